Background: an optimization exercise with open tools, aiming at small area. Do not read the settings as production practice.
Where RTL was checked, it was by simulation tests only, not by an equivalence proof against the original.
The runs stand in the order in which they began. Some may have run side by side, so a run need not build on the results above it, and the first need not be the original design.
Some runs may be left out. An edit can pass the tests and still lose a function that they never use.
Function not checked in run 10: the RTL went through the layout flow alone.

===== design/flow/design.v =====
module aqa32_core (
    input  wire        clk,
    input  wire        rst,           
    output wire        mem_req,
    output wire        mem_we,
    output wire [7:0]  mem_addr,
    output wire [31:0] mem_wdata,
    input  wire        mem_ready,
    input  wire [31:0] mem_rdata,
    output wire        out_valid,
    output wire        out_chr,       
    output wire [31:0] out_value,
    input  wire        inp_avail,
    output wire        inp_take,
    output wire        halted,
    output wire        fault,
    output wire [2:0]  fault_code,
    output wire [31:0] fault_pc
);
    localparam [4:0] OP_LDR = 5'd0,  OP_STR = 5'd1,  OP_ADD = 5'd2,  OP_SUB = 5'd3,
                     OP_MOV = 5'd4,  OP_CMP = 5'd5,  OP_B   = 5'd6,  OP_BEQ = 5'd7,
                     OP_BNE = 5'd8,  OP_BGT = 5'd9,  OP_BLT = 5'd10, OP_AND = 5'd11,
                     OP_ORR = 5'd12, OP_EOR = 5'd13, OP_MVN = 5'd14, OP_LSL = 5'd15,
                     OP_LSR = 5'd16, OP_HALT = 5'd17, OP_INP = 5'd18, OP_OUT = 5'd19;
    localparam [4:0] S_INIT  = 5'd0,    
                     S_FETCH = 5'd1,
                     S_DEC   = 5'd2,
                     S_STAT  = 5'd3,
                     S_OP    = 5'd4,    
                     S_CHK   = 5'd5,
                     S_MEM   = 5'd6,
                     S_LDD   = 5'd7,
                     S_WBW   = 5'd8,
                     S_WB    = 5'd9,    
                     S_OUTV  = 5'd10,
                     S_INP   = 5'd11,
                     S_INCW  = 5'd12,
                     S_INC   = 5'd13,   
                     S_ROT   = 5'd14,   
                     S_SHO   = 5'd15,   
                     S_FCW   = 5'd16,
                     S_FCAP  = 5'd17,   
                     S_FAULT = 5'd18,
                     S_HALT  = 5'd19;
    reg  [4:0]  st;
    reg  [4:0]  cnt;
    reg  [31:0] W;
    reg  [31:0] Y;
    reg  [7:0]  A8;
    reg  [8:0]  P;
    reg         pcc;      
    reg         alc;      
    reg         acc;      
    reg         gt;       
    reg         cz;       
    reg         cn;       
    reg  [2:0]  fcode;
    wire [4:0]  opcode = W[31:27];
    wire [3:0]  rn     = W[26:23];
    wire [3:0]  rd     = W[22:19];
    wire [2:0]  mode   = W[18:16];
    wire [15:0] o2     = W[15:0];
    wire is_ldr  = opcode == OP_LDR;
    wire is_str  = opcode == OP_STR;
    wire is_cmp  = opcode == OP_CMP;
    wire is_lsl  = opcode == OP_LSL;
    wire is_lsr  = opcode == OP_LSR;
    wire is_out  = opcode == OP_OUT;
    wire is_br   = (opcode >= OP_B) && (opcode <= OP_BLT);
    wire is_shift = is_lsl || is_lsr;
    wire alu_wr  = (opcode == OP_ADD) || (opcode == OP_SUB) || (opcode == OP_MOV) ||
                   (opcode == OP_AND) || (opcode == OP_ORR) || (opcode == OP_EOR) ||
                   (opcode == OP_MVN);
    wire uses_rn = (opcode == OP_ADD) || (opcode == OP_SUB) || (opcode == OP_AND) ||
                   (opcode == OP_ORR) || (opcode == OP_EOR) || (opcode == OP_LSL) ||
                   (opcode == OP_LSR) || (opcode == OP_CMP) || (opcode == OP_OUT);
    wire uses_rd = alu_wr || is_ldr || is_str || is_shift;
    wire f_op   = opcode >= 5'd20;
    wire f_mode = mode >= 3'd2;
    wire f_rng  = ((mode == 3'd0) && (o2 >= 16'd14)) ||
                  (uses_rn && (rn >= 4'd14)) || (uses_rd && (rd >= 4'd14));
    wire sfault = f_op || f_mode || f_rng;
    wire [2:0] scode = f_op ? 3'd3 : f_mode ? 3'd4 : 3'd2;
    wire c0    = cnt == 5'd0;
    wire c31   = cnt == 5'd31;
    wire pc_lo = cnt < 5'd9;
    wire a8_lo = cnt < 5'd8;
    wire hi8   = cnt >= 5'd8;
    wire pass  = (st == S_INIT) || (st == S_OP) || (st == S_WB) || (st == S_INC) ||
                 (st == S_ROT) || (st == S_SHO) || (st == S_FCAP);
    wire cc  = c0 ? (st != S_FCAP) : pcc;
    wire pcs = pc_lo && (P[0] ^ cc);
    wire [12:0] rb;
    genvar k;
    generate
        for (k = 0; k < 13; k = k + 1) begin : R
            reg [31:0] q;
            assign rb[k] = q[0];
        end
    endgenerate
    function rsel(input [3:0] idx, input [12:0] bits, input pcb);
        if (idx == 4'd13) rsel = pcb;
        else if (idx < 4'd13) rsel = bits[idx];
        else rsel = 1'b0;
    endfunction
    wire [3:0] sel_a = is_str ? rd : rn;
    wire a    = rsel(sel_a, rb, pcs);
    wire breg = rsel(o2[3:0], rb, pcs);
    wire wm   = W[cnt];
    wire imm  = wm && !cnt[4];
    wire op2  = mode[0] ? imm : breg;
    wire sub = (opcode == OP_SUB) || is_cmp;
    wire bb  = op2 ^ sub;
    wire ac  = c0 ? sub : alc;
    wire sum = a ^ bb ^ ac;
    wire co  = (a & bb) | (a & ac) | (bb & ac);
    reg  y;
    always @(*) begin
        case (opcode)
            OP_ADD, OP_SUB: y = sum;
            OP_AND:         y = a & op2;
            OP_ORR:         y = a | op2;
            OP_EOR:         y = a ^ op2;
            OP_MVN:         y = ~op2;
            default:        y = op2;
        endcase
    end
    reg taken;
    always @(*) begin
        case (opcode)
            OP_B:    taken = 1'b1;
            OP_BEQ:  taken = !cz;
            OP_BNE:  taken = cz;
            OP_BGT:  taken = cz && !cn;
            OP_BLT:  taken = cn;
            default: taken = 1'b0;
        endcase
    end
    wire [4:0] s   = A8[4:0];
    wire big       = acc || (A8[7:5] != 3'd0);
    wire lt        = cnt < s;
    wire shout     = Y[0] && !(is_lsl && lt);
    reg wbit;
    always @(*) begin
        case (st)
            S_OP:    wbit = y;
            S_WB:    wbit = wm;
            S_SHO:   wbit = shout;
            default: wbit = 1'b0;
        endcase
    end
    wire [3:0] wsel = (st == S_WB) ? A8[3:0] : rd;
    wire wrd   = ((st == S_OP) && alu_wr) || (st == S_SHO) || (st == S_WB);
    wire fin   = (st == S_INIT) || (st == S_WB) || (st == S_INC) || (st == S_SHO) ||
                 ((st == S_OP) && (alu_wr || is_cmp || is_br));
    wire pwr   = (st == S_INIT) || (wrd && (wsel == 4'd13)) ||
                 ((st == S_OP) && is_br && taken);
    wire pin   = pwr ? wbit : fin ? (P[0] ^ cc) : P[0];
    generate
        for (k = 0; k < 13; k = k + 1) begin : RW
            wire we = (st == S_INIT) || (wrd && (wsel == k));
            always @(posedge clk)
                R[k].q <= {we ? wbit : R[k].q[0], R[k].q[31:1]};
        end
    endgenerate
    wire dev_bad = acc || (A8[7:2] != 6'd0) || !(A8[0] ^ A8[1]);
    wire kbit    = !cnt[4] || (cnt == 5'd20);    
    reg [4:0] nst;
    always @(*) begin
        nst = st;
        case (st)
            S_INIT:  if (c31) nst = S_FETCH;
            S_FETCH: begin
                if (acc) nst = S_FAULT;
                else if (P[8]) nst = S_FCW;
                else if (mem_ready) nst = S_DEC;
            end
            S_DEC:   nst = S_STAT;
            S_STAT: begin
                if (sfault) nst = S_FCW;
                else if (opcode == OP_HALT) nst = S_HALT;
                else if (opcode == OP_INP) nst = S_INP;
                else if (c31) nst = S_OP;
            end
            S_OP: if (c31) nst = (is_ldr || is_str || is_out) ? S_CHK :
                                 is_shift ? S_ROT : S_FETCH;
            S_CHK: begin
                if (is_out) nst = (dev_bad || (gt && A8[1])) ? S_FCW : S_OUTV;
                else nst = acc ? S_FCW : S_MEM;
            end
            S_MEM:   if (mem_ready) nst = is_str ? S_INCW : S_LDD;
            S_LDD:   nst = S_WBW;
            S_WBW:   if (c31) nst = S_WB;
            S_WB:    if (c31) nst = S_FETCH;
            S_OUTV:  nst = S_INCW;
            S_INP:   if (inp_avail) nst = S_INCW;
            S_INCW:  if (c31) nst = S_INC;
            S_INC:   if (c31) nst = S_FETCH;
            S_ROT:   if (c31) nst = S_SHO;
            S_SHO:   if (c31) nst = S_FETCH;
            S_FCW:   if (c31) nst = S_FCAP;
            S_FCAP:  if (c31) nst = S_FAULT;
            default: ;
        endcase
    end
    always @(posedge clk) begin
        if (rst) begin
            st  <= S_INIT;
            cnt <= 5'd0;
        end else begin
            st  <= nst;
            cnt <= cnt + 5'd1;
        end
    end
    always @(posedge clk) begin
        if (st == S_FETCH) fcode <= 3'd2;
        else if (st == S_STAT) fcode <= scode;
        else if (st == S_CHK) fcode <= !is_out ? 3'd2 : dev_bad ? 3'd5 : 3'd6;
        if ((st == S_DEC) || (st == S_LDD)) W <= mem_rdata;
        pcc <= cc & P[0];
        if (pass && pc_lo) P <= {pin, P[8:1]};
        if ((st == S_OP) && a8_lo) A8 <= {op2, A8[7:1]};
        else if ((st == S_MEM) && mem_ready) A8[3:0] <= rd;
        if (pass) begin
            if (st == S_OP) Y <= {pwr ? wbit : a, Y[31:1]};
            else if (st == S_FCAP) Y <= {pcs, Y[31:1]};
            else if (st == S_ROT) begin
                if (big || (lt ^ is_lsl)) Y <= {(is_lsr || big) ? 1'b0 : Y[0], Y[31:1]};
            end else Y <= {wbit, Y[31:1]};
        end
        if ((st == S_OP) || fin)
            acc <= c0 ? 1'b0 : (acc || (hi8 && (fin ? (pwr && wbit) : op2)));
        alc <= co;
        gt  <= kbit ? (a && gt && !c0) : (a || gt);
        if (st == S_INIT) begin
            cz <= 1'b0;
            cn <= 1'b0;
        end else if ((st == S_OP) && is_cmp) begin
            cz <= (cz && !c0) || sum;
            if (c31) cn <= !co;
        end
    end
    assign mem_req   = (st == S_FETCH) || (st == S_MEM);
    assign mem_we    = (st == S_MEM) && is_str;
    assign mem_addr  = (st == S_FETCH) ? P[7:0] : A8;
    assign mem_wdata = Y;
    assign out_valid = st == S_OUTV;
    assign out_chr   = A8[1];
    assign out_value = Y;
    assign inp_take  = (st == S_INP) && inp_avail;
    assign halted    = st == S_HALT;
    assign fault     = st == S_FAULT;
    assign fault_code = fcode;
    assign fault_pc  = Y;
endmodule

===== design/flow/run.sh =====
#!/bin/bash
# synth_recipe.tcl (not shown) runs the flow's synth.tcl, then flattens the netlist and writes it again
# the make line also repeats each setting of config.mk as NAME=value (left out here)
make -C /OpenROAD-flow-scripts/flow DESIGN_CONFIG=/design/flow/config.mk WORK_HOME=/design/flow/orfs CLKGATE_MAP_FILE= SYNTH_SCRIPT=/design/flow/synth_recipe.tcl finish

===== design/flow/config.mk =====
export PLATFORM = sky130hd
export DESIGN_NAME = aqa32_core
export DESIGN_NICKNAME = aqa32_core
export VERILOG_FILES = /design/flow/design.v
export SDC_FILE = /design/flow/constraint.sdc
export NUM_CORES = 4
export LEC_CHECK = 0
export CAP_MARGIN = 20
export CORE_MARGIN = 2
export CORE_UTILIZATION = 40
export PLACE_DENSITY = 0.6
export SLEW_MARGIN = 20

===== design/flow/constraint.sdc =====
create_clock -name core_clock -period 12.0 [get_ports {clk}]
set_input_delay 2.4000 -clock core_clock [delete_from_list [all_inputs] [get_ports {clk}]]
set_output_delay 2.4000 -clock core_clock [all_outputs]
set_load 0.01 [all_outputs]

==> reports/metrics.cfg, run 1 <==
[sta]
max_slew.worst_pin.slew_ps = 964
whs_ps = 321
slew_headroom_pct = 35.6
finClkSkew_ps = 15.8
hold_viol = 0
tns_ps = 0
fmax_mhz = 166
rsz0062_at_grt = false
post-route-min-period_ps = 6020
slew_violations = 0
timing.final.crit_share_pct = 50.2
layout_setup_ws_ps = 5980
setup_violations = 0

[worst_setup_path]
crit_top_cell = clkdlybuf4s50_1
critPathTopFamily = buffers and inverters
critical_path_required_ps = 9600
path_class = in -> out
crit_chain = clkdlybuf4s50_1, and4_1, clkdlybuf4s50_1
cp.arrival_ps = 3620
end_kind = primary output
slowest_stage = clkdlybuf4s50_1
crit_buf_inv = 2
worstPathMaxFanout = 2
start_kind = input pin
slowest_delay_ps = 540

[routing]
drt-vias-per-instance = 4.73
vias = 7823
dr.pass1.iters = 5
drc = 0
top_layer = met4
met2_length_mm = 12.0
ant_nets = 0
route.layer.met1.wl_mm = 12.8
totalWireLength_mm = 27.3
wl_met3_mm = 1.64
drt_iter0_drc = 322
wl_per_cell_um = 16.5

[job]
cap_viol_max_count = 0

[logic_synthesis]
synth_warnings = 1
syn_inst = 1040
synth_edf_count = 82
synth_ff_type = dfxtp_1
ys_ff_latch = 516
synthDominantCellAreaShare_pct = 59.4
syn-cell-area_sq_mm = 0.0146
yosysTopAreaCell = dfxtp_1
synth_cell_types = 72
synth_area_per_cell_sq_um = 14.1
synth.area.top_cells = dfxtp_1 (59%), edfxtp_1 (17%), buf_4 (3.3%), mux2_2 (1.5%), nand2_1 (1.3%)
ys_seq_area_share_pct = 76.3
syn-num-nets = 1088
async_flop_share_pct = 0

[placed_design]
dp_hpwl_mm = 18.3
pre_cts_ws_ps = 5980
port_buffers = 149
place_inst = 1565
gp_congestion = 0.827

[floorplan]
core_area_sq_mm = 0.0363
die_w_um = 195
io_pins = 150
die_h_um = 195
floorplan.die_area_sq_mm = 0.0381
rows = 70
initial_core_util_pct = 40.3

[layout]
fin_nets = 1195
area_growth_pct = 21.7
seq_area_sq_mm = 0.0112
drive_above_1_share_pct = 10.5
final_cell_count_no_fill = 1655
n_antenna_cell = 0
multi_input_area_sq_mm = 0.00278
fill_cells = 3141

[clock_network]
htreeDepth = 2
tritoncts = built
clock-sinks = 516
post_cts_buffers = 0
cts_resized = 0
cts_root_buf = clkbuf_16
cts_inserted_buffers = 48
path_clk_slew_ps = 60
clockBufferDepth = 3
clk_latency_ps = 560
cts-hold-fix-buffers = 0

[global_routing]
track_usage_pct = 14.4
antenna_found_initial = 0
grt_max_degree = 33
grt_overflow = 0
grt_pass1_vias = 7592
grt_pass1_wl_mm = 43.2

[status]
status = finished clean

[hold_path]
hold_class = reg -> reg

-- worst register-to-register path, delay by kind of cell, from the launching register on --
| family | cells | cell delay [ps] |
|---|---|---|
| multiplexers | 1 | 290 |
| buffers and inverters | 1 | 150 |
| adder cells (fa/ha/maj) | 3 | 1020 |
| AO/OA/AOI/OAI | 8 | 1530 |
| flip-flops | 1 | 820 |
| XOR/XNOR | 1 | 210 |
| AND/OR/NAND/NOR | 3 | 900 |
-- cells in the mapped netlist, drive strengths merged, types with 4 or more instances --
master	number
o22ai	5
a31oi	9
a21oi	34
edfxtp	82
mux2	20
and3	4
o21ai	31
mux4	7
nor2b	4
a2111oi	5
clkbuf	24
nor2	45
mux2i	16
nand2b	9
and3b	4
nor3b	4
o21a	5
nand2	52
o211ai	6
xnor2	4
a21boi	6
nor3	21
dfxtp	434
nand3	21
nor4	8
nand3b	8
buf	73
a221oi	4
ha	11
a211oi	8
o31ai	8
inv	20
-- routing by layer --
| layer | track usage [%] | up-vias |
|---|---|---|
| met2 | 22.4 | 255 |
| met1 | 19.6 | 3723 |
| li1 | - | 3784 |
| met5 | 0 | - |
| met4 | 5.82 | 0 |
| met3 | 3.33 | 61 |
-- cell type report --
| class | count | area share [%] |
|---|---|---|
| sequential | 516 | 62.6 |
| inverter | 21 | 0.443 |
| timing repair buffer | 154 | 8.59 |
| clock inverter | 18 | 0.991 |
| multi-input combinational | 406 | 15.6 |
| clock buffer | 72 | 8.41 |
| tap | 468 | 3.29 |
-- metrics by stage --
step                util, %  area [sq um]
CTS                    49.1         17800
floorplan                 -         14600
global route           49.1         17800
finish                 49.1         17800
global placement       44.5         16100
detailed placement     44.5         16100
-- state kept, by name, summed over array words and instances, names as in the netlist --
| name | cells |
|---|---|
| A8 | 8 |
| P | 9 |
| R.q | 416 |
| W | 32 |
| Y | 32 |
| acc | 1 |
| alc | 1 |
| cn | 1 |
| cnt | 5 |
| cz | 1 |
| fcode | 3 |
| gt | 1 |
| pcc | 1 |
| st | 5 |
-- cells by family after synthesis --
family,after synthesis,synth area share [%]
flops,516,76.3
fa+ha+maj,12,1.08
mux,43,3.71
simple gates,199,6.99
buf+inv,118,4.78
xor+xnor,7,0.419
compound gates,145,6.74
-- layout by cell type (no fill, tap or decap), types with 4 or more instances in the layout --
cell             netlist  final
o21a_1                 5      5
a221oi_1               4      4
dfxtp_1              434    434
clkinv_2               0      9
nor2b_1                4      4
buf_4                 64      5
o31ai_1                8      8
nand3b_1               8      8
o21ai_0               30     30
o211ai_1               6      6
nand2b_1               9      9
inv_1                 20     20
a21boi_0               6      6
edfxtp_1              82     82
mux4_2                 7      7
clkbuf_8               0     12
a21oi_1               34     33
mux2i_1               16     16
a211oi_1               8      8
nor2_1                44     44
clkdlybuf4s50_1        0    149
o22ai_1                5      5
xnor2_1                4      4
and3b_1                4      4
nand3_1               21     21
nor3_1                20     20
clkbuf_1              24      7
a31oi_1                8      8
and3_1                 4      4
a2111oi_0              4      4
nor4_1                 8      8
clkbuf_16              0     52
mux2_2                20     20
nand2_1               52     52
ha_1                  11     11
-- worst paths after layout --
path | start | end | slack, ps | depth (start not counted)
worst min-delay path | R[1].q[7] | R[1].q[6] | 320 | 0
worst max register to register | cnt[0] | P[8] | 6830 | 17
worst max-delay path | inp_avail | inp_take | 5980 | 3
worst min register to register | R[1].q[7] | R[1].q[6] | 320 | 0
Power of run 1 is not shown: the default activity estimate is doubtful for this run.
==> run 2: changes to the inputs <==
--- a/design/flow/config.mk
+++ b/design/flow/config.mk
@@ -5,8 +5,10 @@
 export SDC_FILE = /design/flow/constraint.sdc
 export NUM_CORES = 4
 export LEC_CHECK = 0
+export ABC_AREA = 1
 export CAP_MARGIN = 20
 export CORE_MARGIN = 2
 export CORE_UTILIZATION = 40
+export CTS_BUF_LIST = sky130_fd_sc_hd__clkbuf_4
 export PLACE_DENSITY = 0.6
 export SLEW_MARGIN = 20
==> run 2 against run 1 <==
Still clean on timing, DRC and antenna. Cell count up 16%. Design area down 0.94%. Critical path type unchanged. Core utilization up 0.36 points. Synthesized cell count up 13%. Register-to-register slack better by 640 ps. First-iteration DRC count up 56%. Synthesized area down 0.47%.
==> reports/metrics.cfg, run 2 <==
[status]
status = finished clean  ; unchanged

[placed_design]
gp_congestion = 0.894  ; was 0.827
dp_hpwl_mm = 18.1  ; was 18.3 mm
port_buffers = 149  ; unchanged

[layout]
drive_above_1_share_pct = 16.3  ; was 10.5%
area_growth_pct = 21.2  ; was 21.7%
final_common_cell = dfxtp_1  ; unchanged
final_cell_mix = dfxtp_1 (434), clkbuf_4 (176), nand2_1 (164)  ; was dfxtp_1 (434), clkdlybuf4s50_1 (149), edfxtp_1 (82)
fin_nets = 1417  ; was 1195
fill_cells = 3238  ; was 3141
top_register = R.q  ; unchanged
largest_reg_flops = 416  ; unchanged
reg_top3 = R.q: 416 flops, W: 32 flops, Y: 32 flops  ; unchanged

[routing]
ant_nets = 0  ; unchanged
wl_per_cell_um = 13.7  ; was 16.5 um
dr.pass1.iters = 5  ; unchanged
drc = 0  ; unchanged
totalWireLength_mm = 26.3  ; was 27.3 mm
drt_iter0_drc = 501  ; was 322
vias = 8486  ; was 7823
drt-vias-per-instance = 4.41  ; was 4.73

[clock_network]
cts-hold-fix-buffers = 0  ; unchanged
clock-sinks = 516  ; unchanged
cts_inserted_buffers = 116  ; was 48
clk_latency_ps = 800  ; was 560 ps
cts_resized = 0  ; unchanged
post_cts_buffers = 0  ; unchanged
cts_root_buf = clkbuf_4  ; was clkbuf_16
tritoncts = built  ; unchanged
path_clk_slew_ps = 70  ; was 60 ps
htreeDepth = 3  ; was 2
clockBufferDepth = 3  ; unchanged

[sta]
post-route-min-period_ps = 6040  ; was 6020 ps
slew_violations = 0  ; unchanged
rsz0062_at_grt = false  ; unchanged
fmax_mhz = 166  ; about the same
max_slew.worst_pin.slew_ps = 997  ; was 964 ps
tns_ps = 0  ; unchanged
timing.final.crit_share_pct = 50.3  ; was 50.2%
slew_headroom_pct = 33.4  ; was 35.6%
setup_violations = 0  ; unchanged
whs_ps = 263  ; was 321 ps
finClkSkew_ps = 93.0  ; was 15.8 ps
hold_viol = 0  ; unchanged

[floorplan]
die_h_um = 195  ; about the same
die_w_um = 195  ; about the same
floorplan.die_area_sq_mm = 0.0379  ; was 0.0381 sq mm
core_area_sq_mm = 0.0357  ; was 0.0363 sq mm
initial_core_util_pct = 40.8  ; was 40.3%
rows = 69  ; was 70
io_pins = 150  ; unchanged

[job]
cap_viol_max_count = 0  ; unchanged

[logic_synthesis]
synth_cell_types = 51  ; was 72
synth_most_common_cell = dfxtp_1  ; unchanged
async_flop_share_pct = 0  ; unchanged
ys_seq_area_share_pct = 76.6  ; was 76.3%
synth_ff_type = dfxtp_1  ; unchanged
synth_area_per_cell_sq_um = 12.4  ; was 14.1 sq um
syn-cell-area_sq_mm = 0.0146  ; about the same
synth.area.top_cells = dfxtp_1 (60%), edfxtp_1 (17%), nand2_1 (4.2%), buf_4 (3.5%), inv_1 (2.4%)  ; was dfxtp_1 (59%), edfxtp_1 (17%), buf_4 (3.3%), mux2_2 (1.5%), nand2_1 (1.3%)
synth_warnings = 1  ; unchanged
ys_ff_latch = 516  ; unchanged
synthDominantCellAreaShare_pct = 59.7  ; was 59.4%
synth_commonest_cells = dfxtp_1 (434), nand2_1 (164), inv_1 (93)  ; was dfxtp_1 (434), edfxtp_1 (82), buf_4 (64)
yosysTopAreaCell = dfxtp_1  ; unchanged
syn-num-nets = 1223  ; was 1088
synth_edf_count = 82  ; unchanged
syn_inst = 1175  ; was 1040

[global_routing]
grt_pass1_wl_mm = 41.9  ; was 43.2 mm
grt_overflow = 0  ; unchanged
antenna_found_initial = 1  ; was 0
grt_max_degree = 33  ; unchanged
grt_pass1_vias = 8173  ; was 7592
track_usage_pct = 14.0  ; was 14.4%

[hold_path]
hold_class = reg -> reg  ; unchanged
hold_path_depth = 0  ; unchanged
hp-start = R[6].q[2]  ; was R[1].q[7]
worstHoldEndpoint = R[6].q[1]  ; was R[1].q[6]

[worst_setup_path]
critical_path_required_ps = 9600  ; about the same
regToRegSetupSlack_ps = 7470  ; was 6830 ps
cp.arrival_ps = 3640  ; was 3620 ps
start_kind = input pin  ; unchanged
rr_endpoint = acc  ; was P[8]
path_class = in -> out  ; unchanged
r2r_start = cnt[0]  ; unchanged
rr_worst_depth = 21  ; was 17
worstPathMaxFanout = 2  ; unchanged
end_kind = primary output  ; unchanged

-- run 2: worst max-delay path by stage --
stage | from | end | cells past startpoint
finish | inp_avail | inp_take | 4
floorplan | inp_avail | inp_take | 2
global placement | inp_avail | inp_take | 4
global route | inp_avail | inp_take | 4
detailed placement | inp_avail | inp_take | 4
CTS | inp_avail | inp_take | 4
-- run 2: final cells by class --
type	instances	area, sq um	share of cell area (%)
clock buffer	176	1320	7.49
timing repair buffer	150	1500	8.50
antenna	1	2.50	0.0142
multi-input combinational	479	2480	14.1
tap	461	577	3.27
sequential	516	11200	63.2
inverter	106	400	2.27
clock inverter	37	203	1.15
-- run 2: metal layers --
layer	global-route usage, %	routed length (um)	up-vias
met1	19.5	13100	3924
met2	20.3	11100	262
met3	4.03	1490	49
met5	0	0	-
met4	6.16	580	0
li1	-	-	4251
-- run 2: cell families (layout without fill, tap and decap cells) --
logic type      after synthesis  in the layout  share of synthesized area (%)
flops                       516            516                           76.6
simple gates                330            330                           10.3
buf+inv                     180            469                           6.44
compound gates              135            135                           5.47
fa+ha+maj                    12             12                           1.08
xor+xnor                      2              2                          0.120
other cells                   0              1                              0
-- run 2: metrics by stage --
stage               utilization, %  instances  setup slack [ps]  area, sq um
global route                  49.5       1926              5930        17600
detailed placement            45.2       1712              5950        16100
floorplan                        -       1175              6860        14600
finish                        49.5       1926              5960        17600
CTS                           49.4       1925              5950        17600
global placement              45.2       1712              5960        16100
-- run 2: worst max-delay path, stage by stage --
cell	delay, ps
clkdlybuf4s50_1	450
inv_1	50
nor3_1	170
clkdlybuf4s50_1	560
Power of run 2 is not shown: the default activity estimate is doubtful for this run.
==> run 3: changes to the inputs <==
==> design/flow/flow/run.sh (new file) <==
#!/bin/bash
# Standard ORFS layout, with two changes: port buffers use the smallest buffer
# cell, and clock tree synthesis uses clkbuf_4 without dummy loads.
set -euo pipefail
bash standard.sh \
  "BUFFER_PORTS_ARGS=-buffer_cell sky130_fd_sc_hd__buf_1" \
  "CTS_ARGS=-sink_clustering_enable -repair_clock_nets -buf_list sky130_fd_sc_hd__clkbuf_4 -dont_use_dummy_load" \
  finish > standard.log 2>&1
==> design/flow/standard.sh (new file) <==
#!/bin/bash
# synth_recipe.tcl (not shown) runs the flow's synth.tcl, then flattens the netlist and writes it again
# the make line also repeats each setting of config.mk as NAME=value (left out here)
make -C /OpenROAD-flow-scripts/flow DESIGN_CONFIG=/design/flow/config.mk WORK_HOME=/design/flow/orfs CLKGATE_MAP_FILE= SYNTH_SCRIPT=/design/flow/synth_recipe.tcl "${@:-finish}"
--- a/design/flow/config.mk
+++ b/design/flow/config.mk
@@ -9,6 +9,5 @@
 export CAP_MARGIN = 20
 export CORE_MARGIN = 2
 export CORE_UTILIZATION = 40
-export CTS_BUF_LIST = sky130_fd_sc_hd__clkbuf_4
 export PLACE_DENSITY = 0.6
 export SLEW_MARGIN = 20
removed: design/flow/run.sh
==> run 3 against run 2 <==
Count of clock-buffer cells in the layout decreased by 62. Critical endpoint unchanged. Worst hold slack improved by 24 ps. Setup slack improved by 770 ps. Maximum frequency grew 15%. Register-to-register slack improved by 50 ps. First-iteration DRC count decreased by 7.2%. Critical path depth unchanged.
==> reports/metrics.cfg, run 3 <==
[logic_synthesis]
synth_fa_ha_area_share_pct = 1.08  ; unchanged
muxShareOfSynthArea_pct = 0  ; unchanged
ys_ff_latch = 516  ; unchanged
yosysTopAreaCell = dfxtp_1  ; unchanged
async_flop_share_pct = 0  ; unchanged
synth_compound_area_share_pct = 5.47  ; unchanged
synth_commonest_cells = dfxtp_1 (434), nand2_1 (164), inv_1 (93)  ; unchanged
synth_area_per_cell_sq_um = 12.4  ; unchanged
syn_inst = 1175  ; unchanged
synth_cell_types = 51  ; unchanged
synth-xor-area-share_pct = 0.120  ; unchanged
syn-num-nets = 1223  ; unchanged
synthSimpleGateAreaFrac_pct = 10.3  ; unchanged
synth.area.top_cells = dfxtp_1 (60%), edfxtp_1 (17%), nand2_1 (4.2%), buf_4 (3.5%), inv_1 (2.4%)  ; unchanged
syn-cell-area_sq_mm = 0.0146  ; unchanged
synth_ff_type = dfxtp_1  ; unchanged
ys_seq_area_share_pct = 76.6  ; unchanged
synth_comb_area_leader = simple AND/OR/NAND/NOR gates  ; unchanged
synth_edf_count = 82  ; unchanged
synth_warnings = 1  ; unchanged
synth_most_common_cell = dfxtp_1  ; unchanged
synthDominantCellAreaShare_pct = 59.7  ; unchanged

[worst_setup_path]
critPathTopFamily = buffers and inverters  ; unchanged
start_kind = input pin  ; unchanged
slowest_stage = nor3_1  ; was clkdlybuf4s50_1
worstPathMaxFanout = 2  ; unchanged
cp.arrival_ps = 2870  ; was 3640 ps
crit_top_cell = buf_1  ; was clkdlybuf4s50_1
crit_chain = buf_1, inv_1, nor3_1, buf_1  ; was clkdlybuf4s50_1, inv_1, nor3_1, clkdlybuf4s50_1
path_class = in -> out  ; unchanged
critical_path_required_ps = 9600  ; about the same
end_kind = primary output  ; unchanged
slowest_delay_ps = 190  ; was 560 ps
crit_buf_inv = 3  ; unchanged

[layout]
final_common_cell = dfxtp_1  ; unchanged
reg_top3 = R.q: 416 flops, W: 32 flops, Y: 32 flops  ; unchanged
top_register = R.q  ; unchanged
fill_cells = 3310  ; was 3238
area_growth_pct = 10.2  ; was 21.2%
drive_above_1_share_pct = 12.0  ; was 16.3%
final_cell_mix = dfxtp_1 (434), nand2_1 (164), buf_1 (149)  ; was dfxtp_1 (434), clkbuf_4 (176), nand2_1 (164)
largest_reg_flops = 416  ; unchanged
fin_nets = 1415  ; was 1417

[sta]
max_slew.worst_pin.slew_ps = 1100  ; was 997 ps
timing.final.crit_share_pct = 43.9  ; was 50.3%
rsz0062_at_grt = false  ; unchanged
tns_ps = 0  ; unchanged
slew_headroom_pct = 26.7  ; was 33.4%
finClkSkew_ps = 87.8  ; was 93.0 ps
setup_violations = 0  ; unchanged
post-route-min-period_ps = 5270  ; was 6040 ps
fmax_mhz = 190  ; was 166 MHz
hold_viol = 0  ; unchanged
slew_violations = 0  ; unchanged

[global_routing]
track_usage_pct = 14.0  ; about the same
grt_pass1_wl_mm = 41.7  ; was 41.9 mm
grt_max_degree = 33  ; unchanged
grt_overflow = 0  ; unchanged
antenna_found_initial = 1  ; unchanged
grt_pass1_vias = 8096  ; was 8173

[hold_path]
hold_class = reg -> reg  ; unchanged

[floorplan]
floorplan.die_area_sq_mm = 0.0379  ; unchanged
die_w_um = 195  ; unchanged
die_h_um = 195  ; unchanged
initial_core_util_pct = 40.8  ; unchanged
rows = 69  ; unchanged
core_area_sq_mm = 0.0357  ; unchanged
io_pins = 150  ; unchanged

[routing]
dr.pass1.iters = 4  ; was 5
drt_iter0_drc = 465  ; was 501
drt-vias-per-instance = 4.56  ; was 4.41
ant_nets = 0  ; unchanged
wl_per_cell_um = 14.1  ; was 13.7 um
vias = 8339  ; was 8486
totalWireLength_mm = 25.7  ; was 26.3 mm
drc = 0  ; unchanged

[clock_network]
htreeDepth = 3  ; unchanged
tritoncts = built  ; unchanged
clockBufferDepth = 3  ; unchanged
cts_inserted_buffers = 114  ; was 116
clk_latency_ps = 750  ; was 800 ps
post_cts_buffers = 0  ; unchanged
path_clk_slew_ps = 70  ; about the same
cts_root_buf = clkbuf_4  ; unchanged
cts_resized = 0  ; unchanged
clock-sinks = 516  ; unchanged
cts-hold-fix-buffers = 0  ; unchanged

[placed_design]
port_buffers = 149  ; unchanged
gp_congestion = 0.875  ; was 0.894
dp_hpwl_mm = 17.9  ; was 18.1 mm

[job]
cap_viol_max_count = 0  ; unchanged

[status]
status = finished clean  ; unchanged

[run 3: cells by family after synthesis]
group                    count (synthesis)
buffers and inverters                  180
AO/OA/AOI/OAI                          135
XOR/XNOR                                 2
flip-flops                             516
AND/OR/NAND/NOR                        330
adder cells (fa/ha/maj)                 12
[run 3: worst paths after layout]
kind | startpoint | to | slack [ps] | cells after the start
max | inp_avail | inp_take | 6730 | 4
min | R[6].q[7] | R[6].q[6] | 290 | 0
max reg2reg | cnt[0] | acc | 7520 | 26
min reg2reg | R[6].q[7] | R[6].q[6] | 290 | 0
[run 3: through the flow]
stage	worst slack [ps]	util [%]	hold WS, ps	area [sq um]	cells
3_3_place_gp	6730	42.6	310	15200	1712
5_1_grt	6620	45.0	277	16000	1827
2_1_floorplan	6860	-	310	14600	1175
4_1_cts	6730	45.0	278	16000	1826
3_5_place_dp	6740	42.6	312	15200	1712
6_report	6730	45.0	287	16000	1827
[run 3: metal layers]
layer / wire, um / global-route usage [%] / vias to the layer above
met5: 0 / 0 / -
met4: 602 / 5.85 / 0
met3: 1450 / 3.99 / 50
met2: 10600 / 19.7 / 259
li1: - / - / 4142
met1: 13100 / 20.0 / 3888
[run 3: final cells by class]
| cell class | instances | area, sq um | share of cell area, % |
|---|---|---|---|
| clock buffers | 114 | 856 | 5.34 |
| well taps | 461 | 577 | 3.60 |
| repair buffers | 150 | 567 | 3.54 |
| diodes | 1 | 2.50 | 0.0156 |
| multi-input cells | 479 | 2480 | 15.5 |
| inverters | 106 | 400 | 2.50 |
| flip-flops and latches | 516 | 11200 | 69.6 |
Power of run 3 is not shown: the default activity estimate is doubtful for this run.
==> run 4: changes to the inputs <==
==> design/flow/flow/run.sh (replaced) <==
#!/bin/bash
# Standard ORFS layout, with two changes: port buffers use the smallest buffer
# cell, and clock tree synthesis uses clkbuf_4 without dummy loads.
set -euo pipefail
bash standard.sh \
  "BUFFER_PORTS_ARGS=-buffer_cell sky130_fd_sc_hd__buf_1" \
  "CTS_ARGS=-sink_clustering_enable -repair_clock_nets -buf_list sky130_fd_sc_hd__clkbuf_8 -sink_clustering_size 20 -sink_clustering_max_diameter 60 -dont_use_dummy_load" \
  finish > standard.log 2>&1
==> run 4 against run 3 <==
Core utilization is 0.98 points lower. Non-clock buffer count increased by 1. Die area did not move. Synthesized area unchanged. Synthesized cell count unchanged. Via count shrank 4.6%. Critical path depth did not move. Critical endpoint unchanged. Count of clock-buffer cells in the layout shrank 79. Setup slack about the same. Global-route usage is 0.70 points lower. First-iteration DRC count up 8.8%.
==> reports/metrics.cfg, run 4 <==
[routing]
ant_nets = 0  ; unchanged
drt-vias-per-instance = 4.55  ; was 4.56
dr.pass1.iters = 5  ; was 4
drc = 0  ; unchanged
totalWireLength_mm = 25.0  ; was 25.7 mm
vias = 7952  ; was 8339
wl_per_cell_um = 14.3  ; was 14.1 um
drt_iter0_drc = 506  ; was 465

[layout]
final_common_cell = dfxtp_1  ; unchanged
fin_nets = 1337  ; was 1415
largest_reg_flops = 416  ; unchanged
final_cell_count_no_fill = 1748  ; was 1827
drive_above_1_share_pct = 6.68  ; was 12.0%
top_register = R.q  ; unchanged
area_growth_pct = 7.77  ; was 10.2%
fill_cells = 3308  ; was 3310
reg_top3 = R.q: 416 flops, W: 32 flops, Y: 32 flops  ; unchanged
final_cell_mix = dfxtp_1 (434), nand2_1 (164), buf_1 (149)  ; unchanged
n_antenna_cell = 0  ; was 1

[floorplan]
initial_core_util_pct = 40.8  ; unchanged
io_pins = 150  ; unchanged
die_h_um = 195  ; unchanged
die_w_um = 195  ; unchanged
rows = 69  ; unchanged
floorplan.die_area_sq_mm = 0.0379  ; unchanged
core_area_sq_mm = 0.0357  ; unchanged

[clock_network]
cts-hold-fix-buffers = 0  ; unchanged
path_clk_slew_ps = 100  ; was 70 ps
tritoncts = built  ; unchanged
htreeDepth = 2  ; was 3
clockBufferDepth = 3  ; unchanged
clk_latency_ps = 560  ; was 750 ps
cts_resized = 0  ; unchanged
cts_root_buf = clkbuf_8  ; was clkbuf_4
cts_inserted_buffers = 35  ; was 114
clock-sinks = 516  ; unchanged
post_cts_buffers = 0  ; unchanged

[worst_setup_path]
path_class = in -> out  ; unchanged
regToRegSetupSlack_ps = 7500  ; was 7520 ps
cp.arrival_ps = 2870  ; about the same
end_kind = primary output  ; unchanged
rr_worst_depth = 26  ; unchanged
critical_path_required_ps = 9600  ; about the same
start_kind = input pin  ; unchanged
worstPathMaxFanout = 2  ; unchanged

[logic_synthesis]
synth_area_per_cell_sq_um = 12.4  ; unchanged
synth_commonest_cells = dfxtp_1 (434), nand2_1 (164), inv_1 (93)  ; unchanged
synth_warnings = 1  ; unchanged
synth_most_common_cell = dfxtp_1  ; unchanged
synth.area.top_cells = dfxtp_1 (60%), edfxtp_1 (17%), nand2_1 (4.2%), buf_4 (3.5%), inv_1 (2.4%)  ; unchanged
synth_ff_type = dfxtp_1  ; unchanged
synth_edf_count = 82  ; unchanged
synthDominantCellAreaShare_pct = 59.7  ; unchanged
ys_seq_area_share_pct = 76.6  ; unchanged
syn_inst = 1175  ; unchanged
syn-num-nets = 1223  ; unchanged
yosysTopAreaCell = dfxtp_1  ; unchanged
synth_cell_types = 51  ; unchanged
syn-cell-area_sq_mm = 0.0146  ; unchanged
async_flop_share_pct = 0  ; unchanged
ys_ff_latch = 516  ; unchanged

[sta]
post-route-min-period_ps = 5270  ; about the same
timing.final.crit_share_pct = 43.9  ; about the same
slew_violations = 0  ; unchanged
finClkSkew_ps = 112  ; was 87.8 ps
fmax_mhz = 190  ; about the same
rsz0062_at_grt = false  ; unchanged
max_slew.worst_pin.slew_ps = 1050  ; was 1100 ps
setup_violations = 0  ; unchanged
hold_viol = 0  ; unchanged
slew_headroom_pct = 29.8  ; was 26.7%
tns_ps = 0  ; unchanged

[global_routing]
grt_pass1_vias = 7368  ; was 8096
grt_max_degree = 33  ; unchanged
antenna_found_initial = 0  ; was 1
gr-usage-met2_pct = 19.3  ; was 19.7%
use_met3_pct = 2.52  ; was 3.99%
busiest_layer = met1  ; unchanged
grt_overflow = 0  ; unchanged
track_usage_pct = 13.3  ; was 14.0%
grt_util_met1_pct = 20.2  ; was 20.0%
grt_pass1_wl_mm = 39.8  ; was 41.7 mm

[placed_design]
port_buffers = 149  ; unchanged
gp_congestion = 0.875  ; unchanged
dp_hpwl_mm = 17.9  ; unchanged
place_inst = 1712  ; unchanged

[hold_path]
hold_path_depth = 0  ; unchanged
hold_class = reg -> reg  ; unchanged

[status]
status = finished clean  ; unchanged

[job]
cap_viol_max_count = 0  ; unchanged

[run 4: final timing paths]
path / startpoint / to
worst max-delay path: inp_avail / inp_take
worst min-delay path: R[7].q[29] / R[7].q[28]
worst max register to register: cnt[0] / acc
worst min register to register: R[7].q[29] / R[7].q[28]
[run 4: cell families (layout without fill, tap and decap cells)]
| logic type | after synthesis | count (layout) | synth area share, % |
|---|---|---|---|
| AO/OA/AOI/OAI | 135 | 135 | 5.47 |
| buffers and inverters | 180 | 292 | 6.44 |
| AND/OR/NAND/NOR | 330 | 330 | 10.3 |
| adder cells (fa/ha/maj) | 12 | 12 | 1.08 |
| flip-flops | 516 | 516 | 76.6 |
| XOR/XNOR | 2 | 2 | 0.120 |
[run 4: area by class of cell]
type	instances	area, sq um	area share, %
Tap cell	461	577	3.68
Timing Repair Buffer	151	594	3.79
Multi-Input combinational cell	479	2480	15.8
Inverter	106	400	2.55
Sequential cell	516	11200	71.1
Clock buffer	35	482	3.07
[run 4: stage by stage]
step                      setup WS [ps]  hold slack [ps]  area (sq um)  utilization (%)
after CTS                          6730              232         15700             43.9
after detailed placement           6740              312         15200             42.6
after floorplan                    6860              310         14600                -
final                              6730              243         15700             44.0
after global routing               6620              233         15700             44.0
after global placement             6730              310         15200             42.6
[run 4: layer usage]
layer	vias up	share of wire, %
met2	228	41
met3	38	5.2
met4	0	1.6
li1	3954	-
met1	3732	52
met5	-	0
[run 4: critical path, stage by stage]
cell	delay [ps]
buf_1	70
inv_1	50
nor3_1	190
buf_1	170
Power of run 4 is not shown: the default activity estimate is doubtful for this run.
==> run 5: changes to the inputs <==
==> design/flow/flow/run.sh (replaced) <==
#!/bin/bash
# Standard ORFS layout, with two changes: port buffers use the smallest buffer
# cell, and clock tree synthesis uses clkbuf_4 without dummy loads.
set -euo pipefail
bash standard.sh \
  "BUFFER_PORTS_ARGS=-buffer_cell sky130_fd_sc_hd__buf_1" \
  "CTS_ARGS=-sink_clustering_enable -repair_clock_nets -buf_list sky130_fd_sc_hd__clkbuf_4 -sink_clustering_size 10 -sink_clustering_max_diameter 50 -dont_use_dummy_load" \
  finish > standard.log 2>&1
==> run 5 against run 4 <==
Still clean on timing, DRC and antenna. Sequential share of layout area is 0.11 points higher. Routed wire length is 0.97% higher. Register-to-register slack improved by 80 ps. Clock skew is 14 ps lower.
==> reports/metrics.cfg, run 5 <==
[logic_synthesis]
syn-num-nets = 1223  ; unchanged
syn_inst = 1175  ; unchanged
synth_warnings = 1  ; unchanged
ys_ff_latch = 516  ; unchanged
synth_edf_count = 82  ; unchanged
yosysTopAreaCell = dfxtp_1  ; unchanged
synth.area.top_cells = dfxtp_1 (60%), edfxtp_1 (17%), nand2_1 (4.2%), buf_4 (3.5%), inv_1 (2.4%)  ; unchanged
synth_cell_types = 51  ; unchanged
ys_seq_area_share_pct = 76.6  ; unchanged
synth_ff_type = dfxtp_1  ; unchanged
synthDominantCellAreaShare_pct = 59.7  ; unchanged
synth_most_common_cell = dfxtp_1  ; unchanged
synth_commonest_cells = dfxtp_1 (434), nand2_1 (164), inv_1 (93)  ; unchanged
syn-cell-area_sq_mm = 0.0146  ; unchanged
async_flop_share_pct = 0  ; unchanged
synth_area_per_cell_sq_um = 12.4  ; unchanged

[job]
cap_viol_max_count = 0  ; unchanged

[floorplan]
core_area_sq_mm = 0.0357  ; unchanged
floorplan.die_area_sq_mm = 0.0379  ; unchanged
die_w_um = 195  ; unchanged
io_pins = 150  ; unchanged
die_h_um = 195  ; unchanged
rows = 69  ; unchanged
initial_core_util_pct = 40.8  ; unchanged

[routing]
dr.pass1.iters = 4  ; was 5
wl_per_cell_um = 14.2  ; was 14.3 um
vias = 8095  ; was 7952
drt-vias-per-instance = 4.56  ; was 4.55
drc = 0  ; unchanged
drt_iter0_drc = 467  ; was 506
totalWireLength_mm = 25.3  ; was 25.0 mm
ant_nets = 0  ; unchanged

[layout]
final_common_cell = dfxtp_1  ; unchanged
drive_above_1_share_pct = 8.46  ; was 6.68%
post-route-util_pct = 43.9  ; was 44.0%
final_cell_mix = dfxtp_1 (434), nand2_1 (164), buf_1 (149)  ; unchanged
area_growth_pct = 7.61  ; was 7.77%
reg_top3 = R.q: 416 flops, W: 32 flops, Y: 32 flops  ; unchanged
fill_cells = 3339  ; was 3308
largest_reg_flops = 416  ; unchanged
final_cell_count_no_fill = 1776  ; was 1748
fin_nets = 1362  ; was 1337
top_register = R.q  ; unchanged

[worst_setup_path]
cp.arrival_ps = 2870  ; about the same
r2r_start = cnt[0]  ; unchanged
slowest_stage = nor3_1  ; unchanged
end_kind = primary output  ; unchanged
crit_chain = buf_1, inv_1, nor3_1, buf_1  ; unchanged
rr_worst_depth = 22  ; was 26
path_class = in -> out  ; unchanged
crit_top_cell = buf_1  ; unchanged
worstPathMaxFanout = 2  ; unchanged
regToRegSetupSlack_ps = 7580  ; was 7500 ps
critical_path_required_ps = 9600  ; about the same
slowest_delay_ps = 190  ; about the same
start_kind = input pin  ; unchanged
rr_endpoint = acc  ; unchanged

[status]
status = finished clean  ; unchanged

[sta]
finClkSkew_ps = 98.0  ; was 112 ps
hold_viol = 0  ; unchanged
setup_violations = 0  ; unchanged
tns_ps = 0  ; unchanged
rsz0062_at_grt = false  ; unchanged
fmax_mhz = 190  ; about the same
slew_headroom_pct = 29.1  ; was 29.8%
timing.final.crit_share_pct = 43.9  ; about the same
post-route-min-period_ps = 5270  ; about the same
max_slew.worst_pin.slew_ps = 1060  ; was 1050 ps
slew_violations = 0  ; unchanged

[clock_network]
cts_root_buf = clkbuf_4  ; was clkbuf_8
htreeDepth = 2  ; unchanged
clock-sinks = 516  ; unchanged
cts-hold-fix-buffers = 0  ; unchanged
path_clk_slew_ps = 100  ; about the same
clockBufferDepth = 3  ; unchanged
clk_latency_ps = 760  ; was 560 ps
cts_resized = 0  ; unchanged
cts_inserted_buffers = 60  ; was 35
tritoncts = built  ; unchanged
post_cts_buffers = 0  ; unchanged

[global_routing]
grt_pass1_vias = 7653  ; was 7368
grt_overflow = 0  ; unchanged
track_usage_pct = 13.6  ; was 13.3%
grt_max_degree = 33  ; unchanged
antenna_found_initial = 1  ; was 0
grt_pass1_wl_mm = 40.6  ; was 39.8 mm

[placed_design]
dp_hpwl_mm = 17.9  ; unchanged
place_inst = 1712  ; unchanged
gp_congestion = 0.875  ; unchanged
port_buffers = 149  ; unchanged

[hold_path]
hold_class = reg -> reg  ; unchanged
worstHoldEndpoint = R[8].q[20]  ; was R[7].q[28]
hp-start = R[8].q[21]  ; was R[7].q[29]
hold_path_depth = 0  ; unchanged

-- run 5: worst max-delay path, delay by kind of cell --
family | cells | cell delay [ps]
buffers and inverters | 3 | 290
AND/OR/NAND/NOR | 1 | 190
-- run 5: stage by stage --
step	hold slack, ps	area [sq um]	setup WS [ps]
after global routing	254	15700	6620
after CTS	239	15600	6730
final	248	15700	6730
after floorplan	310	14600	6860
after global placement	310	15200	6730
after detailed placement	312	15200	6740
-- run 5: cell families (layout without fill, tap and decap cells) --
family / after synthesis / in the layout / synth area share, %
other: 0 / 3 / 0
and+or+nand+nor: 330 / 330 / 10.3
AOI/OAI and AO/OA: 135 / 135 / 5.47
xor gates and xnor gates: 2 / 2 / 0.120
DFF: 516 / 516 / 76.6
buffers and inverters: 180 / 317 / 6.44
adders and majority gates: 12 / 12 / 1.08
-- run 5: per-layer routing --
layer	GRT usage, %	routed length (um)	up-vias
li1	-	-	4023
met5	0	0	-
met2	19.4	10400	236
met4	4.61	497	0
met3	2.93	1410	44
met1	20.2	12900	3792
-- run 5: final cells by class --
class / count / area, sq um / share of cell area, %
inverters: 106 / 400 / 2.56
clock buffers: 60 / 450 / 2.88
multi-input cells: 479 / 2480 / 15.8
repair buffers: 151 / 594 / 3.80
well taps: 461 / 577 / 3.68
diodes: 3 / 7.51 / 0.0479
flip-flops and latches: 516 / 11200 / 71.2
-- run 5: worst max path at each step --
stage               end       from  cells after the start  slack [ps]
2_1_floorplan  inp_take  inp_avail                      2        6860
5_1_grt        inp_take  inp_avail                      4        6620
3_3_place_gp   inp_take  inp_avail                      4        6730
6_report       inp_take  inp_avail                      4        6730
3_5_place_dp   inp_take  inp_avail                      4        6740
4_1_cts        inp_take  inp_avail                      4        6730
Power of run 5 is not shown: the default activity estimate is doubtful for this run.
==> run 6: changes to the inputs <==
--- a/design/flow/design.v
+++ b/design/flow/design.v
@@ -22,27 +22,23 @@
                      OP_BNE = 5'd8,  OP_BGT = 5'd9,  OP_BLT = 5'd10, OP_AND = 5'd11,
                      OP_ORR = 5'd12, OP_EOR = 5'd13, OP_MVN = 5'd14, OP_LSL = 5'd15,
                      OP_LSR = 5'd16, OP_HALT = 5'd17, OP_INP = 5'd18, OP_OUT = 5'd19;
-    localparam [4:0] S_INIT  = 5'd0,    
-                     S_FETCH = 5'd1,
-                     S_DEC   = 5'd2,
-                     S_STAT  = 5'd3,
-                     S_OP    = 5'd4,    
-                     S_CHK   = 5'd5,
-                     S_MEM   = 5'd6,
-                     S_LDD   = 5'd7,
-                     S_WBW   = 5'd8,
-                     S_WB    = 5'd9,    
-                     S_OUTV  = 5'd10,
-                     S_INP   = 5'd11,
-                     S_INCW  = 5'd12,
-                     S_INC   = 5'd13,   
-                     S_ROT   = 5'd14,   
-                     S_SHO   = 5'd15,   
-                     S_FCW   = 5'd16,
-                     S_FCAP  = 5'd17,   
-                     S_FAULT = 5'd18,
-                     S_HALT  = 5'd19;
-    reg  [4:0]  st;
+    localparam [3:0] S_INIT  = 4'd0,    
+                     S_FETCH = 4'd1,
+                     S_DEC   = 4'd2,
+                     S_OP    = 4'd3,    
+                     S_MEM   = 4'd4,
+                     S_LDD   = 4'd5,
+                     S_WB    = 4'd6,    
+                     S_OUTV  = 4'd7,
+                     S_INP   = 4'd8,
+                     S_INC   = 4'd9,    
+                     S_ROT   = 4'd10,   
+                     S_SHO   = 4'd11,   
+                     S_FCAP  = 4'd12,   
+                     S_FAULT = 4'd13,
+                     S_HALT  = 4'd14;
+    reg  [3:0]  st;
+    reg         run;      
     reg  [4:0]  cnt;
     reg  [31:0] W;
     reg  [31:0] Y;
@@ -54,7 +50,7 @@
     reg         gt;       
     reg         cz;       
     reg         cn;       
-    reg  [2:0]  fcode;
+    reg         ff;       
     wire [4:0]  opcode = W[31:27];
     wire [3:0]  rn     = W[26:23];
     wire [3:0]  rd     = W[22:19];
@@ -86,8 +82,10 @@
     wire pc_lo = cnt < 5'd9;
     wire a8_lo = cnt < 5'd8;
     wire hi8   = cnt >= 5'd8;
-    wire pass  = (st == S_INIT) || (st == S_OP) || (st == S_WB) || (st == S_INC) ||
-                 (st == S_ROT) || (st == S_SHO) || (st == S_FCAP);
+    function is_pass(input [3:0] x);
+        is_pass = (x == S_INIT) || (x == S_OP) || (x == S_WB) || (x == S_INC) ||
+                  (x == S_ROT) || (x == S_SHO) || (x == S_FCAP);
+    endfunction
     wire cc  = c0 ? (st != S_FCAP) : pcc;
     wire pcs = pc_lo && (P[0] ^ cc);
     wire [12:0] rb;
@@ -149,93 +147,93 @@
             default: wbit = 1'b0;
         endcase
     end
+    wire ok    = !sfault;
     wire [3:0] wsel = (st == S_WB) ? A8[3:0] : rd;
-    wire wrd   = ((st == S_OP) && alu_wr) || (st == S_SHO) || (st == S_WB);
+    wire wrd   = run && (((st == S_OP) && alu_wr && ok) || (st == S_SHO) || (st == S_WB));
     wire fin   = (st == S_INIT) || (st == S_WB) || (st == S_INC) || (st == S_SHO) ||
-                 ((st == S_OP) && (alu_wr || is_cmp || is_br));
+                 ((st == S_OP) && (alu_wr || is_cmp || is_br) && ok);
     wire pwr   = (st == S_INIT) || (wrd && (wsel == 4'd13)) ||
-                 ((st == S_OP) && is_br && taken);
+                 ((st == S_OP) && is_br && taken && ok);
     wire pin   = pwr ? wbit : fin ? (P[0] ^ cc) : P[0];
     generate
         for (k = 0; k < 13; k = k + 1) begin : RW
-            wire we = (st == S_INIT) || (wrd && (wsel == k));
+            wire we = (run && (st == S_INIT)) || (wrd && (wsel == k));
             always @(posedge clk)
                 R[k].q <= {we ? wbit : R[k].q[0], R[k].q[31:1]};
         end
     endgenerate
+    wire acc_f   = acc || op2;
     wire dev_bad = acc || (A8[7:2] != 6'd0) || !(A8[0] ^ A8[1]);
     wire kbit    = !cnt[4] || (cnt == 5'd20);    
-    reg [4:0] nst;
+    wire op_flt  = sfault || ((is_ldr || is_str) && acc_f) ||
+                   (is_out && (acc_f || dev_bad || (A8[1] && (a || gt))));
+    reg [3:0] nst;
     always @(*) begin
         nst = st;
         case (st)
-            S_INIT:  if (c31) nst = S_FETCH;
             S_FETCH: begin
                 if (acc) nst = S_FAULT;
-                else if (P[8]) nst = S_FCW;
+                else if (P[8]) nst = S_FCAP;
                 else if (mem_ready) nst = S_DEC;
             end
-            S_DEC:   nst = S_STAT;
-            S_STAT: begin
-                if (sfault) nst = S_FCW;
-                else if (opcode == OP_HALT) nst = S_HALT;
-                else if (opcode == OP_INP) nst = S_INP;
-                else if (c31) nst = S_OP;
+            S_DEC:   nst = S_OP;
+            S_MEM:   if (mem_ready) nst = is_str ? S_INC : S_LDD;
+            S_LDD:   nst = S_WB;
+            S_OUTV:  nst = S_INC;
+            S_INP:   if (inp_avail) nst = S_INC;
+            S_FAULT, S_HALT: ;
+            default: if (run && c31) begin
+                case (st)
+                    S_OP: begin
+                        if (op_flt) nst = S_FCAP;
+                        else if (is_ldr || is_str) nst = S_MEM;
+                        else if (is_out) nst = S_OUTV;
+                        else if (is_shift) nst = S_ROT;
+                        else if (opcode == OP_HALT) nst = S_HALT;
+                        else if (opcode == OP_INP) nst = S_INP;
+                        else nst = S_FETCH;
+                    end
+                    S_ROT:   nst = S_SHO;
+                    S_FCAP:  nst = S_FAULT;
+                    default: nst = S_FETCH;    
+                endcase
             end
-            S_OP: if (c31) nst = (is_ldr || is_str || is_out) ? S_CHK :
-                                 is_shift ? S_ROT : S_FETCH;
-            S_CHK: begin
-                if (is_out) nst = (dev_bad || (gt && A8[1])) ? S_FCW : S_OUTV;
-                else nst = acc ? S_FCW : S_MEM;
-            end
-            S_MEM:   if (mem_ready) nst = is_str ? S_INCW : S_LDD;
-            S_LDD:   nst = S_WBW;
-            S_WBW:   if (c31) nst = S_WB;
-            S_WB:    if (c31) nst = S_FETCH;
-            S_OUTV:  nst = S_INCW;
-            S_INP:   if (inp_avail) nst = S_INCW;
-            S_INCW:  if (c31) nst = S_INC;
-            S_INC:   if (c31) nst = S_FETCH;
-            S_ROT:   if (c31) nst = S_SHO;
-            S_SHO:   if (c31) nst = S_FETCH;
-            S_FCW:   if (c31) nst = S_FCAP;
-            S_FCAP:  if (c31) nst = S_FAULT;
-            default: ;
         endcase
     end
     always @(posedge clk) begin
         if (rst) begin
             st  <= S_INIT;
             cnt <= 5'd0;
+            run <= 1'b1;
         end else begin
             st  <= nst;
             cnt <= cnt + 5'd1;
+            if (c31) run <= is_pass(nst);
         end
     end
     always @(posedge clk) begin
-        if (st == S_FETCH) fcode <= 3'd2;
-        else if (st == S_STAT) fcode <= scode;
-        else if (st == S_CHK) fcode <= !is_out ? 3'd2 : dev_bad ? 3'd5 : 3'd6;
+        if (st == S_FETCH) ff <= 1'b1;
+        else if (st == S_DEC) ff <= 1'b0;
         if ((st == S_DEC) || (st == S_LDD)) W <= mem_rdata;
         pcc <= cc & P[0];
-        if (pass && pc_lo) P <= {pin, P[8:1]};
-        if ((st == S_OP) && a8_lo) A8 <= {op2, A8[7:1]};
+        if (run && pc_lo) P <= {pin, P[8:1]};
+        if (run && (st == S_OP) && a8_lo) A8 <= {op2, A8[7:1]};
         else if ((st == S_MEM) && mem_ready) A8[3:0] <= rd;
-        if (pass) begin
+        if (run) begin
             if (st == S_OP) Y <= {pwr ? wbit : a, Y[31:1]};
             else if (st == S_FCAP) Y <= {pcs, Y[31:1]};
             else if (st == S_ROT) begin
                 if (big || (lt ^ is_lsl)) Y <= {(is_lsr || big) ? 1'b0 : Y[0], Y[31:1]};
             end else Y <= {wbit, Y[31:1]};
         end
-        if ((st == S_OP) || fin)
+        if (run && ((st == S_OP) || fin))
             acc <= c0 ? 1'b0 : (acc || (hi8 && (fin ? (pwr && wbit) : op2)));
         alc <= co;
-        gt  <= kbit ? (a && gt && !c0) : (a || gt);
-        if (st == S_INIT) begin
+        if (run && (st == S_OP)) gt <= kbit ? (a && gt && !c0) : (a || gt);
+        if (run && (st == S_INIT)) begin
             cz <= 1'b0;
             cn <= 1'b0;
-        end else if ((st == S_OP) && is_cmp) begin
+        end else if (run && (st == S_OP) && is_cmp && ok) begin
             cz <= (cz && !c0) || sum;
             if (c31) cn <= !co;
         end
@@ -250,6 +248,6 @@
     assign inp_take  = (st == S_INP) && inp_avail;
     assign halted    = st == S_HALT;
     assign fault     = st == S_FAULT;
-    assign fault_code = fcode;
+    assign fault_code = ff ? 3'd2 : sfault ? scode : !is_out ? 3'd2 : dev_bad ? 3'd5 : 3'd6;
     assign fault_pc  = Y;
 endmodule
==> run 6 against run 5 <==
Die area down 0.59%. Non-clock buffer count down 1. Clock skew down 3.2 ps. Global-route usage up 0.40 points. Routed wire length up 2.7%. Critical path depth up 9. Worst hold slack better by 23 ps. Setup slack worse by 220 ps. Maximum frequency down 4.0%. Cell count down 0.73%. Synthesized area down 0.61%. Largest cell class unchanged.
==> reports/metrics.cfg, run 6 <==
[layout]
multi_input_area_sq_mm = 0.00244  ; was 0.00248 sq mm
fin_nets = 1350  ; was 1362
final_common_cell = dfxtp_1  ; unchanged
reg_top3 = R.q: 416 flops, W: 32 flops, Y: 32 flops  ; unchanged
final_cell_mix = dfxtp_1 (431), buf_1 (149), nand2_1 (141)  ; was dfxtp_1 (434), nand2_1 (164), buf_1 (149)
fill_cells = 3342  ; was 3339
seq_area_sq_mm = 0.0111  ; was 0.0112 sq mm
top_register = R.q  ; unchanged
largest_reg_flops = 416  ; unchanged
drive_above_1_share_pct = 8.77  ; was 8.46%
area_growth_pct = 7.88  ; was 7.61%

[sta]
setup_violations = 0  ; unchanged
slew_headroom_pct = 29.6  ; was 29.1%
finClkSkew_ps = 94.8  ; was 98.0 ps
tns_ps = 0  ; unchanged
slew_violations = 0  ; unchanged
rsz0062_at_grt = false  ; unchanged
max_slew.worst_pin.slew_ps = 1060  ; about the same
fmax_mhz = 182  ; was 190 MHz
timing.final.crit_share_pct = 45.8  ; was 43.9%
hold_viol = 0  ; unchanged
post-route-min-period_ps = 5490  ; was 5270 ps

[logic_synthesis]
synth_ff_type = dfxtp_1  ; unchanged
synth-xor-area-share_pct = 0.121  ; was 0.120%
syn-num-nets = 1207  ; was 1223
synth_compound_area_share_pct = 5.76  ; was 5.47%
syn_inst = 1159  ; was 1175
ys_ff_latch = 514  ; was 516
synth_cell_types = 43  ; was 51
synthDominantCellAreaShare_pct = 59.7  ; about the same
synth_fa_ha_area_share_pct = 1.09  ; was 1.08%
syn-cell-area_sq_mm = 0.0145  ; was 0.0146 sq mm
async_flop_share_pct = 0  ; unchanged
synth_commonest_cells = dfxtp_1 (431), nand2_1 (141), nor2_1 (89)  ; was dfxtp_1 (434), nand2_1 (164), inv_1 (93)
synth_comb_area_leader = simple AND/OR/NAND/NOR gates  ; unchanged
synth_edf_count = 83  ; was 82
synth_most_common_cell = dfxtp_1  ; unchanged
yosysTopAreaCell = dfxtp_1  ; unchanged
synthSimpleGateAreaFrac_pct = 9.76  ; was 10.3%
synth.area.top_cells = dfxtp_1 (60%), edfxtp_1 (17%), nand2_1 (3.7%), buf_4 (3.3%), nor2_1 (2.3%)  ; was dfxtp_1 (60%), edfxtp_1 (17%), nand2_1 (4.2%), buf_4 (3.5%), inv_1 (2.4%)
ys_seq_area_share_pct = 76.9  ; was 76.6%
synth_area_per_cell_sq_um = 12.5  ; was 12.4 sq um
synth_warnings = 1  ; unchanged
muxShareOfSynthArea_pct = 0  ; unchanged

[clock_network]
path_clk_slew_ps = 90  ; was 100 ps
clk_latency_ps = 720  ; was 760 ps
cts-hold-fix-buffers = 0  ; unchanged
cts_root_buf = clkbuf_4  ; unchanged
htreeDepth = 3  ; was 2
clock-sinks = 514  ; was 516
cts_inserted_buffers = 67  ; was 60
tritoncts = built  ; unchanged
post_cts_buffers = 0  ; unchanged
clockBufferDepth = 3  ; unchanged
cts_resized = 0  ; unchanged

[worst_setup_path]
crit_buf_inv = 2  ; was 3
start_kind = register  ; was input pin
r2r_start = cnt[0]  ; unchanged
worstPathMaxFanout = 9  ; was 2
critical_path_required_ps = 9600  ; about the same
critPathTopFamily = compound AO/OA/AOI/OAI gates  ; was buffers and inverters
rr_endpoint = acc  ; unchanged
slowest_stage = edfxtp_1  ; was nor3_1
end_kind = primary output  ; unchanged
rr_worst_depth = 23  ; was 22
crit_chain = nand2_2, inv_1, o211ai_2, nand4_1, nor2_1, o21ai_1, o21ai_1, nand2_2, o21ai_0, o21ai_0, nor2_1, o21ai_0, buf_1  ; was buf_1, inv_1, nor3_1, buf_1
slowest_delay_ps = 580  ; was 190 ps
regToRegSetupSlack_ps = 7030  ; was 7580 ps
path_class = reg -> out  ; was in -> out
cp.arrival_ps = 3090  ; was 2870 ps
crit_top_cell = o21ai_0  ; was buf_1

[routing]
ant_nets = 0  ; unchanged
wl_per_cell_um = 14.7  ; was 14.2 um
totalWireLength_mm = 25.9  ; was 25.3 mm
drt_iter0_drc = 418  ; was 467
drc = 0  ; unchanged
vias = 8067  ; was 8095
drt-vias-per-instance = 4.58  ; was 4.56
dr.pass1.iters = 5  ; was 4

[floorplan]
io_pins = 150  ; unchanged
die_w_um = 194  ; was 195 um
die_h_um = 194  ; was 195 um
floorplan.die_area_sq_mm = 0.0377  ; was 0.0379 sq mm
core_area_sq_mm = 0.0356  ; was 0.0357 sq mm
initial_core_util_pct = 40.7  ; was 40.8%
rows = 69  ; unchanged

[global_routing]
grt_pass1_vias = 7657  ; was 7653
antenna_found_initial = 1  ; unchanged
track_usage_pct = 14.0  ; was 13.6%
grt_pass1_wl_mm = 41.4  ; was 40.6 mm
grt_max_degree = 33  ; unchanged
grt_overflow = 0  ; unchanged

[status]
status = finished clean  ; unchanged

[job]
cap_viol_max_count = 0  ; unchanged

[placed_design]
port_buffers = 149  ; unchanged
gp_congestion = 0.842  ; was 0.875
dp_hpwl_mm = 17.6  ; was 17.9 mm

[hold_path]
hold_class = reg -> reg  ; unchanged
hp-start = R[12].q[4]  ; was R[8].q[21]
worstHoldEndpoint = R[12].q[3]  ; was R[8].q[20]
hold_path_depth = 0  ; unchanged

-- run 6: cell types whose count changed after synthesis, moves of 4 or more --
| cell | change |
|---|---|
| nor4_1 | +6 |
| o31ai_1 | +4 |
| inv_1 | -6 |
| buf_4 | -4 |
| o21ai_0 | -13 |
| o31ai_2 | +10 |
| o21ai_1 | +4 |
| nor2_1 | +26 |
| a31oi_1 | -7 |
| nand2_1 | -23 |
-- run 6: per-layer routing --
metal  vias up  GRT usage (%)  routed length [um]
met4         0           7.24                 896
met1      3727           18.4               12100
met3        57           3.13                1460
li1       4006              -                   -
met2       277           21.5               11500
met5         -              0                   0
-- run 6: kinds of logic after synthesis --
| family | Yosys count |
|---|---|
| DFF | 514 |
| and+or+nand+nor | 323 |
| buffers and inverters | 174 |
| AOI/OAI and AO/OA | 134 |
| adders and majority gates | 12 |
| xor gates and xnor gates | 2 |
-- run 6: final cells by class --
cell class | instances | area share (%)
Sequential cell | 514 | 71.3
Tap cell | 461 | 3.70
Inverter | 98 | 2.36
Multi-Input combinational cell | 471 | 15.7
Timing Repair Buffer | 150 | 3.76
Antenna cell | 2 | 0.0321
Clock buffer | 67 | 3.22
-- run 6: worst max-delay path by stage --
| stage | to | slack [ps] | cells after the start | start |
|---|---|---|---|---|
| 2_1_floorplan | inp_take | 7060 | 2 | inp_avail |
| 3_3_place_gp | inp_take | 6850 | 4 | inp_avail |
| 3_5_place_dp | inp_take | 6870 | 4 | inp_avail |
| 4_1_cts | fault_code[1] | 6360 | 13 | W[27] |
| 5_1_grt | fault_code[1] | 6170 | 13 | W[27] |
| 6_report | fault_code[1] | 6510 | 13 | W[27] |
-- run 6: stage by stage --
step	hold slack (ps)	worst slack (ps)	util (%)	std cells	area, sq um
after CTS	271	6360	43.9	1761	15600
after global placement	310	6850	42.4	1693	15100
final	271	6510	43.9	1763	15600
after floorplan	310	7060	-	1159	14500
after global routing	278	6170	43.9	1763	15600
after detailed placement	312	6870	42.4	1694	15100
-- run 6: worst register-to-register path, delay by kind of cell, from the launching register on --
| kind | cells | cell delay, ps |
|---|---|---|
| and+or+nand+nor | 10 | 1450 |
| adders and majority gates | 3 | 1000 |
| AOI/OAI and AO/OA | 5 | 870 |
| buffers and inverters | 4 | 640 |
| DFF | 1 | 520 |
| xor gates and xnor gates | 1 | 220 |
Power of run 6 is not shown: the default activity estimate is doubtful for this run.
==> run 7: changes to the inputs <==
--- a/design/flow/design.v
+++ b/design/flow/design.v
@@ -36,14 +36,16 @@
                      S_SHO   = 4'd11,   
                      S_FCAP  = 4'd12,   
                      S_FAULT = 4'd13,
-                     S_HALT  = 4'd14;
+                     S_HALT  = 4'd14,
+                     S_FA    = 4'd15;   
     reg  [3:0]  st;
     reg         run;      
     reg  [4:0]  cnt;
     reg  [31:0] W;
     reg  [31:0] Y;
     reg  [7:0]  A8;
-    reg  [8:0]  P;
+    reg  [7:0]  P;        
+    reg         p8;       
     reg         pcc;      
     reg         alc;      
     reg         acc;      
@@ -87,7 +89,7 @@
                   (x == S_ROT) || (x == S_SHO) || (x == S_FCAP);
     endfunction
     wire cc  = c0 ? (st != S_FCAP) : pcc;
-    wire pcs = pc_lo && (P[0] ^ cc);
+    wire pcs = pc_lo && ((cnt[3] ? p8 : P[0]) ^ cc);
     wire [12:0] rb;
     genvar k;
     generate
@@ -173,7 +175,7 @@
         case (st)
             S_FETCH: begin
                 if (acc) nst = S_FAULT;
-                else if (P[8]) nst = S_FCAP;
+                else if (p8) nst = S_FCAP;
                 else if (mem_ready) nst = S_DEC;
             end
             S_DEC:   nst = S_OP;
@@ -181,6 +183,7 @@
             S_LDD:   nst = S_WB;
             S_OUTV:  nst = S_INC;
             S_INP:   if (inp_avail) nst = S_INC;
+            S_FA:    if (cnt == 5'd7) nst = S_FETCH;
             S_FAULT, S_HALT: ;
             default: if (run && c31) begin
                 case (st)
@@ -191,11 +194,11 @@
                         else if (is_shift) nst = S_ROT;
                         else if (opcode == OP_HALT) nst = S_HALT;
                         else if (opcode == OP_INP) nst = S_INP;
-                        else nst = S_FETCH;
+                        else nst = S_FA;
                     end
                     S_ROT:   nst = S_SHO;
                     S_FCAP:  nst = S_FAULT;
-                    default: nst = S_FETCH;    
+                    default: nst = S_FA;       
                 endcase
             end
         endcase
@@ -216,8 +219,10 @@
         else if (st == S_DEC) ff <= 1'b0;
         if ((st == S_DEC) || (st == S_LDD)) W <= mem_rdata;
         pcc <= cc & P[0];
-        if (run && pc_lo) P <= {pin, P[8:1]};
+        P <= {(run && a8_lo) ? pin : P[0], P[7:1]};
+        if (run && (cnt == 5'd8) && (pwr || fin)) p8 <= pwr ? wbit : cc;
         if (run && (st == S_OP) && a8_lo) A8 <= {op2, A8[7:1]};
+        else if (st == S_FA) A8 <= {P[0], A8[7:1]};
         else if ((st == S_MEM) && mem_ready) A8[3:0] <= rd;
         if (run) begin
             if (st == S_OP) Y <= {pwr ? wbit : a, Y[31:1]};
@@ -240,7 +245,7 @@
     end
     assign mem_req   = (st == S_FETCH) || (st == S_MEM);
     assign mem_we    = (st == S_MEM) && is_str;
-    assign mem_addr  = (st == S_FETCH) ? P[7:0] : A8;
+    assign mem_addr  = A8;
     assign mem_wdata = Y;
     assign out_valid = st == S_OUTV;
     assign out_chr   = A8[1];
==> design/flow/flow/run.sh (replaced) <==
#!/bin/bash
# The standard ORFS layout with three changes:
#  - synthesis maps the logic with a stronger ABC area script (three rounds of
#    strash; dch; map -a) instead of ORFS's abc_area.script; everything else in
#    synthesis (registers included) is the standard synthesis;
#  - port buffers use the smallest buffer cell (buf_1);
#  - clock tree synthesis uses clkbuf_4 in small clusters, without dummy loads.
set -euo pipefail
work=$PWD
rm -rf "$work/scripts_area"
cp -r "$FLOW_HOME/scripts" "$work/scripts_area"
cp "$work/flow/abc_area.script" "$work/scripts_area/abc_area.script"
bash standard.sh "SCRIPTS_DIR=$work/scripts_area" synth > synth.log 2>&1
bash standard.sh \
  "BUFFER_PORTS_ARGS=-buffer_cell sky130_fd_sc_hd__buf_1" \
  "CTS_ARGS=-sink_clustering_enable -repair_clock_nets -buf_list sky130_fd_sc_hd__clkbuf_4 -sink_clustering_size 10 -sink_clustering_max_diameter 50 -dont_use_dummy_load" \
  finish > standard.log 2>&1
==> design/flow/flow/abc_area.script (new file) <==
strash
dch
map -a
strash
dch
map -a
strash
dch
map -a
topo
==> run 7 against run 6 <==
Clock skew decreased by 25 ps. Flip-flop and latch count stayed put. Sequential share of layout area is 2.0 points higher. Critical path type unchanged. Via count decreased by 4.5%. Routed wire length is 6.4% lower. Non-clock buffer count rose by 3.
==> reports/metrics.cfg, run 7 <==
[status]
status = finished clean  ; unchanged

[logic_synthesis]
synth_edf_count = 75  ; was 83
synth_area_per_cell_sq_um = 13.0  ; was 12.5 sq um
ys_ff_latch = 514  ; unchanged
synth_commonest_cells = dfxtp_1 (439), nor2_1 (100), clkinv_1 (84)  ; was dfxtp_1 (431), nand2_1 (141), nor2_1 (89)
synth_most_common_cell = dfxtp_1  ; unchanged
muxShareOfSynthArea_pct = 0  ; unchanged
syn-num-nets = 1115  ; was 1207
syn-cell-area_sq_mm = 0.0139  ; was 0.0145 sq mm
synthSimpleGateAreaFrac_pct = 6.74  ; was 9.76%
synth_warnings = 1  ; unchanged
async_flop_share_pct = 0  ; unchanged
synth.area.top_cells = dfxtp_1 (63%), edfxtp_1 (16%), buf_4 (3.5%), nor2_1 (2.7%), o21ai_0 (2.4%)  ; was dfxtp_1 (60%), edfxtp_1 (17%), nand2_1 (3.7%), buf_4 (3.3%), nor2_1 (2.3%)
yosysTopAreaCell = dfxtp_1  ; unchanged
synth_ff_type = dfxtp_1  ; unchanged
synthDominantCellAreaShare_pct = 63.2  ; was 59.7%
synth-xor-area-share_pct = 0.126  ; was 0.121%
synth_fa_ha_area_share_pct = 1.13  ; was 1.09%
ys_seq_area_share_pct = 79.4  ; was 76.9%
synth_comb_area_leader = compound AO/OA/AOI/OAI gates  ; was simple AND/OR/NAND/NOR gates
syn_inst = 1067  ; was 1159
synth_cell_types = 34  ; was 43
synth_compound_area_share_pct = 6.87  ; was 5.76%

[routing]
totalWireLength_mm = 24.3  ; was 25.9 mm
drc = 0  ; unchanged
ant_nets = 0  ; unchanged
drt-vias-per-instance = 4.61  ; was 4.58
dr.pass1.iters = 5  ; unchanged
drt_iter0_drc = 593  ; was 418
vias = 7704  ; was 8067
wl_per_cell_um = 14.5  ; was 14.7 um

[clock_network]
cts_root_buf = clkbuf_4  ; unchanged
cts-hold-fix-buffers = 0  ; unchanged
clock-sinks = 514  ; unchanged
post_cts_buffers = 0  ; unchanged
path_clk_slew_ps = 100  ; was 90 ps
htreeDepth = 2  ; was 3
clockBufferDepth = 3  ; unchanged
clk_latency_ps = 720  ; about the same
cts_resized = 0  ; unchanged
cts_inserted_buffers = 61  ; was 67
tritoncts = built  ; unchanged

[floorplan]
floorplan.die_area_sq_mm = 0.0363  ; was 0.0377 sq mm
die_w_um = 190  ; was 194 um
core_area_sq_mm = 0.0344  ; was 0.0356 sq mm
die_h_um = 190  ; was 194 um
initial_core_util_pct = 40.5  ; was 40.7%
io_pins = 150  ; unchanged
rows = 68  ; was 69

[worst_setup_path]
path_class = reg -> out  ; unchanged
crit_buf_inv = 4  ; was 2
worstPathMaxFanout = 6  ; was 9
end_kind = primary output  ; unchanged
start_kind = register  ; unchanged
slowest_stage = edfxtp_1  ; unchanged
cp.arrival_ps = 3650  ; was 3090 ps
regToRegSetupSlack_ps = 6400  ; was 7030 ps
rr_endpoint = Y[31]  ; was acc
crit_top_cell = clkinv_1  ; was o21ai_0
rr_worst_depth = 21  ; was 23
critical_path_required_ps = 9600  ; about the same
critPathTopFamily = simple AND/OR/NAND/NOR gates  ; was compound AO/OA/AOI/OAI gates
r2r_start = W[30]  ; was cnt[0]
slowest_delay_ps = 430  ; was 580 ps
crit_chain = clkinv_1, nor3_1, clkinv_1, nor2_1, nor2_1, nand4_1, nand4_1, nand2_1, a211oi_1, nand2_1, clkinv_1, a21oi_1, o21ai_0, o21bai_1, buf_1  ; was nand2_2, inv_1, o211ai_2, nand4_1, nor2_1, o21ai_1, o21ai_1, nand2_2, o21ai_0, o21ai_0, nor2_1, o21ai_0, buf_1

[layout]
reg_top3 = R.q: 416 flops, W: 32 flops, Y: 32 flops  ; unchanged
fin_nets = 1266  ; was 1350
final_cell_mix = dfxtp_1 (439), buf_1 (149), nor2_1 (99)  ; was dfxtp_1 (431), buf_1 (149), nand2_1 (141)
area_growth_pct = 8.29  ; was 7.88%
top_register = R.q  ; unchanged
drive_above_1_share_pct = 5.67  ; was 8.77%
largest_reg_flops = 416  ; unchanged
fill_cells = 3236  ; was 3342
final_common_cell = dfxtp_1  ; unchanged

[sta]
post-route-min-period_ps = 6050  ; was 5490 ps
finClkSkew_ps = 70.1  ; was 94.8 ps
setup_violations = 0  ; unchanged
slew_violations = 0  ; unchanged
slew_headroom_pct = 31.2  ; was 29.6%
max_slew.worst_pin.slew_ps = 1030  ; was 1060 ps
tns_ps = 0  ; unchanged
rsz0062_at_grt = false  ; unchanged
hold_viol = 0  ; unchanged
timing.final.crit_share_pct = 50.4  ; was 45.8%
fmax_mhz = 165  ; was 182 MHz

[hold_path]
hold_path_depth = 0  ; unchanged
hp-start = R[3].q[16]  ; was R[12].q[4]
worstHoldEndpoint = R[3].q[15]  ; was R[12].q[3]
hold_class = reg -> reg  ; unchanged

[global_routing]
grt_max_degree = 33  ; unchanged
antenna_found_initial = 2  ; was 1
grt_overflow = 0  ; unchanged
track_usage_pct = 13.7  ; was 14.0%
grt_pass1_vias = 7391  ; was 7657
grt_pass1_wl_mm = 38.8  ; was 41.4 mm

[placed_design]
gp_congestion = 0.882  ; was 0.842
port_buffers = 149  ; unchanged
dp_hpwl_mm = 16.8  ; was 17.6 mm

[job]
cap_viol_max_count = 0  ; unchanged

[run 7: how the worst max path moves through the flow]
stage | start | to | cells past startpoint
after floorplan | inp_avail | inp_take | 2
after global placement | cnt[0] | acc | 21
after detailed placement | cnt[0] | acc | 21
after CTS | W[30] | fault_code[1] | 15
after global routing | W[28] | fault_code[1] | 15
final | W[30] | fault_code[1] | 15
[run 7: area by class of cell]
| class | instances | area (sq um) | area share, % |
|---|---|---|---|
| clock buffers | 61 | 458 | 3.04 |
| multi-input cells | 404 | 2070 | 13.7 |
| repair buffers | 153 | 609 | 4.04 |
| diodes | 1 | 2.50 | 0.0166 |
| well taps | 455 | 569 | 3.78 |
| inverters | 84 | 315 | 2.09 |
| flip-flops and latches | 514 | 11000 | 73.3 |
[run 7: logic make-up (layout without fill, tap and decap cells)]
logic type / Yosys count / after routing
other: 0 / 1
AOI/OAI and AO/OA: 166 / 166
xor gates and xnor gates: 2 / 2
adders and majority gates: 12 / 12
and+or+nand+nor: 224 / 224
buffers and inverters: 149 / 298
DFF: 514 / 514
[run 7: metrics by stage]
step	hold slack (ps)	utilization, %	setup slack (ps)	cell area, sq um	cells
after CTS	309	43.8	5890	15100	1671
after detailed placement	312	42.5	6430	14600	1610
after global routing	294	43.8	5470	15100	1672
after global placement	310	42.4	6590	14600	1609
final	303	43.8	5950	15100	1672
after floorplan	310	-	7010	13900	1067
[run 7: metal layers]
layer	GRT usage, %	wire [um]	part of all wire, %	vias up
li1	-	-	-	3794
met1	18.4	11400	47	3579
met2	20.6	10500	43	255
met3	3.72	1550	6.4	76
met4	6.26	893	3.7	0
met5	0	0	0	-
Power of run 7 is not shown: the default activity estimate is doubtful for this run.
==> run 8: changes to the inputs <==
--- a/design/flow/config.mk
+++ b/design/flow/config.mk
@@ -8,6 +8,6 @@
 export ABC_AREA = 1
 export CAP_MARGIN = 20
 export CORE_MARGIN = 2
-export CORE_UTILIZATION = 40
-export PLACE_DENSITY = 0.6
+export CORE_UTILIZATION = 65
+export PLACE_DENSITY = 0.75
 export SLEW_MARGIN = 20
==> run 8 against run 7 <==
Count of clock-buffer cells in the layout shrank 3. Largest cell class unchanged. Routed wire length grew 0.48%. Cell count shrank 11%. Core utilization grew 27 points. Critical endpoint is now fault_code[0].
==> reports/metrics.cfg, run 8 <==
[sta]
setup_violations = 0  ; unchanged
fmax_mhz = 165  ; about the same
rsz0062_at_grt = false  ; unchanged
finClkSkew_ps = 56.4  ; was 70.1 ps
post-route-min-period_ps = 6070  ; was 6050 ps
slew_violations = 0  ; unchanged
tns_ps = 0  ; unchanged
hold_viol = 0  ; unchanged
slew_headroom_pct = 34.2  ; was 31.2%
max_slew.worst_pin.slew_ps = 987  ; was 1030 ps
timing.final.crit_share_pct = 50.6  ; was 50.4%

[status]
status = finished clean  ; unchanged

[layout]
fin_nets = 1261  ; was 1266
final_common_cell = dfxtp_1  ; unchanged
reg_top3 = R.q: 416 flops, W: 32 flops, Y: 32 flops  ; unchanged
area_growth_pct = 6.28  ; was 8.29%
top_register = R.q  ; unchanged
final_cell_mix = dfxtp_1 (439), buf_1 (149), nor2_1 (99)  ; unchanged
drive_above_1_share_pct = 5.37  ; was 5.67%
final_cell_count_no_fill = 1488  ; was 1672
largest_reg_flops = 416  ; unchanged
post-route-util_pct = 70.3  ; was 43.8%

[worst_setup_path]
crit_cells = 15  ; unchanged
worstSetupEndpoint = fault_code[0]  ; was fault_code[1]
critPathTopFamily = simple AND/OR/NAND/NOR gates  ; unchanged
regToRegSetupSlack_ps = 6380  ; was 6400 ps
end_kind = primary output  ; unchanged
path_class = reg -> out  ; unchanged
critical_path_required_ps = 9600  ; about the same
rr_endpoint = acc  ; was Y[31]
r2r_start = W[30]  ; unchanged
slowest_stage = edfxtp_1  ; unchanged
cp-startpoint = W[28]  ; was W[30]
rr_worst_depth = 21  ; unchanged
cp.arrival_ps = 3670  ; was 3650 ps
worstPathMaxFanout = 7  ; was 6
slowest_delay_ps = 420  ; was 430 ps
crit_chain = clkinv_1, nor2_1, clkinv_1, nor2_1, a211oi_1, o21ai_0, a21oi_1, nand3_1, nand4_1, nand2_1, clkinv_1, a21oi_1, o21ai_0, nor2_1, buf_1  ; was clkinv_1, nor3_1, clkinv_1, nor2_1, nor2_1, nand4_1, nand4_1, nand2_1, a211oi_1, nand2_1, clkinv_1, a21oi_1, o21ai_0, o21bai_1, buf_1
crit_buf_inv = 4  ; unchanged
start_kind = register  ; unchanged

[clock_network]
cts_inserted_buffers = 58  ; was 61
post_cts_buffers = 0  ; unchanged
path_clk_slew_ps = 100  ; about the same
clockBufferDepth = 3  ; unchanged
clock-sinks = 514  ; unchanged
cts_resized = 0  ; unchanged
cts_root_buf = clkbuf_4  ; unchanged
tritoncts = built  ; unchanged
cts-hold-fix-buffers = 0  ; unchanged
htreeDepth = 2  ; unchanged
clk_latency_ps = 690  ; was 720 ps

[routing]
wl_per_cell_um = 16.4  ; was 14.5 um
drc = 0  ; unchanged
totalWireLength_mm = 24.4  ; was 24.3 mm
drt-vias-per-instance = 5.12  ; was 4.61
drt_iter0_drc = 390  ; was 593
vias = 7620  ; was 7704
ant_nets = 0  ; unchanged
dr.pass1.iters = 5  ; unchanged

[global_routing]
grt_pass1_vias = 7420  ; was 7391
grt_overflow = 0  ; unchanged
grt_max_degree = 33  ; unchanged
grt_pass1_wl_mm = 38.6  ; was 38.8 mm
antenna_found_initial = 1  ; was 2
track_usage_pct = 22.2  ; was 13.7%

[logic_synthesis]
synth_most_common_cell = dfxtp_1  ; unchanged
syn-cell-area_sq_mm = 0.0139  ; unchanged
synth_ff_type = dfxtp_1  ; unchanged
synth_edf_count = 75  ; unchanged
synth_cell_types = 34  ; unchanged
synth_commonest_cells = dfxtp_1 (439), nor2_1 (100), clkinv_1 (84)  ; unchanged
ys_ff_latch = 514  ; unchanged
synth.area.top_cells = dfxtp_1 (63%), edfxtp_1 (16%), buf_4 (3.5%), nor2_1 (2.7%), o21ai_0 (2.4%)  ; unchanged
synth_warnings = 1  ; unchanged
synth_area_per_cell_sq_um = 13.0  ; unchanged
synthDominantCellAreaShare_pct = 63.2  ; unchanged
yosysTopAreaCell = dfxtp_1  ; unchanged
syn_inst = 1067  ; unchanged
syn-num-nets = 1115  ; unchanged
ys_seq_area_share_pct = 79.4  ; unchanged
async_flop_share_pct = 0  ; unchanged

[floorplan]
die_h_um = 150  ; was 190 um
rows = 53  ; was 68
die_w_um = 150  ; was 190 um
io_pins = 150  ; unchanged
initial_core_util_pct = 66.2  ; was 40.5%
floorplan.die_area_sq_mm = 0.0226  ; was 0.0363 sq mm
core_area_sq_mm = 0.0210  ; was 0.0344 sq mm

[placed_design]
port_buffers = 149  ; unchanged
dp_hpwl_mm = 17.1  ; was 16.8 mm
gp_congestion = 0.952  ; was 0.882
place_inst = 1428  ; was 1610

[hold_path]
hold_class = reg -> reg  ; unchanged

[job]
cap_viol_max_count = 0  ; unchanged

-- run 8: cell count changes in the layout (fill, tap and decap cells not counted) --
cell	before	now
buf_16	1	0
buf_4	3	2
clkbuf_4	61	58
clkinv_1	84	83
diode_2	1	2
inv_2	0	1
-- run 8: worst min-delay path by stage --
stage / cells past startpoint / endpoint / startpoint / slack (ps)
floorplan: 0 / P[0] / P[1] / 310
global route: 0 / R[8].q[4] / R[8].q[5] / 300
detailed placement: 0 / R[12].q[23] / R[12].q[24] / 310
global placement: 0 / R[5].q[7] / R[5].q[8] / 310
CTS: 0 / R[9].q[17] / R[9].q[18] / 290
finish: 0 / R[9].q[17] / R[9].q[18] / 280
-- run 8: area by class of cell --
class,instances,area (sq um)
fill,1482,6240
tap,275,344
timing repair buffer,151,574
multi-input combinational,404,2070
clock buffer,58,435
antenna,2,5.00
sequential,514,11000
inverter,84,315
-- run 8: cells by family after synthesis --
group,count (synthesis),share of synthesized area (%)
DFF,514,79.4
adders and majority gates,12,1.13
AOI/OAI and AO/OA,166,6.87
and+or+nand+nor,224,6.74
xor gates and xnor gates,2,0.126
buffers and inverters,149,5.77
-- run 8: worst reg2reg max path: cells and delay by family (launching register included) --
| family | cells | cell delay, ps |
|---|---|---|
| compound gates | 9 | 2430 |
| simple gates | 7 | 1480 |
| buf+inv | 4 | 730 |
| fa+ha+maj | 1 | 290 |
| flops | 1 | 460 |
-- run 8: per-stage QoR --
step | worst slack (ps) | hold WS [ps] | cell area (sq um)
finish | 5930 | 282 | 14800
global route | 5630 | 296 | 14800
CTS | 5880 | 290 | 14800
detailed placement | 6440 | 312 | 14300
global placement | 6680 | 310 | 14300
floorplan | 7010 | 310 | 13900
-- run 8: routing by layer --
layer  GRT usage (%)  wire (um)
met1            29.4      11000
met2            36.6      11500
met3            4.45       1230
met4            8.30        614
met5               0          0
Power of run 8 is not shown: the default activity estimate is doubtful for this run.
==> run 9: changes to the inputs <==
--- a/design/flow/flow/run.sh
+++ b/design/flow/flow/run.sh
@@ -13,5 +13,5 @@
 bash standard.sh "SCRIPTS_DIR=$work/scripts_area" synth > synth.log 2>&1
 bash standard.sh \
   "BUFFER_PORTS_ARGS=-buffer_cell sky130_fd_sc_hd__buf_1" \
-  "CTS_ARGS=-sink_clustering_enable -repair_clock_nets -buf_list sky130_fd_sc_hd__clkbuf_4 -sink_clustering_size 10 -sink_clustering_max_diameter 50 -dont_use_dummy_load" \
+  "CTS_ARGS=-sink_clustering_enable -repair_clock_nets -buf_list sky130_fd_sc_hd__clkbuf_4 -sink_clustering_size 12 -sink_clustering_max_diameter 40 -dont_use_dummy_load" \
   finish > standard.log 2>&1
==> run 9 against run 8 <==
Worst hold slack improved by 24 ps. Cell count down 0.47%. First-iteration DRC count is 0.26% higher. Critical path type unchanged. Synthesized area unchanged. Design area shrank 0.32%. Die area unchanged. Clock skew up 14 ps.
==> reports/metrics.cfg, run 9 <==
[routing]
drc = 0  ; unchanged
drt-vias-per-instance = 5.14  ; was 5.12
drt_iter0_drc = 391  ; was 390
totalWireLength_mm = 24.3  ; was 24.4 mm
wl_per_cell_um = 16.4  ; about the same
dr.pass1.iters = 4  ; was 5
ant_nets = 0  ; unchanged
vias = 7613  ; was 7620

[layout]
largest_reg_flops = 416  ; unchanged
final_common_cell = dfxtp_1  ; unchanged
fin_nets = 1255  ; was 1261
drive_above_1_share_pct = 4.90  ; was 5.37%
area_growth_pct = 5.94  ; was 6.28%
seq_area_sq_mm = 0.0110  ; unchanged
multi_input_area_sq_mm = 0.00207  ; unchanged
final_cell_mix = dfxtp_1 (439), buf_1 (149), nor2_1 (99)  ; unchanged
top_register = R.q  ; unchanged
fill_cells = 1477  ; was 1482
reg_top3 = R.q: 416 flops, W: 32 flops, Y: 32 flops  ; unchanged

[sta]
max_slew.worst_pin.slew_ps = 1010  ; was 987 ps
post-route-min-period_ps = 6050  ; was 6070 ps
tns_ps = 0  ; unchanged
finClkSkew_ps = 70.7  ; was 56.4 ps
layout_setup_ws_ps = 5950  ; was 5930 ps
whs_ps = 306  ; was 282 ps
hold_viol = 0  ; unchanged
rsz0062_at_grt = false  ; unchanged
slew_violations = 0  ; unchanged
slew_headroom_pct = 32.6  ; was 34.2%
timing.final.crit_share_pct = 50.4  ; was 50.6%
fmax_mhz = 165  ; about the same
setup_violations = 0  ; unchanged

[job]
cap_viol_max_count = 0  ; unchanged

[global_routing]
grt_pass1_wl_mm = 38.4  ; was 38.6 mm
grt_max_degree = 33  ; unchanged
use_met3_pct = 4.64  ; was 4.45%
gr-usage-met2_pct = 36.3  ; was 36.6%
antenna_found_initial = 2  ; was 1
busiest_layer = met2  ; unchanged
grt_pass1_vias = 7369  ; was 7420
track_usage_pct = 22.1  ; was 22.2%
grt_util_met1_pct = 29.3  ; was 29.4%
grt_overflow = 0  ; unchanged

[clock_network]
cts_root_buf = clkbuf_4  ; unchanged
post_cts_buffers = 0  ; unchanged
clock-sinks = 514  ; unchanged
cts-hold-fix-buffers = 0  ; unchanged
clockBufferDepth = 3  ; unchanged
path_clk_slew_ps = 110  ; was 100 ps
htreeDepth = 2  ; unchanged
clk_latency_ps = 680  ; was 690 ps
tritoncts = built  ; unchanged
cts_inserted_buffers = 52  ; was 58
cts_resized = 0  ; unchanged

[placed_design]
gp_congestion = 0.952  ; unchanged
pre_cts_ws_ps = 6440  ; unchanged
dp_hpwl_mm = 17.1  ; unchanged
port_buffers = 149  ; unchanged

[floorplan]
initial_core_util_pct = 66.2  ; unchanged
core_area_sq_mm = 0.0210  ; unchanged
floorplan.die_area_sq_mm = 0.0226  ; unchanged
rows = 53  ; unchanged
die_w_um = 150  ; unchanged
die_h_um = 150  ; unchanged
io_pins = 150  ; unchanged

[logic_synthesis]
async_flop_share_pct = 0  ; unchanged
synth_cell_types = 34  ; unchanged
synth_commonest_cells = dfxtp_1 (439), nor2_1 (100), clkinv_1 (84)  ; unchanged
ys_seq_area_share_pct = 79.4  ; unchanged
synthDominantCellAreaShare_pct = 63.2  ; unchanged
yosysTopAreaCell = dfxtp_1  ; unchanged
synth_edf_count = 75  ; unchanged
synth_warnings = 1  ; unchanged
synth_area_per_cell_sq_um = 13.0  ; unchanged
synth_most_common_cell = dfxtp_1  ; unchanged
synth.area.top_cells = dfxtp_1 (63%), edfxtp_1 (16%), buf_4 (3.5%), nor2_1 (2.7%), o21ai_0 (2.4%)  ; unchanged
syn_inst = 1067  ; unchanged
synth_ff_type = dfxtp_1  ; unchanged
ys_ff_latch = 514  ; unchanged
syn-num-nets = 1115  ; unchanged
syn-cell-area_sq_mm = 0.0139  ; unchanged

[worst_setup_path]
start_kind = register  ; unchanged
critical_path_required_ps = 9600  ; about the same
cp.arrival_ps = 3650  ; was 3670 ps
slowest_stage = edfxtp_1  ; unchanged
crit_top_cell = nor2_1
regToRegSetupSlack_ps = 6340  ; was 6380 ps
path_class = reg -> out  ; unchanged
crit_chain = clkinv_1, nor2_1, clkinv_1, nor2_1, nor2_1, nand4_1, nand4_1, nand2_1, a211oi_1, nand2_1, clkinv_1, a21oi_1, o21ai_0, nor2_1, buf_1  ; was clkinv_1, nor2_1, clkinv_1, nor2_1, a211oi_1, o21ai_0, a21oi_1, nand3_1, nand4_1, nand2_1, clkinv_1, a21oi_1, o21ai_0, nor2_1, buf_1
cp-startpoint = W[28]  ; unchanged
worstSetupEndpoint = fault_code[0]  ; unchanged
rr_worst_depth = 21  ; unchanged
end_kind = primary output  ; unchanged
worstPathMaxFanout = 7  ; unchanged
rr_endpoint = acc  ; unchanged
r2r_start = W[30]  ; unchanged
slowest_delay_ps = 430  ; was 420 ps

[hold_path]
hold_class = reg -> reg  ; unchanged

[status]
status = finished clean  ; unchanged

-- run 9: cell counts after synthesis --
No cell type changed its count.
-- run 9: routing by layer --
| layer | up-vias | wire (um) |
|---|---|---|
| li1 | 3767 | - |
| met1 | 3545 | 10900 |
| met2 | 241 | 11500 |
| met3 | 58 | 1240 |
| met4 | 2 | 638 |
| met5 | - | 18 |
-- run 9: logic make-up (layout without fill, tap and decap cells) --
kind of cell	count (synthesis)	in the layout	share of synthesized area, %
AND/OR/NAND/NOR	224	224	6.74
other	0	1	0
XOR/XNOR	2	2	0.126
adder cells (fa/ha/maj)	12	12	1.13
buffers and inverters	149	287	5.77
flip-flops	514	514	79.4
AO/OA/AOI/OAI	166	166	6.87
-- run 9: worst min path at each step --
| stage | cells after the start | startpoint | to | slack, ps |
|---|---|---|---|---|
| 3_5_place_dp | 0 | R[12].q[24] | R[12].q[23] | 310 |
| 3_3_place_gp | 0 | R[5].q[8] | R[5].q[7] | 310 |
| 4_1_cts | 0 | R[2].q[6] | R[2].q[5] | 310 |
| 5_1_grt | 0 | R[6].q[16] | R[6].q[15] | 320 |
| 6_report | 0 | R[6].q[16] | R[6].q[15] | 310 |
| 2_1_floorplan | 0 | P[1] | P[0] | 310 |
-- run 9: metrics by stage --
stage | instance area [sq um] | util [%] | instances
after floorplan | 13900 | - | 1067
after detailed placement | 14300 | 68.2 | 1428
after CTS | 14700 | 70.1 | 1480
after global placement | 14300 | 68.2 | 1428
final | 14700 | 70.1 | 1481
after global routing | 14700 | 70.1 | 1481
-- run 9: area by class of cell --
class / instances / share of cell area (%)
Antenna cell: 1 / 0.0170
Clock buffer: 52 / 2.65
Inverter: 84 / 2.14
Multi-Input combinational cell: 404 / 14.1
Sequential cell: 514 / 74.9
Tap cell: 275 / 2.33
Timing Repair Buffer: 151 / 3.90
-- run 9: critical path: cells and delay by family, from the launching register on --
kind                   cells  cell delay, ps
AOI/OAI and AO/OA          3             360
buffers and inverters      4             820
DFF                        1             430
and+or+nand+nor            8            1400
Power of run 9 is not shown: the default activity estimate is doubtful for this run.
==> run 10: changes to the inputs <==
--- a/design/flow/design.v
+++ b/design/flow/design.v
@@ -49,7 +49,6 @@
     reg         pcc;      
     reg         alc;      
     reg         acc;      
-    reg         gt;       
     reg         cz;       
     reg         cn;       
     reg         ff;       
@@ -109,8 +108,9 @@
     wire wm   = W[cnt];
     wire imm  = wm && !cnt[4];
     wire op2  = mode[0] ? imm : breg;
+    wire kbit = !cnt[4] || (cnt == 5'd20);    
     wire sub = (opcode == OP_SUB) || is_cmp;
-    wire bb  = op2 ^ sub;
+    wire bb  = is_out ? !kbit : (op2 ^ sub);
     wire ac  = c0 ? sub : alc;
     wire sum = a ^ bb ^ ac;
     wire co  = (a & bb) | (a & ac) | (bb & ac);
@@ -166,9 +166,8 @@
     endgenerate
     wire acc_f   = acc || op2;
     wire dev_bad = acc || (A8[7:2] != 6'd0) || !(A8[0] ^ A8[1]);
-    wire kbit    = !cnt[4] || (cnt == 5'd20);    
     wire op_flt  = sfault || ((is_ldr || is_str) && acc_f) ||
-                   (is_out && (acc_f || dev_bad || (A8[1] && (a || gt))));
+                   (is_out && (acc_f || dev_bad || (A8[1] && co)));
     reg [3:0] nst;
     always @(*) begin
         nst = st;
@@ -234,7 +233,6 @@
         if (run && ((st == S_OP) || fin))
             acc <= c0 ? 1'b0 : (acc || (hi8 && (fin ? (pwr && wbit) : op2)));
         alc <= co;
-        if (run && (st == S_OP)) gt <= kbit ? (a && gt && !c0) : (a || gt);
         if (run && (st == S_INIT)) begin
             cz <= 1'b0;
             cn <= 1'b0;
==> run 10 against run 9 <==
Clock skew grew 24 ps. Design area shrank 0.18%. Flip-flop and latch count shrank 1. Maximum frequency grew 2.6%. First-iteration DRC count grew 23%. Via count grew 0.96%. Sequential share of layout area shrank 0.070 points. Synthesized area shrank 0.34%.
==> reports/metrics.cfg, run 10 <==
[clock_network]
cts_root_buf = clkbuf_4  ; unchanged
path_clk_slew_ps = 110  ; about the same
clock-sinks = 513  ; was 514
htreeDepth = 2  ; unchanged
tritoncts = built  ; unchanged
clk_latency_ps = 680  ; about the same
post_cts_buffers = 0  ; unchanged
cts-hold-fix-buffers = 0  ; unchanged
cts_resized = 0  ; unchanged
clockBufferDepth = 3  ; unchanged
cts_inserted_buffers = 52  ; unchanged

[layout]
final_cell_mix = dfxtp_1 (439), buf_1 (149), nor2_1 (113)  ; was dfxtp_1 (439), buf_1 (149), nor2_1 (99)
final_area_sq_mm = 0.0147  ; about the same
top_register = R.q  ; unchanged
final_common_cell = dfxtp_1  ; unchanged
fin_nets = 1251  ; was 1255
area_growth_pct = 6.11  ; was 5.94%
post-route-util_pct = 70.2  ; was 70.1%
largest_reg_flops = 416  ; unchanged
drive_above_1_share_pct = 5.25  ; was 4.90%
reg_top3 = R.q: 416 flops, W: 32 flops, Y: 32 flops  ; unchanged

[worst_setup_path]
slowest_delay_ps = 710  ; was 430 ps
slowest_stage = dfxtp_1  ; was edfxtp_1
critPathTopFamily = compound AO/OA/AOI/OAI gates  ; was simple AND/OR/NAND/NOR gates
worstPathMaxFanout = 22  ; was 7
crit_buf_inv = 5  ; was 4
critical_path_required_ps = 12390  ; was 9600 ps
crit_top_cell = clkinv_1  ; was nor2_1
start_kind = register  ; unchanged
path_class = reg -> reg  ; was reg -> out
end_kind = register  ; was primary output
crit_chain = clkinv_1, ha_1, nand2_1, nor3_1, clkinv_1, nand2_1, o21ai_0, clkinv_1, o21a_1, nand2_1, clkinv_1, a221oi_1, nor2_1, a32oi_1, clkinv_1, fa_1, a32oi_1, nand3_1, a21oi_1, or2_2, a21oi_1, o22ai_1, nor2_1  ; was clkinv_1, nor2_1, clkinv_1, nor2_1, nor2_1, nand4_1, nand4_1, nand2_1, a211oi_1, nand2_1, clkinv_1, a21oi_1, o21ai_0, nor2_1, buf_1
cp.arrival_ps = 6290  ; was 3650 ps

[global_routing]
grt_overflow = 0  ; unchanged
grt_max_degree = 34  ; was 33
grt_pass1_wl_mm = 38.2  ; was 38.4 mm
antenna_found_initial = 1  ; was 2
grt_pass1_vias = 7250  ; was 7369
track_usage_pct = 22.4  ; was 22.1%

[sta]
max_slew.worst_pin.slew_ps = 1060  ; was 1010 ps
slew_violations = 0  ; unchanged
finClkSkew_ps = 94.4  ; was 70.7 ps
timing.final.crit_share_pct = 49.1  ; was 50.4%
rsz0062_at_grt = false  ; unchanged
hold_viol = 0  ; unchanged
fmax_mhz = 170  ; was 165 MHz
slew_headroom_pct = 29.5  ; was 32.6%
setup_violations = 0  ; unchanged
post-route-min-period_ps = 5900  ; was 6050 ps
tns_ps = 0  ; unchanged

[routing]
vias = 7686  ; was 7613
totalWireLength_mm = 24.5  ; was 24.3 mm
wl_per_cell_um = 16.6  ; was 16.4 um
wl_met3_mm = 1.68  ; was 1.24 mm
dr.pass1.iters = 5  ; was 4
drt-vias-per-instance = 5.20  ; was 5.14
top_layer = met4  ; was met5
met2_length_mm = 10.8  ; was 11.5 mm
ant_nets = 0  ; unchanged
drt_iter0_drc = 481  ; was 391
drc = 0  ; unchanged
route.layer.met1.wl_mm = 11.5  ; was 10.9 mm

[logic_synthesis]
synth_ff_type = dfxtp_1  ; unchanged
ys_ff_latch = 513  ; was 514
synth_cell_types = 35  ; was 34
syn-cell-area_sq_mm = 0.0139  ; about the same
synth_most_common_cell = dfxtp_1  ; unchanged
synth_area_per_cell_sq_um = 13.0  ; about the same
async_flop_share_pct = 0  ; unchanged
synth_warnings = 1  ; unchanged
syn-num-nets = 1111  ; was 1115
syn_inst = 1063  ; was 1067
synth.area.top_cells = dfxtp_1 (63%), edfxtp_1 (16%), buf_4 (3.5%), nor2_1 (3.1%), o21ai_0 (2.3%)  ; was dfxtp_1 (63%), edfxtp_1 (16%), buf_4 (3.5%), nor2_1 (2.7%), o21ai_0 (2.4%)
yosysTopAreaCell = dfxtp_1  ; unchanged
synth_commonest_cells = dfxtp_1 (439), nor2_1 (113), clkinv_1 (85)  ; was dfxtp_1 (439), nor2_1 (100), clkinv_1 (84)
synthDominantCellAreaShare_pct = 63.4  ; was 63.2%
ys_seq_area_share_pct = 79.4  ; about the same
synth_edf_count = 74  ; was 75

[floorplan]
core_area_sq_mm = 0.0210  ; about the same
rows = 53  ; unchanged
initial_core_util_pct = 66.2  ; about the same
io_pins = 150  ; unchanged
die_w_um = 150  ; about the same
die_h_um = 150  ; about the same
floorplan.die_area_sq_mm = 0.0225  ; was 0.0226 sq mm

[placed_design]
dp_hpwl_mm = 17.4  ; was 17.1 mm
gp_congestion = 0.914  ; was 0.952
place_area_sq_mm = 0.0143  ; about the same
port_buffers = 149  ; unchanged

[status]
status = finished clean  ; unchanged

[job]
cap_viol_max_count = 0  ; unchanged

[hold_path]
hold_class = reg -> reg  ; unchanged

run 10: cell types whose count changed after synthesis, moves of 4 or more:
cell     before  now
or2_2         1    5
nand4_1      10    4
a21oi_1      52   42
nor3_1       16   12
nor2_1      100  113
nor4_1        6   10
nand3_1      21   12
run 10: cells by family after synthesis:
family | synth area share (%)
AO/OA/AOI/OAI | 6.67
XOR/XNOR | 0.190
adder cells (fa/ha/maj) | 1.14
buffers and inverters | 5.82
flip-flops | 79.4
AND/OR/NAND/NOR | 6.77
run 10: area by class of cell:
cell class | count | area [sq um]
inverter | 85 | 319
tap | 275 | 344
clock buffer | 52 | 390
fill | 1478 | 6240
multi-input combinational | 400 | 2070
antenna | 2 | 5.00
sequential | 513 | 11000
timing repair buffer | 151 | 574
run 10: path summary, 6_finish.rpt:
| path | slack (ps) | to | cells after the start | startpoint |
|---|---|---|---|---|
| hold / removal | 260 | R[8].q[19] | 0 | R[8].q[20] |
| setup / recovery | 6100 | acc | 23 | cnt[0] |
| hold reg to reg | 260 | R[8].q[19] | 0 | R[8].q[20] |
| setup reg to reg | 6100 | acc | 23 | cnt[0] |
run 10: routing by layer:
layer | vias up | GRT usage [%]
met1 | 3533 | 32.1
li1 | 3741 | -
met2 | 361 | 35.0
met4 | 0 | 7.41
met5 | - | 0
met3 | 51 | 4.05
run 10: stage by stage:
step,worst slack [ps],instances,hold WS [ps]
global route,5490,1478,266
floorplan,7050,1063,310
CTS,6150,1476,260
detailed placement,6160,1424,312
finish,6100,1478,260
global placement,6370,1424,309
Power of run 10 is not shown: the default activity estimate is doubtful for this run.
==> run 11: changes to the inputs <==
--- a/design/flow/design.v
+++ b/design/flow/design.v
@@ -22,24 +22,23 @@
                      OP_BNE = 5'd8,  OP_BGT = 5'd9,  OP_BLT = 5'd10, OP_AND = 5'd11,
                      OP_ORR = 5'd12, OP_EOR = 5'd13, OP_MVN = 5'd14, OP_LSL = 5'd15,
                      OP_LSR = 5'd16, OP_HALT = 5'd17, OP_INP = 5'd18, OP_OUT = 5'd19;
-    localparam [3:0] S_INIT  = 4'd0,    
-                     S_FETCH = 4'd1,
-                     S_DEC   = 4'd2,
-                     S_OP    = 4'd3,    
-                     S_MEM   = 4'd4,
-                     S_LDD   = 4'd5,
-                     S_WB    = 4'd6,    
-                     S_OUTV  = 4'd7,
-                     S_INP   = 4'd8,
-                     S_INC   = 4'd9,    
-                     S_ROT   = 4'd10,   
-                     S_SHO   = 4'd11,   
-                     S_FCAP  = 4'd12,   
-                     S_FAULT = 4'd13,
-                     S_HALT  = 4'd14,
-                     S_FA    = 4'd15;   
+    localparam [3:0] S_INIT  = 4'b1101,    
+                     S_FETCH = 4'b0100,
+                     S_OP    = 4'b1000,    
+                     S_MEM   = 4'b0101,
+                     S_WB    = 4'b1111,    
+                     S_OUTV  = 4'b0010,
+                     S_INP   = 4'b0011,
+                     S_INC   = 4'b1100,    
+                     S_ROT   = 4'b1001,   
+                     S_SHO   = 4'b1110,   
+                     S_FCAP  = 4'b1010,   
+                     S_FAULT = 4'b0000,
+                     S_HALT  = 4'b0001,
+                     S_FA    = 4'b0110;   
     reg  [3:0]  st;
     reg         run;      
+    reg         rdv;      
     reg  [4:0]  cnt;
     reg  [31:0] W;
     reg  [31:0] Y;
@@ -83,10 +82,6 @@
     wire pc_lo = cnt < 5'd9;
     wire a8_lo = cnt < 5'd8;
     wire hi8   = cnt >= 5'd8;
-    function is_pass(input [3:0] x);
-        is_pass = (x == S_INIT) || (x == S_OP) || (x == S_WB) || (x == S_INC) ||
-                  (x == S_ROT) || (x == S_SHO) || (x == S_FCAP);
-    endfunction
     wire cc  = c0 ? (st != S_FCAP) : pcc;
     wire pcs = pc_lo && ((cnt[3] ? p8 : P[0]) ^ cc);
     wire [12:0] rb;
@@ -109,20 +104,19 @@
     wire imm  = wm && !cnt[4];
     wire op2  = mode[0] ? imm : breg;
     wire kbit = !cnt[4] || (cnt == 5'd20);    
-    wire sub = (opcode == OP_SUB) || is_cmp;
+    wire arith = (opcode == OP_ADD) || (opcode == OP_SUB) || is_cmp || is_out;
+    wire sub = (opcode == OP_SUB) || is_cmp || (opcode == OP_MVN);
     wire bb  = is_out ? !kbit : (op2 ^ sub);
-    wire ac  = c0 ? sub : alc;
+    wire ac  = arith && (c0 ? sub : alc);
     wire sum = a ^ bb ^ ac;
     wire co  = (a & bb) | (a & ac) | (bb & ac);
     reg  y;
     always @(*) begin
         case (opcode)
-            OP_ADD, OP_SUB: y = sum;
-            OP_AND:         y = a & op2;
-            OP_ORR:         y = a | op2;
-            OP_EOR:         y = a ^ op2;
-            OP_MVN:         y = ~op2;
-            default:        y = op2;
+            OP_ADD, OP_SUB, OP_EOR: y = sum;
+            OP_AND:                 y = co;
+            OP_ORR:                 y = sum | co;
+            default:                y = bb;      
         endcase
     end
     reg taken;
@@ -151,8 +145,8 @@
     end
     wire ok    = !sfault;
     wire [3:0] wsel = (st == S_WB) ? A8[3:0] : rd;
-    wire wrd   = run && (((st == S_OP) && alu_wr && ok) || (st == S_SHO) || (st == S_WB));
-    wire fin   = (st == S_INIT) || (st == S_WB) || (st == S_INC) || (st == S_SHO) ||
+    wire wrd   = run && (((st == S_OP) && alu_wr && ok) || (st[3:1] == 3'b111));
+    wire fin   = (st[3:2] == 2'b11) ||
                  ((st == S_OP) && (alu_wr || is_cmp || is_br) && ok);
     wire pwr   = (st == S_INIT) || (wrd && (wsel == 4'd13)) ||
                  ((st == S_OP) && is_br && taken && ok);
@@ -175,11 +169,9 @@
             S_FETCH: begin
                 if (acc) nst = S_FAULT;
                 else if (p8) nst = S_FCAP;
-                else if (mem_ready) nst = S_DEC;
+                else if (mem_ready) nst = S_OP;
             end
-            S_DEC:   nst = S_OP;
-            S_MEM:   if (mem_ready) nst = is_str ? S_INC : S_LDD;
-            S_LDD:   nst = S_WB;
+            S_MEM:   if (mem_ready) nst = is_str ? S_INC : S_WB;
             S_OUTV:  nst = S_INC;
             S_INP:   if (inp_avail) nst = S_INC;
             S_FA:    if (cnt == 5'd7) nst = S_FETCH;
@@ -210,13 +202,14 @@
         end else begin
             st  <= nst;
             cnt <= cnt + 5'd1;
-            if (c31) run <= is_pass(nst);
+            if (c31) run <= nst[3] && !(mem_req && mem_ready);
         end
     end
     always @(posedge clk) begin
         if (st == S_FETCH) ff <= 1'b1;
-        else if (st == S_DEC) ff <= 1'b0;
-        if ((st == S_DEC) || (st == S_LDD)) W <= mem_rdata;
+        else if (st == S_OP) ff <= 1'b0;
+        if (rdv) W <= mem_rdata;
+        rdv <= mem_req && mem_ready && !mem_we;
         pcc <= cc & P[0];
         P <= {(run && a8_lo) ? pin : P[0], P[7:1]};
         if (run && (cnt == 5'd8) && (pwr || fin)) p8 <= pwr ? wbit : cc;
@@ -241,7 +234,7 @@
             if (c31) cn <= !co;
         end
     end
-    assign mem_req   = (st == S_FETCH) || (st == S_MEM);
+    assign mem_req   = st[3:1] == 3'b010;    
     assign mem_we    = (st == S_MEM) && is_str;
     assign mem_addr  = A8;
     assign mem_wdata = Y;
==> run 11 against run 10 <==
Still clean. Worst hold slack gained 32 ps. Routed wire length shrank 1.6%. Register-to-register slack gained 240 ps. First-iteration DRC count decreased by 20%. Maximum frequency rose by 2.7%. Synthesized cell count decreased by 1.5%. Count of clock-buffer cells in the layout rose by 2. Critical path type is now reg -> out.
==> reports/metrics.cfg, run 11 <==
[sta]
max_slew.worst_pin.slew_ps = 878  ; was 1060 ps
post-route-min-period_ps = 5740  ; was 5900 ps
rsz0062_at_grt = false  ; unchanged
setup_violations = 0  ; unchanged
tns_ps = 0  ; unchanged
finClkSkew_ps = 106  ; was 94.4 ps
timing.final.crit_share_pct = 47.9  ; was 49.1%
hold_viol = 0  ; unchanged
slew_violations = 0  ; unchanged
slew_headroom_pct = 40.0  ; was 29.5%
fmax_mhz = 174  ; was 170 MHz

[floorplan]
die_h_um = 150  ; about the same
rows = 53  ; unchanged
die_w_um = 150  ; about the same
io_pins = 150  ; unchanged
initial_core_util_pct = 66.0  ; was 66.2%
floorplan.die_area_sq_mm = 0.0224  ; was 0.0225 sq mm
core_area_sq_mm = 0.0209  ; was 0.0210 sq mm

[logic_synthesis]
ys_seq_area_share_pct = 80.0  ; was 79.4%
synth.area.top_cells = dfxtp_1 (64%), edfxtp_1 (16%), buf_4 (3.5%), o21ai_0 (3.0%), clkinv_1 (2.6%)  ; was dfxtp_1 (63%), edfxtp_1 (16%), buf_4 (3.5%), nor2_1 (3.1%), o21ai_0 (2.3%)
synthDominantCellAreaShare_pct = 63.9  ; was 63.4%
synth_cell_types = 37  ; was 35
synth_commonest_cells = dfxtp_1 (440), clkinv_1 (95), nor2_1 (84)  ; was dfxtp_1 (439), nor2_1 (113), clkinv_1 (85)
synth_ff_type = dfxtp_1  ; unchanged
yosysTopAreaCell = dfxtp_1  ; unchanged
async_flop_share_pct = 0  ; unchanged
syn-num-nets = 1093  ; was 1111
synth_edf_count = 74  ; unchanged
synth_most_common_cell = dfxtp_1  ; unchanged
synth_area_per_cell_sq_um = 13.2  ; was 13.0 sq um
ys_ff_latch = 514  ; was 513
syn-cell-area_sq_mm = 0.0138  ; was 0.0139 sq mm
synth_warnings = 1  ; unchanged
syn_inst = 1047  ; was 1063

[worst_setup_path]
r2r_start = cnt[0]  ; unchanged
rr_worst_depth = 22  ; was 23
cp.arrival_ps = 3340  ; was 6290 ps
cp-startpoint = W[28]  ; was cnt[0]
start_kind = register  ; unchanged
crit_chain = clkinv_1, nor2_1, clkinv_1, nor2_1, a21oi_1, a31oi_1, a31oi_1, nand3_1, clkinv_1, o21ai_0, nand2_1, nor2_1, nand2_1, buf_1  ; was clkinv_1, ha_1, nand2_1, nor3_1, clkinv_1, nand2_1, o21ai_0, clkinv_1, o21a_1, nand2_1, clkinv_1, a221oi_1, nor2_1, a32oi_1, clkinv_1, fa_1, a32oi_1, nand3_1, a21oi_1, or2_2, a21oi_1, o22ai_1, nor2_1
slowest_delay_ps = 470  ; was 710 ps
path_class = reg -> out  ; was reg -> reg
rr_endpoint = Y[31]  ; was acc
slowest_stage = edfxtp_1  ; was dfxtp_1
regToRegSetupSlack_ps = 6340  ; was 6100 ps
worstPathMaxFanout = 7  ; was 22
end_kind = primary output  ; was register
critical_path_required_ps = 9600  ; was 12390 ps

[global_routing]
grt_pass1_wl_mm = 36.8  ; was 38.2 mm
grt_max_degree = 33  ; was 34
grt_pass1_vias = 6953  ; was 7250
track_usage_pct = 21.7  ; was 22.4%
antenna_found_initial = 1  ; unchanged
grt_overflow = 0  ; unchanged

[layout]
area_growth_pct = 6.10  ; was 6.11%
drive_above_1_share_pct = 5.39  ; was 5.25%
final_cell_mix = dfxtp_1 (440), buf_1 (149), clkinv_1 (95)  ; was dfxtp_1 (439), buf_1 (149), nor2_1 (113)
reg_top3 = R.q: 416 flops, W: 32 flops, Y: 32 flops  ; unchanged
largest_reg_flops = 416  ; unchanged
fill_cells = 1437  ; was 1478
top_register = R.q  ; unchanged
fin_nets = 1235  ; was 1251
final_common_cell = dfxtp_1  ; unchanged

[placed_design]
gp_congestion = 0.909  ; was 0.914
dp_hpwl_mm = 17.2  ; was 17.4 mm
port_buffers = 149  ; unchanged

[hold_path]
hp-start = P[7]  ; was R[8].q[20]
hold_path_depth = 0  ; unchanged
worstHoldEndpoint = P[6]  ; was R[8].q[19]
hold_class = reg -> reg  ; unchanged

[routing]
dr.pass1.iters = 6  ; was 5
vias = 7468  ; was 7686
ant_nets = 0  ; unchanged
drt_iter0_drc = 385  ; was 481
met2_length_mm = 10.3  ; was 10.8 mm
route.layer.met1.wl_mm = 11.6  ; was 11.5 mm
drc = 0  ; unchanged
drt-vias-per-instance = 5.10  ; was 5.20
totalWireLength_mm = 24.1  ; was 24.5 mm
wl_met3_mm = 1.58  ; was 1.68 mm
top_layer = met4  ; unchanged
wl_per_cell_um = 16.5  ; was 16.6 um

[clock_network]
tritoncts = built  ; unchanged
cts_root_buf = clkbuf_4  ; unchanged
clockBufferDepth = 3  ; unchanged
clock-sinks = 514  ; was 513
htreeDepth = 2  ; unchanged
path_clk_slew_ps = 100  ; was 110 ps
cts_inserted_buffers = 54  ; was 52
cts-hold-fix-buffers = 0  ; unchanged
clk_latency_ps = 710  ; was 680 ps
post_cts_buffers = 0  ; unchanged
cts_resized = 0  ; unchanged

[status]
status = finished clean  ; unchanged

[job]
cap_viol_max_count = 0  ; unchanged

## run 11: cell count changes after synthesis, moves of 3 or more
cell      change
nor2_1       -29
o21ai_0      +19
nand3_1      +12
a21oi_1      -10
clkinv_1     +10
nand2_1       -7
a31oi_1       +5
nor4_1        -4
a22oi_1       -3
o211ai_1      -3
o221ai_1      -3
o22ai_1       -3
## run 11: layer usage
metal / GRT usage, % / up-vias
li1: - / 3683
met3: 4.21 / 51
met4: 8.05 / 0
met1: 32.2 / 3451
met5: 0 / -
met2: 31.9 / 283
## run 11: how the worst max path moves through the flow
| stage | endpoint | cells after the start |
|---|---|---|
| finish | fault_code[1] | 14 |
| global route | Y[31] | 22 |
| CTS | fault_code[1] | 14 |
| detailed placement | Y[31] | 22 |
| global placement | Y[31] | 22 |
| floorplan | inp_take | 2 |
## run 11: worst max-delay path: cells and delay by family, from the launching register on
kind | cells | cell delay (ps)
compound gates | 4 | 610
buf+inv | 4 | 590
flops | 1 | 470
simple gates | 6 | 1040
## run 11: through the flow
step	utilization [%]	worst slack, ps	hold WS, ps	std cells	instance area [sq um]
6_report	70.0	6260	291	1463	14600
4_1_cts	70.0	6250	279	1462	14600
5_1_grt	70.0	5730	273	1463	14600
3_5_place_dp	68.1	6430	312	1408	14200
2_1_floorplan	-	6990	310	1047	13800
3_3_place_gp	68.1	6640	311	1408	14200
## run 11: cell families (layout without fill, tap and decap cells)
kind of cell	count (synthesis)	count (layout)	share of synthesized area (%)
AO/OA/AOI/OAI	162	162	6.78
XOR/XNOR	1	1	0.0635
adder cells (fa/ha/maj)	10	10	0.962
buffers and inverters	160	300	6.13
flip-flops	514	514	80.0
other	0	1	0
AND/OR/NAND/NOR	200	200	6.07
## run 11: final cells by class
cell class                 instances  area (sq um)  area share [%]
multi-input combinational        373          1920            13.1
sequential                       514         11000            75.4
timing repair buffer             151           574            3.93
tap                              275           344            2.35
inverter                          95           357            2.44
clock buffer                      54           405            2.77
antenna                            1          2.50          0.0171
Power of run 11 is not shown: the default activity estimate is doubtful for this run.
==> run 12: changes to the inputs <==
--- a/design/flow/design.v
+++ b/design/flow/design.v
@@ -40,7 +40,9 @@
     reg         run;      
     reg         rdv;      
     reg  [4:0]  cnt;
-    reg  [31:0] W;
+    reg  [15:0] F;        
+    reg  [3:0]  FI;       
+    reg         FH;       
     reg  [31:0] Y;
     reg  [7:0]  A8;
     reg  [7:0]  P;        
@@ -51,11 +53,10 @@
     reg         cz;       
     reg         cn;       
     reg         ff;       
-    wire [4:0]  opcode = W[31:27];
-    wire [3:0]  rn     = W[26:23];
-    wire [3:0]  rd     = W[22:19];
-    wire [2:0]  mode   = W[18:16];
-    wire [15:0] o2     = W[15:0];
+    wire [4:0]  opcode = F[15:11];
+    wire [3:0]  rn     = F[10:7];
+    wire [3:0]  rd     = F[6:3];
+    wire [2:0]  mode   = F[2:0];
     wire is_ldr  = opcode == OP_LDR;
     wire is_str  = opcode == OP_STR;
     wire is_cmp  = opcode == OP_CMP;
@@ -73,7 +74,7 @@
     wire uses_rd = alu_wr || is_ldr || is_str || is_shift;
     wire f_op   = opcode >= 5'd20;
     wire f_mode = mode >= 3'd2;
-    wire f_rng  = ((mode == 3'd0) && (o2 >= 16'd14)) ||
+    wire f_rng  = ((mode == 3'd0) && (FH || (FI >= 4'd14))) ||
                   (uses_rn && (rn >= 4'd14)) || (uses_rd && (rd >= 4'd14));
     wire sfault = f_op || f_mode || f_rng;
     wire [2:0] scode = f_op ? 3'd3 : f_mode ? 3'd4 : 3'd2;
@@ -99,9 +100,8 @@
     endfunction
     wire [3:0] sel_a = is_str ? rd : rn;
     wire a    = rsel(sel_a, rb, pcs);
-    wire breg = rsel(o2[3:0], rb, pcs);
-    wire wm   = W[cnt];
-    wire imm  = wm && !cnt[4];
+    wire breg = rsel(FI, rb, pcs);
+    wire imm  = Y[0] && !cnt[4];    
     wire op2  = mode[0] ? imm : breg;
     wire kbit = !cnt[4] || (cnt == 5'd20);    
     wire arith = (opcode == OP_ADD) || (opcode == OP_SUB) || is_cmp || is_out;
@@ -138,22 +138,21 @@
     always @(*) begin
         case (st)
             S_OP:    wbit = y;
-            S_WB:    wbit = wm;
+            S_WB:    wbit = Y[0];
             S_SHO:   wbit = shout;
             default: wbit = 1'b0;
         endcase
     end
     wire ok    = !sfault;
-    wire [3:0] wsel = (st == S_WB) ? A8[3:0] : rd;
     wire wrd   = run && (((st == S_OP) && alu_wr && ok) || (st[3:1] == 3'b111));
     wire fin   = (st[3:2] == 2'b11) ||
                  ((st == S_OP) && (alu_wr || is_cmp || is_br) && ok);
-    wire pwr   = (st == S_INIT) || (wrd && (wsel == 4'd13)) ||
+    wire pwr   = (st == S_INIT) || (wrd && (rd == 4'd13)) ||
                  ((st == S_OP) && is_br && taken && ok);
     wire pin   = pwr ? wbit : fin ? (P[0] ^ cc) : P[0];
     generate
         for (k = 0; k < 13; k = k + 1) begin : RW
-            wire we = (run && (st == S_INIT)) || (wrd && (wsel == k));
+            wire we = (run && (st == S_INIT)) || (wrd && (rd == k));
             always @(posedge clk)
                 R[k].q <= {we ? wbit : R[k].q[0], R[k].q[31:1]};
         end
@@ -208,15 +207,19 @@
     always @(posedge clk) begin
         if (st == S_FETCH) ff <= 1'b1;
         else if (st == S_OP) ff <= 1'b0;
-        if (rdv) W <= mem_rdata;
+        if (rdv && (st == S_OP)) begin
+            F  <= mem_rdata[31:16];
+            FI <= mem_rdata[3:0];
+            FH <= mem_rdata[15:4] != 12'd0;
+        end
         rdv <= mem_req && mem_ready && !mem_we;
         pcc <= cc & P[0];
         P <= {(run && a8_lo) ? pin : P[0], P[7:1]};
         if (run && (cnt == 5'd8) && (pwr || fin)) p8 <= pwr ? wbit : cc;
         if (run && (st == S_OP) && a8_lo) A8 <= {op2, A8[7:1]};
         else if (st == S_FA) A8 <= {P[0], A8[7:1]};
-        else if ((st == S_MEM) && mem_ready) A8[3:0] <= rd;
-        if (run) begin
+        if (rdv) Y <= mem_rdata;
+        else if (run) begin
             if (st == S_OP) Y <= {pwr ? wbit : a, Y[31:1]};
             else if (st == S_FCAP) Y <= {pcs, Y[31:1]};
             else if (st == S_ROT) begin
@@ -234,7 +237,7 @@
             if (c31) cn <= !co;
         end
     end
-    assign mem_req   = st[3:1] == 3'b010;    
+    assign mem_req   = (st == S_MEM) || ((st == S_FETCH) && !acc);
     assign mem_we    = (st == S_MEM) && is_str;
     assign mem_addr  = A8;
     assign mem_wdata = Y;
==> run 12 against run 11 <==
Critical path type unchanged. Cell count decreased by 0.34%. Design area shrank 2.5%. Synthesized area is 2.5% lower. Register-to-register slack gained 480 ps. Worst hold slack got worse by 15 ps. Synthesized cell count grew 0.19%. Highest routed layer unchanged. Sequential share of layout area is 0.38 points lower.
==> reports/metrics.cfg, run 12 <==
[clock_network]
clock-sinks = 503  ; was 514
cts_inserted_buffers = 51  ; was 54
tritoncts = built  ; unchanged
cts_resized = 0  ; unchanged
path_clk_slew_ps = 110  ; was 100 ps
cts-hold-fix-buffers = 0  ; unchanged
clk_latency_ps = 700  ; was 710 ps
htreeDepth = 2  ; unchanged
clockBufferDepth = 3  ; unchanged
cts_root_buf = clkbuf_4  ; unchanged
post_cts_buffers = 0  ; unchanged

[worst_setup_path]
cp.arrival_ps = 3120  ; was 3340 ps
path_class = reg -> out  ; unchanged
worstPathMaxFanout = 6  ; was 7
end_kind = primary output  ; unchanged
critical_path_required_ps = 9600  ; about the same
start_kind = register  ; unchanged

[logic_synthesis]
muxShareOfSynthArea_pct = 0.0838  ; was 0%
syn_inst = 1049  ; was 1047
synth_warnings = 1  ; unchanged
synthSimpleGateAreaFrac_pct = 8.19  ; was 6.07%
synth_comb_area_leader = simple AND/OR/NAND/NOR gates  ; was compound AO/OA/AOI/OAI gates
synth_area_per_cell_sq_um = 12.8  ; was 13.2 sq um
synth_commonest_cells = dfxtp_1 (440), nand2_1 (160), clkinv_1 (81)  ; was dfxtp_1 (440), clkinv_1 (95), nor2_1 (84)
ys_seq_area_share_pct = 79.6  ; was 80.0%
synth_compound_area_share_pct = 5.16  ; was 6.78%
synth-xor-area-share_pct = 0.0652  ; was 0.0635%
synth_most_common_cell = dfxtp_1  ; unchanged
syn-num-nets = 1095  ; was 1093
synth_ff_type = dfxtp_1  ; unchanged
syn-cell-area_sq_mm = 0.0134  ; was 0.0138 sq mm
synthDominantCellAreaShare_pct = 65.5  ; was 63.9%
ys_ff_latch = 503  ; was 514
synth_cell_types = 30  ; was 37
async_flop_share_pct = 0  ; unchanged
yosysTopAreaCell = dfxtp_1  ; unchanged
synth_edf_count = 63  ; was 74
synth.area.top_cells = dfxtp_1 (66%), edfxtp_1 (14%), nand2_1 (4.5%), buf_4 (3.6%), clkinv_1 (2.3%)  ; was dfxtp_1 (64%), edfxtp_1 (16%), buf_4 (3.5%), o21ai_0 (3.0%), clkinv_1 (2.6%)
synth_fa_ha_area_share_pct = 0.987  ; was 0.962%

[layout]
largest_reg_flops = 416  ; unchanged
top_register = R.q  ; unchanged
final_common_cell = dfxtp_1  ; unchanged
fin_nets = 1235  ; unchanged
final_cell_mix = dfxtp_1 (440), nand2_1 (160), buf_1 (149)  ; was dfxtp_1 (440), buf_1 (149), clkinv_1 (95)
area_growth_pct = 6.14  ; was 6.10%
multi_input_area_sq_mm = 0.00195  ; was 0.00192 sq mm
post-route-util_pct = 70.5  ; was 70.0%
drive_above_1_share_pct = 4.80  ; was 5.39%
reg_top3 = R.q: 416 flops, Y: 32 flops, F: 16 flops  ; was R.q: 416 flops, W: 32 flops, Y: 32 flops
final_area_sq_mm = 0.0143  ; was 0.0146 sq mm
fill_cells = 1458  ; was 1437
seq_area_sq_mm = 0.0107  ; was 0.0110 sq mm

[floorplan]
initial_core_util_pct = 66.4  ; was 66.0%
core_area_sq_mm = 0.0202  ; was 0.0209 sq mm
io_pins = 150  ; unchanged
die_h_um = 148  ; was 150 um
die_w_um = 148  ; was 150 um
floorplan.die_area_sq_mm = 0.0218  ; was 0.0224 sq mm
rows = 52  ; was 53

[placed_design]
gp_congestion = 0.951  ; was 0.909
dp_hpwl_mm = 15.5  ; was 17.2 mm
port_buffers = 149  ; unchanged
place_area_sq_mm = 0.0139  ; was 0.0142 sq mm

[sta]
hold_viol = 0  ; unchanged
slew_headroom_pct = 57.0  ; was 40.0%
post-route-min-period_ps = 5520  ; was 5740 ps
max_slew.worst_pin.slew_ps = 641  ; was 878 ps
timing.final.crit_share_pct = 46.0  ; was 47.9%
fmax_mhz = 181  ; was 174 MHz
setup_violations = 0  ; unchanged
rsz0062_at_grt = false  ; unchanged
tns_ps = 0  ; unchanged
slew_violations = 0  ; unchanged
finClkSkew_ps = 107  ; was 106 ps

[global_routing]
track_usage_pct = 21.1  ; was 21.7%
grt_max_degree = 35  ; was 33
grt_pass1_vias = 7211  ; was 6953
grt_overflow = 0  ; unchanged
antenna_found_initial = 1  ; unchanged
grt_pass1_wl_mm = 35.9  ; was 36.8 mm

[routing]
drt_iter0_drc = 421  ; was 385
ant_nets = 0  ; unchanged
dr.pass1.iters = 5  ; was 6
vias = 7283  ; was 7468
drc = 0  ; unchanged
drt-vias-per-instance = 5.00  ; was 5.10
totalWireLength_mm = 22.5  ; was 24.1 mm
wl_per_cell_um = 15.4  ; was 16.5 um

[status]
status = finished clean  ; unchanged

[job]
cap_viol_max_count = 0  ; unchanged

[hold_path]
hold_class = reg -> reg  ; unchanged

-- run 12: changes by cell type in the layout (fill, tap and decap cells not counted), moves of 3 or more --
cell	change
clkbuf_4	-3
o22ai_1	-6
o21ai_0	-35
a31oi_1	-3
o211ai_1	+4
nand3_1	-3
edfxtp_1	-11
clkinv_1	-14
nor3_1	+5
nor2_1	-26
nand2_1	+96
-- run 12: routing by layer --
layer / up-vias / wire length [um] / track usage, %
met4: 0 / 499 / 6.88
met5: - / 0 / 0
met1: 3378 / 10100 / 28.4
li1: 3635 / - / -
met3: 51 / 1330 / 5.40
met2: 219 / 10500 / 33.8
-- run 12: cells by family (layout without fill, tap and decap cells) --
family / Yosys count / in the layout
flip-flops: 503 / 503
AND/OR/NAND/NOR: 271 / 271
buffers and inverters: 146 / 284
AO/OA/AOI/OAI: 117 / 117
adder cells (fa/ha/maj): 10 / 10
XOR/XNOR: 1 / 1
multiplexers: 1 / 1
other: 0 / 1
-- run 12: worst max-delay path: stages (launching register included) --
cell and delay, ps:
edfxtp_1 460, clkinv_1 190, nand3_1 210, clkinv_1 120, nor2_1 130, nand2_1 70, o2111a_1 240, nor4_1 360
nand2_1 190, nand2_1 120, nand2_1 50, a21oi_1 120, buf_1 180
-- run 12: worst paths after layout --
check / start / endpoint / slack, ps / cells after the start
setup / recovery: F[12] / fault_code[2] / 6480 / 12
hold / removal: R[6].q[17] / R[6].q[16] / 280 / 0
setup reg to reg: F[13] / Y[31] / 6820 / 19
hold reg to reg: R[6].q[17] / R[6].q[16] / 280 / 0
-- run 12: metrics by stage --
| step | hold slack (ps) | setup WS, ps | cells |
|---|---|---|---|
| final | 277 | 6480 | 1458 |
| after global routing | 271 | 6110 | 1458 |
| after CTS | 270 | 6450 | 1457 |
| after detailed placement | 312 | 6820 | 1406 |
| after global placement | 310 | 6860 | 1406 |
| after floorplan | 310 | 7030 | 1049 |
-- run 12: layout make-up --
type	count	share of cell area, %
well taps	270	2.37
diodes	1	0.0175
clock buffers	51	2.68
flip-flops and latches	503	75.0
inverters	81	2.13
multi-input cells	400	13.7
repair buffers	152	4.08
Power of run 12 is not shown: the default activity estimate is doubtful for this run.
==> run 13: changes to the inputs <==
--- a/design/flow/design.v
+++ b/design/flow/design.v
@@ -40,7 +40,7 @@
     reg         run;      
     reg         rdv;      
     reg  [4:0]  cnt;
-    reg  [15:0] F;        
+    reg  [14:0] F;        
     reg  [3:0]  FI;       
     reg         FH;       
     reg  [31:0] Y;
@@ -53,10 +53,11 @@
     reg         cz;       
     reg         cn;       
     reg         ff;       
-    wire [4:0]  opcode = F[15:11];
-    wire [3:0]  rn     = F[10:7];
-    wire [3:0]  rd     = F[6:3];
-    wire [2:0]  mode   = F[2:0];
+    wire [4:0]  opcode = F[14:10];
+    wire [3:0]  rn     = F[9:6];
+    wire [3:0]  rd     = F[5:2];
+    wire        mode_hi = F[1];    
+    wire        mode0  = F[0];
     wire is_ldr  = opcode == OP_LDR;
     wire is_str  = opcode == OP_STR;
     wire is_cmp  = opcode == OP_CMP;
@@ -73,8 +74,8 @@
                    (opcode == OP_LSR) || (opcode == OP_CMP) || (opcode == OP_OUT);
     wire uses_rd = alu_wr || is_ldr || is_str || is_shift;
     wire f_op   = opcode >= 5'd20;
-    wire f_mode = mode >= 3'd2;
-    wire f_rng  = ((mode == 3'd0) && (FH || (FI >= 4'd14))) ||
+    wire f_mode = mode_hi;
+    wire f_rng  = (!mode0 && (FH || (FI >= 4'd14))) ||
                   (uses_rn && (rn >= 4'd14)) || (uses_rd && (rd >= 4'd14));
     wire sfault = f_op || f_mode || f_rng;
     wire [2:0] scode = f_op ? 3'd3 : f_mode ? 3'd4 : 3'd2;
@@ -102,7 +103,7 @@
     wire a    = rsel(sel_a, rb, pcs);
     wire breg = rsel(FI, rb, pcs);
     wire imm  = Y[0] && !cnt[4];    
-    wire op2  = mode[0] ? imm : breg;
+    wire op2  = mode0 ? imm : breg;
     wire kbit = !cnt[4] || (cnt == 5'd20);    
     wire arith = (opcode == OP_ADD) || (opcode == OP_SUB) || is_cmp || is_out;
     wire sub = (opcode == OP_SUB) || is_cmp || (opcode == OP_MVN);
@@ -208,7 +209,7 @@
         if (st == S_FETCH) ff <= 1'b1;
         else if (st == S_OP) ff <= 1'b0;
         if (rdv && (st == S_OP)) begin
-            F  <= mem_rdata[31:16];
+            F  <= {mem_rdata[31:19], mem_rdata[18:17] != 2'd0, mem_rdata[16]};
             FI <= mem_rdata[3:0];
             FH <= mem_rdata[15:4] != 12'd0;
         end
==> design/flow/flow/abc_area.script (replaced) <==
strash
dch
map -a
strash
dch
map -a
strash
dch
amap
topo
==> run 13 against run 12 <==
Via count fell by 2.7%. First-iteration DRC count rose by 8.3%. Sequential share of layout area rose by 0.48 points. Critical endpoint is now fault_code[0]. Highest routed layer unchanged. Count of clock-buffer cells in the layout rose by 1.
==> reports/metrics.cfg, run 13 <==
[logic_synthesis]
synth_compound_area_share_pct = 7.64  ; was 5.16%
synthSimpleGateAreaFrac_pct = 5.57  ; was 8.19%
synth_area_per_cell_sq_um = 13.9  ; was 12.8 sq um
muxShareOfSynthArea_pct = 0  ; was 0.0838%
synth.area.top_cells = dfxtp_1 (66%), edfxtp_1 (14%), buf_4 (3.7%), nor2_1 (2.3%), a22o_1 (1.9%)  ; was dfxtp_1 (66%), edfxtp_1 (14%), nand2_1 (4.5%), buf_4 (3.6%), clkinv_1 (2.3%)
synthDominantCellAreaShare_pct = 66.3  ; was 65.5%
synth-xor-area-share_pct = 0  ; was 0.0652%
synth_ff_type = dfxtp_1  ; unchanged
synth_fa_ha_area_share_pct = 0.998  ; was 0.987%
syn-num-nets = 1002  ; was 1095
synth_comb_area_leader = compound AO/OA/AOI/OAI gates  ; was simple AND/OR/NAND/NOR gates
syn-cell-area_sq_mm = 0.0133  ; was 0.0134 sq mm
synth_edf_count = 62  ; was 63
synth_warnings = 1  ; unchanged
ys_ff_latch = 502  ; was 503
synth_commonest_cells = dfxtp_1 (440), nor2_1 (83), buf_4 (65), clkinv_1 (65), edfxtp_1 (62)  ; was dfxtp_1 (440), nand2_1 (160), clkinv_1 (81)
synth_most_common_cell = dfxtp_1  ; unchanged
ys_seq_area_share_pct = 80.3  ; was 79.6%
synth_cell_types = 44  ; was 30
async_flop_share_pct = 0  ; unchanged
yosysTopAreaCell = dfxtp_1  ; unchanged
syn_inst = 956  ; was 1049

[sta]
fmax_mhz = 165  ; was 181 MHz
max_slew.worst_pin.slew_ps = 1070  ; was 641 ps
slew_violations = 0  ; unchanged
timing.final.crit_share_pct = 50.6  ; was 46.0%
finClkSkew_ps = 107  ; about the same
rsz0062_at_grt = false  ; unchanged
slew_headroom_pct = 28.4  ; was 57.0%
tns_ps = 0  ; unchanged
post-route-min-period_ps = 6080  ; was 5520 ps
layout_setup_ws_ps = 5920  ; was 6480 ps
hold_viol = 0  ; unchanged
setup_violations = 0  ; unchanged
whs_ps = 290  ; was 277 ps

[floorplan]
floorplan.die_area_sq_mm = 0.0216  ; was 0.0218 sq mm
die_w_um = 147  ; was 148 um
die_h_um = 147  ; was 148 um
initial_core_util_pct = 65.9  ; was 66.4%
rows = 52  ; unchanged
io_pins = 150  ; unchanged
core_area_sq_mm = 0.0202  ; about the same

[worst_setup_path]
path_class = reg -> out  ; unchanged
critical_path_required_ps = 9600  ; about the same
slowest_delay_ps = 560  ; was 460 ps
start_kind = register  ; unchanged
slowest_stage = nor4_1  ; was edfxtp_1
crit_chain = clkinv_1, nand3_1, nor2_1, nor2_1, nand2_1, nor3_1, nand2_1, o211ai_1, o21ai_0, nor4_1, o21ai_0, o21ai_0, nor2_1, buf_1  ; was clkinv_1, nand3_1, clkinv_1, nor2_1, nand2_1, o2111a_1, nor4_1, nand2_1, nand2_1, nand2_1, a21oi_1, buf_1
worstPathMaxFanout = 6  ; unchanged
cp.arrival_ps = 3680  ; was 3120 ps
end_kind = primary output  ; unchanged

[routing]
drc = 0  ; unchanged
vias = 7087  ; was 7283
totalWireLength_mm = 23.2  ; was 22.5 mm
dr.pass1.iters = 5  ; unchanged
wl_per_cell_um = 17.0  ; was 15.4 um
drt-vias-per-instance = 5.19  ; was 5.00
drt_iter0_drc = 456  ; was 421
ant_nets = 0  ; unchanged

[clock_network]
htreeDepth = 2  ; unchanged
cts_resized = 0  ; unchanged
post_cts_buffers = 0  ; unchanged
cts-hold-fix-buffers = 0  ; unchanged
cts_inserted_buffers = 52  ; was 51
tritoncts = built  ; unchanged
clock-sinks = 502  ; was 503
clockBufferDepth = 3  ; unchanged
clk_latency_ps = 690  ; was 700 ps
path_clk_slew_ps = 110  ; about the same
cts_root_buf = clkbuf_4  ; unchanged

[status]
status = finished clean  ; unchanged

[layout]
largest_reg_flops = 416  ; unchanged
fin_nets = 1142  ; was 1235
fill_cells = 1417  ; was 1458
final_cell_count_no_fill = 1365  ; was 1458
area_growth_pct = 6.34  ; was 6.14%
final_cell_mix = dfxtp_1 (440), buf_1 (149), nor2_1 (82)  ; was dfxtp_1 (440), nand2_1 (160), buf_1 (149)
top_register = R.q  ; unchanged
reg_top3 = R.q: 416 flops, Y: 32 flops, F: 15 flops  ; was R.q: 416 flops, Y: 32 flops, F: 16 flops
drive_above_1_share_pct = 5.21  ; was 4.80%
final_common_cell = dfxtp_1  ; unchanged

[global_routing]
grt_pass1_vias = 6668  ; was 7211
track_usage_pct = 21.4  ; was 21.1%
grt_util_met1_pct = 29.6  ; was 28.4%
busiest_layer = met2  ; unchanged
grt_pass1_wl_mm = 35.5  ; was 35.9 mm
antenna_found_initial = 1  ; unchanged
use_met3_pct = 4.01  ; was 5.40%
gr-usage-met2_pct = 33.9  ; was 33.8%
grt_overflow = 0  ; unchanged
grt_max_degree = 35  ; unchanged

[placed_design]
place_inst = 1311  ; was 1406
port_buffers = 149  ; unchanged
dp_hpwl_mm = 16.2  ; was 15.5 mm
gp_congestion = 0.889  ; was 0.951
pre_cts_ws_ps = 6400  ; was 6820 ps

[job]
cap_viol_max_count = 0  ; unchanged

[hold_path]
hold_class = reg -> reg  ; unchanged

[run 13: changes by cell type after synthesis, moves of 4 or more]
| cell | before | now |
|---|---|---|
| o221ai_1 | 1 | 5 |
| clkinv_1 | 81 | 65 |
| nor2_1 | 58 | 83 |
| nor3_1 | 18 | 13 |
| o22a_1 | 0 | 4 |
| nand3_1 | 21 | 12 |
| o22ai_1 | 2 | 12 |
| a211oi_1 | 4 | 9 |
| nand2_1 | 160 | 30 |
| a21oi_1 | 30 | 22 |
| o21ai_0 | 48 | 30 |
| a22o_1 | 0 | 29 |
| o211ai_1 | 9 | 3 |
| a31oi_1 | 5 | 13 |
[run 13: metrics by stage]
| stage | utilization, % | cell area [sq um] |
|---|---|---|
| floorplan | - | 13300 |
| global placement | 68.0 | 13700 |
| detailed placement | 68.0 | 13700 |
| CTS | 70.0 | 14100 |
| global route | 70.1 | 14100 |
| finish | 70.1 | 14100 |
[run 13: path summary, 6_finish.rpt]
| path | start | endpoint | slack [ps] | depth (start not counted) |
|---|---|---|---|---|
| min | R[4].q[31] | R[4].q[30] | 290 | 0 |
| min reg2reg | R[4].q[31] | R[4].q[30] | 290 | 0 |
| max | F[14] | fault_code[0] | 5920 | 14 |
| max reg2reg | F[12] | Y[31] | 6560 | 18 |
[run 13: critical path, delay by kind of cell (launching register included)]
kind                   cells  cell delay (ps)
AOI/OAI and AO/OA          4              740
buffers and inverters      2              270
DFF                        1              410
and+or+nand+nor            8             1620
[run 13: cell families after synthesis]
group | after synthesis
adders and majority gates | 10
buffers and inverters | 130
AOI/OAI and AO/OA | 147
and+or+nand+nor | 167
DFF | 502
[run 13: layout make-up]
class                      count  area (sq um)  share of cell area [%]
antenna                        1          2.50                  0.0177
inverter                      65           244                    1.73
sequential                   502         10700                    75.5
multi-input combinational    324          1910                    13.5
clock buffer                  52           390                    2.76
timing repair buffer         151           582                    4.12
tap                          270           338                    2.39
[run 13: metal layers]
layer / wire length [um] / vias up
li1: - / 3456
met1: 10500 / 3277
met2: 10500 / 295
met3: 1480 / 59
met4: 682 / 0
met5: 0 / -
Power of run 13 is not shown: the default activity estimate is doubtful for this run.
==> run 14: changes to the inputs <==
--- a/design/flow/flow/run.sh
+++ b/design/flow/flow/run.sh
@@ -1,10 +1,11 @@
 #!/bin/bash
 # The standard ORFS layout with three changes:
-#  - synthesis maps the logic with a stronger ABC area script (three rounds of
-#    strash; dch; map -a) instead of ORFS's abc_area.script; everything else in
-#    synthesis (registers included) is the standard synthesis;
+#  - synthesis maps the logic with a stronger ABC area script (flow/abc_area.script:
+#    rounds of strash; dch; map -a, then amap) instead of ORFS's abc_area.script;
+#    everything else in synthesis (registers included) is the standard synthesis;
 #  - port buffers use the smallest buffer cell (buf_1);
-#  - clock tree synthesis uses clkbuf_4 in small clusters, without dummy loads.
+#  - clock tree synthesis uses clkbuf_4 in clusters of at most 12 sinks, without
+#    dummy loads.
 set -euo pipefail
 work=$PWD
 rm -rf "$work/scripts_area"
--- a/design/flow/config.mk
+++ b/design/flow/config.mk
@@ -8,6 +8,6 @@
 export ABC_AREA = 1
 export CAP_MARGIN = 20
 export CORE_MARGIN = 2
-export CORE_UTILIZATION = 65
-export PLACE_DENSITY = 0.75
+export CORE_UTILIZATION = 55
+export PLACE_DENSITY = 0.7
 export SLEW_MARGIN = 20
==> run 14 against run 13 <==
Still clean on timing, DRC and antenna. Routed wire length decreased by 1.6%. Non-clock buffer count grew 1. Maximum frequency fell by 2.3%. Count of clock-buffer cells in the layout stayed put. Worst hold slack got worse by 52 ps.
==> reports/metrics.cfg, run 14 <==
[status]
status = finished clean  ; unchanged

[logic_synthesis]
synth_area_per_cell_sq_um = 13.9  ; unchanged
synth_cell_types = 44  ; unchanged
syn-cell-area_sq_mm = 0.0133  ; unchanged
synth_edf_count = 62  ; unchanged
synth_commonest_cells = dfxtp_1 (440), nor2_1 (83), buf_4 (65), clkinv_1 (65), edfxtp_1 (62)  ; unchanged
synth_ff_type = dfxtp_1  ; unchanged
synth_warnings = 1  ; unchanged
ys_ff_latch = 502  ; unchanged
ys_seq_area_share_pct = 80.3  ; unchanged
syn_inst = 956  ; unchanged
yosysTopAreaCell = dfxtp_1  ; unchanged
synth.area.top_cells = dfxtp_1 (66%), edfxtp_1 (14%), buf_4 (3.7%), nor2_1 (2.3%), a22o_1 (1.9%)  ; unchanged
synth_most_common_cell = dfxtp_1  ; unchanged
syn-num-nets = 1002  ; unchanged
async_flop_share_pct = 0  ; unchanged
synthDominantCellAreaShare_pct = 66.3  ; unchanged

[worst_setup_path]
slowest_delay_ps = 660  ; was 560 ps
crit_buf_inv = 2  ; unchanged
regToRegSetupSlack_ps = 6210  ; was 6560 ps
end_kind = primary output  ; unchanged
critPathTopFamily = simple AND/OR/NAND/NOR gates  ; unchanged
crit_chain = clkinv_1, nand3_1, nor2_1, nor2_1, nand2_1, nor3_1, nand2_1, o211ai_1, o21ai_0, nor4_1, o21ai_0, o21ai_0, nor2_1, buf_1  ; unchanged
start_kind = register  ; unchanged
critical_path_required_ps = 9600  ; about the same
worstPathMaxFanout = 6  ; unchanged
slowest_stage = nor4_1  ; unchanged
path_class = reg -> out  ; unchanged
rr_endpoint = Y[31]  ; unchanged
cp.arrival_ps = 3820  ; was 3680 ps
r2r_start = F[12]  ; unchanged
rr_worst_depth = 19  ; was 18

[sta]
setup_violations = 0  ; unchanged
tns_ps = 0  ; unchanged
timing.final.crit_share_pct = 51.8  ; was 50.6%
fmax_mhz = 161  ; was 165 MHz
max_slew.worst_pin.slew_ps = 1110  ; was 1070 ps
post-route-min-period_ps = 6220  ; was 6080 ps
rsz0062_at_grt = false  ; unchanged
finClkSkew_ps = 109  ; was 107 ps
slew_violations = 0  ; unchanged
slew_headroom_pct = 25.6  ; was 28.4%
hold_viol = 0  ; unchanged

[floorplan]
die_h_um = 159  ; was 147 um
core_area_sq_mm = 0.0236  ; was 0.0202 sq mm
io_pins = 150  ; unchanged
floorplan.die_area_sq_mm = 0.0254  ; was 0.0216 sq mm
die_w_um = 159  ; was 147 um
rows = 56  ; was 52
initial_core_util_pct = 56.3  ; was 65.9%

[layout]
fin_nets = 1143  ; was 1142
top_register = R.q  ; unchanged
reg_top3 = R.q: 416 flops, Y: 32 flops, F: 15 flops  ; unchanged
final_cell_mix = dfxtp_1 (440), buf_1 (149), nor2_1 (82)  ; unchanged
largest_reg_flops = 416  ; unchanged
area_growth_pct = 6.82  ; was 6.34%
drive_above_1_share_pct = 5.21  ; about the same
final_common_cell = dfxtp_1  ; unchanged

[clock_network]
post_cts_buffers = 0  ; unchanged
cts_resized = 0  ; unchanged
path_clk_slew_ps = 110  ; about the same
cts_inserted_buffers = 52  ; unchanged
clockBufferDepth = 3  ; unchanged
clock-sinks = 502  ; unchanged
htreeDepth = 2  ; unchanged
cts_root_buf = clkbuf_4  ; unchanged
tritoncts = built  ; unchanged
clk_latency_ps = 690  ; about the same
cts-hold-fix-buffers = 0  ; unchanged

[hold_path]
hold_class = reg -> reg  ; unchanged
worstHoldEndpoint = R[1].q[11]  ; was R[4].q[30]
hold_path_depth = 0  ; unchanged
hp-start = R[1].q[12]  ; was R[4].q[31]

[placed_design]
port_buffers = 149  ; unchanged
gp_congestion = 0.890  ; was 0.889
dp_hpwl_mm = 15.8  ; was 16.2 mm

[global_routing]
grt_max_degree = 35  ; unchanged
grt_pass1_wl_mm = 35.8  ; was 35.5 mm
track_usage_pct = 17.9  ; was 21.4%
antenna_found_initial = 1  ; unchanged
grt_overflow = 0  ; unchanged
grt_pass1_vias = 6789  ; was 6668

[routing]
ant_nets = 0  ; unchanged
drc = 0  ; unchanged
drt_iter0_drc = 639  ; was 456
drt-vias-per-instance = 5.12  ; was 5.19
wl_per_cell_um = 16.1  ; was 17.0 um
dr.pass1.iters = 6  ; was 5
totalWireLength_mm = 22.8  ; was 23.2 mm
vias = 7244  ; was 7087

[job]
cap_viol_max_count = 0  ; unchanged

-- run 14: cell counts after synthesis --
Identical to the previous run, type by type.
-- run 14: layer usage --
metal	vias up	global-route usage [%]	routed length, um
li1	3471	-	-
met1	3387	25.2	10500
met2	326	27.1	9990
met3	60	3.62	1570
met4	0	7.98	749
met5	-	0	0
-- run 14: logic make-up (layout without fill, tap and decap cells) --
kind of cell,after synthesis,in the layout,synth area share (%)
AOI/OAI and AO/OA,147,147,7.64
adders and majority gates,10,10,0.998
buffers and inverters,130,269,5.51
DFF,502,502,80.3
other,0,1,0
and+or+nand+nor,167,167,5.57
-- run 14: worst register-to-register path: stages, from the launching register on --
cell and delay (ps):
edfxtp_1 440, nor2_1 230, clkinv_1 140, nor3_1 350, clkinv_1 230, nor2_1 340
clkinv_1 330, o22ai_1 480, nand2_1 190, nor2_1 160, a31oi_1 70, a31oi_1 190
a31oi_1 110, fa_1 610, o221a_1 200, a311oi_1 50, a21oi_1 840, nor2_1 230
nor3_1 230, o31ai_1 90
-- run 14: how the worst max path moves through the flow --
stage / from / end / cells past startpoint / slack [ps]
after floorplan: inp_avail / inp_take / 1 / 6990
after global placement: cnt[4] / Y[31] / 19 / 6610
after detailed placement: cnt[4] / Y[31] / 19 / 6420
after CTS: F[11] / fault_code[0] / 13 / 5810
after global routing: F[11] / fault_code[0] / 13 / 5440
final: F[14] / fault_code[0] / 14 / 5780
-- run 14: final cells by class --
cell class | instances | area (sq um)
diodes | 1 | 2.50
clock buffers | 52 | 390
fillers | 1898 | 9410
inverters | 65 | 244
multi-input cells | 324 | 1900
flip-flops and latches | 502 | 10700
well taps | 319 | 399
repair buffers | 152 | 589
-- run 14: through the flow --
stage	setup slack, ps	area, sq um	hold slack (ps)	std cells	util, %
finish	5780	14200	238	1415	60.1
global route	5440	14200	218	1415	60.1
CTS	5810	14200	229	1413	60.1
detailed placement	6420	13800	312	1361	58.4
global placement	6610	13800	310	1361	58.4
floorplan	6990	13300	310	956	-
Power of run 14 is not shown: the default activity estimate is doubtful for this run.
==> run 15: changes to the inputs <==
--- a/design/flow/flow/run.sh
+++ b/design/flow/flow/run.sh
@@ -14,5 +14,5 @@
 bash standard.sh "SCRIPTS_DIR=$work/scripts_area" synth > synth.log 2>&1
 bash standard.sh \
   "BUFFER_PORTS_ARGS=-buffer_cell sky130_fd_sc_hd__buf_1" \
-  "CTS_ARGS=-sink_clustering_enable -repair_clock_nets -buf_list sky130_fd_sc_hd__clkbuf_4 -sink_clustering_size 12 -sink_clustering_max_diameter 40 -dont_use_dummy_load" \
+  "CTS_ARGS=-sink_clustering_enable -repair_clock_nets -buf_list sky130_fd_sc_hd__clkbuf_4 -sink_clustering_size 11 -sink_clustering_max_diameter 45 -dont_use_dummy_load" \
   finish > standard.log 2>&1
--- a/design/flow/config.mk
+++ b/design/flow/config.mk
@@ -8,6 +8,6 @@
 export ABC_AREA = 1
 export CAP_MARGIN = 20
 export CORE_MARGIN = 2
-export CORE_UTILIZATION = 55
-export PLACE_DENSITY = 0.7
+export CORE_UTILIZATION = 65
+export PLACE_DENSITY = 0.75
 export SLEW_MARGIN = 20
==> run 15 against run 14 <==
Still clean on timing, DRC and antenna. Global-route usage increased by 3.7 points. Worst hold slack improved by 50 ps. Critical path depth unchanged. Flip-flop and latch count unchanged. Design area decreased by 0.35%. Cell count decreased by 3.4%. First-iteration DRC count decreased by 15%. Clock skew decreased by 42 ps. Setup slack improved by 100 ps.
==> reports/metrics.cfg, run 15 <==
[global_routing]
grt_max_degree = 35  ; unchanged
antenna_found_initial = 1  ; unchanged
grt_pass1_wl_mm = 36.1  ; was 35.8 mm
grt_overflow = 0  ; unchanged
grt_pass1_vias = 6758  ; was 6789
track_usage_pct = 21.7  ; was 17.9%

[logic_synthesis]
synthDominantCellAreaShare_pct = 66.3  ; unchanged
yosysTopAreaCell = dfxtp_1  ; unchanged
synth.area.top_cells = dfxtp_1 (66%), edfxtp_1 (14%), buf_4 (3.7%), nor2_1 (2.3%), a22o_1 (1.9%)  ; unchanged
synth_warnings = 1  ; unchanged
synth_commonest_cells = dfxtp_1 (440), nor2_1 (83), buf_4 (65), clkinv_1 (65), edfxtp_1 (62)  ; unchanged
ys_ff_latch = 502  ; unchanged
async_flop_share_pct = 0  ; unchanged
synth_ff_type = dfxtp_1  ; unchanged
syn-cell-area_sq_mm = 0.0133  ; unchanged
synth_area_per_cell_sq_um = 13.9  ; unchanged
ys_seq_area_share_pct = 80.3  ; unchanged
synth_most_common_cell = dfxtp_1  ; unchanged
syn_inst = 956  ; unchanged
syn-num-nets = 1002  ; unchanged
synth_edf_count = 62  ; unchanged
synth_cell_types = 44  ; unchanged

[hold_path]
hold_class = reg -> reg  ; unchanged
hp-start = R[4].q[31]  ; was R[1].q[12]
hold_path_depth = 0  ; unchanged
worstHoldEndpoint = R[4].q[30]  ; was R[1].q[11]

[clock_network]
path_clk_slew_ps = 100  ; was 110 ps
cts-hold-fix-buffers = 0  ; unchanged
cts_resized = 0  ; unchanged
tritoncts = built  ; unchanged
cts_root_buf = clkbuf_4  ; unchanged
clock-sinks = 502  ; unchanged
post_cts_buffers = 0  ; unchanged
clk_latency_ps = 680  ; was 690 ps
clockBufferDepth = 3  ; unchanged
cts_inserted_buffers = 54  ; was 52
htreeDepth = 2  ; unchanged

[placed_design]
place_area_sq_mm = 0.0137  ; was 0.0138 sq mm
dp_hpwl_mm = 16.2  ; was 15.8 mm
gp_congestion = 0.889  ; was 0.890
pre_cts_ws_ps = 6400  ; was 6420 ps
port_buffers = 149  ; unchanged

[sta]
setup_violations = 0  ; unchanged
timing.final.crit_share_pct = 51.0  ; was 51.8%
slew_violations = 0  ; unchanged
finClkSkew_ps = 67.2  ; was 109 ps
tns_ps = 0  ; unchanged
slew_headroom_pct = 28.5  ; was 25.6%
layout_setup_ws_ps = 5880  ; was 5780 ps
hold_viol = 0  ; unchanged
rsz0062_at_grt = false  ; unchanged
post-route-min-period_ps = 6120  ; was 6220 ps
fmax_mhz = 163  ; was 161 MHz
max_slew.worst_pin.slew_ps = 1070  ; was 1110 ps

[worst_setup_path]
rr_worst_depth = 18  ; was 19
cp.arrival_ps = 3720  ; was 3820 ps
crit_cells = 14  ; unchanged
path_class = reg -> out  ; unchanged
end_kind = primary output  ; unchanged
cp-startpoint = F[14]  ; unchanged
critPathTopFamily = simple AND/OR/NAND/NOR gates  ; unchanged
critical_path_required_ps = 9600  ; about the same
slowest_delay_ps = 570  ; was 660 ps
slowest_stage = nor4_1  ; unchanged
crit_buf_inv = 2  ; unchanged
regToRegSetupSlack_ps = 6540  ; was 6210 ps
crit_chain = clkinv_1, nand3_1, nor2_1, nor2_1, nand2_1, nor3_1, nand2_1, o211ai_1, o21ai_0, nor4_1, o21ai_0, o21ai_0, nor2_1, buf_1  ; unchanged
rr_endpoint = Y[31]  ; unchanged
r2r_start = F[12]  ; unchanged
start_kind = register  ; unchanged
worstPathMaxFanout = 6  ; unchanged

[routing]
dr.pass1.iters = 5  ; was 6
drt-vias-per-instance = 5.23  ; was 5.12
drc = 0  ; unchanged
vias = 7150  ; was 7244
ant_nets = 0  ; unchanged
wl_per_cell_um = 17.1  ; was 16.1 um
drt_iter0_drc = 545  ; was 639
totalWireLength_mm = 23.4  ; was 22.8 mm

[layout]
final_cell_mix = dfxtp_1 (440), buf_1 (149), nor2_1 (82)  ; unchanged
area_growth_pct = 6.45  ; was 6.82%
final_common_cell = dfxtp_1  ; unchanged
reg_top3 = R.q: 416 flops, Y: 32 flops, F: 15 flops  ; unchanged
drive_above_1_share_pct = 5.38  ; was 5.21%
final_area_sq_mm = 0.0141  ; was 0.0142 sq mm
fin_nets = 1144  ; was 1143
top_register = R.q  ; unchanged
largest_reg_flops = 416  ; unchanged

[status]
status = finished clean  ; unchanged

[floorplan]
rows = 52  ; was 56
floorplan.die_area_sq_mm = 0.0216  ; was 0.0254 sq mm
die_h_um = 147  ; was 159 um
core_area_sq_mm = 0.0202  ; was 0.0236 sq mm
initial_core_util_pct = 65.9  ; was 56.3%
io_pins = 150  ; unchanged
die_w_um = 147  ; was 159 um

[job]
cap_viol_max_count = 0  ; unchanged

run 15: cell counts after synthesis:
Identical to the previous run, type by type.
run 15: kinds of logic (layout without fill, tap and decap cells):
family                   Yosys count  after routing  share of synthesized area [%]
flip-flops                       502            502                           80.3
AND/OR/NAND/NOR                  167            167                           5.57
AO/OA/AOI/OAI                    147            147                           7.64
buffers and inverters            130            270                           5.51
adder cells (fa/ha/maj)           10             10                          0.998
other                              0              1                              0
run 15: how the worst max path moves through the flow:
stage,to,slack (ps)
finish,fault_code[0],5880
global route,fault_code[0],5480
CTS,fault_code[0],5890
detailed placement,Y[31],6400
global placement,Y[31],6650
floorplan,inp_take,6990
run 15: per-layer routing:
layer	global-route usage [%]	part of all wire, %
met5	0	0
met4	7.36	2.4
met1	29.9	45
met3	4.10	6.4
met2	35.1	46
run 15: worst reg2reg max path: stages, from the launching register on:
cell and delay (ps):
edfxtp_1 440, nor2_1 250, clkinv_1 150, nor3_1 300
clkinv_1 200, nor2_1 330, clkinv_1 310, o22ai_1 510
clkinv_1 320, a31oi_1 210, o221ai_1 160, a31oi_1 330
fa_1 480, o221a_1 240, a311oi_1 270, a21oi_2 200
nor2_1 270, nor3_1 70, o31ai_1 230
run 15: metrics by stage:
step	utilization, %	hold WS (ps)	std cells
2_1_floorplan	-	310	956
3_3_place_gp	68.0	310	1311
3_5_place_dp	68.0	312	1311
4_1_cts	70.0	281	1365
5_1_grt	70.1	278	1367
6_report	70.1	288	1367
run 15: final cells by class:
class | count | area [sq um]
Multi-Input combinational cell | 324 | 1910
Inverter | 65 | 244
Clock buffer | 54 | 405
Sequential cell | 502 | 10700
Fill cell | 1413 | 6020
Antenna cell | 1 | 2.50
Tap cell | 270 | 338
Timing Repair Buffer | 151 | 582
Power of run 15 is not shown: the default activity estimate is doubtful for this run.
==> run 16: changes to the inputs <==
--- a/design/flow/design.v
+++ b/design/flow/design.v
@@ -22,20 +22,22 @@
                      OP_BNE = 5'd8,  OP_BGT = 5'd9,  OP_BLT = 5'd10, OP_AND = 5'd11,
                      OP_ORR = 5'd12, OP_EOR = 5'd13, OP_MVN = 5'd14, OP_LSL = 5'd15,
                      OP_LSR = 5'd16, OP_HALT = 5'd17, OP_INP = 5'd18, OP_OUT = 5'd19;
-    localparam [3:0] S_INIT  = 4'b1101,    
-                     S_FETCH = 4'b0100,
-                     S_OP    = 4'b1000,    
-                     S_MEM   = 4'b0101,
-                     S_WB    = 4'b1111,    
-                     S_OUTV  = 4'b0010,
-                     S_INP   = 4'b0011,
-                     S_INC   = 4'b1100,    
-                     S_ROT   = 4'b1001,   
-                     S_SHO   = 4'b1110,   
-                     S_FCAP  = 4'b1010,   
-                     S_FAULT = 4'b0000,
-                     S_HALT  = 4'b0001,
-                     S_FA    = 4'b0110;   
+    localparam [3:0] S_FAULT  = 4'b0000,
+                     S_FAULTF = 4'b0001,   
+                     S_OUTV   = 4'b0010,
+                     S_INP    = 4'b0011,
+                     S_FETCH  = 4'b0100,
+                     S_MEM    = 4'b0101,
+                     S_HALT   = 4'b0110,
+                     S_FA     = 4'b0111,   
+                     S_OP     = 4'b1000,   
+                     S_ROT    = 4'b1001,   
+                     S_FCAP   = 4'b1010,   
+                     S_FCAPF  = 4'b1011,   
+                     S_INC    = 4'b1100,   
+                     S_INIT   = 4'b1101,   
+                     S_SHO    = 4'b1110,   
+                     S_WB     = 4'b1111;   
     reg  [3:0]  st;
     reg         run;      
     reg         rdv;      
@@ -52,7 +54,6 @@
     reg         acc;      
     reg         cz;       
     reg         cn;       
-    reg         ff;       
     wire [4:0]  opcode = F[14:10];
     wire [3:0]  rn     = F[9:6];
     wire [3:0]  rd     = F[5:2];
@@ -84,7 +85,8 @@
     wire pc_lo = cnt < 5'd9;
     wire a8_lo = cnt < 5'd8;
     wire hi8   = cnt >= 5'd8;
-    wire cc  = c0 ? (st != S_FCAP) : pcc;
+    wire fcap = st[3:1] == 3'b101;    
+    wire cc  = c0 ? !fcap : pcc;
     wire pcs = pc_lo && ((cnt[3] ? p8 : P[0]) ^ cc);
     wire [12:0] rb;
     genvar k;
@@ -167,15 +169,15 @@
         nst = st;
         case (st)
             S_FETCH: begin
-                if (acc) nst = S_FAULT;
-                else if (p8) nst = S_FCAP;
+                if (acc) nst = S_FAULTF;
+                else if (p8) nst = S_FCAPF;
                 else if (mem_ready) nst = S_OP;
             end
             S_MEM:   if (mem_ready) nst = is_str ? S_INC : S_WB;
             S_OUTV:  nst = S_INC;
             S_INP:   if (inp_avail) nst = S_INC;
             S_FA:    if (cnt == 5'd7) nst = S_FETCH;
-            S_FAULT, S_HALT: ;
+            S_FAULT, S_FAULTF, S_HALT: ;
             default: if (run && c31) begin
                 case (st)
                     S_OP: begin
@@ -189,6 +191,7 @@
                     end
                     S_ROT:   nst = S_SHO;
                     S_FCAP:  nst = S_FAULT;
+                    S_FCAPF: nst = S_FAULTF;
                     default: nst = S_FA;       
                 endcase
             end
@@ -206,8 +209,6 @@
         end
     end
     always @(posedge clk) begin
-        if (st == S_FETCH) ff <= 1'b1;
-        else if (st == S_OP) ff <= 1'b0;
         if (rdv && (st == S_OP)) begin
             F  <= {mem_rdata[31:19], mem_rdata[18:17] != 2'd0, mem_rdata[16]};
             FI <= mem_rdata[3:0];
@@ -222,7 +223,7 @@
         if (rdv) Y <= mem_rdata;
         else if (run) begin
             if (st == S_OP) Y <= {pwr ? wbit : a, Y[31:1]};
-            else if (st == S_FCAP) Y <= {pcs, Y[31:1]};
+            else if (fcap) Y <= {pcs, Y[31:1]};
             else if (st == S_ROT) begin
                 if (big || (lt ^ is_lsl)) Y <= {(is_lsr || big) ? 1'b0 : Y[0], Y[31:1]};
             end else Y <= {wbit, Y[31:1]};
@@ -247,7 +248,7 @@
     assign out_value = Y;
     assign inp_take  = (st == S_INP) && inp_avail;
     assign halted    = st == S_HALT;
-    assign fault     = st == S_FAULT;
-    assign fault_code = ff ? 3'd2 : sfault ? scode : !is_out ? 3'd2 : dev_bad ? 3'd5 : 3'd6;
+    assign fault     = st[3:1] == 3'b000;    
+    assign fault_code = st[0] ? 3'd2 : sfault ? scode : !is_out ? 3'd2 : dev_bad ? 3'd5 : 3'd6;
     assign fault_pc  = Y;
 endmodule
--- a/design/flow/flow/run.sh
+++ b/design/flow/flow/run.sh
@@ -14,5 +14,5 @@
 bash standard.sh "SCRIPTS_DIR=$work/scripts_area" synth > synth.log 2>&1
 bash standard.sh \
   "BUFFER_PORTS_ARGS=-buffer_cell sky130_fd_sc_hd__buf_1" \
-  "CTS_ARGS=-sink_clustering_enable -repair_clock_nets -buf_list sky130_fd_sc_hd__clkbuf_4 -sink_clustering_size 11 -sink_clustering_max_diameter 45 -dont_use_dummy_load" \
+  "CTS_ARGS=-sink_clustering_enable -repair_clock_nets -buf_list sky130_fd_sc_hd__clkbuf_4 -sink_clustering_size 12 -sink_clustering_max_diameter 40 -dont_use_dummy_load" \
   finish > standard.log 2>&1
==> run 16 against run 15 <==
Critical path depth shrank 2. First-iteration DRC count shrank 24%. Via count shrank 0.78%. Design area shrank 0.33%. Count of clock-buffer cells in the layout shrank 3. Synthesized cell count is the same. Die area shrank 0.26%. Flip-flop and latch count shrank 1. Highest routed layer unchanged. Worst hold slack gained 4.8 ps. Global-route usage grew 0.27 points. Still clean on timing, DRC and antenna. Maximum frequency grew 2.2%.
==> reports/metrics.cfg, run 16 <==
[layout]
top_register = R.q  ; unchanged
final_cell_count_no_fill = 1368  ; was 1367
final_cell_mix = dfxtp_1 (439), buf_1 (149), nor2_1 (81)  ; was dfxtp_1 (440), buf_1 (149), nor2_1 (82)
fin_nets = 1145  ; was 1144
final_common_cell = dfxtp_1  ; unchanged
area_growth_pct = 6.38  ; was 6.45%
drive_above_1_share_pct = 5.29  ; was 5.38%
largest_reg_flops = 416  ; unchanged
reg_top3 = R.q: 416 flops, Y: 32 flops, F: 15 flops  ; unchanged

[global_routing]
grt_overflow = 0  ; unchanged
antenna_found_initial = 1  ; unchanged
track_usage_pct = 21.9  ; was 21.7%
grt_max_degree = 35  ; unchanged
grt_pass1_vias = 6849  ; was 6758
grt_pass1_wl_mm = 36.4  ; was 36.1 mm

[logic_synthesis]
synth.area.top_cells = dfxtp_1 (66%), edfxtp_1 (14%), buf_4 (3.7%), nor2_1 (2.3%), a22o_1 (2.0%)  ; was dfxtp_1 (66%), edfxtp_1 (14%), buf_4 (3.7%), nor2_1 (2.3%), a22o_1 (1.9%)
syn-cell-area_sq_mm = 0.0133  ; about the same
synthDominantCellAreaShare_pct = 66.3  ; about the same
ys_seq_area_share_pct = 80.3  ; about the same
synth_warnings = 1  ; unchanged
synth_cell_types = 39  ; was 44
yosysTopAreaCell = dfxtp_1  ; unchanged
synth_ff_type = dfxtp_1  ; unchanged
synth_commonest_cells = dfxtp_1 (439), nor2_1 (81), buf_4 (65)  ; was dfxtp_1 (440), nor2_1 (83), buf_4 (65), clkinv_1 (65), edfxtp_1 (62)
synth_most_common_cell = dfxtp_1  ; unchanged
syn_inst = 956  ; unchanged
async_flop_share_pct = 0  ; unchanged
synth_edf_count = 62  ; unchanged
syn-num-nets = 1002  ; unchanged
synth_area_per_cell_sq_um = 13.9  ; about the same
ys_ff_latch = 501  ; was 502

[clock_network]
clock-sinks = 501  ; was 502
clockBufferDepth = 3  ; unchanged
post_cts_buffers = 0  ; unchanged
tritoncts = built  ; unchanged
cts-hold-fix-buffers = 0  ; unchanged
path_clk_slew_ps = 110  ; was 100 ps
cts_inserted_buffers = 51  ; was 54
cts_resized = 0  ; unchanged
cts_root_buf = clkbuf_4  ; unchanged
htreeDepth = 2  ; unchanged
clk_latency_ps = 680  ; about the same

[sta]
slew_violations = 0  ; unchanged
hold_viol = 0  ; unchanged
slew_headroom_pct = 30.9  ; was 28.5%
timing.final.crit_share_pct = 49.9  ; was 51.0%
whs_ps = 293  ; was 288 ps
finClkSkew_ps = 110  ; was 67.2 ps
fmax_mhz = 167  ; was 163 MHz
layout_setup_ws_ps = 6010  ; was 5880 ps
rsz0062_at_grt = false  ; unchanged
post-route-min-period_ps = 5990  ; was 6120 ps
tns_ps = 0  ; unchanged
setup_violations = 0  ; unchanged
max_slew.worst_pin.slew_ps = 1030  ; was 1070 ps

[placed_design]
gp_congestion = 0.956  ; was 0.889
port_buffers = 149  ; unchanged
place_inst = 1316  ; was 1311
pre_cts_ws_ps = 6740  ; was 6400 ps
dp_hpwl_mm = 16.2  ; about the same

[status]
status = finished clean  ; unchanged

[worst_setup_path]
start_kind = register  ; unchanged
path_class = reg -> out  ; unchanged
slowest_delay_ps = 430  ; was 570 ps
regToRegSetupSlack_ps = 6670  ; was 6540 ps
cp.arrival_ps = 3590  ; was 3720 ps
rr_endpoint = Y[31]  ; unchanged
r2r_start = cnt[4]  ; was F[12]
crit_chain = clkinv_1, nand3_1, nor2_1, nor2_1, o21ai_0, nor3_1, nand2_1, a31oi_1, clkinv_1, nor4_1, nand2b_1, buf_1  ; was clkinv_1, nand3_1, nor2_1, nor2_1, nand2_1, nor3_1, nand2_1, o211ai_1, o21ai_0, nor4_1, o21ai_0, o21ai_0, nor2_1, buf_1
worstPathMaxFanout = 5  ; was 6
rr_worst_depth = 21  ; was 18
critical_path_required_ps = 9600  ; about the same
end_kind = primary output  ; unchanged
slowest_stage = edfxtp_1  ; was nor4_1

[routing]
drt_iter0_drc = 415  ; was 545
drt-vias-per-instance = 5.19  ; was 5.23
ant_nets = 0  ; unchanged
vias = 7094  ; was 7150
drc = 0  ; unchanged
totalWireLength_mm = 23.1  ; was 23.4 mm
wl_per_cell_um = 16.9  ; was 17.1 um
dr.pass1.iters = 5  ; unchanged

[hold_path]
worstHoldEndpoint = R[9].q[22]  ; was R[4].q[30]
hold_class = reg -> reg  ; unchanged
hold_path_depth = 0  ; unchanged
hp-start = R[9].q[23]  ; was R[4].q[31]

[floorplan]
die_w_um = 147  ; about the same
floorplan.die_area_sq_mm = 0.0216  ; about the same
io_pins = 150  ; unchanged
initial_core_util_pct = 65.9  ; about the same
die_h_um = 147  ; about the same
rows = 52  ; unchanged
core_area_sq_mm = 0.0201  ; was 0.0202 sq mm

[job]
cap_viol_max_count = 0  ; unchanged

==> run 16: cell types whose count changed after synthesis, sizes merged, moves of 2 or more <==
cell,delta
a211oi,-3
a21oi,+7
a31oi,-5
and3,-2
clkinv,-3
nand2,+5
nand3,-5
nor2,-2
nor3,+6
nor4,-3
o21ai,+2
o311ai,+2
or2,+2
or3,+2
==> run 16: worst max path at each step <==
| stage | start | endpoint | slack, ps | cells after the start |
|---|---|---|---|---|
| after global placement | cnt[4] | Y[31] | 6340 | 21 |
| after global routing | F[14] | fault_code[1] | 5570 | 12 |
| after floorplan | inp_avail | inp_take | 6990 | 1 |
| after detailed placement | F[14] | fault_code[1] | 6740 | 12 |
| after CTS | F[14] | fault_code[1] | 6010 | 12 |
| final | F[14] | fault_code[1] | 6010 | 12 |
==> run 16: per-stage QoR <==
step,instance area (sq um),utilization [%]
after global routing,14100,70.1
after floorplan,13300,-
final,14100,70.1
after detailed placement,13700,68.2
after CTS,14100,70.1
after global placement,13700,68.2
==> run 16: critical path, delay by kind of cell (launching register included) <==
family | cells | cell delay [ps]
AO/OA/AOI/OAI | 2 | 580
buffers and inverters | 3 | 520
AND/OR/NAND/NOR | 7 | 1420
flip-flops | 1 | 430
==> run 16: logic make-up (layout without fill, tap and decap cells) <==
logic type	count (synthesis)	count (layout)	synth area share, %
AOI/OAI and AO/OA	149	149	7.65
adders and majority gates	10	10	1.00
buffers and inverters	127	268	5.44
DFF	501	501	80.3
other	0	1	0
and+or+nand+nor	169	169	5.57
==> run 16: routing by layer <==
layer / share of wire, % / vias up / track usage, %
li1: - / 3452 / -
met1: 46 / 3294 / 31.4
met2: 44 / 290 / 33.1
met3: 6.4 / 58 / 4.19
met4: 3.5 / 0 / 9.47
met5: 0 / - / 0
==> run 16: layout make-up <==
type | instances | area (sq um)
Antenna cell | 1 | 2.50
Clock buffer | 51 | 383
Fill cell | 1372 | 6000
Inverter | 62 | 233
Multi-Input combinational cell | 328 | 1900
Sequential cell | 501 | 10700
Tap cell | 270 | 338
Timing Repair Buffer | 155 | 599
Power of run 16 is not shown: the default activity estimate is doubtful for this run.
==> run 17: changes to the inputs <==
--- a/design/flow/config.mk
+++ b/design/flow/config.mk
@@ -6,8 +6,8 @@
 export NUM_CORES = 4
 export LEC_CHECK = 0
 export ABC_AREA = 1
-export CAP_MARGIN = 20
+export CAP_MARGIN = 5
 export CORE_MARGIN = 2
 export CORE_UTILIZATION = 65
 export PLACE_DENSITY = 0.75
-export SLEW_MARGIN = 20
+export SLEW_MARGIN = 5
==> run 17 against run 16 <==
Via count up 0.55%. Critical path depth up 9. Flip-flop and latch count unchanged. Worst hold slack better by 9.0 ps. Count of clock-buffer cells in the layout down 1. First-iteration DRC count up 8.2%. Routed wire length down 0.50%. Largest cell class unchanged. Non-clock buffer count down 2. Global-route usage down 0.45 points. Setup slack worse by 92 ps.
==> reports/metrics.cfg, run 17 <==
[worst_setup_path]
cp.arrival_ps = 6410  ; was 3590 ps
critPathTopFamily = compound AO/OA/AOI/OAI gates  ; was simple AND/OR/NAND/NOR gates
r2r_start = cnt[4]  ; unchanged
start_kind = register  ; unchanged
cp-startpoint = cnt[4]  ; was F[14]
crit_buf_inv = 4  ; was 3
worstPathMaxFanout = 15  ; was 5
end_kind = register  ; was primary output
slowest_stage = a32oi_1  ; was edfxtp_1
path_class = reg -> reg  ; was reg -> out
slowest_delay_ps = 1110  ; was 430 ps
crit_chain = nor2_1, clkinv_1, nor2_1, clkinv_1, o22ai_1, clkinv_1, o221ai_1, nor2_1, nand3_1, a31oi_1, a31oi_1, clkinv_1, a221oi_1, a31oi_1, fa_1, o221ai_1, a32oi_1, nor2_1, nor3_1, a21oi_1, a22o_1  ; was clkinv_1, nand3_1, nor2_1, nor2_1, o21ai_0, nor3_1, nand2_1, a31oi_1, clkinv_1, nor4_1, nand2b_1, buf_1
critical_path_required_ps = 12340  ; was 9600 ps

[clock_network]
cts_root_buf = clkbuf_4  ; unchanged
clk_latency_ps = 660  ; was 680 ps
clock-sinks = 501  ; unchanged
htreeDepth = 2  ; unchanged
tritoncts = built  ; unchanged
path_clk_slew_ps = 110  ; about the same
clockBufferDepth = 3  ; unchanged
cts-hold-fix-buffers = 0  ; unchanged
post_cts_buffers = 0  ; unchanged
cts_inserted_buffers = 50  ; was 51
cts_resized = 0  ; unchanged

[sta]
fmax_mhz = 165  ; was 167 MHz
setup_violations = 0  ; unchanged
max_slew.worst_pin.slew_ps = 1350  ; was 1030 ps
post-route-min-period_ps = 6080  ; was 5990 ps
tns_ps = 0  ; unchanged
whs_ps = 302  ; was 293 ps
hold_viol = 0  ; unchanged
rsz0062_at_grt = false  ; unchanged
finClkSkew_ps = 74.5  ; was 110 ps
timing.final.crit_share_pct = 50.6  ; was 49.9%
slew_headroom_pct = 9.99  ; was 30.9%
slew_violations = 0  ; unchanged

[layout]
fin_nets = 1142  ; was 1145
area_growth_pct = 6.25  ; was 6.38%
top_register = R.q  ; unchanged
final_cell_mix = dfxtp_1 (439), buf_1 (149), nor2_1 (81)  ; unchanged
reg_top3 = R.q: 416 flops, Y: 32 flops, F: 15 flops  ; unchanged
largest_reg_flops = 416  ; unchanged
drive_above_1_share_pct = 5.03  ; was 5.29%
final_common_cell = dfxtp_1  ; unchanged

[hold_path]
hp-start = R[3].q[28]  ; was R[9].q[23]
hold_class = reg -> reg  ; unchanged

[logic_synthesis]
synth_cell_types = 39  ; unchanged
async_flop_share_pct = 0  ; unchanged
yosysTopAreaCell = dfxtp_1  ; unchanged
synth_ff_type = dfxtp_1  ; unchanged
synth_commonest_cells = dfxtp_1 (439), nor2_1 (81), buf_4 (65)  ; unchanged
syn_inst = 956  ; unchanged
synth.area.top_cells = dfxtp_1 (66%), edfxtp_1 (14%), buf_4 (3.7%), nor2_1 (2.3%), a22o_1 (2.0%)  ; unchanged
syn-num-nets = 1002  ; unchanged
synth_warnings = 1  ; unchanged
synthDominantCellAreaShare_pct = 66.3  ; unchanged
synth_area_per_cell_sq_um = 13.9  ; unchanged
ys_seq_area_share_pct = 80.3  ; unchanged
synth_edf_count = 62  ; unchanged
syn-cell-area_sq_mm = 0.0133  ; unchanged
synth_most_common_cell = dfxtp_1  ; unchanged
ys_ff_latch = 501  ; unchanged

[global_routing]
grt_overflow = 0  ; unchanged
grt_pass1_wl_mm = 35.8  ; was 36.4 mm
grt_max_degree = 35  ; unchanged
grt_pass1_vias = 6732  ; was 6849
track_usage_pct = 21.5  ; was 21.9%
antenna_found_initial = 1  ; unchanged

[floorplan]
die_w_um = 147  ; unchanged
rows = 52  ; unchanged
die_h_um = 147  ; unchanged
core_area_sq_mm = 0.0201  ; unchanged
floorplan.die_area_sq_mm = 0.0216  ; unchanged
io_pins = 150  ; unchanged
initial_core_util_pct = 65.9  ; unchanged

[routing]
met2_length_mm = 10.4  ; was 10.1 mm
wl_met3_mm = 1.50  ; was 1.49 mm
drt-vias-per-instance = 5.23  ; was 5.19
drt_iter0_drc = 449  ; was 415
drc = 0  ; unchanged
ant_nets = 0  ; unchanged
top_layer = met4  ; unchanged
dr.pass1.iters = 9  ; was 5
wl_per_cell_um = 16.9  ; about the same
totalWireLength_mm = 23.0  ; was 23.1 mm
vias = 7133  ; was 7094
route.layer.met1.wl_mm = 10.7  ; about the same

[job]
cap_viol_max_count = 0  ; unchanged

[placed_design]
gp_congestion = 0.956  ; unchanged
dp_hpwl_mm = 16.1  ; was 16.2 mm
port_buffers = 149  ; unchanged

[status]
status = finished clean  ; unchanged

## run 17: cell counts after synthesis
No cell type changed its count.
## run 17: final timing paths
path | to | slack (ps) | cells after the start
max | Y[31] | 5920 | 21
min | R[3].q[27] | 300 | 0
max reg2reg | Y[31] | 5920 | 21
min reg2reg | R[3].q[27] | 300 | 0
## run 17: cells by family after synthesis
family	count (synthesis)	share of synthesized area, %
buf+inv	127	5.44
compound gates	149	7.65
simple gates	169	5.57
flops	501	80.3
fa+ha+maj	10	1.00
## run 17: final cells by class
class	count	area, sq um
Sequential cell	501	10700
Fill cell	1358	6020
Multi-Input combinational cell	328	1900
Timing Repair Buffer	153	589
Clock buffer	50	375
Tap cell	270	338
Inverter	62	233
Antenna cell	1	2.50
## run 17: layer usage
metal  vias to the layer above  global-route usage, %
met4                         0                   6.60
met2                       293                   33.6
met1                      3353                   31.0
li1                       3448                      -
met5                         -                      0
met3                        39                   4.04
## run 17: per-stage QoR
step	instances	util [%]	worst slack (ps)	cell area, sq um
after floorplan	956	-	6990	13300
after global placement	1314	68.2	6340	13700
after global routing	1365	70.1	5350	14100
after detailed placement	1314	68.2	6070	13700
after CTS	1364	70.0	5960	14100
final	1365	70.1	5920	14100
Power of run 17 is not shown: the default activity estimate is doubtful for this run.

## afterwards: timing with drivers on the ports
The flow's constraints put no driver on any port. The routed layouts listed below were extracted and timed again, unchanged, in two steps.
Step 1 (the two cells are an assumption about what drives the block):
set clk [get_ports {clk}]
set_driving_cell -lib_cell sky130_fd_sc_hd__clkbuf_16 $clk
set_driving_cell -lib_cell sky130_fd_sc_hd__buf_2 [delete_from_list [all_inputs] $clk]
Step 2 also shifts input and output timing later by t, the mid clock arrival at the registers, as if the neighbouring blocks saw the same clock.
Three values: no drivers, after step 1, after step 2; two values: the first two.
| run | shift t [ns] | setup slack, ns | pins driven straight from the clock port |
|---|---|---|---|
| run 1 | 0.603 | 5.975 / 5.943 / 5.943 | 1 |
| run 2 | 0.792 | 5.961 / 5.936 / 5.936 | 1 |
| run 3 | 0.760 | 6.728 / 6.701 / 6.701 | 1 |
| run 4 | 0.557 | 6.728 / 6.700 / 6.700 | 1 |
| run 5 | 0.750 | 6.728 / 6.701 / 6.701 | 1 |
| run 6 | 0.712 | 6.510 / 6.467 / 6.843 | 1 |
| run 7 | 0.726 | 5.954 / 5.915 / 6.396 | 1 |
| run 8 | 0.709 | 5.927 / 5.881 / 6.383 | 1 |
| run 9 | 0.685 | 5.949 / 5.909 / 6.339 | 1 |
| run 10 | 0.676 | 6.102 / 6.102 / 6.102 | 1 |
| run 11 | 0.706 | 6.257 / 6.212 / 6.337 | 1 |
| run 12 | 0.690 | 6.481 / 6.439 / 6.817 | 1 |
| run 13 | 0.674 | 5.924 / 5.883 / 6.558 | 1 |
| run 14 | 0.675 | 5.781 / 5.743 / 6.208 | 1 |
| run 15 | 0.687 | 5.881 / 5.840 / 6.527 | 1 |
| run 16 | 0.668 | 6.015 / 5.971 / 6.639 | 1 |
| run 17 | 0.664 | 5.923 / 5.882 / 5.923 | 1 |
After both steps every run listed still meets setup and hold. For run 1, which loses most, drivers alone change the setup slack by -0.032 ns; drivers and shift together by -0.032 ns.
